This is an optimization exercise on Yosys and OpenROAD, whose aim is a short achievable clock period and few clock cycles per item, not a production implementation. Function was checked by simulation only, so behaviour that the tests miss may differ from the original. Runs are listed by start time; runs that overlapped did not see each other's results, and the first one shown may already differ from the original design. Not every run is shown, and edits may drop behaviour that the tests do not exercise. Power is estimated from default activity; no workload was simulated.

### design/flow/config.mk
export PLATFORM = sky130hd
export DESIGN_NAME = apex_core
export DESIGN_NICKNAME = apex_core
export VERILOG_FILES = /design/flow/design.v
export SDC_FILE = /design/flow/constraint.sdc
export NUM_CORES = 4
export LEC_CHECK = 0
export ABC_AREA = 0
export ABC_CLOCK_PERIOD_IN_PS = 2500
export CAP_MARGIN = 20
export CORE_MARGIN = 2
export CORE_UTILIZATION = 40
export PLACE_DENSITY = 0.6
export SETUP_SLACK_MARGIN = 5
export SLEW_MARGIN = 20
### design/flow/constraint.sdc
create_clock -name core_clock -period 10.0 [get_ports {clk}]
set_input_delay 2.0000 -clock core_clock [delete_from_list [all_inputs] [get_ports {clk}]]
set_output_delay 2.0000 -clock core_clock [all_outputs]
set_load 0.01 [all_outputs]
### design/flow/design.v
`timescale 1ns/1ps
`default_nettype none
module apex_core (
    input  wire        clk,
    input  wire        rst,           
    output wire [31:0] imem_addr,     
    input  wire [63:0] imem_rdata,    
    output wire        dmem_re,       
    output wire        dmem_we,       
    output wire [31:0] dmem_addr,     
    output wire [31:0] dmem_wdata,
    input  wire [31:0] dmem_rdata,    
    output wire        halted
);
    localparam [31:0] CODE_BASE = 32'd4000;
    reg  [31:0] pc;
    reg         d_st, d_ld, d_mv, d_add, d_sub, d_and, d_or, d_xor, d_mul;
    reg         d_bz, d_bnz, d_jmp, d_halt;
    reg  [4:0]  d_rd, d_rs1, d_rs2;
    reg  [31:0] d_imm, d_pc;
    reg         x_wen;                  
    reg  [4:0]  x_rd;
    reg         x_mv, x_add, x_sub, x_and, x_or, x_xor, x_mul, x_ld;
    reg         x_ph;                   
    reg  [31:0] x_a, x_b;
    reg         x_re, x_we;
    reg  [31:0] x_addr, x_wdata;
    reg  [31:0] mr0, mr1, mr2, mr3, mr4;
    reg         w_wen;
    reg  [4:0]  w_rd;
    reg  [31:0] w_res;
    reg         z;
    reg         halted_r;
    reg  [31:0] rf [0:31];
    assign halted     = halted_r;
    assign imem_addr  = pc;
    assign dmem_re    = x_re;
    assign dmem_we    = x_we;
    assign dmem_addr  = x_addr;
    assign dmem_wdata = x_wdata;
    wire [31:0] sum  = x_a + x_b;
    wire [31:0] diff = x_a - x_b;
    wire        z_add = &(~(x_a ^ x_b ^ {x_a[30:0] | x_b[30:0], 1'b0}));
    wire        z_sub = (x_a == x_b);
    wire        z_fast = x_add ? z_add : z_sub;
    wire [31:0] l0 [0:31];
    wire [31:0] l1 [0:21];
    wire [31:0] l2 [0:14];
    wire [31:0] l3 [0:9];
    wire [31:0] l4 [0:6];
    wire [31:0] l5 [0:4];
    wire [31:0] l6 [0:3];
    wire [31:0] l7 [0:2];
    wire [31:0] l8 [0:1];
    genvar gi;
    generate
        for (gi = 0; gi < 32; gi = gi + 1) begin : g_pp
            assign l0[gi] = x_b[gi] ? (x_a << gi) : 32'd0;
        end
        for (gi = 0; gi < 10; gi = gi + 1) begin : g_l1
            assign l1[2*gi]   = l0[3*gi] ^ l0[3*gi+1] ^ l0[3*gi+2];
            assign l1[2*gi+1] = {((l0[3*gi] & l0[3*gi+1]) | (l0[3*gi] & l0[3*gi+2]) |
                                  (l0[3*gi+1] & l0[3*gi+2])), 1'b0};
        end
        assign l1[20] = l0[30];
        assign l1[21] = l0[31];
        for (gi = 0; gi < 7; gi = gi + 1) begin : g_l2
            assign l2[2*gi]   = l1[3*gi] ^ l1[3*gi+1] ^ l1[3*gi+2];
            assign l2[2*gi+1] = {((l1[3*gi] & l1[3*gi+1]) | (l1[3*gi] & l1[3*gi+2]) |
                                  (l1[3*gi+1] & l1[3*gi+2])), 1'b0};
        end
        assign l2[14] = l1[21];
        for (gi = 0; gi < 5; gi = gi + 1) begin : g_l3
            assign l3[2*gi]   = l2[3*gi] ^ l2[3*gi+1] ^ l2[3*gi+2];
            assign l3[2*gi+1] = {((l2[3*gi] & l2[3*gi+1]) | (l2[3*gi] & l2[3*gi+2]) |
                                  (l2[3*gi+1] & l2[3*gi+2])), 1'b0};
        end
        for (gi = 0; gi < 3; gi = gi + 1) begin : g_l4
            assign l4[2*gi]   = l3[3*gi] ^ l3[3*gi+1] ^ l3[3*gi+2];
            assign l4[2*gi+1] = {((l3[3*gi] & l3[3*gi+1]) | (l3[3*gi] & l3[3*gi+2]) |
                                  (l3[3*gi+1] & l3[3*gi+2])), 1'b0};
        end
        assign l4[6] = l3[9];
        for (gi = 0; gi < 2; gi = gi + 1) begin : g_l5
            assign l5[2*gi]   = l4[3*gi] ^ l4[3*gi+1] ^ l4[3*gi+2];
            assign l5[2*gi+1] = {((l4[3*gi] & l4[3*gi+1]) | (l4[3*gi] & l4[3*gi+2]) |
                                  (l4[3*gi+1] & l4[3*gi+2])), 1'b0};
        end
        assign l5[4] = l4[6];
    endgenerate
    assign l6[0] = mr0 ^ mr1 ^ mr2;
    assign l6[1] = {((mr0 & mr1) | (mr0 & mr2) | (mr1 & mr2)), 1'b0};
    assign l6[2] = mr3;
    assign l6[3] = mr4;
    assign l7[0] = l6[0] ^ l6[1] ^ l6[2];
    assign l7[1] = {((l6[0] & l6[1]) | (l6[0] & l6[2]) | (l6[1] & l6[2])), 1'b0};
    assign l7[2] = l6[3];
    assign l8[0] = l7[0] ^ l7[1] ^ l7[2];
    assign l8[1] = {((l7[0] & l7[1]) | (l7[0] & l7[2]) | (l7[1] & l7[2])), 1'b0};
    wire [31:0] product = l8[0] + l8[1];
    wire [32:0] tza, tzb;      
    assign tza[0] = 1'b1;
    assign tzb[0] = 1'b1;
    generate
        for (gi = 1; gi <= 32; gi = gi + 1) begin : g_tz
            assign tza[gi] = tza[gi-1] & ~x_a[gi-1];
            assign tzb[gi] = tzb[gi-1] & ~x_b[gi-1];
        end
    endgenerate
    wire [32:0] tzab;
    generate
        for (gi = 0; gi <= 32; gi = gi + 1) begin : g_tzab
            assign tzab[gi] = tza[gi] & tzb[32-gi];
        end
    endgenerate
    wire z_mul = |tzab;
    wire x_mul1 = x_mul & ~x_ph;         
    wire [31:0] x_res = ({32{x_add}} & sum)  | ({32{x_sub}} & diff) |
                        ({32{x_and}} & (x_a & x_b)) |
                        ({32{x_or}}  & (x_a | x_b)) |
                        ({32{x_xor}} & (x_a ^ x_b)) |
                        ({32{x_mv}}  & x_a) |
                        ({32{x_ld}}  & dmem_rdata) |
                        ({32{x_mul}} & product);
    wire d_alu  = d_add | d_sub | d_and | d_or | d_xor;
    wire d_use1 = d_st | d_ld | d_alu | d_mul | d_jmp;
    wire d_use2 = d_st | d_alu | d_mul;
    wire d_wen  = d_ld | d_mv | d_alu | d_mul;
    wire d_agu  = d_st | d_ld | d_jmp;
    wire x_hit1 = x_wen & (x_rd == d_rs1);
    wire x_hit2 = x_wen & (x_rd == d_rs2);
    wire w_hit1 = w_wen & (w_rd == d_rs1);
    wire w_hit2 = w_wen & (w_rd == d_rs2);
    wire [31:0] early1 = w_hit1 ? w_res : rf[d_rs1];
    wire [31:0] early2 = w_hit2 ? w_res : rf[d_rs2];
    wire        x_hitb  = d_st ? x_hit2 : x_hit1;
    wire [31:0] early_b = d_st ? early2 : early1;
    wire [31:0] base    = x_hitb ? x_a : early_b;     
    wire        agu_haz = d_agu & x_hitb & ~x_mv;
    wire [31:0] agu     = base + d_imm;
    wire        sel1 = x_hit1 & ~d_mv;
    wire [31:0] pre1 = d_mv ? d_imm : early1;
    wire [31:0] opa  = sel1 ? x_res : pre1;
    wire [31:0] opb  = x_hit2 ? x_res : early2;
    wire z_now  = (x_add | x_sub) ? z_fast : z;
    wire taken  = d_jmp | (d_bz & z_now) | (d_bnz & ~z_now);
    wire x_adv  = ~x_mul1;                
    wire d_go   = x_adv & ~agu_haz;       
    wire [31:0] target = d_jmp ? agu : (d_pc + d_imm);
    wire [3:0] f_op = imem_rdata[63:60];
    wire       f_ok = ~taken & ~d_halt & ~halted_r;
    integer i;
    always @(posedge clk) begin
        if (rst) begin
            pc       <= CODE_BASE;
            d_st <= 1'b0; d_ld <= 1'b0; d_mv <= 1'b0; d_add <= 1'b0;
            d_sub <= 1'b0; d_and <= 1'b0; d_or <= 1'b0; d_xor <= 1'b0;
            d_mul <= 1'b0; d_bz <= 1'b0; d_bnz <= 1'b0; d_jmp <= 1'b0;
            d_halt <= 1'b0;
            x_wen <= 1'b0; x_mv <= 1'b0; x_add <= 1'b0; x_sub <= 1'b0;
            x_and <= 1'b0; x_or <= 1'b0; x_xor <= 1'b0; x_mul <= 1'b0;
            x_ld <= 1'b0; x_ph <= 1'b0; x_re <= 1'b0; x_we <= 1'b0;
            w_wen    <= 1'b0;
            z        <= 1'b0;
            halted_r <= 1'b0;
            for (i = 0; i < 32; i = i + 1)
                rf[i] <= 32'd0;
        end else begin
            if (w_wen)
                rf[w_rd] <= w_res;
            w_wen <= x_wen & ~x_mul1;
            w_rd  <= x_rd;
            w_res <= x_res;
            if (x_add | x_sub)
                z <= z_fast;
            else if (x_mul1)
                z <= z_mul;
            if (x_mul1) begin
                mr0 <= l5[0]; mr1 <= l5[1]; mr2 <= l5[2];
                mr3 <= l5[3]; mr4 <= l5[4];
            end
            x_ph <= x_mul1;
            if (x_adv) begin
                x_wen  <= d_go & d_wen;
                x_rd   <= d_rd;
                x_mv   <= d_go & d_mv;
                x_add  <= d_go & d_add;
                x_sub  <= d_go & d_sub;
                x_and  <= d_go & d_and;
                x_or   <= d_go & d_or;
                x_xor  <= d_go & d_xor;
                x_mul  <= d_go & d_mul;
                x_ld   <= d_go & d_ld;
                x_re   <= d_go & d_ld;
                x_we   <= d_go & d_st;
                x_a    <= opa;
                x_b    <= opb;
                x_addr <= agu;
                x_wdata <= opa;
            end
            if (d_go) begin
                if (d_halt)
                    halted_r <= 1'b1;
                d_st   <= f_ok & (f_op == 4'd0);
                d_ld   <= f_ok & (f_op == 4'd1);
                d_mv   <= f_ok & (f_op == 4'd2);
                d_add  <= f_ok & (f_op == 4'd3);
                d_sub  <= f_ok & (f_op == 4'd4);
                d_and  <= f_ok & (f_op == 4'd5);
                d_or   <= f_ok & (f_op == 4'd6);
                d_xor  <= f_ok & (f_op == 4'd7);
                d_mul  <= f_ok & (f_op == 4'd8);
                d_bz   <= f_ok & (f_op == 4'd9);
                d_bnz  <= f_ok & (f_op == 4'd10);
                d_jmp  <= f_ok & (f_op == 4'd11);
                d_halt <= f_ok & (f_op == 4'd12);
                d_rd   <= imem_rdata[59:55];
                d_rs1  <= imem_rdata[54:50];
                d_rs2  <= imem_rdata[49:45];
                d_imm  <= imem_rdata[31:0];
                d_pc   <= pc;
                pc     <= taken ? target : pc + 32'd4;
            end
        end
    end
endmodule
`default_nettype wire
### design/flow/run.sh
#!/bin/bash
# synth_recipe.tcl (not shown) runs the flow's synth.tcl, then flattens the netlist and writes it again
# the make line also repeats each setting of config.mk as NAME=value (left out here)
make -C /OpenROAD-flow-scripts/flow DESIGN_CONFIG=/design/flow/config.mk WORK_HOME=/design/flow/orfs CLKGATE_MAP_FILE= SYNTH_SCRIPT=/design/flow/synth_recipe.tcl finish
==> summary.txt, run 1 <==
- # DRC: 0
- All-Layer GR Usage: 29.02%
- Top-area cell type share of the netlist area: 42.97%
- Share of cells above drive strength 1: 20.86%
- Most frequent CP cell: a21oi_1
- Die H: 485.5 um
- CTS tree: built
- Clk buf depth: 3
- Register area share after synthesis: 44.46%
- Detail Route Antenna Nets: 0
- Crit path max fanout: 38
- Setup violators final: 0
- WL met3: 34810 um
- WP data required: 10.69 ns
- Cts hold-fix bufs: 0
- Worst Reg-to-Reg Cells: 21
- Top_reg_cell synth: edfxtp_1
- Vias per std cell: 6.231
- Die Span X: 485.5 um
- First-pass GRT wire length: 489600 um
- Filler cells: 20267
- Die area: 235700 sq um
- RSZ-0062 raised after global routing: true
- Initial Util: 40.26%
- Drt total wl: 345600 um
- Sequential cell fraction of total power: 33.1%
- CTS Sinks: 1396
- First-pass DRT Iterations: 9
- Placement Setup Slack: 3.070 ns
- CTS Root Cell: clkbuf_16
- Mapped cell area: 92730 sq um
- Sw Pwr: 0.008196 W
- Critical path endpoint category: register
- Routed metal-1 wire length: 126900 um
- Crit path setup slack, layout: 4.465 ns
- Asr flop ratio synth: 0%
- Lkg Pwr: 40.43 nW
- HPWL after detailed placement: 220300 um
- Yosys cell types: 99
- Ranking of synthesized cells by area: edfxtp_1 (43%), mux4_2 (15%), fa_1 (9.0%), and2_1 (7.0%), ha_1 (3.7%)
- Type of the worst setup path: reg -> reg
- Clock group share of total power: 26.4%
- # Max-Cap Violations: 0
- Setup TNS: 0 ns
- Clock latency at the later pin of the worst-skew pair: 0.83 ns
- Reg2reg setup slack: 4.47 ns
- Gpl congestion: 1.007
- Top Layer Used: met5
- Worst Path Arrival: 6.23 ns
- Slowest cell delay on critical path: 0.67 ns
- Slew @ Worst Pin: 1.213 ns
- Slowest-stage cell, CP: a211oi_1
- Fin crit share: 55.35%
- Final Max Slew Viols: 0
- Worst Hold Endpoint: x_rd[4]$_DFFE_PP_
- Syn avg cell area: 12.62 sq um
- Comb power frac: 40.5%
- Power Internal: 0.01424 W
- Mapped Cells: 7350
- Number of CTS-inserted buffers: 156
- Area Growth Syn to Fin: 15.73%
- Final min period: 5.535 ns
- DRT iter0 DRCs: 8619
- Antenna violations before repair: 15
- Final hold vios: 0
- Switching Fraction: 36.52%
- H-tree lvl count: 4
- Status: complete, no violations
- Reg-to-reg endpoint: pc[29]$_SDFFE_PP0P_
- Fmax: 0.1807 GHz
- HP Start: d_rd[4]$_DFFE_PP_
- Hold Crit Depth: 0
- GR Overflow Total: 0
- Synth warnings: 1
- Row Count: 176
- Clock transition at the registers of the reported paths: 0.06 ns
- Via count: 66371
- Met2 WL: 162700 um
- CP cell instances: buf_12 > buf_4 > bufbuf_16 > mux4_2 > mux4_2 > mux2i_1 > a211oi_1 > a21oi_1 > a21oi_1 > ha_1 > o21ai_0 > a21oi_1 > nand3_1 > a21boi_0 > o22a_1 > a211oi_2 > buf_4 > xnor2_4 > a221oi_2 > nor2b_2 > a211oi_1
- EDFF count, synth: 1327
- IO buf count: 183
- Ports: 197
- WL/cell: 32.45 um
- Power per cell area: 209.1 nW/um^2
- Worst min path class: reg -> reg
- Peak supply drop: 0.1893 mV
- Biggest area consumer among synthesized cells: edfxtp_1
- Core ar.: 230300 sq um
- CP Launch Type: register
- Vias in the first global route: 66667
- Synth Register Bits: 1396
- Pin count of the biggest net entering global routing: 66
- Slew headroom: 18.82%
- Final Skew: 0.05957 ns
- Layout Nets: 8280
repair_timing:
item | in CTS | in global routing
pin swaps | 47 | 45
cloned | 24 | 2
setup endpoints to repair | 124 | 70
gates resized for setup | 197 | 103
setup buffers | 81 | 54
state kept, by name (all words and copies together), names as in the netlist, 5 cells and up, named ones only:
register and cells:
d_imm 32, d_pc 32, d_rd 5, d_rs1 5
d_rs2 5, mr0 32, mr1 26, mr2 17
mr3 10, pc 32, rf 1024, w_rd 5
w_res 32, x_addr 32, x_b 32, x_rd 5
x_wdata 32
cells in the mapped netlist (all sizes together) (17+ instances only):
master and number:
edfxtp 1327, and2 1032, mux4 636, nor2 589
inv 453, clkbuf 441, fa 418, nand2 384
ha 275, o21ai 245, a21oi 224, buf 142
xnor2 129, xor2 94, mux2i 89, a211oi 84
dfxtp 69, a21o 64, nor3 44, o211ai 43
a22oi 40, nand3 40, a221oi 34, o21bai 30
and3 26, nand2b 25, nand4 25, nor4 22
nor2b 21, o21a 21, mux2 18, or3 17
stage by stage:
step,area (sq um),hold slack [ns],power (W),cells,util [%]
final,107300,0.4268,0.02244,10652,46.59
after floorplan,92950,0.4003,0.01285,7350,-
after global placement,98360,0.4092,0.01589,10173,42.70
after detailed placement,98380,0.4131,0.01604,10174,42.71
after CTS,106100,0.4270,0.02232,10566,46.05
after global routing,107300,0.4288,0.02361,10647,46.59
worst max-delay path: cells and delay by family (launching register included):
family	cells	cell delay, ns
fa+ha+maj	1	0.43
xor+xnor	1	0.09
compound gates	10	2.56
flops	1	0.39
mux	3	0.77
buf+inv	4	0.86
simple gates	2	0.28
layout by cell type (no fill, tap or decap), types with 41 or more instances in the layout:
cell type	Yosys	final
edfxtp_1	1327	1327
and2_1	1032	1032
nor3_1	44	41
xnor2_1	129	118
buf_4	6	278
a21oi_1	223	210
mux4_2	636	636
clkdlybuf4s50_1	0	182
ha_1	275	254
a21o_1	64	64
nand2_1	384	375
clkinv_1	16	41
xor2_1	94	84
o21ai_0	164	120
nor2_1	584	545
mux2i_1	89	59
o21ai_1	80	63
clkbuf_16	0	160
fa_1	418	417
a211oi_1	80	72
dfxtp_1	69	57
o211ai_1	42	42
inv_1	441	427
cells by family after synthesis:
group | share of synthesized area [%]
AOI/OAI and AO/OA | 6.896
xor gates and xnor gates | 2.106
adders and majority gates | 12.73
buffers and inverters | 4.405
DFF | 44.46
muxes | 16.63
and+or+nand+nor | 12.77
power by group through the flow:
| stage | registers [W] | clock network (W) | logic, W |
|---|---|---|---|
| finish | 0.00743 | 0.00593 | 0.00908 |
| global placement | 0.00760 | 0 | 0.00830 |
| detailed placement | 0.00762 | 0 | 0.00842 |
| global route | 0.00745 | 0.00621 | 0.00995 |
| floorplan | 0.00745 | 0 | 0.00541 |
| CTS | 0.00747 | 0.00599 | 0.00886 |
layer usage:
metal / up-vias / track usage (%)
li1: 26936 / -
met1: 34361 / 36.82
met2: 4109 / 46.78
met3: 953 / 5.964
met4: 12 / 15.57
met5: - / 0
layout make-up:
| class | instances | area, sq um | share of cell area [%] |
|---|---|---|---|
| antenna | 8 | 20.02 | 0.01865 |
| clock buffer | 188 | 4118 | 3.837 |
| clock inverter | 99 | 1066 | 0.9933 |
| inverter | 469 | 1817 | 1.693 |
| multi-input combinational | 4903 | 49240 | 45.88 |
| sequential | 1396 | 41260 | 38.45 |
| tap | 3026 | 3786 | 3.528 |
| timing repair buffer | 562 | 6003 | 5.594 |
| timing repair inverter | 1 | 5.005 | 0.004663 |
worst max-delay path by stage:
stage | to | cells past startpoint
floorplan | rf[12][0]$_SDFFCE_PN0P_ | 6
global placement | pc[29]$_SDFFE_PP0P_ | 20
detailed placement | pc[31]$_SDFFE_PP0P_ | 20
CTS | pc[30]$_SDFFE_PP0P_ | 22
global route | pc[29]$_SDFFE_PP0P_ | 24
finish | pc[29]$_SDFFE_PP0P_ | 21
Testbench counts, summed over its fixed seeds: cycles 20,527, instrs 17,713.
==> run 2, diff against run 1 <==
==> design/flow/design.v (replaced) <==
`timescale 1ns/1ps
`default_nettype none
module apex_core (
    input  wire        clk,
    input  wire        rst,           
    output wire [31:0] imem_addr,     
    input  wire [63:0] imem_rdata,    
    output wire        dmem_re,       
    output wire        dmem_we,       
    output wire [31:0] dmem_addr,     
    output wire [31:0] dmem_wdata,
    input  wire [31:0] dmem_rdata,    
    output wire        halted
);
    localparam [31:0] CODE_BASE = 32'd4000;
    localparam S_VAL = 0, S_XM = 1, S_X = 2, S_Y = 3, S_M0 = 4, S_MR = 5,
               S_W2 = 6, S_W1 = 7;
    reg  [31:0] pc;
    reg         d_st, d_ld, d_mv, d_add, d_sub, d_and, d_or, d_xor, d_mul;
    reg         d_bz, d_bnz, d_jmp, d_halt;
    reg  [4:0]  d_rd;
    reg  [31:0] d_imm, d_pc;
    reg  [31:0] d_v1, d_v2;
    reg  [7:0]  d_s1, d_s2;
    reg         x_wen;                  
    reg  [4:0]  x_rd;
    reg         x_mv, x_add, x_sub, x_and, x_or, x_xor, x_ld, x_mul;
    reg  [31:0] x_a, x_b;
    reg         x_re, x_we;
    reg  [31:0] x_addr, x_wdata;
    reg         y_wen;
    reg  [4:0]  y_rd;
    reg  [31:0] y_res;
    reg         m1_v, m2_v, m3_v;
    reg  [4:0]  m1_rd, m2_rd, m3_rd;
    reg  [31:0] m1r0, m1r1, m1r2, m1r3, m1r4, m1r5, m1r6;
    reg  [31:0] m2r0, m2r1;
    reg  [31:0] mul_res;
    reg         z;
    reg         halted_r;
    reg  [31:0] rf [0:31];
    assign halted     = halted_r;
    assign imem_addr  = pc;
    assign dmem_re    = x_re;
    assign dmem_we    = x_we;
    assign dmem_addr  = x_addr;
    assign dmem_wdata = x_wdata;
    genvar gi;
    wire [31:0] sum  = x_a + x_b;
    wire [31:0] diff = x_a - x_b;
    wire        z_add = &(~(x_a ^ x_b ^ {x_a[30:0] | x_b[30:0], 1'b0}));
    wire        z_sub = (x_a == x_b);
    wire [32:0] tza, tzb;      
    assign tza[0] = 1'b1;
    assign tzb[0] = 1'b1;
    generate
        for (gi = 1; gi <= 32; gi = gi + 1) begin : g_tz
            assign tza[gi] = tza[gi-1] & ~x_a[gi-1];
            assign tzb[gi] = tzb[gi-1] & ~x_b[gi-1];
        end
    endgenerate
    wire [32:0] tzab;
    generate
        for (gi = 0; gi <= 32; gi = gi + 1) begin : g_tzab
            assign tzab[gi] = tza[gi] & tzb[32-gi];
        end
    endgenerate
    wire z_mul = |tzab;
    wire [31:0] x_res = ({32{x_add}} & sum)  | ({32{x_sub}} & diff) |
                        ({32{x_and}} & (x_a & x_b)) |
                        ({32{x_or}}  & (x_a | x_b)) |
                        ({32{x_xor}} & (x_a ^ x_b)) |
                        ({32{x_mv}}  & x_a) |
                        ({32{x_ld}}  & dmem_rdata);
    wire [31:0] l0 [0:31];
    wire [31:0] l1 [0:21];
    wire [31:0] l2 [0:14];
    wire [31:0] l3 [0:9];
    wire [31:0] l4 [0:6];
    wire [31:0] l5 [0:4];
    wire [31:0] l6 [0:3];
    wire [31:0] l7 [0:2];
    wire [31:0] l8 [0:1];
    generate
        for (gi = 0; gi < 32; gi = gi + 1) begin : g_pp
            assign l0[gi] = x_b[gi] ? (x_a << gi) : 32'd0;
        end
        for (gi = 0; gi < 10; gi = gi + 1) begin : g_l1
            assign l1[2*gi]   = l0[3*gi] ^ l0[3*gi+1] ^ l0[3*gi+2];
            assign l1[2*gi+1] = {((l0[3*gi] & l0[3*gi+1]) | (l0[3*gi] & l0[3*gi+2]) |
                                  (l0[3*gi+1] & l0[3*gi+2])), 1'b0};
        end
        assign l1[20] = l0[30];
        assign l1[21] = l0[31];
        for (gi = 0; gi < 7; gi = gi + 1) begin : g_l2
            assign l2[2*gi]   = l1[3*gi] ^ l1[3*gi+1] ^ l1[3*gi+2];
            assign l2[2*gi+1] = {((l1[3*gi] & l1[3*gi+1]) | (l1[3*gi] & l1[3*gi+2]) |
                                  (l1[3*gi+1] & l1[3*gi+2])), 1'b0};
        end
        assign l2[14] = l1[21];
        for (gi = 0; gi < 5; gi = gi + 1) begin : g_l3
            assign l3[2*gi]   = l2[3*gi] ^ l2[3*gi+1] ^ l2[3*gi+2];
            assign l3[2*gi+1] = {((l2[3*gi] & l2[3*gi+1]) | (l2[3*gi] & l2[3*gi+2]) |
                                  (l2[3*gi+1] & l2[3*gi+2])), 1'b0};
        end
        for (gi = 0; gi < 3; gi = gi + 1) begin : g_l4
            assign l4[2*gi]   = l3[3*gi] ^ l3[3*gi+1] ^ l3[3*gi+2];
            assign l4[2*gi+1] = {((l3[3*gi] & l3[3*gi+1]) | (l3[3*gi] & l3[3*gi+2]) |
                                  (l3[3*gi+1] & l3[3*gi+2])), 1'b0};
        end
        assign l4[6] = l3[9];
    endgenerate
    assign l5[0] = m1r0 ^ m1r1 ^ m1r2;
    assign l5[1] = {((m1r0 & m1r1) | (m1r0 & m1r2) | (m1r1 & m1r2)), 1'b0};
    assign l5[2] = m1r3 ^ m1r4 ^ m1r5;
    assign l5[3] = {((m1r3 & m1r4) | (m1r3 & m1r5) | (m1r4 & m1r5)), 1'b0};
    assign l5[4] = m1r6;
    assign l6[0] = l5[0] ^ l5[1] ^ l5[2];
    assign l6[1] = {((l5[0] & l5[1]) | (l5[0] & l5[2]) | (l5[1] & l5[2])), 1'b0};
    assign l6[2] = l5[3];
    assign l6[3] = l5[4];
    assign l7[0] = l6[0] ^ l6[1] ^ l6[2];
    assign l7[1] = {((l6[0] & l6[1]) | (l6[0] & l6[2]) | (l6[1] & l6[2])), 1'b0};
    assign l7[2] = l6[3];
    assign l8[0] = l7[0] ^ l7[1] ^ l7[2];
    assign l8[1] = {((l7[0] & l7[1]) | (l7[0] & l7[2]) | (l7[1] & l7[2])), 1'b0};
    wire [31:0] product = m2r0 + m2r1;
    wire d_alu  = d_add | d_sub | d_and | d_or | d_xor;
    wire d_use1 = d_st | d_alu | d_mul;           
    wire d_use2 = d_alu | d_mul;                  
    wire d_wen  = d_ld | d_mv | d_alu;            
    wire d_wany = d_wen | d_mul;
    wire d_agu  = d_st | d_ld | d_jmp;
    wire d_ab2  = d_st;                           
    wire [31:0] early1 = ({32{d_s1[S_VAL]}} & d_v1) | ({32{d_s1[S_XM]}} & x_a) |
                         ({32{d_s1[S_Y]}}   & y_res) | ({32{d_s1[S_MR]}} & mul_res);
    wire [31:0] early2 = ({32{d_s2[S_VAL]}} & d_v2) | ({32{d_s2[S_XM]}} & x_a) |
                         ({32{d_s2[S_Y]}}   & y_res) | ({32{d_s2[S_MR]}} & mul_res);
    wire [31:0] op1 = d_s1[S_X] ? x_res : d_s1[S_M0] ? product : early1;
    wire [31:0] op2 = d_s2[S_X] ? x_res : d_s2[S_M0] ? product : early2;
    wire e1 = d_s1[S_VAL] | d_s1[S_XM] | d_s1[S_Y] | d_s1[S_MR];
    wire e2 = d_s2[S_VAL] | d_s2[S_XM] | d_s2[S_Y] | d_s2[S_MR];
    wire a1 = e1 | d_s1[S_X] | d_s1[S_M0];
    wire a2 = e2 | d_s2[S_X] | d_s2[S_M0];
    wire [31:0] base = d_ab2 ? early2 : early1;
    wire        base_ok = d_ab2 ? e2 : e1;
    wire [31:0] agu  = base + d_imm;
    wire d_go = ~(d_use1 & ~a1) & ~(d_use2 & ~a2) & ~(d_agu & ~base_ok);
    wire z_now = (x_add | x_sub) ? (x_add ? z_add : z_sub) :
                 x_mul ? z_mul : z;
    wire br_taken = (d_bz & z_now) | (d_bnz & ~z_now);
    wire taken    = d_jmp | br_taken;
    wire [31:0] br_target = d_pc + d_imm;
    wire kill_x  = d_go & d_wany & (d_rd == x_rd);
    wire kill_m1 = d_go & d_wany & (d_rd == m1_rd);
    wire kill_m2 = d_go & d_wany & (d_rd == m2_rd);
    wire [3:0] f_op  = imem_rdata[63:60];
    wire [4:0] f_rs1 = imem_rdata[54:50];
    wire [4:0] f_rs2 = imem_rdata[49:45];
    wire       f_ok  = ~taken & ~d_halt & ~halted_r;
    wire [31:0] rv1 = (y_wen & (y_rd == f_rs1)) ? y_res :
                      (m3_v  & (m3_rd == f_rs1)) ? mul_res : rf[f_rs1];
    wire [31:0] rv2 = (y_wen & (y_rd == f_rs2)) ? y_res :
                      (m3_v  & (m3_rd == f_rs2)) ? mul_res : rf[f_rs2];
    function [7:0] fstate;
        input [4:0] rs;
        begin
            fstate = 8'd0;
            if (d_wany & (d_rd == rs)) begin
                if (d_mul)      fstate[S_W2] = 1'b1;
                else if (d_mv)  fstate[S_XM] = 1'b1;
                else            fstate[S_X]  = 1'b1;
            end else if (x_wen & (x_rd == rs))
                fstate[S_Y] = 1'b1;
            else if (x_mul & (x_rd == rs))
                fstate[S_W1] = 1'b1;
            else if (m1_v & (m1_rd == rs))
                fstate[S_M0] = 1'b1;
            else if (m2_v & (m2_rd == rs))
                fstate[S_MR] = 1'b1;
            else
                fstate[S_VAL] = 1'b1;
        end
    endfunction
    wire [7:0] f_s1 = fstate(f_rs1);
    wire [7:0] f_s2 = fstate(f_rs2);
    function [7:0] hstate;
        input [7:0] s;
        input       avail;
        begin
            hstate = 8'd0;
            if (avail)          hstate[S_VAL] = 1'b1;
            else if (s[S_W2])   hstate[S_W1]  = 1'b1;
            else                hstate[S_M0]  = 1'b1;
        end
    endfunction
    integer i;
    always @(posedge clk) begin
        if (rst) begin
            pc       <= CODE_BASE;
            d_st <= 1'b0; d_ld <= 1'b0; d_mv <= 1'b0; d_add <= 1'b0;
            d_sub <= 1'b0; d_and <= 1'b0; d_or <= 1'b0; d_xor <= 1'b0;
            d_mul <= 1'b0; d_bz <= 1'b0; d_bnz <= 1'b0; d_jmp <= 1'b0;
            d_halt <= 1'b0;
            x_wen <= 1'b0; x_mv <= 1'b0; x_add <= 1'b0; x_sub <= 1'b0;
            x_and <= 1'b0; x_or <= 1'b0; x_xor <= 1'b0; x_ld <= 1'b0;
            x_mul <= 1'b0; x_re <= 1'b0; x_we <= 1'b0;
            y_wen <= 1'b0;
            m1_v <= 1'b0; m2_v <= 1'b0; m3_v <= 1'b0;
            z        <= 1'b0;
            halted_r <= 1'b0;
            for (i = 0; i < 32; i = i + 1)
                rf[i] <= 32'd0;
        end else begin
            if (m3_v)
                rf[m3_rd] <= mul_res;
            if (y_wen)
                rf[y_rd] <= y_res;
            m3_v    <= m2_v & ~kill_m2;
            m3_rd   <= m2_rd;
            mul_res <= product;
            m2_v  <= m1_v & ~kill_m1;
            m2_rd <= m1_rd;
            m2r0  <= l8[0];
            m2r1  <= l8[1];
            y_wen <= x_wen;
            y_rd  <= x_rd;
            y_res <= x_res;
            m1_v  <= x_mul & ~kill_x;
            m1_rd <= x_rd;
            m1r0 <= l4[0]; m1r1 <= l4[1]; m1r2 <= l4[2]; m1r3 <= l4[3];
            m1r4 <= l4[4]; m1r5 <= l4[5]; m1r6 <= l4[6];
            if (x_add | x_sub | x_mul)
                z <= z_now;
            x_wen  <= d_go & d_wen;
            x_rd   <= d_rd;
            x_mv   <= d_go & d_mv;
            x_add  <= d_go & d_add;
            x_sub  <= d_go & d_sub;
            x_and  <= d_go & d_and;
            x_or   <= d_go & d_or;
            x_xor  <= d_go & d_xor;
            x_ld   <= d_go & d_ld;
            x_mul  <= d_go & d_mul;
            x_re   <= d_go & d_ld;
            x_we   <= d_go & d_st;
            x_a    <= d_mv ? d_imm : op1;
            x_b    <= op2;
            x_addr <= agu;
            x_wdata <= op1;
            if (d_go) begin
                if (d_halt)
                    halted_r <= 1'b1;
                d_st   <= f_ok & (f_op == 4'd0);
                d_ld   <= f_ok & (f_op == 4'd1);
                d_mv   <= f_ok & (f_op == 4'd2);
                d_add  <= f_ok & (f_op == 4'd3);
                d_sub  <= f_ok & (f_op == 4'd4);
                d_and  <= f_ok & (f_op == 4'd5);
                d_or   <= f_ok & (f_op == 4'd6);
                d_xor  <= f_ok & (f_op == 4'd7);
                d_mul  <= f_ok & (f_op == 4'd8);
                d_bz   <= f_ok & (f_op == 4'd9);
                d_bnz  <= f_ok & (f_op == 4'd10);
                d_jmp  <= f_ok & (f_op == 4'd11);
                d_halt <= f_ok & (f_op == 4'd12);
                d_rd   <= imem_rdata[59:55];
                d_imm  <= imem_rdata[31:0];
                d_pc   <= pc;
                d_v1   <= rv1;
                d_v2   <= rv2;
                d_s1   <= f_s1;
                d_s2   <= f_s2;
                pc     <= d_jmp ? agu : br_taken ? br_target : pc + 32'd4;
            end else begin
                if (a1) d_v1 <= op1;
                if (a2) d_v2 <= op2;
                d_s1 <= hstate(d_s1, a1);
                d_s2 <= hstate(d_s2, a2);
            end
        end
    end
endmodule
`default_nettype wire
==> run 2 against run 1 <==
  * Die area grew 15%
  * Total power increased by 26%
  * Clock skew rose by 0.057 ns
  * Design area grew 12%
  * Clock power rose by 16%
  * Critical path depth fell by 10
  * Routed wire length grew 22%
  * Sequential power is 26% higher
  * Core utilization down 1.5 points
  * Count of clock-buffer cells in the layout rose by 27
  * Fmax increased by 8.9%
  * First-iteration DRC count increased by 45%
  * Largest power group unchanged
==> summary.txt, run 2 <==
- Critical path endpoint category: register
- Most common cell after layout, fill and taps aside: edfxtp_1
- Clock latency at the later pin of the worst-skew pair: 0.90 ns (+0.07 ns)
- CTS tree: built
- All-Layer GR Usage: 30.54% (+1.5 points)
- Most frequent cells in the layout: edfxtp_1 (1555), a22o_1 (1035), nor2_1 (712), mux4_2 (640), inv_1 (528)
- IO buf count: 183 (unchanged)
- Die H: 521 um (+7.3%)
- Busiest grt layer: met2
- Most frequent cell after synthesis: edfxtp_1
- Power per cell area: 235.9 nW/um^2 (+13%)
- DP Cell Count: 11675 (+15%)
- First-pass DRT Iterations: 8 (-1)
- Power Total: 0.02827 W (+26%)
- Initial Util: 40.26% (about the same)
- Met2 GRT Util: 44.96% (-1.8 points)
- Number of CTS-inserted buffers: 182 (+17%)
- Largest register FFs: 1024 (unchanged)
- # DRC: 0 (unchanged)
- Core ar.: 265600 sq um (+15%)
- Switching Fraction: 39.90% (+3.4 points)
- EDFF count, synth: 1555 (+17%)
- Detail Route Antenna Nets: 0 (unchanged)
- Pin count of the biggest net entering global routing: 132 (+100%)
- Sequential cell fraction of total power: 33.0% (about the same)
- Util after Layout: 45.13% (-1.5 points)
- Fin crit share: 50.80% (-4.5 points)
- Filler cells: 23724 (+17%)
- # Max-Cap Violations: 0 (unchanged)
- WL/cell: 35.09 um (+8.1%)
- HPWL after detailed placement: 265100 um (+20%)
- Peak supply drop: 0.2582 mV (+36%)
- Type of the worst setup path: reg -> reg
- Drt total wl: 422400 um (+22%)
- Slowest-stage cell, CP: edfxtp_1
- Synth Register Bits: 1616 (+16%)
- Comb power frac: 42.6% (+2.1 points)
- CTS Root Cell: clkbuf_16
- Mapped cell area: 106900 sq um (+15%)
- Top-area cell type share of the netlist area: 43.67% (+0.70 points)
- Vias per std cell: 6.794 (+9.0%)
- Worst min path class: reg -> reg
- Final Skew: 0.1162 ns (+0.05667 ns)
- Row Count: 189 (+7.4%)
- Fmax: 0.1968 GHz (+8.9%)
- Worst Path Arrival: 5.64 ns (-0.59 ns)
- Met3 Use GR: 9.393% (+3.4 points)
- Die Span X: 521 um (+7.3%)
- Asr flop ratio synth: 0% (unchanged)
- CP cell instances: inv_1 > ha_2 > o21ai_0 > o21a_1 > o41ai_1 > o31a_2 > o21a_1 > o211a_1 > and3_1 > mux2i_1 > mux2_2
- FF/Latch Area: 47920 sq um (+16%)
- HP Start: m1r0[4]$_DFFE_PN_
- Vias in the first global route: 81019 (+22%)
- Final hold vios: 0 (unchanged)
- Global-route met1 utilization: 40.49% (+3.7 points)
- RSZ-0062 raised after global routing: true
- Multi-input combinational cell area: 54620 sq um (+11%)
- Clock transition at the registers of the reported paths: 0.06 ns (about the same)
- Slew @ Worst Pin: 1.318 ns (+0.1050 ns)
- Crit path max fanout: 17 (-55%)
- Worst setup path startpoint: x_b[16]$_DFFE_PN_
- Hold Crit Depth: 0 (unchanged)
- Worst Reg-to-Reg Cells: 11 (-48%)
- GR Overflow Total: 0 (unchanged)
- Antenna violations before repair: 17 (+2)
- Area Growth Syn to Fin: 12.10%
- Mapped Cells: 8553 (+16%)
- First-pass GRT wire length: 594500 um (+21%)
- Lkg Pwr: 44.38 nW (+9.8%)
- Yosys cell types: 85 (-14%)
- H-tree lvl count: 4 (unchanged)
- Synth warnings: 1 (unchanged)
- CTS Sinks: 1616 (+16%)
- Power Internal: 0.01699 W (+19%)
- R2R Path Start: x_b[16]$_DFFE_PN_
- Setup TNS: 0 ns (unchanged)
- Slowest cell delay on critical path: 0.66 ns (about the same)
- Clock group share of total power: 24.4% (-2.0 points)
- Via count: 81776 (+23%)
- DRT iter0 DRCs: 12533 (+45%)
- Most frequent CP cell: o21a_1
- Clk buf depth: 3 (unchanged)
- CP Launch Type: register
- WP data required: 10.56 ns (-0.13 ns)
- Share of cells above drive strength 1: 17.79% (-3.1 points)
- Layout Nets: 9139 (+10%)
- Register area share after synthesis: 44.82% (+0.36 points)
- Non-filler instance count after layout: 12036 (+13%)
- Die area: 271400 sq um (+15%)
- Status: complete, no violations
- Gpl congestion: 0.9766 (-3.0%)
- Sw Pwr: 0.01128 W (+38%)
- Top_reg_cell synth: edfxtp_1
- Synth cell count leaders: edfxtp_1 (1555), a22o_1 (1035), clkbuf_1 (785)
- Final Max Slew Viols: 0 (unchanged)
- Ranking of synthesized cells by area: edfxtp_1 (44%), mux4_2 (13%), a22o_1 (8.5%), fa_1 (7.8%), ha_1 (3.2%)
- Top reg by flops: rf
- Setup violators final: 0 (unchanged)
- Ports: 197 (unchanged)
- Slew headroom: 11.50% (-7.3 points)
- Syn avg cell area: 12.50 sq um (-0.92%)
- Biggest area consumer among synthesized cells: edfxtp_1
- Final min period: 5.080 ns (-0.4546 ns)
## run 2: cell types whose count changed after synthesis, moves of 97 or more
cell      before   now
and2_1      1032    14
a21oi_1      223   320
clkbuf_1     440   785
edfxtp_1    1327  1555
inv_1        441   540
a22o_1        11  1035
nor2_1       584   744
a22oi_1       40   149
## run 2: path summary, 6_finish.rpt
path | slack, ns | to
hold / removal | 0.41 | m2r0[4]$_DFFE_PN_
hold reg to reg | 0.41 | m2r0[4]$_DFFE_PN_
setup / recovery | 4.92 | x_a[29]$_DFFE_PN_
setup reg to reg | 4.92 | x_a[29]$_DFFE_PN_
## run 2: cells by family after synthesis
| logic type | share of synthesized area (%) |
|---|---|
| AOI/OAI and AO/OA | 15.43 |
| xor gates and xnor gates | 2.449 |
| adders and majority gates | 11.05 |
| buffers and inverters | 5.191 |
| DFF | 44.82 |
| muxes | 15.03 |
| and+or+nand+nor | 6.043 |
## run 2: metal layers
metal  vias to the layer above  share of wire (%)  wire [um]
met5                         -              0.031        131
met4                        13                6.3      26670
met3                      1280                 14      59250
met2                      6569                 43     182400
met1                     41682                 36     153900
li1                      32232                  -          -
## run 2: repair_timing
action                                  in CTS  in global routing
gates resized for setup                     46                 43
cloned                                       2                  0
setup buffers                                7                 13
hold buffers                                 0                  0
endpoints found under the setup margin     194                 85
pin swaps                                    0                  1
## run 2: cell type report
class                   instances  area share, %
diodes                          2       0.004176
clock buffers                 215          3.982
clock inverters               122          1.089
inverters                     565          1.837
multi-input cells            5465          45.58
flip-flops and latches       1616          39.98
well taps                    3533          3.688
repair buffers                518          3.845
## run 2: worst max-delay path, delay by kind of cell, from the launching register on
kind	cells	cell delay, ns
buffers and inverters	1	0.46
adders and majority gates	1	0.63
and+or+nand+nor	1	0.39
AOI/OAI and AO/OA	6	1.87
DFF	1	0.66
muxes	2	0.75
## run 2: through the flow
step / setup slack (ns) / hold WS (ns) / instance area (sq um)
2_1_floorplan: 4.497 / 0.4003 / 106900
3_3_place_gp: 3.825 / 0.4112 / 113100
3_5_place_dp: 3.783 / 0.4130 / 113100
4_1_cts: 4.934 / 0.3991 / 119500
5_1_grt: 4.890 / 0.3999 / 119900
6_report: 4.920 / 0.4055 / 119900
## run 2: power by group through the flow
stage	Clock [W]	Combinational, W	Sequential (W)
2_1_floorplan	0	0.00713	0.00933
3_3_place_gp	0	0.0115	0.00943
3_5_place_dp	0	0.0117	0.00947
4_1_cts	0.00693	0.0118	0.00933
5_1_grt	0.00719	0.0132	0.00940
6_report	0.00689	0.0120	0.00934
Testbench counts for the RTL of run 2, summed over its fixed seeds: cycles 19,546, instrs 17,713.
==> run 3, diff against run 2 <==
--- a/design/flow/design.v
+++ b/design/flow/design.v
@@ -46,8 +46,9 @@
     assign dmem_addr  = x_addr;
     assign dmem_wdata = x_wdata;
     genvar gi;
-    wire [31:0] sum  = x_a + x_b;
-    wire [31:0] diff = x_a - x_b;
+    wire [31:0] sum, diff;
+    apex_add32 u_sum  (.a(x_a), .b(x_b),  .ci(1'b0), .s(sum));
+    apex_add32 u_diff (.a(x_a), .b(~x_b), .ci(1'b1), .s(diff));
     wire        z_add = &(~(x_a ^ x_b ^ {x_a[30:0] | x_b[30:0], 1'b0}));
     wire        z_sub = (x_a == x_b);
     wire [32:0] tza, tzb;      
@@ -124,7 +125,8 @@
     assign l7[2] = l6[3];
     assign l8[0] = l7[0] ^ l7[1] ^ l7[2];
     assign l8[1] = {((l7[0] & l7[1]) | (l7[0] & l7[2]) | (l7[1] & l7[2])), 1'b0};
-    wire [31:0] product = m2r0 + m2r1;
+    wire [31:0] product;
+    apex_add32 u_prod (.a(m2r0), .b(m2r1), .ci(1'b0), .s(product));
     wire d_alu  = d_add | d_sub | d_and | d_or | d_xor;
     wire d_use1 = d_st | d_alu | d_mul;           
     wire d_use2 = d_alu | d_mul;                  
@@ -144,7 +146,8 @@
     wire a2 = e2 | d_s2[S_X] | d_s2[S_M0];
     wire [31:0] base = d_ab2 ? early2 : early1;
     wire        base_ok = d_ab2 ? e2 : e1;
-    wire [31:0] agu  = base + d_imm;
+    wire [31:0] agu;
+    apex_add32 u_agu (.a(base), .b(d_imm), .ci(1'b0), .s(agu));
     wire d_go = ~(d_use1 & ~a1) & ~(d_use2 & ~a2) & ~(d_agu & ~base_ok);
     wire z_now = (x_add | x_sub) ? (x_add ? z_add : z_sub) :
                  x_mul ? z_mul : z;
@@ -217,23 +220,12 @@
             if (y_wen)
                 rf[y_rd] <= y_res;
             m3_v    <= m2_v & ~kill_m2;
-            m3_rd   <= m2_rd;
-            mul_res <= product;
             m2_v  <= m1_v & ~kill_m1;
-            m2_rd <= m1_rd;
-            m2r0  <= l8[0];
-            m2r1  <= l8[1];
             y_wen <= x_wen;
-            y_rd  <= x_rd;
-            y_res <= x_res;
             m1_v  <= x_mul & ~kill_x;
-            m1_rd <= x_rd;
-            m1r0 <= l4[0]; m1r1 <= l4[1]; m1r2 <= l4[2]; m1r3 <= l4[3];
-            m1r4 <= l4[4]; m1r5 <= l4[5]; m1r6 <= l4[6];
             if (x_add | x_sub | x_mul)
                 z <= z_now;
             x_wen  <= d_go & d_wen;
-            x_rd   <= d_rd;
             x_mv   <= d_go & d_mv;
             x_add  <= d_go & d_add;
             x_sub  <= d_go & d_sub;
@@ -244,10 +236,6 @@
             x_mul  <= d_go & d_mul;
             x_re   <= d_go & d_ld;
             x_we   <= d_go & d_st;
-            x_a    <= d_mv ? d_imm : op1;
-            x_b    <= op2;
-            x_addr <= agu;
-            x_wdata <= op1;
             if (d_go) begin
                 if (d_halt)
                     halted_r <= 1'b1;
@@ -264,21 +252,66 @@
                 d_bnz  <= f_ok & (f_op == 4'd10);
                 d_jmp  <= f_ok & (f_op == 4'd11);
                 d_halt <= f_ok & (f_op == 4'd12);
-                d_rd   <= imem_rdata[59:55];
-                d_imm  <= imem_rdata[31:0];
-                d_pc   <= pc;
-                d_v1   <= rv1;
-                d_v2   <= rv2;
-                d_s1   <= f_s1;
-                d_s2   <= f_s2;
                 pc     <= d_jmp ? agu : br_taken ? br_target : pc + 32'd4;
-            end else begin
-                if (a1) d_v1 <= op1;
-                if (a2) d_v2 <= op2;
-                d_s1 <= hstate(d_s1, a1);
-                d_s2 <= hstate(d_s2, a2);
             end
         end
     end
+    always @(posedge clk) begin
+        m3_rd   <= m2_rd;
+        mul_res <= product;
+        m2_rd   <= m1_rd;
+        m2r0    <= l8[0];
+        m2r1    <= l8[1];
+        y_rd    <= x_rd;
+        y_res   <= x_res;
+        m1_rd   <= x_rd;
+        m1r0 <= l4[0]; m1r1 <= l4[1]; m1r2 <= l4[2]; m1r3 <= l4[3];
+        m1r4 <= l4[4]; m1r5 <= l4[5]; m1r6 <= l4[6];
+        x_rd    <= d_rd;
+        x_a     <= d_mv ? d_imm : op1;
+        x_b     <= op2;
+        x_addr  <= agu;
+        x_wdata <= op1;
+        if (d_go) begin
+            d_rd   <= imem_rdata[59:55];
+            d_imm  <= imem_rdata[31:0];
+            d_pc   <= pc;
+            d_v1   <= rv1;
+            d_v2   <= rv2;
+            d_s1   <= f_s1;
+            d_s2   <= f_s2;
+        end else begin
+            if (a1) d_v1 <= op1;
+            if (a2) d_v2 <= op2;
+            d_s1 <= hstate(d_s1, a1);
+            d_s2 <= hstate(d_s2, a2);
+        end
+    end
+endmodule
+module apex_add32 (
+    input  wire [31:0] a,
+    input  wire [31:0] b,
+    input  wire        ci,
+    output wire [31:0] s
+);
+    wire [31:0] p0 = a ^ b;
+    wire [191:0] G, P;
+    assign G[31:0] = (a & b) | {31'd0, p0[0] & ci};
+    assign P[31:0] = p0;
+    genvar l, k;
+    generate
+        for (l = 0; l < 5; l = l + 1) begin : g_lvl
+            for (k = 0; k < 32; k = k + 1) begin : g_bit
+                if (k >= (1 << l)) begin : g_op
+                    assign G[32*(l+1)+k] = G[32*l+k] | (P[32*l+k] & G[32*l+k-(1<<l)]);
+                    assign P[32*(l+1)+k] = P[32*l+k] & P[32*l+k-(1<<l)];
+                end else begin : g_pass
+                    assign G[32*(l+1)+k] = G[32*l+k];
+                    assign P[32*(l+1)+k] = P[32*l+k];
+                end
+            end
+        end
+    endgenerate
+    assign s = p0 ^ {G[32*5+30:32*5], ci};
 endmodule
 `default_nettype wire
==> design/flow/flow/run.sh (new file) <==
#!/bin/bash
set -euo pipefail
bash standard.sh SETUP_SLACK_MARGIN=6.5 finish > flow_standard.log 2>&1
==> design/flow/standard.sh (new file) <==
#!/bin/bash
# synth_recipe.tcl (not shown) runs the flow's synth.tcl, then flattens the netlist and writes it again
# the make line also repeats each setting of config.mk as NAME=value (left out here)
make -C /OpenROAD-flow-scripts/flow DESIGN_CONFIG=/design/flow/config.mk WORK_HOME=/design/flow/orfs CLKGATE_MAP_FILE= SYNTH_SCRIPT=/design/flow/synth_recipe.tcl "${@:-finish}"
--- a/design/flow/config.mk
+++ b/design/flow/config.mk
@@ -6,10 +6,8 @@
 export NUM_CORES = 4
 export LEC_CHECK = 0
 export ABC_AREA = 0
-export ABC_CLOCK_PERIOD_IN_PS = 2500
 export CAP_MARGIN = 20
 export CORE_MARGIN = 2
 export CORE_UTILIZATION = 40
 export PLACE_DENSITY = 0.6
-export SETUP_SLACK_MARGIN = 5
 export SLEW_MARGIN = 20
removed: design/flow/run.sh
==> run 3 against run 2 <==
  * Non-clock buffer count up 568
  * Still clean
  * Total power shrank 7.9%
  * Clock skew fell by 0.039 ns
  * Synthesized cell count shrank 0.30%
  * Sequential share of layout area fell by 6.0 points
  * Design area rose by 8.2%
  * Routed wire length rose by 11%
  * Critical path type is now in -> reg
  * Fmax rose by 25%
==> summary.txt, run 3 <==
- Status: complete, no violations
- All-Layer GR Usage: 34.11% (+3.6 points)
- Share of cells above drive strength 1: 29.75% (+12 points)
- Syn avg cell area: 12.07 sq um (-3.5%)
- CTS Root Cell: clkbuf_16
- Power per cell area: 200.9 nW/um^2 (-15%)
- Slew @ Worst Pin: 1.236 ns (-0.08173 ns)
- Cts hold-fix bufs: 0 (unchanged)
- Filler cells: 21506 (-9.3%)
- Top-area cell type share of the netlist area: 33.77% (-9.9 points)
- Asr flop ratio synth: 0% (unchanged)
- Die area: 261300 sq um (-3.7%)
- Gpl congestion: 1.006 (+3.0%)
- Final min period: 4.054 ns (-1.026 ns)
- Clock latency at the later pin of the worst-skew pair: 0.88 ns (-0.02 ns)
- Clk buf depth: 3 (unchanged)
- Worst Reg-to-Reg Cells: 14 (+3)
- Synth Register Bits: 1616 (unchanged)
- IO buf count: 183 (unchanged)
- Vias in the first global route: 83237 (+2.7%)
- Fin crit share: 40.54% (-10 points)
- Synth warnings: 1 (unchanged)
- CTS Sinks: 1616 (unchanged)
- Area after detailed placement: 109000 sq um (-3.7%)
- Non-filler instance count after layout: 12457 (+3.5%)
- Synth cell count leaders: edfxtp_1 (1157), a22o_1 (1032), clkbuf_1 (739)
- First-pass GRT wire length: 632300 um (+6.4%)
- Number of CTS-inserted buffers: 180 (-1.1%)
- Final Hold Slack: 0.3287 ns (-0.07681 ns)
- Die H: 511.2 um (-1.9%)
- Crit path max fanout: 5 (-12)
- Multi-input combinational cell area: 58680 sq um (+7.4%)
- Largest register FFs: 1024 (unchanged)
- # DRC: 0 (unchanged)
- Setup violators final: 0 (unchanged)
- H-tree lvl count: 4 (unchanged)
- Ports: 197 (unchanged)
- Ranking of synthesized cells by area: edfxtp_1 (34%), mux4_2 (14%), dfxtp_1 (8.9%), a22o_1 (8.8%), fa_1 (8.1%)
- Met3 Use GR: 13.52% (+4.1 points)
- Final hold vios: 0 (unchanged)
- Antenna violations before repair: 16 (-1)
- Drt total wl: 469100 um (+11%)
- HPWL after detailed placement: 258200 um (-2.6%)
- Lkg Pwr: 49.27 nW (+11%)
- Register area share after synthesis: 42.70% (-2.1 points)
- Die Span X: 511.2 um (-1.9%)
- Setup TNS: 0 ns (unchanged)
- Slew headroom: 17.58% (+6.1 points)
- Row Count: 186 (-1.6%)
- Critical path endpoint category: register
- Layout Nets: 9702 (+6.2%)
- Top reg by flops: rf
- CP Launch Type: primary input
- Hold Crit Depth: 0 (unchanged)
- RSZ-0062 raised after global routing: true
- Biggest area consumer among synthesized cells: edfxtp_1
- Fin area: 129700 sq um (+8.2%)
- GR Overflow Total: 0 (unchanged)
- Area Growth Syn to Fin: 26.07%
- Global-route met1 utilization: 43.46% (+3.0 points)
- Final Max Slew Viols: 0 (unchanged)
- Most frequent cell after synthesis: edfxtp_1
- Mapped Cells: 8527 (-0.30%)
- FF/Latch Area: 44130 sq um (-7.9%)
- DP Cell Count: 11475 (-1.7%)
- Most common cell after layout, fill and taps aside: edfxtp_1
- WL/cell: 37.66 um (+7.3%)
- CTS tree: built
- Met2 GRT Util: 48.30% (+3.3 points)
- EDFF count, synth: 1157 (-26%)
- Type of the worst setup path: in -> reg
- Vias per std cell: 6.938 (+2.1%)
- Power Total: 0.02605 W (-7.9%)
- # Max-Cap Violations: 0 (unchanged)
- DRT iter0 DRCs: 13908 (+11%)
- Core ar.: 256200 sq um (-3.5%)
- Final Skew: 0.07712 ns (-0.03912 ns)
- Busiest grt layer: met2
- Initial Util: 40.15% (-0.11 points)
- Worst min path class: reg -> reg
- Detail Route Antenna Nets: 0 (unchanged)
- Yosys cell types: 87 (+2.4%)
- First-pass DRT Iterations: 8 (unchanged)
- Via count: 86430 (+5.7%)
- Pin count of the biggest net entering global routing: 80 (-39%)
- Fmax: 0.2467 GHz (+25%)
- Most frequent cells in the layout: edfxtp_1 (1157), a22o_1 (1032), nor2_1 (645), mux4_2 (640), inv_1 (496)
- Clock transition at the registers of the reported paths: 0.06 ns (about the same)
- Worst Path Arrival: 4.66 ns (-0.98 ns)
- Peak supply drop: 0.1914 mV (-26%)
- Top_reg_cell synth: edfxtp_1
- WP data required: 10.61 ns (+0.05 ns)
- Mapped cell area: 102900 sq um (-3.8%)
run 3: cell types whose count changed after synthesis, sizes merged, moves of 15 or more:
cell,before,now
buf,122,163
clkbuf,785,739
dfxtp,61,459
edfxtp,1555,1157
nand2,428,405
nor2,744,729
nor3,90,75
o21ai,162,143
run 3: critical path: stages:
cell	delay (ns)
buf_16	0.11
buf_6	0.10
buf_12	0.14
buf_12	0.11
buf_16	0.13
mux4_2	0.51
mux4_2	0.61
mux2i_4	0.35
nor2_1	0.08
a21oi_1	0.15
o21ai_1	0.08
nand2_1	0.13
o221ai_1	0.12
run 3: per-layer routing:
layer	part of all wire, %	up-vias
li1	-	33044
met1	35	43471
met2	41	7979
met3	16	1922
met4	8.0	14
met5	0.054	-
run 3: through the flow:
stage | setup slack (ns) | utilization (%)
2_1_floorplan | 5.753 | -
3_3_place_gp | 3.935 | 42.52
3_5_place_dp | 3.923 | 42.53
4_1_cts | 5.977 | 49.13
5_1_grt | 5.840 | 50.61
6_report | 5.946 | 50.62
run 3: timing repair:
item | CTS | global route
setup endpoints to repair | 2606 | 1081
pin swaps | 153 | 165
gates cloned | 106 | 29
hold endpoints to repair | 0 | 0
resized for setup | 1377 | 444
setup buffers | 354 | 149
run 3: cells by family after synthesis:
kind of cell | share of synthesized area, %
flip-flops | 42.70
buffers and inverters | 5.405
AND/OR/NAND/NOR | 6.471
adder cells (fa/ha/maj) | 11.48
XOR/XNOR | 2.580
AO/OA/AOI/OAI | 15.84
multiplexers | 15.52
run 3: area by class of cell:
type | instances | share of cell area (%)
timing repair inverter | 3 | 0.01929
clock inverter | 112 | 0.9223
tap | 3384 | 3.265
antenna | 8 | 0.01544
timing repair buffer | 1086 | 10.91
inverter | 572 | 1.913
sequential | 1616 | 34.02
clock buffer | 224 | 3.694
multi-input combinational | 5452 | 45.24
run 3: report_power, final:
part | total, W | internal [W] | switching [W]
combinational | 0.0108 | 0.00410 | 0.00670
sequential | 0.00839 | 0.00796 | 0.000428
clock | 0.00686 | 0.00382 | 0.00304
run 3: worst paths after layout:
kind	slack, ns	start	to
worst max-delay path	5.95	imem_rdata[50]	d_v1[30]$_DFFE_PP_
worst min-delay path	0.33	m1r0[0]$_SDFF_PN0_	m2r0[0]$_DFF_P_
worst max register to register	5.99	d_s2[3]$_SDFF_PP0_	pc[30]$_SDFFE_PP0P_
worst min register to register	0.33	m1r0[0]$_SDFF_PN0_	m2r0[0]$_DFF_P_
Testbench counts for the RTL of run 3, summed over its fixed seeds: cycles 19,546, instrs 17,713.
==> run 4, diff against run 3 <==
==> design/flow/design.v (replaced) <==
`timescale 1ns/1ps
`default_nettype none
module apex_core (
    input  wire        clk,
    input  wire        rst,           
    output wire [31:0] imem_addr,     
    input  wire [63:0] imem_rdata,    
    output wire        dmem_re,       
    output wire        dmem_we,       
    output wire [31:0] dmem_addr,     
    output wire [31:0] dmem_wdata,
    input  wire [31:0] dmem_rdata,    
    output wire        halted
);
    localparam [31:0] CODE_BASE = 32'd4000;
    localparam S_VAL = 0, S_XM = 1, S_X = 2, S_Y = 3, S_M0 = 4, S_MR = 5,
               S_W2 = 6, S_W1 = 7, S_WA = 8, S_WB = 9;
    reg  [31:0] pc;
    reg         d_st, d_ld, d_mv, d_add, d_sub, d_and, d_or, d_xor, d_mul;
    reg         d_bz, d_bnz, d_jmp, d_halt;
    reg  [4:0]  d_rd;
    reg  [31:0] d_imm, d_pc, d_pc4;
    reg         d_pred;                 
    reg  [31:0] d_v1, d_v2;
    reg  [9:0]  d_s1, d_s2;
    reg         x_wen;                  
    reg  [4:0]  x_rd;
    reg         x_mv, x_add, x_sub, x_and, x_or, x_xor, x_ld, x_mul;
    reg  [31:0] x_a, x_b;
    reg         x_re, x_we;
    reg  [31:0] x_addr, x_wdata;
    reg         y_wen;
    reg  [4:0]  y_rd;
    reg  [31:0] y_res;
    reg         m1_v, m2_v, m3_v;
    reg  [4:0]  m1_rd, m2_rd, m3_rd;
    reg  [31:0] m1r0, m1r1, m1r2, m1r3, m1r4, m1r5, m1r6;
    reg  [31:0] m2r0, m2r1;
    reg  [31:0] mul_res;
    reg  [31:0] wa_res, wb_res;             
    reg         z;
    reg         halted_r;
    reg         rst_q;
    reg  [31:0] rf [0:31];
    assign halted     = halted_r;
    assign imem_addr  = pc;
    assign dmem_re    = x_re;
    assign dmem_we    = x_we;
    assign dmem_addr  = x_addr;
    assign dmem_wdata = x_wdata;
    genvar gi;
    wire [31:0] sum, diff;
    apex_add32 u_sum  (.a(x_a), .b(x_b),  .ci(1'b0), .s(sum));
    apex_add32 u_diff (.a(x_a), .b(~x_b), .ci(1'b1), .s(diff));
    wire        z_add, z_sub;
    apex_zfast u_zf (.a(x_a), .b(x_b), .z_add(z_add), .z_sub(z_sub));
    wire z_mul;
    apex_mulzero u_mz (.a(x_a), .b(x_b), .z(z_mul));
    wire [31:0] x_res = ({32{x_add}} & sum)  | ({32{x_sub}} & diff) |
                        ({32{x_and}} & (x_a & x_b)) |
                        ({32{x_or}}  & (x_a | x_b)) |
                        ({32{x_xor}} & (x_a ^ x_b)) |
                        ({32{x_mv}}  & x_a) |
                        ({32{x_ld}}  & dmem_rdata);
    wire [223:0] l4;
    wire [63:0]  l8;
    apex_mul_a u_ma (.a(x_a), .b(x_b), .rows(l4));
    apex_mul_b u_mb (.r0(m1r0), .r1(m1r1), .r2(m1r2), .r3(m1r3), .r4(m1r4), .r5(m1r5),
                     .r6(m1r6), .s(l8[31:0]), .c(l8[63:32]));
    wire [31:0] product;
    apex_add32 u_prod (.a(m2r0), .b(m2r1), .ci(1'b0), .s(product));
    wire d_alu  = d_add | d_sub | d_and | d_or | d_xor;
    wire d_use1 = d_st | d_alu | d_mul;           
    wire d_use2 = d_alu | d_mul;                  
    wire d_wen  = d_ld | d_mv | d_alu;            
    wire d_wany = d_wen | d_mul;
    wire d_agu  = d_st | d_ld | d_jmp;
    wire d_ab2  = d_st;                           
    wire [31:0] early1 = ({32{d_s1[S_VAL]}} & d_v1) | ({32{d_s1[S_XM]}} & x_a) |
                         ({32{d_s1[S_Y]}}   & y_res) | ({32{d_s1[S_MR]}} & mul_res) |
                         ({32{d_s1[S_WA]}}  & wa_res) | ({32{d_s1[S_WB]}} & wb_res);
    wire [31:0] early2 = ({32{d_s2[S_VAL]}} & d_v2) | ({32{d_s2[S_XM]}} & x_a) |
                         ({32{d_s2[S_Y]}}   & y_res) | ({32{d_s2[S_MR]}} & mul_res) |
                         ({32{d_s2[S_WA]}}  & wa_res) | ({32{d_s2[S_WB]}} & wb_res);
    wire [31:0] op1 = d_s1[S_X] ? x_res : d_s1[S_M0] ? product : early1;
    wire [31:0] op2 = d_s2[S_X] ? x_res : d_s2[S_M0] ? product : early2;
    wire e1 = d_s1[S_VAL] | d_s1[S_XM] | d_s1[S_Y] | d_s1[S_MR] |
              d_s1[S_WA] | d_s1[S_WB];
    wire e2 = d_s2[S_VAL] | d_s2[S_XM] | d_s2[S_Y] | d_s2[S_MR] |
              d_s2[S_WA] | d_s2[S_WB];
    wire a1 = e1 | d_s1[S_X] | d_s1[S_M0];
    wire a2 = e2 | d_s2[S_X] | d_s2[S_M0];
    wire [31:0] base = d_ab2 ? early2 : early1;
    wire        base_ok = d_ab2 ? e2 : e1;
    wire [31:0] agu;
    apex_add32 u_agu (.a(base), .b(d_imm), .ci(1'b0), .s(agu));
    wire d_go = ~(d_use1 & ~a1) & ~(d_use2 & ~a2) & ~(d_agu & ~base_ok);
    wire z_now = (x_add | x_sub) ? (x_add ? z_add : z_sub) :
                 x_mul ? z_mul : z;
    wire br_taken = (d_bz & z_now) | (d_bnz & ~z_now);
    wire br_late  = br_taken & ~d_pred;               
    wire br_undo  = (d_bz | d_bnz) & ~br_taken & d_pred;    
    wire taken    = d_jmp | br_late | br_undo;        
    wire [31:0] br_target = d_pc + d_imm;
    wire kill_x  = d_go & d_wany & (d_rd == x_rd);
    wire kill_m1 = d_go & d_wany & (d_rd == m1_rd);
    wire kill_m2 = d_go & d_wany & (d_rd == m2_rd);
    wire [3:0] f_op  = imem_rdata[63:60];
    wire [4:0] f_rs1 = imem_rdata[54:50];
    wire [4:0] f_rs2 = imem_rdata[49:45];
    wire       f_ok  = ~taken & ~d_halt & ~halted_r;
    wire       f_short = (imem_rdata[31:7] == 25'd0) | (imem_rdata[31:7] == {25{1'b1}});
    wire       f_pred  = f_short & ((f_op == 4'd9) | ((f_op == 4'd10) & imem_rdata[31]));
    wire [31:0] f_target;
    apex_ftarget u_ftgt (.pc(pc), .imm(imem_rdata[31:0]), .target(f_target));
    wire [31:0] pc4 = pc + 32'd4;
    wire [31:0] pc_redir = d_jmp ? agu : br_late ? br_target : br_undo ? d_pc4 : pc4;
    wire [1023:0] rf_q;
    generate
        for (gi = 0; gi < 32; gi = gi + 1) begin : g_rfq
            assign rf_q[32*gi +: 32] = rf[gi];
        end
    endgenerate
    wire [31:0] rf1, rf2;
    apex_rfread u_rd1 (.q(rf_q), .a(f_rs1), .d(rf1));
    apex_rfread u_rd2 (.q(rf_q), .a(f_rs2), .d(rf2));
    wire [31:0] rv1 = rf1 & {32{~rst_q}};
    wire [31:0] rv2 = rf2 & {32{~rst_q}};
    function [9:0] fstate;
        input [4:0] rs;
        begin
            fstate = 10'd0;
            if (d_wany & (d_rd == rs)) begin
                if (d_mul)      fstate[S_W2] = 1'b1;
                else if (d_mv)  fstate[S_XM] = 1'b1;
                else            fstate[S_X]  = 1'b1;
            end else if (x_wen & (x_rd == rs))
                fstate[S_Y] = 1'b1;
            else if (x_mul & (x_rd == rs))
                fstate[S_W1] = 1'b1;
            else if (y_wen & (y_rd == rs))
                fstate[S_WA] = 1'b1;
            else if (m1_v & (m1_rd == rs))
                fstate[S_M0] = 1'b1;
            else if (m2_v & (m2_rd == rs))
                fstate[S_MR] = 1'b1;
            else if (m3_v & (m3_rd == rs))
                fstate[S_WB] = 1'b1;
            else
                fstate[S_VAL] = 1'b1;
        end
    endfunction
    wire [9:0] f_s1 = fstate(f_rs1);
    wire [9:0] f_s2 = fstate(f_rs2);
    function [9:0] hstate;
        input [9:0] s;
        input       avail;
        begin
            hstate = 10'd0;
            if (avail)          hstate[S_VAL] = 1'b1;
            else if (s[S_W2])   hstate[S_W1]  = 1'b1;
            else                hstate[S_M0]  = 1'b1;
        end
    endfunction
    integer i;
    always @(posedge clk) begin
        if (rst) begin
            pc       <= CODE_BASE;
            d_st <= 1'b0; d_ld <= 1'b0; d_mv <= 1'b0; d_add <= 1'b0;
            d_sub <= 1'b0; d_and <= 1'b0; d_or <= 1'b0; d_xor <= 1'b0;
            d_mul <= 1'b0; d_bz <= 1'b0; d_bnz <= 1'b0; d_jmp <= 1'b0;
            d_halt <= 1'b0;
            x_wen <= 1'b0; x_mv <= 1'b0; x_add <= 1'b0; x_sub <= 1'b0;
            x_and <= 1'b0; x_or <= 1'b0; x_xor <= 1'b0; x_ld <= 1'b0;
            x_mul <= 1'b0; x_re <= 1'b0; x_we <= 1'b0;
            y_wen <= 1'b0;
            m1_v <= 1'b0; m2_v <= 1'b0; m3_v <= 1'b0;
            z        <= 1'b0;
            halted_r <= 1'b0;
        end else begin
            m3_v    <= m2_v & ~kill_m2;
            m2_v  <= m1_v & ~kill_m1;
            y_wen <= x_wen;
            m1_v  <= x_mul & ~kill_x;
            if (x_add | x_sub | x_mul)
                z <= z_now;
            x_wen  <= d_go & d_wen;
            x_mv   <= d_go & d_mv;
            x_add  <= d_go & d_add;
            x_sub  <= d_go & d_sub;
            x_and  <= d_go & d_and;
            x_or   <= d_go & d_or;
            x_xor  <= d_go & d_xor;
            x_ld   <= d_go & d_ld;
            x_mul  <= d_go & d_mul;
            x_re   <= d_go & d_ld;
            x_we   <= d_go & d_st;
            if (d_go) begin
                if (d_halt)
                    halted_r <= 1'b1;
                d_st   <= f_ok & (f_op == 4'd0);
                d_ld   <= f_ok & (f_op == 4'd1);
                d_mv   <= f_ok & (f_op == 4'd2);
                d_add  <= f_ok & (f_op == 4'd3);
                d_sub  <= f_ok & (f_op == 4'd4);
                d_and  <= f_ok & (f_op == 4'd5);
                d_or   <= f_ok & (f_op == 4'd6);
                d_xor  <= f_ok & (f_op == 4'd7);
                d_mul  <= f_ok & (f_op == 4'd8);
                d_bz   <= f_ok & (f_op == 4'd9);
                d_bnz  <= f_ok & (f_op == 4'd10);
                d_jmp  <= f_ok & (f_op == 4'd11);
                d_halt <= f_ok & (f_op == 4'd12);
                pc     <= (f_pred & ~taken) ? f_target : pc_redir;
            end
        end
    end
    always @(posedge clk) begin
        rst_q <= rst;
        if (rst_q) begin
            for (i = 0; i < 32; i = i + 1)
                rf[i] <= 32'd0;
        end else begin
            if (m3_v)
                rf[m3_rd] <= mul_res;
            if (y_wen)
                rf[y_rd] <= y_res;
        end
    end
    always @(posedge clk) begin
        m3_rd   <= m2_rd;
        mul_res <= product;
        wa_res  <= y_res;
        wb_res  <= mul_res;
        m2_rd   <= m1_rd;
        m2r0    <= l8[31:0];
        m2r1    <= l8[63:32];
        y_rd    <= x_rd;
        y_res   <= x_res;
        m1_rd   <= x_rd;
        m1r0 <= l4[31:0]; m1r1 <= l4[63:32]; m1r2 <= l4[95:64]; m1r3 <= l4[127:96];
        m1r4 <= l4[159:128]; m1r5 <= l4[191:160]; m1r6 <= l4[223:192];
        x_rd    <= d_rd;
        x_a     <= d_mv ? d_imm : op1;
        x_b     <= op2;
        x_addr  <= agu;
        x_wdata <= op1;
        if (d_go) begin
            d_rd   <= imem_rdata[59:55];
            d_imm  <= imem_rdata[31:0];
            d_pc   <= pc;
            d_pc4  <= pc4;
            d_pred <= f_pred;
            d_v1   <= rv1;
            d_v2   <= rv2;
            d_s1   <= f_s1;
            d_s2   <= f_s2;
        end else begin
            if (a1) d_v1 <= op1;
            if (a2) d_v2 <= op2;
            d_s1 <= hstate(d_s1, a1);
            d_s2 <= hstate(d_s2, a2);
        end
    end
endmodule
module apex_ftarget (
    input  wire [31:0] pc,
    input  wire [31:0] imm,
    output wire [31:0] target
);
    wire [7:0]  lo;
    wire        co;
    apex_addks #(.W(8)) u_lo (.a(pc[7:0]), .b(imm[7:0]), .s(lo), .co(co));
    wire [23:0] hi_p = pc[31:8] + 24'd1;
    wire [23:0] hi_m = pc[31:8] - 24'd1;
    wire        s_pc = imm[31] ~^ co;
    wire        s_p  = ~imm[31] & co;
    wire        s_m  = imm[31] & ~co;
    assign target = {({24{s_pc}} & pc[31:8]) | ({24{s_p}} & hi_p) | ({24{s_m}} & hi_m), lo};
endmodule
module apex_mul_a (
    input  wire [31:0]  a,
    input  wire [31:0]  b,
    output wire [223:0] rows
);
    genvar gi;
    wire [31:0] l0 [0:31];
    wire [31:0] l1 [0:21];
    wire [31:0] l2 [0:14];
    wire [31:0] l3 [0:9];
    wire [31:0] l4 [0:6];
    generate
        for (gi = 0; gi < 32; gi = gi + 1) begin : g_pp
            assign l0[gi] = b[gi] ? (a << gi) : 32'd0;
        end
        for (gi = 0; gi < 10; gi = gi + 1) begin : g_l1
            assign l1[2*gi]   = l0[3*gi] ^ l0[3*gi+1] ^ l0[3*gi+2];
            assign l1[2*gi+1] = {((l0[3*gi] & l0[3*gi+1]) | (l0[3*gi] & l0[3*gi+2]) |
                                  (l0[3*gi+1] & l0[3*gi+2])), 1'b0};
        end
        assign l1[20] = l0[30];
        assign l1[21] = l0[31];
        for (gi = 0; gi < 7; gi = gi + 1) begin : g_l2
            assign l2[2*gi]   = l1[3*gi] ^ l1[3*gi+1] ^ l1[3*gi+2];
            assign l2[2*gi+1] = {((l1[3*gi] & l1[3*gi+1]) | (l1[3*gi] & l1[3*gi+2]) |
                                  (l1[3*gi+1] & l1[3*gi+2])), 1'b0};
        end
        assign l2[14] = l1[21];
        for (gi = 0; gi < 5; gi = gi + 1) begin : g_l3
            assign l3[2*gi]   = l2[3*gi] ^ l2[3*gi+1] ^ l2[3*gi+2];
            assign l3[2*gi+1] = {((l2[3*gi] & l2[3*gi+1]) | (l2[3*gi] & l2[3*gi+2]) |
                                  (l2[3*gi+1] & l2[3*gi+2])), 1'b0};
        end
        for (gi = 0; gi < 3; gi = gi + 1) begin : g_l4
            assign l4[2*gi]   = l3[3*gi] ^ l3[3*gi+1] ^ l3[3*gi+2];
            assign l4[2*gi+1] = {((l3[3*gi] & l3[3*gi+1]) | (l3[3*gi] & l3[3*gi+2]) |
                                  (l3[3*gi+1] & l3[3*gi+2])), 1'b0};
        end
        assign l4[6] = l3[9];
    endgenerate
    assign rows = {l4[6], l4[5], l4[4], l4[3], l4[2], l4[1], l4[0]};
endmodule
module apex_mul_b (
    input  wire [31:0] r0, r1, r2, r3, r4, r5, r6,
    output wire [31:0] s,
    output wire [31:0] c
);
    wire [31:0] l5 [0:4];
    wire [31:0] l6 [0:3];
    wire [31:0] l7 [0:2];
    wire [31:0] l8 [0:1];
    assign l5[0] = r0 ^ r1 ^ r2;
    assign l5[1] = {((r0 & r1) | (r0 & r2) | (r1 & r2)), 1'b0};
    assign l5[2] = r3 ^ r4 ^ r5;
    assign l5[3] = {((r3 & r4) | (r3 & r5) | (r4 & r5)), 1'b0};
    assign l5[4] = r6;
    assign l6[0] = l5[0] ^ l5[1] ^ l5[2];
    assign l6[1] = {((l5[0] & l5[1]) | (l5[0] & l5[2]) | (l5[1] & l5[2])), 1'b0};
    assign l6[2] = l5[3];
    assign l6[3] = l5[4];
    assign l7[0] = l6[0] ^ l6[1] ^ l6[2];
    assign l7[1] = {((l6[0] & l6[1]) | (l6[0] & l6[2]) | (l6[1] & l6[2])), 1'b0};
    assign l7[2] = l6[3];
    assign l8[0] = l7[0] ^ l7[1] ^ l7[2];
    assign l8[1] = {((l7[0] & l7[1]) | (l7[0] & l7[2]) | (l7[1] & l7[2])), 1'b0};
    assign s = l8[0];
    assign c = l8[1];
endmodule
module apex_mulzero (
    input  wire [31:0] a,
    input  wire [31:0] b,
    output wire        z
);
    genvar gi;
    wire [32:0] tza, tzb;      
    assign tza[0] = 1'b1;
    assign tzb[0] = 1'b1;
    generate
        for (gi = 1; gi <= 32; gi = gi + 1) begin : g_tz
            assign tza[gi] = tza[gi-1] & ~a[gi-1];
            assign tzb[gi] = tzb[gi-1] & ~b[gi-1];
        end
    endgenerate
    wire [32:0] tzab;
    generate
        for (gi = 0; gi <= 32; gi = gi + 1) begin : g_tzab
            assign tzab[gi] = tza[gi] & tzb[32-gi];
        end
    endgenerate
    assign z = |tzab;
endmodule
module apex_zfast (
    input  wire [31:0] a,
    input  wire [31:0] b,
    output wire        z_add,
    output wire        z_sub
);
    assign z_add = &(~(a ^ b ^ {a[30:0] | b[30:0], 1'b0}));
    assign z_sub = (a == b);
endmodule
module apex_rfread (
    input  wire [1023:0] q,
    input  wire [4:0]    a,
    output wire [31:0]   d
);
    assign d = q[32*a +: 32];
endmodule
module apex_addks #(parameter W = 12) (
    input  wire [W-1:0] a,
    input  wire [W-1:0] b,
    output wire [W-1:0] s,
    output wire         co
);
    localparam L = (W > 16) ? 5 : (W > 8) ? 4 : (W > 4) ? 3 : (W > 2) ? 2 : 1;
    wire [W-1:0] p0 = a ^ b;
    wire [W*(L+1)-1:0] G, P;
    assign G[W-1:0] = a & b;
    assign P[W-1:0] = p0;
    genvar l, k;
    generate
        for (l = 0; l < L; l = l + 1) begin : g_lvl
            for (k = 0; k < W; k = k + 1) begin : g_bit
                if (k >= (1 << l)) begin : g_op
                    assign G[W*(l+1)+k] = G[W*l+k] | (P[W*l+k] & G[W*l+k-(1<<l)]);
                    assign P[W*(l+1)+k] = P[W*l+k] & P[W*l+k-(1<<l)];
                end else begin : g_pass
                    assign G[W*(l+1)+k] = G[W*l+k];
                    assign P[W*(l+1)+k] = P[W*l+k];
                end
            end
        end
    endgenerate
    assign s  = p0 ^ {G[W*L+W-2:W*L], 1'b0};
    assign co = G[W*L+W-1];
endmodule
module apex_add32 (
    input  wire [31:0] a,
    input  wire [31:0] b,
    input  wire        ci,
    output wire [31:0] s
);
    wire [31:0] p0 = a ^ b;
    wire [191:0] G, P;
    assign G[31:0] = (a & b) | {31'd0, p0[0] & ci};
    assign P[31:0] = p0;
    genvar l, k;
    generate
        for (l = 0; l < 5; l = l + 1) begin : g_lvl
            for (k = 0; k < 32; k = k + 1) begin : g_bit
                if (k >= (1 << l)) begin : g_op
                    assign G[32*(l+1)+k] = G[32*l+k] | (P[32*l+k] & G[32*l+k-(1<<l)]);
                    assign P[32*(l+1)+k] = P[32*l+k] & P[32*l+k-(1<<l)];
                end else begin : g_pass
                    assign G[32*(l+1)+k] = G[32*l+k];
                    assign P[32*(l+1)+k] = P[32*l+k];
                end
            end
        end
    endgenerate
    assign s = p0 ^ {G[32*5+30:32*5], ci};
endmodule
`default_nettype wire
==> design/flow/flow/run.sh (replaced) <==
#!/bin/bash
set -euo pipefail
bash standard.sh SETUP_SLACK_MARGIN=7 MATCH_CELL_FOOTPRINT=0 finish > flow_standard.log 2>&1
--- a/design/flow/config.mk
+++ b/design/flow/config.mk
@@ -11,3 +11,4 @@
 export CORE_UTILIZATION = 40
 export PLACE_DENSITY = 0.6
 export SLEW_MARGIN = 20
+export SYNTH_HIERARCHICAL = 1
==> run 4 against run 3 <==
  * The layout now fails its checks (capacitance limit, slew limit)
  * Global-route usage is 1.8 points lower
  * Critical path depth is 5 higher
  * Clock power is 15% higher
  * Sequential cell count is 216 higher
  * Worst setup slack worse by 0.24 ns
  * Die area is 14% higher
  * Design area is 13% higher
  * Via count is 15% higher
  * Combinational power is 7% lower
  * Highest routed layer unchanged
==> summary.txt, run 4 <==
- CTS Sinks: 1832 (+13%)
- Final Skew: 0.1006 ns (+0.02343 ns)
- Synth Register Bits: 1832 (+13%)
- Final min period: 4.297 ns (+0.2429 ns)
- SO Viols: capacitance limit, slew limit
- Largest family of logic cells by synthesized area: compound AO/OA/AOI/OAI gates
- Drt total wl: 509300 um (+8.6%)
- Area Growth Syn to Fin: 24.97%
- First-pass DRT Iterations: 7 (-1)
- Setup TNS: 0 ns (unchanged)
- HPWL after detailed placement: 287900 um (+12%)
- Row Count: 198 (+6.5%)
- Most common cell after layout, fill and taps aside: edfxtp_1
- Share of cells above drive strength 1: 23.92% (-5.8 points)
- Slew headroom: -13.60% (-31 points)
- Power Total: 0.02727 W (+4.7%)
- Vias per std cell: 6.396 (-7.8%)
- Slowest-stage cell, CP: dfxtp_1
- CP Launch Type: register
- Ports: 197 (unchanged)
- Clock transition at the registers of the reported paths: 0.06 ns (about the same)
- Top reg by flops: rf
- Gpl congestion: 0.9414 (-6.4%)
- IO buf count: 183 (unchanged)
- Mapped Cells: 10990 (+29%)
- Worst min path class: reg -> reg
- Synth cell count leaders: edfxtp_1 (1188), a22o_1 (1152), mux2i_1 (1113)
- Final Max Slew Viols: 4 (+4)
- Die H: 545.4 um (+6.7%)
- # DRC: 0 (unchanged)
- Lkg Pwr: 59.32 nW (+20%)
- Slowest cell delay on critical path: 0.69 ns (+0.08 ns)
- Adder-cell share of the synthesized area: 12.12% (+0.65 points)
- # Max-Cap Violations: 1 (+1)
- Area after detailed placement: 122100 sq um (+12%)
- Mapped cell area: 117300 sq um (+14%)
- Yosys cell types: 112 (+29%)
- RSZ-0062 raised after global routing: true
- Top delay family on crit path: simple AND/OR/NAND/NOR gates
- Crit path buffers/inverters: 6 (+1)
- WP data required: 10.82 ns (+0.21 ns)
- Asr flop ratio synth: 0% (unchanged)
- Synth warnings: 9 (+8)
- Top-area cell type share of the netlist area: 30.42% (-3.3 points)
- WL/cell: 32.79 um (-13%)
- Most frequent cell after synthesis: edfxtp_1
- Clk buf depth: 4 (+1)
- Peak supply drop: 0.2494 mV (+30%)
- Ranking of synthesized cells by area: edfxtp_1 (30%), dfxtp_1 (11%), mux2i_1 (9.5%), fa_1 (8.9%), a22o_1 (8.6%)
- Worst Path Arrival: 5.12 ns (+0.46 ns)
- Antenna violations before repair: 22 (+6)
- Final hold vios: 0 (unchanged)
- Critical path endpoint category: register
- Most frequent CP cell: buf_12
- EDFF count, synth: 1188 (+2.7%)
- Simple-gate share of the synthesized area: 9.374% (+2.9 points)
- Top_reg_cell synth: edfxtp_1
- Number of CTS-inserted buffers: 209 (+16%)
- All-Layer GR Usage: 32.34% (-1.8 points)
- Die Span X: 545.4 um (+6.7%)
- DRT iter0 DRCs: 12575 (-9.6%)
- Fin crit share: 42.97% (+2.4 points)
- Setup violators final: 0 (unchanged)
- Layout Nets: 12371 (+28%)
- Register area share after synthesis: 41.42% (-1.3 points)
- Compound-Gate Fraction of Synth Area: 17.47% (+1.6 points)
- Vias in the first global route: 96722 (+16%)
- Pin count of the biggest net entering global routing: 86 (+7.5%)
- CTS tree: built
- CTS Root Cell: clkbuf_16
- Status: complete, but fails checks
- Slew @ Worst Pin: 1.692 ns (+0.4556 ns)
- Fin area: 146500 sq um (+13%)
- Biggest area consumer among synthesized cells: edfxtp_1
- Fmax: 0.2327 GHz (-5.7%)
- Core ar.: 291300 sq um (+14%)
- Filler cells: 25270 (+18%)
- Type of the worst setup path: reg -> reg
- Power per cell area: 186.1 nW/um^2 (-7.4%)
- Detail Route Antenna Nets: 0 (unchanged)
- Most frequent cells in the layout: edfxtp_1 (1188), a22o_1 (1151), mux2i_1 (1105), nand2_1 (784), inv_1 (630)
- First-pass GRT wire length: 702100 um (+11%)
- H-tree lvl count: 4 (unchanged)
- Clock latency at the later pin of the worst-skew pair: 0.93 ns (+0.05 ns)
- Syn avg cell area: 10.67 sq um (-12%)
- Largest register FFs: 1024 (unchanged)
- Via count: 99321 (+15%)
- Die area: 297500 sq um (+14%)
- Mux contribution to synthesized area: 10.15% (-5.4 points)
- GR Overflow Total: 0 (unchanged)
- Crit path max fanout: 10 (+5)
- XOR/XNOR share of the synthesized area: 2.615% (+0.036 points)
- CP cell instances: inv_1 > ha_1 > xnor2_1 > nor4_1 > nand4_1 > nor3_4 > nor2b_2 > a211oi_4 > buf_12 > buf_12 > mux2i_4 > nor2_4 > nor4_4 > buf_4 > buf_12 > nor3_4 > buf_4 > a221oi_2
- Initial Util: 40.25% (+0.096 points)
-- run 4: kinds of logic (layout without fill, tap and decap cells) --
kind of cell,count (synthesis),count (layout)
AOI/OAI and AO/OA,2694,2694
and+or+nand+nor,2265,2281
buffers and inverters,1844,2346
DFF,1832,1832
muxes,1181,1181
adders and majority gates,823,823
xor gates and xnor gates,347,347
other,4,125
-- run 4: per-stage QoR --
step | setup slack [ns] | std cells | hold slack, ns | utilization (%)
3_5_place_dp | 3.259 | 14338 | 0.4109 | 41.91
4_1_cts | 5.769 | 15335 | 0.4154 | 48.88
3_3_place_gp | 3.206 | 14337 | 0.4106 | 41.90
2_1_floorplan | 5.525 | 11098 | 0.3290 | -
6_report | 5.703 | 15529 | 0.4159 | 50.30
5_1_grt | 5.659 | 15518 | 0.4312 | 50.29
-- run 4: area by class of cell --
type | count | area, sq um | area share [%]
Antenna cell | 13 | 32.53 | 0.02220
Clock buffer | 272 | 5821 | 3.972
Clock inverter | 105 | 1001 | 0.6831
Inverter | 698 | 2641 | 1.802
Multi-Input combinational cell | 7438 | 67300 | 45.93
Sequential cell | 1832 | 48970 | 33.42
Tap cell | 3900 | 4880 | 3.330
Timing Repair Buffer | 1271 | 15900 | 10.85
-- run 4: worst paths after layout --
path,from,to,slack [ns],depth (start not counted)
max,x_b[29]$_DFF_P_,pc[11]$_SDFFE_PP1N_,5.70,18
min,x_rd[2]$_DFF_P_,m1_rd[2]$_DFF_P_,0.42,0
max reg2reg,x_b[29]$_DFF_P_,pc[11]$_SDFFE_PP1N_,5.70,18
min reg2reg,x_rd[2]$_DFF_P_,m1_rd[2]$_DFF_P_,0.42,0
-- run 4: modules after synthesis (local to each module, per instance), excerpt --
| module | copies in the design | flip-flops and latches |
|---|---|---|
| apex_add32 | 4 | 0 |
| apex_ftarget | 1 | 0 |
| apex_mul_a | 1 | 0 |
| apex_mul_b | 1 | 0 |
| apex_mulzero | 1 | 0 |
| apex_zfast | 1 | 0 |
-- run 4: report_power, final --
part | switching (W) | leakage (nW) | internal, W
clock network | 0.00335 | 3.34 | 0.00450
logic | 0.00652 | 38.1 | 0.00352
registers | 0.000520 | 17.8 | 0.00885
-- run 4: what timing repair did --
action | CTS | global route
hold buffers | 0 | 0
gates resized for setup | 2124 | 601
setup buffers | 512 | 162
gates cloned | 108 | 19
hold endpoints to repair | 0 | 0
setup endpoints to repair | 2605 | 965
pin swaps | 351 | 331
-- run 4: worst reg2reg max path: cells and delay by family, from the launching register on --
| kind | cells | cell delay, ns |
|---|---|---|
| compound gates | 2 | 0.52 |
| xor+xnor | 1 | 0.16 |
| mux | 1 | 0.27 |
| flops | 1 | 0.69 |
| simple gates | 7 | 1.35 |
| buf+inv | 6 | 0.89 |
| fa+ha+maj | 1 | 0.34 |
-- run 4: routing by layer --
layer,global-route usage (%),routed length (um),up-vias,part of all wire (%)
met5,0,91,-,0.018
met2,49.29,222200,6886,44
met3,9.065,61170,1734,12
met1,40.06,185800,49797,36
li1,-,-,40890,-
met4,21.23,39970,14,7.8
Testbench counts for the RTL of run 4, summed over its fixed seeds: cycles 19,011, instrs 17,713.
==> run 5, diff against run 4 <==
--- a/design/flow/design.v
+++ b/design/flow/design.v
@@ -50,8 +50,8 @@
     assign dmem_wdata = x_wdata;
     genvar gi;
     wire [31:0] sum, diff;
-    apex_add32 u_sum  (.a(x_a), .b(x_b),  .ci(1'b0), .s(sum));
-    apex_add32 u_diff (.a(x_a), .b(~x_b), .ci(1'b1), .s(diff));
+    apex_add32 u_sum  (.a(x_a), .b(x_b), .s(sum));
+    apex_sub32 u_diff (.a(x_a), .b(x_b), .s(diff));
     wire        z_add, z_sub;
     apex_zfast u_zf (.a(x_a), .b(x_b), .z_add(z_add), .z_sub(z_sub));
     wire z_mul;
@@ -68,7 +68,7 @@
     apex_mul_b u_mb (.r0(m1r0), .r1(m1r1), .r2(m1r2), .r3(m1r3), .r4(m1r4), .r5(m1r5),
                      .r6(m1r6), .s(l8[31:0]), .c(l8[63:32]));
     wire [31:0] product;
-    apex_add32 u_prod (.a(m2r0), .b(m2r1), .ci(1'b0), .s(product));
+    apex_add32 u_prod (.a(m2r0), .b(m2r1), .s(product));
     wire d_alu  = d_add | d_sub | d_and | d_or | d_xor;
     wire d_use1 = d_st | d_alu | d_mul;           
     wire d_use2 = d_alu | d_mul;                  
@@ -93,7 +93,7 @@
     wire [31:0] base = d_ab2 ? early2 : early1;
     wire        base_ok = d_ab2 ? e2 : e1;
     wire [31:0] agu;
-    apex_add32 u_agu (.a(base), .b(d_imm), .ci(1'b0), .s(agu));
+    apex_add32 u_agu (.a(base), .b(d_imm), .s(agu));
     wire d_go = ~(d_use1 & ~a1) & ~(d_use2 & ~a2) & ~(d_agu & ~base_ok);
     wire z_now = (x_add | x_sub) ? (x_add ? z_add : z_sub) :
                  x_mul ? z_mul : z;
@@ -114,7 +114,11 @@
     wire [31:0] f_target;
     apex_ftarget u_ftgt (.pc(pc), .imm(imem_rdata[31:0]), .target(f_target));
     wire [31:0] pc4 = pc + 32'd4;
-    wire [31:0] pc_redir = d_jmp ? agu : br_late ? br_target : br_undo ? d_pc4 : pc4;
+    wire        d_br = d_bz | d_bnz;
+    wire [31:0] pc_cont = f_pred ? f_target : pc4;           
+    wire [31:0] pc_t    = d_pred ? pc_cont : br_target;      
+    wire [31:0] pc_n    = d_br ? (d_pred ? d_pc4 : pc_cont) :
+                          d_jmp ? agu : pc_cont;             
     wire [1023:0] rf_q;
     generate
         for (gi = 0; gi < 32; gi = gi + 1) begin : g_rfq
@@ -211,7 +215,7 @@
                 d_bnz  <= f_ok & (f_op == 4'd10);
                 d_jmp  <= f_ok & (f_op == 4'd11);
                 d_halt <= f_ok & (f_op == 4'd12);
-                pc     <= (f_pred & ~taken) ? f_target : pc_redir;
+                pc     <= br_taken ? pc_t : pc_n;
             end
         end
     end
@@ -416,12 +420,11 @@
 module apex_add32 (
     input  wire [31:0] a,
     input  wire [31:0] b,
-    input  wire        ci,
     output wire [31:0] s
 );
     wire [31:0] p0 = a ^ b;
     wire [191:0] G, P;
-    assign G[31:0] = (a & b) | {31'd0, p0[0] & ci};
+    assign G[31:0] = a & b;
     assign P[31:0] = p0;
     genvar l, k;
     generate
@@ -437,6 +440,32 @@
             end
         end
     endgenerate
-    assign s = p0 ^ {G[32*5+30:32*5], ci};
+    assign s = p0 ^ {G[32*5+30:32*5], 1'b0};
+endmodule
+module apex_sub32 (
+    input  wire [31:0] a,
+    input  wire [31:0] b,
+    output wire [31:0] s
+);
+    wire [31:0] nb = ~b;
+    wire [31:0] p0 = a ^ nb;
+    wire [191:0] G, P;
+    assign G[31:0] = {a[31:1] & nb[31:1], a[0] | nb[0]};
+    assign P[31:0] = p0;
+    genvar l, k;
+    generate
+        for (l = 0; l < 5; l = l + 1) begin : g_lvl
+            for (k = 0; k < 32; k = k + 1) begin : g_bit
+                if (k >= (1 << l)) begin : g_op
+                    assign G[32*(l+1)+k] = G[32*l+k] | (P[32*l+k] & G[32*l+k-(1<<l)]);
+                    assign P[32*(l+1)+k] = P[32*l+k] & P[32*l+k-(1<<l)];
+                end else begin : g_pass
+                    assign G[32*(l+1)+k] = G[32*l+k];
+                    assign P[32*(l+1)+k] = P[32*l+k];
+                end
+            end
+        end
+    endgenerate
+    assign s = p0 ^ {G[32*5+30:32*5], 1'b1};
 endmodule
 `default_nettype wire
==> design/flow/flow/run.sh (replaced) <==
#!/bin/bash
set -euo pipefail
bash standard.sh SETUP_SLACK_MARGIN=6.5 finish > flow_standard.log 2>&1
==> run 5 against run 4 <==
  * Routed wire length rose by 0.85%
  * Global-route usage fell by 0.076 points
  * Worst hold slack worse by 0.0070 ns
  * Highest routed layer unchanged
  * Combinational power is essentially flat
  * The run now finishes clean
  * First-iteration DRC count grew 5.0%
  * Largest cell class unchanged
  * Register-to-register slack better by 0.11 ns
  * Synthesized cell count increased by 1.7%
==> summary.txt, run 5 <==
- CTS tree: built
- Worst Path Arrival: 4.96 ns (-0.16 ns)
- Final hold vios: 0 (unchanged)
- Synth Register Bits: 1832 (unchanged)
- Vias in the first global route: 97176 (+0.47%)
- Antenna violations before repair: 33 (+50%)
- First-pass DRT Iterations: 8 (+1)
- Die H: 548.9 um (+0.63%)
- Gpl congestion: 0.9688 (+2.9%)
- Type of the worst setup path: reg -> reg
- Layout Nets: 12384 (+0.11%)
- Top_reg_cell synth: edfxtp_1
- Synth warnings: 9 (unchanged)
- Peak supply drop: 0.2611 mV (+4.7%)
- Most common cell after layout, fill and taps aside: edfxtp_1
- Mapped Cells: 11178 (+1.7%)
- Fin crit share: 41.86% (-1.1 points)
- Setup violators final: 0 (unchanged)
- Most frequent cells in the layout: edfxtp_1 (1188), a22o_1 (1183), mux2i_1 (1095), nand2_1 (799), inv_1 (696)
- Yosys cell types: 128 (+14%)
- Mapped cell area: 118800 sq um (+1.3%)
- # Max-Cap Violations: 0 (-1)
- GR Overflow Total: 0 (unchanged)
- Initial Util: 40.12% (-0.13 points)
- Final min period: 4.186 ns (-0.1111 ns)
- Util after Layout: 48.79% (-1.5 points)
- Top reg by flops: rf
- Via count: 99923 (+0.61%)
- Slew headroom: 22.48% (+36 points)
- Fmax: 0.2389 GHz (+2.7%)
- Pin count of the biggest net entering global routing: 124 (+44%)
- DP Cell Count: 14571 (+1.6%)
- Non-filler instance count after layout: 15592 (+0.41%)
- Biggest area consumer among synthesized cells: edfxtp_1
- # DRC: 0 (unchanged)
- Die Span X: 548.9 um (+0.63%)
- Setup TNS: 0 ns (unchanged)
- Worst min path class: reg -> reg
- CTS Sinks: 1832 (unchanged)
- Ports: 197 (unchanged)
- HPWL after detailed placement: 303000 um (+5.2%)
- Synth cell count leaders: edfxtp_1 (1188), a22o_1 (1183), mux2i_1 (1097)
- Ranking of synthesized cells by area: edfxtp_1 (30%), dfxtp_1 (11%), mux2i_1 (9.2%), fa_1 (8.7%), a22o_1 (8.7%)
- Clock latency at the later pin of the worst-skew pair: 0.91 ns (-0.02 ns)
- Drt total wl: 513600 um (+0.85%)
- EDFF count, synth: 1188 (unchanged)
- Asr flop ratio synth: 0% (unchanged)
- Register area share after synthesis: 40.89% (-0.52 points)
- Core ar.: 296000 sq um (+1.6%)
- CTS Root Cell: clkbuf_16
- Detail Route Antenna Nets: 0 (unchanged)
- Vias per std cell: 6.409 (+0.20%)
- Slew @ Worst Pin: 1.162 ns (-0.5303 ns)
- All-Layer GR Usage: 32.27% (-0.076 points)
- H-tree lvl count: 4 (unchanged)
- Clock transition at the registers of the reported paths: 0.06 ns (about the same)
- Lkg Pwr: 58.10 nW (-2.0%)
- Most frequent cell after synthesis: edfxtp_1
- Number of CTS-inserted buffers: 210 (+0.48%)
- Syn avg cell area: 10.62 sq um (-0.42%)
- Critical path endpoint category: register
- Crit path max fanout: 6 (-4)
- Share of cells above drive strength 1: 20.32% (-3.6 points)
- Area Growth Syn to Fin: 21.63%
- CP Launch Type: register
- Power per cell area: 192.3 nW/um^2 (+3.3%)
- WP data required: 10.78 ns (-0.04 ns)
- Status: complete, no violations
- Clk buf depth: 4 (unchanged)
- First-pass GRT wire length: 707800 um (+0.82%)
- Row Count: 200 (+1.0%)
- Die area: 301300 sq um (+1.3%)
- Final Max Slew Viols: 0 (-4)
- WL/cell: 32.94 um (+0.44%)
- DRT iter0 DRCs: 13204 (+5.0%)
- Final Hold Slack: 0.4088 ns (-0.007019 ns)
- Placement Setup Slack: 3.588 ns (+0.3284 ns)
- Top-area cell type share of the netlist area: 30.04% (-0.38 points)
- Largest register FFs: 1024 (unchanged)
- IO buf count: 183 (unchanged)
- Crit path setup slack, layout: 5.814 ns (+0.1111 ns)
- Final Skew: 0.07451 ns (-0.02604 ns)
- RSZ-0062 raised after global routing: true
-- run 5: changes by cell type after synthesis, moves of 16 or more --
cell      change
a21oi_1      +43
a221oi_1     +41
a22oi_1      -36
o21ai_0      -33
a22o_1       +31
a222oi_1     -27
a21o_1       +24
inv_1        +22
nand2_1      -20
a211oi_1     -19
o211ai_1     +19
xor2_1       -17
mux2i_1      -16
o22ai_1      +16
-- run 5: worst max-delay path, stage by stage (launching register included) --
cell	delay, ns
dfxtp_4	0.46
buf_6	0.17
buf_6	0.12
ha_4	0.17
buf_6	0.11
fa_2	0.35
a21oi_2	0.16
nand4b_1	0.21
a21oi_4	0.12
nor2_4	0.18
a21oi_4	0.11
a221oi_4	0.35
xnor2_2	0.12
a221oi_2	0.39
o211ai_1	0.31
nand2_1	0.13
o21ai_1	0.08
buf_4	0.21
mux2_4	0.27
-- run 5: cell type report --
| type | count | area, sq um |
|---|---|---|
| Sequential cell | 1832 | 48860 |
| Clock inverter | 111 | 1297 |
| Timing Repair Buffer | 1145 | 13680 |
| Antenna cell | 17 | 42.54 |
| Tap cell | 3939 | 4928 |
| Timing Repair inverter | 1 | 7.507 |
| Multi-Input combinational cell | 7553 | 67080 |
| Fill cell | 25822 | 151600 |
| Clock buffer | 274 | 5806 |
| Inverter | 720 | 2746 |
-- run 5: routing by layer --
layer  track usage, %  wire length (um)  up-vias  share of wire (%)
met4            20.00             39040       26                7.6
met3            8.578             61470     1665                 12
met2            49.41            224700     6906                 44
li1                 -                 -    41284                  -
met5           0.1266               201        -              0.039
met1            40.53            188200    50042                 37
-- run 5: power breakdown --
group | internal (W) | switching [W] | leakage, nW
Sequential | 0.00885 | 0.000529 | 17.8
Combinational | 0.00355 | 0.00674 | 36.8
Clock | 0.00476 | 0.00336 | 3.51
-- run 5: stage by stage --
stage	total power, W	instance area [sq um]
after floorplan	0.01427	119300
after global placement	0.01760	123500
after detailed placement	0.01776	123500
after CTS	0.02689	140300
after global routing	0.02852	144400
final	0.02778	144400
-- run 5: final timing paths --
check	from	to	slack (ns)	cells after the start
worst max-delay path	x_b[0]$_DFF_P_	x_a[28]$_DFF_P_	5.81	18
worst min-delay path	mul_res[24]$_DFF_P_	wb_res[24]$_DFF_P_	0.41	0
worst max register to register	x_b[0]$_DFF_P_	x_a[28]$_DFF_P_	5.81	18
worst min register to register	mul_res[24]$_DFF_P_	wb_res[24]$_DFF_P_	0.41	0
-- run 5: repair_timing --
item	CTS	global route
gates resized for setup	1541	582
cloned	65	19
hold buffers	0	0
pin swaps	257	303
setup buffers	357	178
setup endpoints to repair	613	405
-- run 5: kinds of logic after synthesis --
group | count (synthesis) | synth area share, %
AOI/OAI and AO/OA | 2807 | 18.15
DFF | 1832 | 40.89
muxes | 1167 | 9.918
and+or+nand+nor | 2295 | 9.507
other | 2 | 0.006324
buffers and inverters | 1909 | 7.023
adders and majority gates | 823 | 11.95
xor gates and xnor gates | 343 | 2.559
-- run 5: per-module statistics from Yosys, one instance, submodules excluded, a selection --
module	copies in the design	flops+latches	cells	area (sq um)
apex_zfast	1	0	148	1036
apex_mul_a	1	0	1463	12950
apex_ftarget	1	0	216	1486
apex_core	1	1832	5529	73290
apex_sub32	1	0	319	2210
apex_mulzero	1	0	63	387.9
apex_rfread	2	0	1158	8887
apex_add32	3	0	244	1810
apex_mul_b	1	0	351	3862
Testbench counts for the RTL of run 5, summed over its fixed seeds: cycles 19,011, instrs 17,713.
==> run 6, diff against run 5 <==
--- a/design/flow/config.mk
+++ b/design/flow/config.mk
@@ -8,7 +8,7 @@
 export ABC_AREA = 0
 export CAP_MARGIN = 20
 export CORE_MARGIN = 2
-export CORE_UTILIZATION = 40
-export PLACE_DENSITY = 0.6
+export CORE_UTILIZATION = 50
+export PLACE_DENSITY = 0.72
 export SLEW_MARGIN = 20
 export SYNTH_HIERARCHICAL = 1
==> run 6 against run 5 <==
  * Now fails the layout checks on capacitance limit, slew limit
  * Total power is 2.4% lower
  * Synthesized cell count stayed put
  * Synthesized area stayed put
  * Fmax is 2.3% lower
  * Clock power is 6.8% lower
  * Worst hold slack better by 0.017 ns
  * Core utilization is 12 points higher
  * Critical path depth stayed put
  * Global-route usage is 7.5 points higher
  * Design area is 0.83% lower
  * Largest cell class unchanged
  * Largest power group unchanged
  * Highest routed layer unchanged
==> summary.txt, run 6 <==
- Non-filler instance count after layout: 14812 (-5.0%)
- Number of CTS-inserted buffers: 197 (-6.2%)
- CP Launch Type: register
- GR Overflow Total: 0 (unchanged)
- Area Growth Syn to Fin: 20.62%
- Slew @ Worst Pin: 1.688 ns (+0.5269 ns)
- Most frequent cells in the layout: edfxtp_1 (1188), a22o_1 (1183), mux2i_1 (1095), nand2_1 (797), inv_1 (699)
- Core ar.: 235600 sq um (-20%)
- RSZ-0062 raised after global routing: true
- Die area: 241400 sq um (-20%)
- Ports: 197 (unchanged)
- Crit path max fanout: 35 (+29)
- Drt total wl: 508700 um (-0.95%)
- Largest register FFs: 1024 (unchanged)
- Top reg by flops: rf
- Worst min path class: reg -> reg
- Pin count of the biggest net entering global routing: 85 (-31%)
- CTS tree: built
- DRT iter0 DRCs: 16222 (+23%)
- Final Max Slew Viols: 8 (+8)
- Mapped Cells: 11178 (unchanged)
- Share of cells above drive strength 1: 20.71% (+0.38 points)
- Mapped cell area: 118800 sq um (unchanged)
- Biggest area consumer among synthesized cells: edfxtp_1
- Most common cell after layout, fill and taps aside: edfxtp_1
- # DRC: 0 (unchanged)
- First-pass GRT wire length: 700700 um (-1.0%)
- Vias in the first global route: 99832 (+2.7%)
- Peak supply drop: 0.2536 mV (-2.9%)
- Initial Util: 50.40% (+10 points)
- Most frequent cell after synthesis: edfxtp_1
- SO Viols: capacitance limit, slew limit
- DP Cell Count: 13763 (-5.5%)
- Synth warnings: 9 (unchanged)
- Antenna violations before repair: 60 (+82%)
- CTS Sinks: 1832 (unchanged)
- H-tree lvl count: 4 (unchanged)
- Clock transition at the registers of the reported paths: 0.07 ns (about the same)
- Routed metal-1 wire length: 170900 um (-9.1%)
- Detail Route Antenna Nets: 0 (unchanged)
- EDFF count, synth: 1188 (unchanged)
- HP Start: x_rd[2]$_DFF_P_
- Register area share after synthesis: 40.89% (unchanged)
- Status: complete, but fails checks
- Filler cells: 18161 (-30%)
- All-Layer GR Usage: 39.74% (+7.5 points)
- Synth Register Bits: 1832 (unchanged)
- Met2 WL: 213500 um (-5.0%)
- Fmax: 0.2333 GHz (-2.3%)
- Cts hold-fix bufs: 0 (unchanged)
- IO buf count: 183 (unchanged)
- CP cell instances: buf_4 > a22oi_1 > nand3_1 > mux2_2 > ha_1 > nand2_1 > o21ai_2 > a21oi_2 > nand4_4 > a221oi_4 > buf_4 > xnor2_1 > buf_4 > nand2b_1 > a21oi_1 > nor4_2 > a2111oi_2 > a311oi_1
- Slew headroom: -12.94% (-35 points)
- Top-area cell type share of the netlist area: 30.04% (unchanged)
- Die H: 491.4 um (-10%)
- Clock latency at the later pin of the worst-skew pair: 0.91 ns (about the same)
- Util after Layout: 60.79% (+12 points)
- Type of the worst setup path: reg -> reg
- Power Total: 0.02711 W (-2.4%)
- Vias per std cell: 6.976 (+8.9%)
- Hold Crit Depth: 0 (unchanged)
- Synth cell count leaders: edfxtp_1 (1188), a22o_1 (1183), mux2i_1 (1097)
- Layout Nets: 12401 (+0.14%)
- WL/cell: 34.34 um (+4.3%)
- Clk buf depth: 3 (-1)
- R2R Path Start: mul_res[7]$_DFF_P_
- Final hold vios: 0 (unchanged)
- Die Span X: 491.4 um (-10%)
- Worst Hold Endpoint: m1_rd[2]$_DFF_P_
- First-pass DRT Iterations: 9 (+1)
- Top_reg_cell synth: edfxtp_1
- # Max-Cap Violations: 2 (+2)
- Via count: 103328 (+3.4%)
- Lkg Pwr: 58.01 nW (-0.15%)
- Worst Reg-to-Reg Cells: 18 (unchanged)
- Reg-to-reg endpoint: pc[25]$_SDFFE_PP0N_
- Reg2reg setup slack: 5.71 ns (-0.10 ns)
- Top Layer Used: met5
- WP data required: 10.81 ns (+0.03 ns)
- Setup TNS: 0 ns (unchanged)
- Slowest cell delay on critical path: 0.42 ns (-0.04 ns)
- Final Skew: 0.09730 ns (+0.02279 ns)
- Setup violators final: 0 (unchanged)
- Final min period: 4.286 ns (+0.09992 ns)
- HPWL after detailed placement: 277300 um (-8.5%)
- Fin crit share: 42.86% (+1.0 points)
- Gpl congestion: 0.9690 (about the same)
- Yosys cell types: 128 (unchanged)
- Worst Path Arrival: 5.10 ns (+0.14 ns)
- WL met3: 77420 um (+26%)
- Asr flop ratio synth: 0% (unchanged)
- Slowest-stage cell, CP: ha_1
- Syn avg cell area: 10.62 sq um (unchanged)
- Row Count: 178 (-11%)
- Most frequent CP cell: buf_4
- CTS Root Cell: clkbuf_16
- Ranking of synthesized cells by area: edfxtp_1 (30%), dfxtp_1 (11%), mux2i_1 (9.2%), fa_1 (8.7%), a22o_1 (8.7%)
- Power per cell area: 189.2 nW/um^2 (-1.6%)
- Critical path endpoint category: register
run 6: cell counts after synthesis:
No cell type changed its count.
run 6: kinds of logic after synthesis:
group,Yosys count,share of synthesized area (%)
AO/OA/AOI/OAI,2807,18.15
XOR/XNOR,343,2.559
adder cells (fa/ha/maj),823,11.95
buffers and inverters,1909,7.023
flip-flops,1832,40.89
multiplexers,1167,9.918
other,2,0.006324
AND/OR/NAND/NOR,2295,9.507
run 6: worst max-delay path, delay by kind of cell, from the launching register on:
| kind | cells | cell delay, ns |
|---|---|---|
| AO/OA/AOI/OAI | 7 | 1.45 |
| XOR/XNOR | 1 | 0.10 |
| adder cells (fa/ha/maj) | 1 | 0.42 |
| buffers and inverters | 3 | 0.60 |
| flip-flops | 1 | 0.30 |
| multiplexers | 1 | 0.34 |
| AND/OR/NAND/NOR | 5 | 0.97 |
run 6: worst max-delay path by stage:
stage / startpoint / to / cells past startpoint
after floorplan: imem_rdata[0] / pc[28]$_SDFFE_PP0N_ / 16
after global placement: imem_rdata[45] / d_v2[25]$_DFFE_PP_ / 9
after detailed placement: imem_rdata[45] / d_v2[14]$_DFFE_PP_ / 9
after CTS: d_s1[5]$_SDFF_PP0_ / pc[30]$_SDFFE_PP0N_ / 17
after global routing: mul_res[7]$_DFF_P_ / pc[25]$_SDFFE_PP0N_ / 18
final: mul_res[7]$_DFF_P_ / pc[25]$_SDFFE_PP0N_ / 18
run 6: per-module statistics from Yosys, one instance, submodules excluded, a selection:
module / area [sq um] / copies in the design / flip-flops and latches / cells inside
apex_core: 73290 / 1 / 1832 / 5529
apex_rfread: 8887 / 2 / 0 / 1158
apex_sub32: 2210 / 1 / 0 / 319
apex_add32: 1810 / 3 / 0 / 244
apex_mulzero: 387.9 / 1 / 0 / 63
apex_mul_a: 12950 / 1 / 0 / 1463
apex_mul_b: 3862 / 1 / 0 / 351
apex_zfast: 1036 / 1 / 0 / 148
apex_ftarget: 1486 / 1 / 0 / 216
run 6: layout make-up:
| cell class | count | area (sq um) | share of cell area [%] |
|---|---|---|---|
| multi-input cells | 7548 | 67240 | 46.94 |
| flip-flops and latches | 1832 | 48900 | 34.14 |
| repair buffers | 1181 | 13750 | 9.596 |
| clock buffers | 255 | 5465 | 3.815 |
| well taps | 3150 | 3941 | 2.751 |
| inverters | 720 | 2749 | 1.919 |
| clock inverters | 103 | 1146 | 0.8001 |
| diodes | 23 | 57.56 | 0.04018 |
run 6: stage by stage:
step,hold WS [ns],cell area (sq um),setup slack [ns]
after CTS,0.4106,139500,5.941
after global placement,0.4074,122400,3.843
after detailed placement,0.4058,122400,3.753
after global routing,0.4284,143200,5.542
after floorplan,0.3290,119300,5.378
final,0.4258,143200,5.714
run 6: routing by layer:
metal	vias up	global-route usage (%)
met3	2468	14.56
met1	50627	48.08
li1	41297	-
met5	-	0
met2	8896	58.27
met4	40	28.71
run 6: power by group:
group / switching, W / internal [W]
clock network: 0.00335 / 0.00422
registers: 0.000488 / 0.00885
logic: 0.00669 / 0.00352
total: 0.0105 / 0.0166
run 6: repair_timing:
item,CTS,global route
pin swaps,257,274
resized for setup,1480,523
setup buffers,423,158
endpoints found under the hold margin,0,0
setup endpoints to repair,1611,586
gates cloned,73,14
==> run 7, diff against run 6 <==
--- a/design/flow/design.v
+++ b/design/flow/design.v
@@ -115,10 +115,18 @@
     apex_ftarget u_ftgt (.pc(pc), .imm(imem_rdata[31:0]), .target(f_target));
     wire [31:0] pc4 = pc + 32'd4;
     wire        d_br = d_bz | d_bnz;
-    wire [31:0] pc_cont = f_pred ? f_target : pc4;           
-    wire [31:0] pc_t    = d_pred ? pc_cont : br_target;      
-    wire [31:0] pc_n    = d_br ? (d_pred ? d_pc4 : pc_cont) :
-                          d_jmp ? agu : pc_cont;             
+    wire        sel_f = ~rst & d_go & f_pred & ~taken;
+    wire        sel_j = ~rst & d_go & d_jmp;
+    wire        sel_r = ~sel_f & ~sel_j;
+    wire        sel_bt = d_go & br_late;
+    wire        sel_bu = d_go & br_undo;
+    wire        sel_4  = d_go & ~taken;
+    wire        sel_h  = ~d_go;
+    wire [31:0] pc_rest = rst ? CODE_BASE :
+                          ({32{sel_bt}} & br_target) | ({32{sel_bu}} & d_pc4) |
+                          ({32{sel_4}}  & pc4)       | ({32{sel_h}}  & pc);
+    wire [31:0] pc_d  = ({32{sel_f}} & f_target) | ({32{sel_j}} & agu) |
+                        ({32{sel_r}} & pc_rest);
     wire [1023:0] rf_q;
     generate
         for (gi = 0; gi < 32; gi = gi + 1) begin : g_rfq
@@ -169,7 +177,6 @@
     integer i;
     always @(posedge clk) begin
         if (rst) begin
-            pc       <= CODE_BASE;
             d_st <= 1'b0; d_ld <= 1'b0; d_mv <= 1'b0; d_add <= 1'b0;
             d_sub <= 1'b0; d_and <= 1'b0; d_or <= 1'b0; d_xor <= 1'b0;
             d_mul <= 1'b0; d_bz <= 1'b0; d_bnz <= 1'b0; d_jmp <= 1'b0;
@@ -215,7 +222,6 @@
                 d_bnz  <= f_ok & (f_op == 4'd10);
                 d_jmp  <= f_ok & (f_op == 4'd11);
                 d_halt <= f_ok & (f_op == 4'd12);
-                pc     <= br_taken ? pc_t : pc_n;
             end
         end
     end
@@ -232,6 +238,7 @@
         end
     end
     always @(posedge clk) begin
+        pc      <= pc_d;
         m3_rd   <= m2_rd;
         mul_res <= product;
         wa_res  <= y_res;
--- a/design/flow/config.mk
+++ b/design/flow/config.mk
@@ -8,7 +8,6 @@
 export ABC_AREA = 0
 export CAP_MARGIN = 20
 export CORE_MARGIN = 2
-export CORE_UTILIZATION = 50
-export PLACE_DENSITY = 0.72
+export CORE_UTILIZATION = 40
+export PLACE_DENSITY = 0.6
 export SLEW_MARGIN = 20
-export SYNTH_HIERARCHICAL = 1
==> run 7 against run 6 <==
  * Now clean on timing, DRC and antenna
  * Worst setup slack gained 0.015 ns
  * Core utilization shrank 11 points
  * Clock power shrank 3.3%
  * Sequential share of layout area grew 1.2 points
  * Total power shrank 17%
  * Clock skew shrank 0.031 ns
  * Combinational power shrank 36%
  * Count of clock-buffer cells in the layout grew 14
  * Global-route usage shrank 6.3 points
  * Routed wire length shrank 7.7%
==> summary.txt, run 7 <==
- Fin crit share: 42.71% (-0.15 points)
- Most frequent CP cell: buf_6
- RSZ-0062 raised after global routing: true
- IO buf count: 183 (unchanged)
- Initial Util: 40.25% (-10 points)
- Vias in the first global route: 85791 (-14%)
- Status: complete, no violations
- Top-area cell type share of the netlist area: 33.40% (+3.4 points)
- Row Count: 189 (+6.2%)
- Most frequent cells in the layout: edfxtp_1 (1188), a22o_1 (1035), mux4_2 (640), nor2_1 (558), buf_4 (549)
- Die H: 520.7 um (+6.0%)
- # DRC: 0 (unchanged)
- Clock transition at the registers of the reported paths: 0.06 ns (about the same)
- Clk buf depth: 3 (unchanged)
- Largest register FFs: 1024 (unchanged)
- Cts hold-fix bufs: 0 (unchanged)
- Power Internal: 0.01472 W (-11%)
- Detail Route Antenna Nets: 0 (unchanged)
- Pin count of the biggest net entering global routing: 89 (+4.7%)
- CTS tree: built
- Gpl congestion: 0.9949 (+2.7%)
- XOR/XNOR share of the synthesized area: 2.657% (+0.098 points)
- Ranking of synthesized cells by area: edfxtp_1 (33%), mux4_2 (13%), dfxtp_1 (9.9%), a22o_1 (8.5%), fa_1 (7.9%)
- H-tree lvl count: 4 (unchanged)
- Slew @ Worst Pin: 1.120 ns (-0.5682 ns)
- Layout Nets: 9923 (-20%)
- Worst min path class: reg -> reg
- Antenna violations before repair: 20 (-67%)
- Vias per std cell: 6.821 (-2.2%)
- Slew headroom: 25.05% (+38 points)
- Top reg by flops: rf
- Top delay family on crit path: buffers and inverters
- Mapped Cells: 8748 (-22%)
- Final Skew: 0.06627 ns (-0.03103 ns)
- Power per cell area: 170.7 nW/um^2 (-9.8%)
- GR Overflow Total: 0 (unchanged)
- Largest family of logic cells by synthesized area: compound AO/OA/AOI/OAI gates
- Util after Layout: 49.66% (-11 points)
- CTS Sinks: 1716 (-6.3%)
- Clock latency at the later pin of the worst-skew pair: 0.88 ns (-0.03 ns)
- Area Growth Syn to Fin: 23.37%
- Sw Pwr: 0.007773 W (-26%)
- Compound-Gate Fraction of Synth Area: 15.72% (-2.4 points)
- Critical path endpoint category: register
- Most common cell after layout, fill and taps aside: edfxtp_1
- Via count: 87474 (-15%)
- Most frequent cell after synthesis: edfxtp_1
- Number of CTS-inserted buffers: 192 (-2.5%)
- Clock group share of total power: 32.6% (+4.7 points)
- Synth cell count leaders: edfxtp_1 (1188), a22o_1 (1035), clkbuf_1 (763)
- Ports: 197 (unchanged)
- Core ar.: 265300 sq um (+13%)
- Die area: 271200 sq um (+12%)
- Placement Setup Slack: 3.966 ns (+0.2134 ns)
- # Max-Cap Violations: 0 (-2)
- Final hold vios: 0 (unchanged)
- Share of cells above drive strength 1: 30.29% (+9.6 points)
- Top_reg_cell synth: edfxtp_1
- WP data required: 10.58 ns (-0.23 ns)
- Synth Register Bits: 1716 (-6.3%)
- Final min period: 4.271 ns (-0.01480 ns)
- First-pass DRT Iterations: 8 (-1)
- EDFF count, synth: 1188 (unchanged)
- Setup violators final: 0 (unchanged)
- Fmax: 0.2341 GHz (+0.35%)
- Type of the worst setup path: reg -> reg
- HPWL after detailed placement: 272900 um (-1.6%)
- Slowest-stage cell, CP: dfxtp_4
- Worst Path Arrival: 4.85 ns (-0.25 ns)
- Die Span X: 520.7 um (+6.0%)
- Synth warnings: 3 (-6)
- All-Layer GR Usage: 33.47% (-6.3 points)
- Setup TNS: 0 ns (unchanged)
- Sequential cell fraction of total power: 38.6% (+4.2 points)
- Crit path max fanout: 10 (-71%)
- Syn avg cell area: 12.21 sq um (+15%)
- Biggest area consumer among synthesized cells: edfxtp_1
- CTS Root Cell: clkbuf_16
- Drt total wl: 469700 um (-7.7%)
- Peak supply drop: 0.1893 mV (-25%)
- Adder-cell share of the synthesized area: 11.22% (-0.73 points)
- CP Launch Type: register
- Final Max Slew Viols: 0 (-8)
- Mapped cell area: 106800 sq um (-10%)
- Slowest cell delay on critical path: 0.35 ns (-0.07 ns)
- Simple-gate share of the synthesized area: 6.423% (-3.1 points)
- Asr flop ratio synth: 0% (unchanged)
- Crit path buffers/inverters: 24 (+21)
- Register area share after synthesis: 43.30% (+2.4 points)
- DRT iter0 DRCs: 13593 (-16%)
- Mux contribution to synthesized area: 15.33% (+5.4 points)
- Yosys cell types: 92 (-28%)
- WL/cell: 36.62 um (+6.6%)
- First-pass GRT wire length: 646500 um (-7.7%)
- Switching Fraction: 34.55% (-4.3 points)
- Lkg Pwr: 50.13 nW (-14%)
- Comb power frac: 28.8% (-8.9 points)
- Crit path setup slack, layout: 5.729 ns (+0.01480 ns)
-- run 7: cell types whose count changed after synthesis, moves of 187 or more --
cell     previous run  this run
mux2i_1          1097       105
a22oi_1           422       235
mux4_2              0       640
nand2_1           843       374
nand3_1           350       122
a21oi_1           408       204
and2_1            239        13
nor2_1            269       625
-- run 7: cell type report --
type | count | area, sq um
sequential | 1716 | 46590
tap | 3533 | 4420
clock buffer | 269 | 5423
multi-input combinational | 5522 | 59550
antenna | 8 | 20.02
fill | 22701 | 133600
timing repair buffer | 1101 | 12270
inverter | 584 | 2559
timing repair inverter | 2 | 20.02
clock inverter | 89 | 909.6
-- run 7: cell families after synthesis --
group                    count (synthesis)
AO/OA/AOI/OAI                         2145
XOR/XNOR                               324
adder cells (fa/ha/maj)                706
buffers and inverters                 1512
flip-flops                            1716
multiplexers                           825
AND/OR/NAND/NOR                       1520
-- run 7: stage by stage --
step,cells,power (W),hold WS [ns],cell area [sq um]
after floorplan,8748,0.01182,0.3096,108800
after global placement,11806,0.01383,0.3209,112700
after detailed placement,11807,0.01389,0.3146,112700
after CTS,12660,0.02202,0.3328,128700
after global routing,12817,0.02309,0.3442,131700
final,12824,0.02250,0.3333,131800
-- run 7: power groups by stage --
stage	clock network, W	logic [W]	registers (W)
finish	0.00732	0.00648	0.00869
global route	0.00761	0.00675	0.00873
CTS	0.00734	0.00602	0.00866
detailed placement	0	0.00507	0.00882
global placement	0	0.00504	0.00879
floorplan	0	0.00324	0.00858
-- run 7: final timing paths --
check                                        start           endpoint  slack (ns)  depth (start not counted)
worst max register to register  d_s1[8]$_SDFF_PP0_  d_v1[2]$_DFFE_PP_        5.73                         30
worst max-delay path            d_s1[8]$_SDFF_PP0_  d_v1[2]$_DFFE_PP_        5.73                         30
worst min register to register     m1r0[2]$_DFF_P_    m2r0[2]$_DFF_P_        0.33                          0
worst min-delay path               m1r0[2]$_DFF_P_    m2r0[2]$_DFF_P_        0.33                          0
-- run 7: metal layers --
layer | up-vias | track usage [%] | wire [um]
li1 | 33924 | - | -
met1 | 44176 | 41.45 | 161300
met2 | 7496 | 50.07 | 204000
met3 | 1862 | 11.34 | 67650
met4 | 16 | 21.42 | 36510
met5 | - | 0 | 206
-- run 7: repair_timing --
item / 4_1_cts / 5_1_grt
endpoints found under the setup margin: 1231 / 639
cloned: 57 / 8
pin swaps: 223 / 176
setup buffers: 438 / 148
gates resized for setup: 1289 / 358
Testbench counts for the RTL of run 7, summed over its fixed seeds: cycles 19,011, instrs 17,713.
==> run 8, diff against run 7 <==
--- a/design/flow/design.v
+++ b/design/flow/design.v
@@ -27,7 +27,9 @@
     reg  [4:0]  x_rd;
     reg         x_mv, x_add, x_sub, x_and, x_or, x_xor, x_ld, x_mul;
     reg  [31:0] x_a, x_b;
+    reg  [31:0] xm_a, xm_b;                 
     reg         x_re, x_we;
+    reg         x_jmp;                  
     reg  [31:0] x_addr, x_wdata;
     reg         y_wen;
     reg  [4:0]  y_rd;
@@ -55,7 +57,7 @@
     wire        z_add, z_sub;
     apex_zfast u_zf (.a(x_a), .b(x_b), .z_add(z_add), .z_sub(z_sub));
     wire z_mul;
-    apex_mulzero u_mz (.a(x_a), .b(x_b), .z(z_mul));
+    apex_mulzero u_mz (.a(xm_a), .b(xm_b), .z(z_mul));
     wire [31:0] x_res = ({32{x_add}} & sum)  | ({32{x_sub}} & diff) |
                         ({32{x_and}} & (x_a & x_b)) |
                         ({32{x_or}}  & (x_a | x_b)) |
@@ -64,7 +66,7 @@
                         ({32{x_ld}}  & dmem_rdata);
     wire [223:0] l4;
     wire [63:0]  l8;
-    apex_mul_a u_ma (.a(x_a), .b(x_b), .rows(l4));
+    apex_mul_a u_ma (.a(xm_a), .b(xm_b), .rows(l4));
     apex_mul_b u_mb (.r0(m1r0), .r1(m1r1), .r2(m1r2), .r3(m1r3), .r4(m1r4), .r5(m1r5),
                      .r6(m1r6), .s(l8[31:0]), .c(l8[63:32]));
     wire [31:0] product;
@@ -84,6 +86,9 @@
                          ({32{d_s2[S_WA]}}  & wa_res) | ({32{d_s2[S_WB]}} & wb_res);
     wire [31:0] op1 = d_s1[S_X] ? x_res : d_s1[S_M0] ? product : early1;
     wire [31:0] op2 = d_s2[S_X] ? x_res : d_s2[S_M0] ? product : early2;
+    wire [31:0] pre1 = d_mv ? d_imm : early1;
+    wire [31:0] xa_d = (d_s1[S_X] & ~d_mv) ? x_res :
+                       (d_s1[S_M0] & ~d_mv) ? product : pre1;
     wire e1 = d_s1[S_VAL] | d_s1[S_XM] | d_s1[S_Y] | d_s1[S_MR] |
               d_s1[S_WA] | d_s1[S_WB];
     wire e2 = d_s2[S_VAL] | d_s2[S_XM] | d_s2[S_Y] | d_s2[S_MR] |
@@ -100,7 +105,7 @@
     wire br_taken = (d_bz & z_now) | (d_bnz & ~z_now);
     wire br_late  = br_taken & ~d_pred;               
     wire br_undo  = (d_bz | d_bnz) & ~br_taken & d_pred;    
-    wire taken    = d_jmp | br_late | br_undo;        
+    wire taken    = br_late | br_undo;                
     wire [31:0] br_target = d_pc + d_imm;
     wire kill_x  = d_go & d_wany & (d_rd == x_rd);
     wire kill_m1 = d_go & d_wany & (d_rd == m1_rd);
@@ -108,24 +113,24 @@
     wire [3:0] f_op  = imem_rdata[63:60];
     wire [4:0] f_rs1 = imem_rdata[54:50];
     wire [4:0] f_rs2 = imem_rdata[49:45];
-    wire       f_ok  = ~taken & ~d_halt & ~halted_r;
+    wire       f_ok  = ~taken & ~d_jmp & ~x_jmp & ~d_halt & ~halted_r;
     wire       f_short = (imem_rdata[31:7] == 25'd0) | (imem_rdata[31:7] == {25{1'b1}});
     wire       f_pred  = f_short & ((f_op == 4'd9) | ((f_op == 4'd10) & imem_rdata[31]));
     wire [31:0] f_target;
     apex_ftarget u_ftgt (.pc(pc), .imm(imem_rdata[31:0]), .target(f_target));
     wire [31:0] pc4 = pc + 32'd4;
     wire        d_br = d_bz | d_bnz;
-    wire        sel_f = ~rst & d_go & f_pred & ~taken;
-    wire        sel_j = ~rst & d_go & d_jmp;
+    wire        sel_j = ~rst & x_jmp;
+    wire        sel_f = ~rst & ~x_jmp & d_go & f_pred & ~taken;
     wire        sel_r = ~sel_f & ~sel_j;
-    wire        sel_bt = d_go & br_late;
+    wire        sel_bt = d_go & br_late;    
     wire        sel_bu = d_go & br_undo;
     wire        sel_4  = d_go & ~taken;
     wire        sel_h  = ~d_go;
     wire [31:0] pc_rest = rst ? CODE_BASE :
                           ({32{sel_bt}} & br_target) | ({32{sel_bu}} & d_pc4) |
                           ({32{sel_4}}  & pc4)       | ({32{sel_h}}  & pc);
-    wire [31:0] pc_d  = ({32{sel_f}} & f_target) | ({32{sel_j}} & agu) |
+    wire [31:0] pc_d  = ({32{sel_f}} & f_target) | ({32{sel_j}} & x_addr) |
                         ({32{sel_r}} & pc_rest);
     wire [1023:0] rf_q;
     generate
@@ -183,7 +188,7 @@
             d_halt <= 1'b0;
             x_wen <= 1'b0; x_mv <= 1'b0; x_add <= 1'b0; x_sub <= 1'b0;
             x_and <= 1'b0; x_or <= 1'b0; x_xor <= 1'b0; x_ld <= 1'b0;
-            x_mul <= 1'b0; x_re <= 1'b0; x_we <= 1'b0;
+            x_mul <= 1'b0; x_re <= 1'b0; x_we <= 1'b0; x_jmp <= 1'b0;
             y_wen <= 1'b0;
             m1_v <= 1'b0; m2_v <= 1'b0; m3_v <= 1'b0;
             z        <= 1'b0;
@@ -206,6 +211,7 @@
             x_mul  <= d_go & d_mul;
             x_re   <= d_go & d_ld;
             x_we   <= d_go & d_st;
+            x_jmp  <= d_go & d_jmp;
             if (d_go) begin
                 if (d_halt)
                     halted_r <= 1'b1;
@@ -252,8 +258,12 @@
         m1r0 <= l4[31:0]; m1r1 <= l4[63:32]; m1r2 <= l4[95:64]; m1r3 <= l4[127:96];
         m1r4 <= l4[159:128]; m1r5 <= l4[191:160]; m1r6 <= l4[223:192];
         x_rd    <= d_rd;
-        x_a     <= d_mv ? d_imm : op1;
+        x_a     <= xa_d;
         x_b     <= op2;
+        if (d_go & d_mul) begin
+            xm_a <= op1;
+            xm_b <= op2;
+        end
         x_addr  <= agu;
         x_wdata <= op1;
         if (d_go) begin
==> run 8 against run 7 <==
  * Largest cell class unchanged
  * Routed wire length down 1.5%
  * Design area up 1.3%
  * Largest power group unchanged
  * Worst hold slack worse by 0.0050 ns
  * Highest routed layer unchanged
==> summary.txt, run 8 <==
- DP Cell Count: 11928 (+1.0%)
- Share of cells above drive strength 1: 28.22% (-2.1 points)
- IO buf count: 183 (unchanged)
- Pin count of the biggest net entering global routing: 62 (-30%)
- Setup violators final: 0 (unchanged)
- Multi-input combinational cell area: 59620 sq um (+0.11%)
- Setup TNS: 0 ns (unchanged)
- Die H: 527.6 um (+1.3%)
- Critical path endpoint category: register
- Final Max Slew Viols: 0 (unchanged)
- Die area: 278400 sq um (+2.7%)
- Slew headroom: 25.65% (+0.60 points)
- Most frequent cells in the layout: edfxtp_1 (1252), a22o_1 (1034), mux4_2 (640), inv_1 (558), buf_4 (470)
- Synth warnings: 3 (unchanged)
- First-pass GRT wire length: 629900 um (-2.6%)
- Final min period: 4.006 ns (-0.2653 ns)
- Synth cell count leaders: edfxtp_1 (1252), a22o_1 (1034), clkbuf_1 (782)
- Worst setup path startpoint: x_a[0]$_DFF_P_
- First-pass DRT Iterations: 14 (+6)
- Synth Register Bits: 1781 (+3.8%)
- Sw Pwr: 0.007625 W (-1.9%)
- Worst min path class: reg -> reg
- Asr flop ratio synth: 0% (unchanged)
- Placement Setup Slack: 3.859 ns (-0.1070 ns)
- H-tree lvl count: 4 (unchanged)
- Clock transition at the registers of the reported paths: 0.06 ns (about the same)
- DRT iter0 DRCs: 13495 (-0.72%)
- Clock latency at the later pin of the worst-skew pair: 0.94 ns (+0.06 ns)
- Clk buf depth: 3 (unchanged)
- Vias per std cell: 6.751 (-1.0%)
- Gpl congestion: 0.9377 (-5.7%)
- Die Span X: 527.6 um (+1.3%)
- Layout Nets: 9935 (+0.12%)
- Crit path setup slack, layout: 5.994 ns (+0.2653 ns)
- Slew @ Worst Pin: 1.115 ns (-0.005023 ns)
- Peak supply drop: 0.1595 mV (-16%)
- Final hold vios: 0 (unchanged)
- CTS Root Cell: clkbuf_16
- Area Growth Syn to Fin: 21.75%
- Power Internal: 0.01505 W (+2.2%)
- EDFF count, synth: 1252 (+5.4%)
- Sequential cell fraction of total power: 39.5% (+0.9 points)
- # Max-Cap Violations: 0 (unchanged)
- Fmax: 0.2496 GHz (+6.6%)
- Initial Util: 40.15% (-0.10 points)
- Reg-to-reg endpoint: d_v1[26]$_DFFE_PP_
- Antenna violations before repair: 28 (+40%)
- Clock group share of total power: 33.0% (+0.4 points)
- Termination of the worst setup path: d_v1[26]$_DFFE_PP_
- WP data required: 10.66 ns (+0.08 ns)
- Crit path max fanout: 4 (-6)
- Vias in the first global route: 84825 (-1.1%)
- Top reg by flops: rf
- Fin crit share: 40.06% (-2.7 points)
- Yosys cell types: 100 (+8.7%)
- Reg2reg setup slack: 5.99 ns (+0.27 ns)
- Worst Reg-to-Reg Cells: 17 (-43%)
- Hold Crit Depth: 0 (unchanged)
- Row Count: 192 (+1.6%)
- Drt total wl: 462700 um (-1.5%)
- GR Overflow Total: 0 (unchanged)
- Detail Route Antenna Nets: 0 (unchanged)
- CP Launch Type: register
- Comb power frac: 27.5% (-1.3 points)
- Register area share after synthesis: 43.94% (+0.64 points)
- Worst Path Arrival: 4.66 ns (-0.19 ns)
- Number of CTS-inserted buffers: 199 (+3.6%)
- # DRC: 0 (unchanged)
- RSZ-0062 raised after global routing: true
- Via count: 87075 (-0.46%)
- All-Layer GR Usage: 31.61% (-1.9 points)
- Power per cell area: 169.8 nW/um^2 (-0.56%)
- Ranking of synthesized cells by area: edfxtp_1 (34%), mux4_2 (13%), dfxtp_1 (9.7%), a22o_1 (8.3%), fa_1 (7.6%)
- Final Skew: 0.08603 ns (+0.01977 ns)
- Top_reg_cell synth: edfxtp_1
- Most frequent cell after synthesis: edfxtp_1
- Filler cells: 23315 (+2.7%)
- Lkg Pwr: 51.29 nW (+2.3%)
- Syn avg cell area: 12.42 sq um (+1.8%)
- HP Start: m1r0[1]$_DFF_P_
- Status: complete, no violations
- Type of the worst setup path: reg -> reg
- Non-filler instance count after layout: 12898 (+0.58%)
- WL/cell: 35.87 um (-2.1%)
- R2R Path Start: x_a[0]$_DFF_P_
- CTS tree: built
- FF/Latch Area: 48560 sq um (+4.2%)
- Core ar.: 273100 sq um (+2.9%)
- HPWL after detailed placement: 265000 um (-2.9%)
- Top-area cell type share of the netlist area: 34.28% (+0.88 points)
- Switching Fraction: 33.63% (-0.92 points)
- Largest register FFs: 1024 (unchanged)
- CTS Sinks: 1781 (+3.8%)
- Most common cell after layout, fill and taps aside: edfxtp_1
- Mapped cell area: 109700 sq um (+2.7%)
- Ports: 197 (unchanged)
- Mapped Cells: 8827 (+0.90%)
- Biggest area consumer among synthesized cells: edfxtp_1
## run 8: worst min-delay path by stage
| stage | slack [ns] | end |
|---|---|---|
| global route | 0.33 | m2r0[1]$_DFF_P_ |
| CTS | 0.33 | m2r0[1]$_DFF_P_ |
| detailed placement | 0.32 | m2r0[0]$_DFF_P_ |
| floorplan | 0.31 | m2r0[0]$_DFF_P_ |
| finish | 0.33 | m2r0[1]$_DFF_P_ |
| global placement | 0.32 | m2r0[1]$_DFF_P_ |
## run 8: layout make-up
class | instances | share of cell area, %
repair buffers | 1032 | 9.030
well taps | 3589 | 3.363
multi-input cells | 5538 | 44.65
flip-flops and latches | 1781 | 36.37
repair inverters | 1 | 0.005622
inverters | 578 | 1.672
clock inverters | 102 | 0.7890
clock buffers | 268 | 4.109
diodes | 9 | 0.01687
## run 8: per-stage QoR
stage	hold slack, ns	cell area (sq um)	total power, W	util [%]
6_report	0.3283	133500	0.02267	48.88
3_3_place_gp	0.3205	115100	0.01404	42.15
5_1_grt	0.3340	133500	0.02331	48.88
3_5_place_dp	0.3158	115200	0.01411	42.16
4_1_cts	0.3279	129500	0.02216	47.40
2_1_floorplan	0.3096	111100	0.01205	-
## run 8: worst max-delay path, cell delays in order (launching register included)
cell and delay, ns:
dfxtp_4 0.43, inv_4 0.05, ha_4 0.17, fa_2 0.39
o21bai_4 0.18, nand2_2 0.07, a311o_1 0.32, and2_4 0.20
o311ai_4 0.26, buf_6 0.16, a21oi_4 0.08, buf_6 0.13
buf_6 0.10, buf_6 0.10, xor2_1 0.13, a221o_2 0.45
a21o_4 0.30, o21a_1 0.18
## run 8: cell families after synthesis
family | count (synthesis) | synth area share (%)
AOI/OAI and AO/OA | 2142 | 15.31
xor gates and xnor gates | 325 | 2.595
adders and majority gates | 706 | 10.92
buffers and inverters | 1513 | 5.241
DFF | 1781 | 43.94
muxes | 809 | 14.77
and+or+nand+nor | 1551 | 7.225
## run 8: repair_timing
item | in CTS | in global routing
setup endpoints to repair | 1055 | 437
setup buffers | 315 | 189
gates cloned | 64 | 23
hold endpoints to repair | 0 | 0
pin swaps | 141 | 186
gates resized for setup | 1153 | 461
hold buffers | 0 | 0
## run 8: power groups by stage
stage / clock [W] / combinational (W) / sequential (W)
detailed placement: 0 / 0.00501 / 0.00910
finish: 0.00748 / 0.00624 / 0.00895
floorplan: 0 / 0.00313 / 0.00892
global route: 0.00778 / 0.00653 / 0.00899
global placement: 0 / 0.00496 / 0.00908
CTS: 0.00750 / 0.00573 / 0.00894
## run 8: per-layer routing
layer  vias up  share of wire, %  wire [um]  GRT usage (%)
met1     44218                35     161600          39.57
met2      7022                44     203300          47.89
met3      1725                14      64260          10.21
li1      34090                 -          -              -
met5         -             0.040        183         0.1212
met4        20               7.2      33330          18.43
Testbench counts for the RTL of run 8, summed over its fixed seeds: cycles 19,238, instrs 17,713.
==> run 9, diff against run 8 <==
==> design/flow/flow/run.sh (replaced) <==
#!/bin/bash
set -euo pipefail
bash standard.sh SETUP_SLACK_MARGIN=6.5 MATCH_CELL_FOOTPRINT=0 finish > flow_standard.log 2>&1
--- a/design/flow/config.mk
+++ b/design/flow/config.mk
@@ -6,8 +6,8 @@
 export NUM_CORES = 4
 export LEC_CHECK = 0
 export ABC_AREA = 0
-export CAP_MARGIN = 20
+export CAP_MARGIN = 30
 export CORE_MARGIN = 2
 export CORE_UTILIZATION = 40
 export PLACE_DENSITY = 0.6
-export SLEW_MARGIN = 20
+export SLEW_MARGIN = 30
==> run 9 against run 8 <==
  * Still clean on timing, DRC and antenna
  * Fmax is 0.89% lower
  * Global-route usage is 0.29 points lower
  * Synthesized area stayed put
  * Total power is 0.63% higher
==> summary.txt, run 9 <==
- FF/Latch Area: 48530 sq um (about the same)
- DRT iter0 DRCs: 12782 (-5.3%)
- Die area: 278400 sq um (unchanged)
- EDFF count, synth: 1252 (unchanged)
- Reg2reg setup slack: 5.96 ns (-0.04 ns)
- Share of cells above drive strength 1: 28.06% (-0.16 points)
- HPWL after detailed placement: 266300 um (+0.48%)
- Top delay family on crit path: compound AO/OA/AOI/OAI gates
- DP Cell Count: 11939 (+0.092%)
- Final Skew: 0.1495 ns (+0.06347 ns)
- Multi-input combinational cell area: 59700 sq um (+0.15%)
- Worst min path class: reg -> reg
- Die Span X: 527.6 um (unchanged)
- CTS Sinks: 1781 (unchanged)
- Synth warnings: 3 (unchanged)
- Antenna violations before repair: 31 (+11%)
- Clock latency at the later pin of the worst-skew pair: 0.93 ns (about the same)
- Final hold vios: 0 (unchanged)
- Register area share after synthesis: 43.94% (unchanged)
- CTS tree: built
- Fin crit share: 40.42% (+0.36 points)
- Initial Util: 40.15% (unchanged)
- Critical path endpoint category: register
- Ranking of synthesized cells by area: edfxtp_1 (34%), mux4_2 (13%), dfxtp_1 (9.7%), a22o_1 (8.3%), fa_1 (7.6%)
- Synth Register Bits: 1781 (unchanged)
- Crit path max fanout: 4 (unchanged)
- Pin count of the biggest net entering global routing: 65 (+4.8%)
- Vias per std cell: 6.710 (-0.61%)
- Row Count: 192 (unchanged)
- Type of the worst setup path: reg -> reg
- Detail Route Antenna Nets: 0 (unchanged)
- H-tree lvl count: 4 (unchanged)
- Cts hold-fix bufs: 0 (unchanged)
- CP Launch Type: register
- Worst Path Arrival: 4.65 ns (about the same)
- Via count: 86292 (-0.90%)
- Compound-Gate Fraction of Synth Area: 15.31% (unchanged)
- Layout Nets: 9906 (-0.29%)
- Area Growth Syn to Fin: 21.14%
- Top-area cell type share of the netlist area: 34.28% (unchanged)
- Slew headroom: 22.04% (-3.6 points)
- Top_reg_cell synth: edfxtp_1
- Fmax: 0.2474 GHz (-0.89%)
- Largest family of logic cells by synthesized area: compound AO/OA/AOI/OAI gates
- Most frequent cells in the layout: edfxtp_1 (1252), a22o_1 (1034), mux4_2 (640), inv_1 (557), buf_4 (465)
- Largest register FFs: 1024 (unchanged)
- Slowest-stage cell, CP: a221o_2
- Setup TNS: 0 ns (unchanged)
- Adder-cell share of the synthesized area: 10.92% (unchanged)
- Peak supply drop: 0.1848 mV (+16%)
- Final min period: 4.042 ns (+0.03577 ns)
- Biggest area consumer among synthesized cells: edfxtp_1
- Filler cells: 23364 (+0.21%)
- Setup violators final: 0 (unchanged)
- Most common cell after layout, fill and taps aside: edfxtp_1
- Gpl congestion: 0.9568 (+2.0%)
- CP cell instances: buf_12 > buf_6 > ha_4 > fa_2 > a21o_1 > a21oi_2 > o21a_1 > o21ai_4 > and4b_2 > o21ai_4 > a31oi_4 > buf_6 > mux2i_1 > a221o_2 > a21o_4 > o21a_1
- IO buf count: 183 (unchanged)
- Mux contribution to synthesized area: 14.77% (unchanged)
- Status: complete, no violations
- Crit path buffers/inverters: 3 (-2)
- Drt total wl: 457100 um (-1.2%)
- XOR/XNOR share of the synthesized area: 2.595% (unchanged)
- GR Overflow Total: 0 (unchanged)
- Number of CTS-inserted buffers: 206 (+3.5%)
- Slew @ Worst Pin: 1.169 ns (+0.05420 ns)
- CTS Root Cell: clkbuf_16
- Die H: 527.6 um (unchanged)
- Clock transition at the registers of the reported paths: 0.06 ns (about the same)
- Yosys cell types: 100 (unchanged)
- Mapped cell area: 109700 sq um (unchanged)
- # DRC: 0 (unchanged)
- Simple-gate share of the synthesized area: 7.225% (unchanged)
- Vias in the first global route: 84765 (-0.071%)
- First-pass GRT wire length: 626700 um (-0.52%)
- Clk buf depth: 4 (+1)
- Power per cell area: 171.7 nW/um^2 (+1.1%)
- Ports: 197 (unchanged)
- Mapped Cells: 8827 (unchanged)
- Core ar.: 273100 sq um (unchanged)
- RSZ-0062 raised after global routing: true
- Asr flop ratio synth: 0% (unchanged)
- Lkg Pwr: 51.39 nW (+0.21%)
- Syn avg cell area: 12.42 sq um (unchanged)
- Slowest cell delay on critical path: 0.48 ns (+0.03 ns)
- Top reg by flops: rf
- Synth cell count leaders: edfxtp_1 (1252), a22o_1 (1034), clkbuf_1 (782)
- # Max-Cap Violations: 0 (unchanged)
- WL/cell: 35.54 um (-0.93%)
- Most frequent cell after synthesis: edfxtp_1
- WP data required: 10.61 ns (-0.05 ns)
- All-Layer GR Usage: 31.33% (-0.29 points)
- First-pass DRT Iterations: 9 (-5)
- Non-filler instance count after layout: 12861 (-0.29%)
- Final Max Slew Viols: 0 (unchanged)
==> run 9: timing repair <==
action | CTS | global route
pin swaps | 162 | 223
gates cloned | 62 | 24
endpoints found under the setup margin | 1097 | 603
setup buffers | 288 | 169
resized for setup | 1046 | 416
==> run 9: through the flow <==
stage          util (%)  setup slack [ns]  hold WS, ns  cell area, sq um  total power, W
2_1_floorplan         -             5.481       0.3096            111000         0.01205
3_3_place_gp      42.17             4.051       0.3182            115200         0.01395
3_5_place_dp      42.19             4.078       0.3121            115200         0.01402
4_1_cts           47.24             5.933       0.3293            129000         0.02230
5_1_grt           48.64             5.835       0.3312            132800         0.02346
6_report          48.64             5.958       0.3295            132900         0.02281
==> run 9: cell families (layout without fill, tap and decap cells) <==
kind of cell	after synthesis	in the layout
other	0	5
buffers and inverters	1513	1948
AND/OR/NAND/NOR	1551	1552
XOR/XNOR	325	325
multiplexers	809	811
AO/OA/AOI/OAI	2142	2144
flip-flops	1781	1781
adder cells (fa/ha/maj)	706	706
==> run 9: path summary, 6_finish.rpt <==
path	startpoint	cells past startpoint	to
max	x_a[0]$_DFF_P_	16	d_v1[26]$_DFFE_PP_
max reg2reg	x_a[0]$_DFF_P_	16	d_v1[26]$_DFFE_PP_
min	m1r0[3]$_DFF_P_	0	m2r0[3]$_DFF_P_
min reg2reg	m1r0[3]$_DFF_P_	0	m2r0[3]$_DFF_P_
==> run 9: layer usage <==
layer	global-route usage, %	wire length [um]
met4	18.70	33710
met3	9.298	61060
met5	0	144
met1	39.29	160400
met2	47.81	201800
==> run 9: layout make-up <==
type                       instances  share of cell area, %
antenna                            5               0.009418
clock buffer                     256                  4.199
clock inverter                   117                 0.8777
inverter                         578                  1.690
multi-input combinational       5538                  44.94
sequential                      1781                  36.53
tap                             3589                  3.380
timing repair buffer             995                  8.360
timing repair inverter             2                0.01695
==> run 9: report_power, final <==
part / leakage, nW / internal (W) / switching [W]
logic: 30.6 / 0.00230 / 0.00372
clock network: 3.31 / 0.00451 / 0.00327
registers: 17.5 / 0.00852 / 0.000496
total: 51.4 / 0.0153 / 0.00748
==> run 10, diff against run 9 <==
==> design/flow/flow/run.sh (replaced) <==
#!/bin/bash
set -euo pipefail
bash standard.sh SETUP_SLACK_MARGIN=6.5 finish > flow_standard.log 2>&1
==> design/flow/config.mk (replaced) <==
export PLATFORM = sky130hd
export DESIGN_NAME = apex_core
export DESIGN_NICKNAME = apex_core
export VERILOG_FILES = /design/flow/design.v
export SDC_FILE = /design/flow/constraint.sdc
export NUM_CORES = 4
export LEC_CHECK = 0
export ABC_AREA = 0
export CAP_MARGIN = 25
export CORE_MARGIN = 2
export CORE_UTILIZATION = 45
export PLACE_DENSITY = 0.65
export SLEW_MARGIN = 25
==> run 10 against run 9 <==
  * Still clean
  * Total power shrank 1.8%
  * Routed wire length down 2.2%
  * Non-clock buffer count rose by 6
  * Die area is 11% lower
  * Register-to-register slack worse by 0.14 ns
  * Highest routed layer unchanged
  * Combinational power up 1%
  * Synthesized area unchanged
  * Critical path type unchanged
==> summary.txt, run 10 <==
- Syn avg cell area: 12.42 sq um (unchanged)
- Critical path endpoint category: register
- First-pass DRT Iterations: 9 (unchanged)
- Final min period: 4.184 ns (+0.1427 ns)
- Detail Route Antenna Nets: 0 (unchanged)
- DRT iter0 DRCs: 14956 (+17%)
- Top-area cell type share of the netlist area: 34.28% (unchanged)
- Power Internal: 0.01496 W (-2.4%)
- Clock latency at the later pin of the worst-skew pair: 0.91 ns (-0.02 ns)
- Clk buf depth: 3 (-1)
- Final Max Slew Viols: 0 (unchanged)
- Number of CTS-inserted buffers: 193 (-6.3%)
- Clock group share of total power: 32.9% (-1.2 points)
- Clock transition at the registers of the reported paths: 0.07 ns (about the same)
- Biggest area consumer among synthesized cells: edfxtp_1
- CTS tree: built
- HPWL after detailed placement: 257400 um (-3.4%)
- Type of the worst setup path: reg -> reg
- CTS Root Cell: clkbuf_16
- Power per cell area: 169.1 nW/um^2 (-1.6%)
- Worst min path class: reg -> reg
- Util after Layout: 54.57% (+5.9 points)
- Crit path max fanout: 6 (+2)
- Lkg Pwr: 50.91 nW (-0.94%)
- Comb power frac: 27.2% (+0.8 points)
- Asr flop ratio synth: 0% (unchanged)
- Non-filler instance count after layout: 12469 (-3.0%)
- Vias in the first global route: 84793 (+0.033%)
- Most common cell after layout, fill and taps aside: edfxtp_1
- HP Start: m1r0[2]$_DFF_P_
- CP Launch Type: register
- Most frequent cell after synthesis: edfxtp_1
- Ranking of synthesized cells by area: edfxtp_1 (34%), mux4_2 (13%), dfxtp_1 (9.7%), a22o_1 (8.3%), fa_1 (7.6%)
- All-Layer GR Usage: 34.43% (+3.1 points)
- Gpl congestion: 0.9672 (+1.1%)
- Area Growth Syn to Fin: 20.80%
- Row Count: 181 (-5.7%)
- Peak supply drop: 0.2140 mV (+16%)
- Most frequent cells in the layout: edfxtp_1 (1252), a22o_1 (1034), mux4_2 (640), inv_1 (559), buf_4 (456)
- R2R Path Start: d_s1[5]$_SDFF_PP0_
- Die Span X: 497.7 um (-5.7%)
- Synth Register Bits: 1781 (unchanged)
- Antenna violations before repair: 19 (-39%)
- # DRC: 0 (unchanged)
- Core ar.: 242800 sq um (-11%)
- DP Cell Count: 11537 (-3.4%)
- H-tree lvl count: 4 (unchanged)
- CTS Sinks: 1781 (unchanged)
- Final Skew: 0.08169 ns (-0.06781 ns)
- Mapped Cells: 8827 (unchanged)
- Slew headroom: 21.63% (-0.41 points)
- Mapped cell area: 109700 sq um (unchanged)
- EDFF count, synth: 1252 (unchanged)
- Worst Path Arrival: 4.96 ns (+0.31 ns)
- RSZ-0062 raised after global routing: true
- Setup TNS: 0 ns (unchanged)
- Fin crit share: 41.84% (+1.4 points)
- Final hold vios: 0 (unchanged)
- Drt total wl: 447100 um (-2.2%)
- Fmax: 0.2390 GHz (-3.4%)
- Layout Nets: 9903 (-0.030%)
- Sequential cell fraction of total power: 40.0% (+0.5 points)
- Synth cell count leaders: edfxtp_1 (1252), a22o_1 (1034), clkbuf_1 (782)
- Register area share after synthesis: 43.94% (unchanged)
- Share of cells above drive strength 1: 28.29% (+0.23 points)
- Die area: 247700 sq um (-11%)
- Synth warnings: 3 (unchanged)
- Cts hold-fix bufs: 0 (unchanged)
- Yosys cell types: 100 (unchanged)
- WL/cell: 35.85 um (+0.89%)
- Die H: 497.7 um (-5.7%)
- Largest register FFs: 1024 (unchanged)
- Top reg by flops: rf
- Via count: 87423 (+1.3%)
- Top_reg_cell synth: edfxtp_1
- Initial Util: 45.18% (+5.0 points)
- IO buf count: 183 (unchanged)
- Pin count of the biggest net entering global routing: 71 (+9.2%)
- First-pass GRT wire length: 616900 um (-1.5%)
- # Max-Cap Violations: 0 (unchanged)
- Worst setup path startpoint: d_s1[5]$_SDFF_PP0_
- Sw Pwr: 0.007432 W (-0.64%)
- Switching Fraction: 33.19% (+0.40 points)
- WP data required: 10.77 ns (+0.16 ns)
- Vias per std cell: 7.011 (+4.5%)
- Ports: 197 (unchanged)
- Slew @ Worst Pin: 1.143 ns (-0.02649 ns)
- Setup violators final: 0 (unchanged)
- GR Overflow Total: 0 (unchanged)
- Status: complete, no violations
==> run 10: routing by layer <==
metal  share of wire, %  track usage, %  vias to the layer above
li1                   -               -                    34026
met4                7.5           20.42                       14
met5              0.023               0                        -
met3                 14           10.53                     1789
met1                 34           43.36                    44066
met2                 44           52.36                     7528
==> run 10: area by class of cell <==
class,count,area [sq um]
fill,19496,110300
multi-input combinational,5542,59970
sequential,1781,48560
timing repair buffer,1001,11270
clock buffer,265,5466
tap,3202,4006
inverter,578,2240
clock inverter,85,930.9
antenna,13,32.53
timing repair inverter,2,15.01
==> run 10: power groups by stage <==
stage               Clock (W)  Sequential [W]  Combinational, W
CTS                   0.00733         0.00892           0.00558
floorplan                   0         0.00892           0.00313
global placement            0         0.00907           0.00482
finish                0.00736         0.00895           0.00608
detailed placement          0         0.00909           0.00489
global route          0.00764         0.00899           0.00637
==> run 10: logic make-up after synthesis <==
| family | count (synthesis) | share of synthesized area, % |
|---|---|---|
| AOI/OAI and AO/OA | 2142 | 15.31 |
| DFF | 1781 | 43.94 |
| and+or+nand+nor | 1551 | 7.225 |
| buffers and inverters | 1513 | 5.241 |
| muxes | 809 | 14.77 |
| adders and majority gates | 706 | 10.92 |
| xor gates and xnor gates | 325 | 2.595 |
==> run 10: critical path: stages, from the launching register on <==
cell and delay [ns]:
dfxtp_4 0.36, buf_12 0.13, buf_4 0.16, a22oi_1 0.33, nand3_1 0.15, nor2_1 0.14, a41oi_2 0.10, ha_4 0.38
a21oi_2 0.08, o211ai_1 0.32, a41oi_2 0.16, buf_6 0.16, o31ai_4 0.31, a221o_1 0.26, a21oi_2 0.09, o211a_1 0.28
a21o_1 0.19, buf_4 0.14, a211o_1 0.27
==> run 10: per-stage QoR <==
stage / area [sq um] / setup slack (ns) / total power [W] / hold slack (ns)
floorplan: 111100 / 5.459 / 0.01205 / 0.3096
global placement: 114700 / 3.850 / 0.01389 / 0.3214
detailed placement: 114700 / 3.907 / 0.01398 / 0.3143
CTS: 128700 / 5.940 / 0.02184 / 0.3178
global route: 132500 / 5.779 / 0.02299 / 0.3449
finish: 132500 / 5.816 / 0.02240 / 0.3342
==> run 10: path summary, 6_finish.rpt <==
kind                   endpoint  slack [ns]  cells after the start
min             m2r0[2]$_DFF_P_        0.33                      0
max reg2reg  x_addr[28]$_DFF_P_        5.82                     18
min reg2reg     m2r0[2]$_DFF_P_        0.33                      0
max          x_addr[28]$_DFF_P_        5.82                     18
==> run 10: repair_timing <==
action,CTS,global route
gates cloned,66,15
pin swaps,166,221
gates resized for setup,1156,440
setup buffers,322,165
setup endpoints to repair,796,356

## port drivers added, routing unchanged
In the flow no input, the clock included, has a driving cell. The finished layouts below were timed again as built, in two steps. Step 1: set_driving_cell puts a clkbuf_16 on clk and a buf_2 on each other input, an assumption about the parent block. Step 2 times the ports against the registers' clock, not the clock port: input delays grow and output delays shrink by t, the midpoint of the rising clock arrivals with the driver on. Three values: ideal, step 1, step 2; two values: the first two.
run | t (ns) | setup slack, ns | latest minus earliest clock arrival (ns) | worst slew at a driven data input, ns
run 1 | 0.892 | 4.465 / 4.465 / 4.465 | 0.060 / 0.060 | 0.10
run 2 | 0.955 | 4.920 / 4.920 / 4.101 | 0.135 / 0.134 | 0.30
run 3 | 0.946 | 5.946 / 5.552 / 4.606 | 0.089 / 0.089 | 0.64
run 4 | 1.009 | 5.703 / 5.703 / 4.794 | 0.129 / 0.128 | 0.48
run 5 | 0.998 | 5.814 / 5.814 / 4.842 | 0.114 / 0.114 | 0.24
run 6 | 0.969 | 5.714 / 5.714 / 4.938 | 0.108 / 0.108 | 0.20
run 7 | 0.938 | 5.729 / 5.729 / 4.970 | 0.068 / 0.068 | 0.35
run 8 | 0.985 | 5.994 / 5.958 / 4.973 | 0.090 / 0.090 | 0.33
run 9 | 0.956 | 5.958 / 5.958 / 5.026 | 0.154 / 0.154 | 0.51
run 10 | 0.966 | 5.816 / 5.816 / 5.006 | 0.088 / 0.087 | 0.45
For run 3, which loses most, drivers alone change the setup slack by -0.394 ns; drivers and shift together by -1.340 ns.
